Background: an optimization exercise with open tools, aiming at small area. Do not read the settings as production practice.
RTL that was checked went through simulation tests only; none was proved equivalent to the original.
The runs stand in the order in which they began. Some may have run side by side, so a run need not build on the results above it, and the first need not be the original design.
Not every run is shown, and edits may drop behaviour that the tests do not exercise.
No functional check of the RTL was part of run 6.

## flow/config.mk

```make
export PLATFORM = sky130hd
export DESIGN_NAME = tcpu_core
export DESIGN_NICKNAME = tcpu_core
export VERILOG_FILES = /design/flow/design.v
export SDC_FILE = /design/flow/constraint.sdc
export NUM_CORES = 4
export LEC_CHECK = 0
export CAP_MARGIN = 20
export CORE_MARGIN = 2
export CORE_UTILIZATION = 30
export PLACE_DENSITY = 0.45
export SLEW_MARGIN = 20
```

## flow/constraint.sdc

```tcl
create_clock -name core_clock -period 10.0 [get_ports {clk}]
set_input_delay 2.0000 -clock core_clock [delete_from_list [all_inputs] [get_ports {clk}]]
set_output_delay 2.0000 -clock core_clock [all_outputs]
set_load 0.01 [all_outputs]
```

## flow/design.v

```verilog
module tcpu_core (
    input  wire        clk,
    input  wire        rst,
    output reg         mem_req,
    output reg         mem_we,
    output reg  [15:0] mem_addr,
    output reg  [7:0]  mem_wdata,
    input  wire        mem_gnt,
    input  wire        mem_rvalid,
    input  wire [7:0]  mem_rdata,
    input  wire        ev_post,
    input  wire [2:0]  ev_kind,
    input  wire [15:0] ev_payload,
    output reg         disk_req,
    output reg         disk_drive,
    output reg         disk_write,
    output reg  [15:0] disk_maddr,
    output reg  [15:0] disk_daddr,
    output wire        halted,
    output wire        waiting,
    output reg  [1:0]  halt_cause,
    input  wire [3:0]  dbg_sel,
    output reg  [15:0] dbg_data
);
    localparam [3:0] S_OP   = 4'd0,    
                     S_OB   = 4'd1,    
                     S_IMMA = 4'd2,    
                     S_IMMB = 4'd3,    
                     S_OFF  = 4'd4,    
                     S_EXEC = 4'd5,    
                     S_MRD  = 4'd6,    
                     S_MWR  = 4'd7,    
                     S_WAIT = 4'd8,    
                     S_HALT = 4'd9;    
    localparam [1:0] HC_NONE = 2'd0, HC_HALT = 2'd1, HC_BADOP = 2'd2, HC_BADDST = 2'd3;
    reg  [3:0]  state;
    reg  [15:0] ip;         
    reg  [15:0] cur;        
    reg  [7:0]  op;
    reg  [7:0]  ob;
    reg  [15:0] imm_a;
    reg  [15:0] imm_b;
    reg  [15:0] off;
    reg         bidx;       
    reg         pend;       
    reg  [7:0]  mlo;        
    reg  [15:0] x [0:7];    
    reg  [2:0]  ev_k;
    reg  [15:0] ev_p;
    wire [3:0] rcls = mem_rdata[7:4];
    wire [3:0] rsub = mem_rdata[3:0];
    reg        rd_legal;
    always @* begin
        case (rcls)
            4'h0:    rd_legal = (rsub <= 4'd4);
            4'h1:    rd_legal = (rsub <= 4'd7);
            4'h2:    rd_legal = (rsub <= 4'd5);
            4'h3:    rd_legal = (rsub[1:0] != 2'd3);
            4'h4:    rd_legal = (rsub <= 4'd5);
            4'h5:    rd_legal = (rsub[3:2] == 2'd0);
            default: rd_legal = 1'b0;
        endcase
    end
    wire [3:0] cls = op[7:4];
    wire [3:0] sub = op[3:0];
    wire is_alu   = (cls == 4'h1);
    wire is_not   = (op == 8'h20);
    wire is_neg   = (op == 8'h21);
    wire is_pop   = (op == 8'h22);
    wire is_push  = (op == 8'h23);
    wire is_jmp   = (op == 8'h24);
    wire is_call  = (op == 8'h25);
    wire is_mem   = (cls == 4'h3);
    wire is_load  = is_mem & ~op[3];
    wire is_store = is_mem &  op[3];
    wire is_jcc   = (cls == 4'h4);
    wire is_disk  = (cls == 4'h5);
    wire is_ret   = (op == 8'h01);
    wire is_halt  = (op == 8'h02);
    wire is_wait  = (op == 8'h03);
    wire is_poll  = (op == 8'h04);
    wire a_dst = is_alu | is_not | is_neg | is_pop | is_load;
    wire a_src = is_store | is_jcc | is_disk;
    wire b_src = is_alu | is_push | is_jmp | is_call | is_mem | is_jcc | is_disk;
    wire [3:0] ca  = ob[7:4];
    wire [3:0] cb  = ob[3:0];
    wire [7:0] obx = (state == S_OB) ? mem_rdata : ob;
    wire [3:0] cax = obx[7:4];
    wire [3:0] cbx = obx[3:0];
    wire [1:0] len_a   = !a_src ? 2'd0 : (cax == 4'd13) ? 2'd1 : (cax == 4'd14) ? 2'd2 : 2'd0;
    wire [1:0] len_b   = !b_src ? 2'd0 : (cbx == 4'd13) ? 2'd1 : (cbx == 4'd14) ? 2'd2 : 2'd0;
    wire [1:0] len_off = is_mem ? op[1:0] : 2'd0;
    wire [3:0] next_after_a = (len_b   != 2'd0) ? S_IMMB :
                              (len_off != 2'd0) ? S_OFF  : S_EXEC;
    wire [3:0] next_after_b = (len_off != 2'd0) ? S_OFF  : S_EXEC;
    wire [3:0] next_after_o = S_EXEC;
    wire [3:0] next_after_ob = (len_a != 2'd0) ? S_IMMA : next_after_a;
    reg [15:0] va, vb;
    always @* begin
        case (ca)
            4'd0, 4'd1, 4'd2, 4'd3, 4'd4, 4'd5, 4'd6, 4'd7: va = x[ca[2:0]];
            4'd8:  va = 16'h0000;
            4'd9:  va = 16'h0001;
            4'd10: va = 16'h0002;
            4'd11: va = 16'h0003;
            4'd12: va = 16'h0004;
            4'd13: va = imm_a;
            4'd14: va = imm_a;
            default: va = 16'hFFFF;
        endcase
        case (cb)
            4'd0, 4'd1, 4'd2, 4'd3, 4'd4, 4'd5, 4'd6, 4'd7: vb = x[cb[2:0]];
            4'd8:  vb = 16'h0000;
            4'd9:  vb = 16'h0001;
            4'd10: vb = 16'h0002;
            4'd11: vb = 16'h0003;
            4'd12: vb = 16'h0004;
            4'd13: vb = imm_b;
            4'd14: vb = imm_b;
            default: vb = 16'hFFFF;
        endcase
    end
    wire [15:0] xa = x[ca[2:0]];      
    wire [15:0] sp = x[7];
    reg [15:0] alu;
    always @* begin
        case (sub[2:0])
            3'd0: alu = xa + vb;
            3'd1: alu = xa - vb;
            3'd2: alu = xa ^ vb;
            3'd3: alu = xa & vb;
            3'd4: alu = xa | vb;
            3'd5: alu = (vb >= 16'd16) ? 16'h0000 : (xa << vb[3:0]);
            3'd6: alu = (vb >= 16'd16) ? 16'h0000 : (xa >> vb[3:0]);
            default: begin
                if ($signed(xa) > $signed(vb))      alu = 16'h0001;
                else if ($signed(xa) < $signed(vb)) alu = 16'hFFFF;
                else                                alu = 16'h0000;
            end
        endcase
    end
    wire t_eq = (va == 16'h0000);
    wire t_gt = (va == 16'h0001);
    wire t_lt = (va == 16'hFFFF);
    reg  taken;
    always @* begin
        case (sub[2:0])
            3'd0: taken = t_eq;
            3'd1: taken = ~t_eq;
            3'd2: taken = t_lt;
            3'd3: taken = t_gt;
            3'd4: taken = t_lt | t_eq;
            default: taken = t_gt | t_eq;
        endcase
    end
    wire        is_stack_rd = is_pop | is_ret;
    wire        is_stack_wr = is_push | is_call;
    wire [15:0] ea     = (is_store ? va : vb) + off;
    wire [15:0] mbase  = is_stack_rd ? (sp + 16'd2) :
                         is_stack_wr ? sp : ea;
    wire        mword  = is_stack_rd | is_stack_wr | op[2];
    wire [15:0] wval   = is_call ? cur : vb;
    wire [15:0] maddr  = mbase + {15'd0, bidx};
    wire [15:0] ld_val = mword ? {mem_rdata, mlo} : {8'h00, mem_rdata};
    always @* begin
        mem_req   = 1'b0;
        mem_we    = 1'b0;
        mem_addr  = cur;
        mem_wdata = 8'h00;
        case (state)
            S_OP, S_OB, S_IMMA, S_IMMB, S_OFF: begin
                mem_req  = ~pend;
                mem_addr = cur;
            end
            S_MRD: begin
                mem_req  = ~pend;
                mem_addr = maddr;
            end
            S_MWR: begin
                mem_req   = 1'b1;
                mem_we    = 1'b1;
                mem_addr  = maddr;
                mem_wdata = bidx ? wval[15:8] : wval[7:0];
            end
            default: ;
        endcase
    end
    always @* begin
        disk_req   = (state == S_EXEC) & is_disk;
        disk_drive = op[0];
        disk_write = op[1];
        disk_maddr = va;
        disk_daddr = vb;
    end
    assign halted  = (state == S_HALT);
    assign waiting = (state == S_WAIT);
    always @* begin
        case (dbg_sel)
            4'd0, 4'd1, 4'd2, 4'd3, 4'd4, 4'd5, 4'd6, 4'd7: dbg_data = x[dbg_sel[2:0]];
            4'd8:    dbg_data = ip;
            default: dbg_data = 16'h0000;
        endcase
    end
    wire rd_done = pend & mem_rvalid;
    wire consume = ((state == S_EXEC) & (is_poll | (is_wait & (ev_k != 3'd0)))) |
                   ((state == S_WAIT) & (ev_k != 3'd0));
    integer i;
    always @(posedge clk) begin
        if (rst) begin
            state      <= S_OP;
            ip         <= 16'h0000;
            cur        <= 16'h0000;
            op         <= 8'h00;
            ob         <= 8'h00;
            imm_a      <= 16'h0000;
            imm_b      <= 16'h0000;
            off        <= 16'h0000;
            bidx       <= 1'b0;
            pend       <= 1'b0;
            mlo        <= 8'h00;
            halt_cause <= HC_NONE;
            ev_k       <= 3'd0;
            ev_p       <= 16'h0000;
            for (i = 0; i < 8; i = i + 1)
                x[i] <= 16'h0000;
        end else begin
            if (mem_req & ~mem_we & mem_gnt)
                pend <= 1'b1;
            if (rd_done)
                pend <= 1'b0;
            case (state)
                S_OP: if (rd_done) begin
                    op <= mem_rdata;
                    if (!rd_legal) begin
                        state      <= S_HALT;
                        halt_cause <= HC_BADOP;
                    end else begin
                        cur   <= cur + 16'd1;
                        state <= (rcls == 4'h0) ? S_EXEC : S_OB;
                    end
                end
                S_OB: if (rd_done) begin
                    ob    <= mem_rdata;
                    imm_a <= 16'h0000;
                    imm_b <= 16'h0000;
                    off   <= 16'h0000;
                    bidx  <= 1'b0;
                    if (a_dst && cax[3]) begin
                        state      <= S_HALT;
                        halt_cause <= HC_BADDST;
                    end else begin
                        cur   <= cur + 16'd1;
                        state <= next_after_ob;
                    end
                end
                S_IMMA: if (rd_done) begin
                    cur <= cur + 16'd1;
                    if (bidx) imm_a[15:8] <= mem_rdata;
                    else      imm_a[7:0]  <= mem_rdata;
                    if ({1'b0, bidx} + 2'd1 == len_a) begin
                        bidx  <= 1'b0;
                        state <= next_after_a;
                    end else
                        bidx <= 1'b1;
                end
                S_IMMB: if (rd_done) begin
                    cur <= cur + 16'd1;
                    if (bidx) imm_b[15:8] <= mem_rdata;
                    else      imm_b[7:0]  <= mem_rdata;
                    if ({1'b0, bidx} + 2'd1 == len_b) begin
                        bidx  <= 1'b0;
                        state <= next_after_b;
                    end else
                        bidx <= 1'b1;
                end
                S_OFF: if (rd_done) begin
                    cur <= cur + 16'd1;
                    if (bidx) off[15:8] <= mem_rdata;
                    else      off[7:0]  <= mem_rdata;
                    if ({1'b0, bidx} + 2'd1 == len_off) begin
                        bidx  <= 1'b0;
                        state <= next_after_o;
                    end else
                        bidx <= 1'b1;
                end
                S_EXEC: begin
                    ip    <= cur;
                    state <= S_OP;
                    bidx  <= 1'b0;
                    if (is_alu)
                        x[ca[2:0]] <= alu;
                    else if (is_not)
                        x[ca[2:0]] <= ~xa;
                    else if (is_neg)
                        x[ca[2:0]] <= 16'h0000 - xa;
                    else if (is_jmp) begin
                        ip  <= vb;
                        cur <= vb;
                    end else if (is_jcc) begin
                        if (taken) begin
                            ip  <= vb;
                            cur <= vb;
                        end
                    end else if (is_load | is_stack_rd) begin
                        ip    <= ip;
                        state <= S_MRD;
                    end else if (is_store | is_stack_wr) begin
                        ip    <= ip;
                        state <= S_MWR;
                    end else if (is_halt) begin
                        state      <= S_HALT;
                        halt_cause <= HC_HALT;
                    end else if (is_wait & (ev_k == 3'd0))
                        state <= S_WAIT;
                end
                S_MRD: if (rd_done) begin
                    if (!bidx && mword) begin
                        mlo  <= mem_rdata;
                        bidx <= 1'b1;
                    end else begin
                        bidx  <= 1'b0;
                        state <= S_OP;
                        ip    <= cur;
                        if (is_ret) begin
                            x[7] <= sp + 16'd2;
                            ip   <= ld_val;
                            cur  <= ld_val;
                        end else if (is_pop) begin
                            x[7]       <= sp + 16'd2;
                            x[ca[2:0]] <= ld_val;    
                        end else
                            x[ca[2:0]] <= ld_val;
                    end
                end
                S_MWR: if (mem_gnt) begin
                    if (!bidx && mword)
                        bidx <= 1'b1;
                    else begin
                        bidx  <= 1'b0;
                        state <= S_OP;
                        ip    <= cur;
                        if (is_stack_wr)
                            x[7] <= sp - 16'd2;
                        if (is_call) begin
                            ip  <= vb;
                            cur <= vb;
                        end
                    end
                end
                S_WAIT: if (ev_k != 3'd0)
                    state <= S_OP;
                default: ;    
            endcase
            if (consume) begin
                x[0] <= {13'd0, ev_k};
                x[1] <= ev_p;
                ev_k <= 3'd0;
                ev_p <= 16'h0000;
            end
            if (ev_post) begin
                ev_k <= ev_kind;
                ev_p <= ev_payload;
            end
        end
    end
endmodule
```

## flow/run.sh

```bash
#!/bin/bash
# synth_recipe.tcl (not shown) runs the flow's synth.tcl, then flattens the netlist and writes it again
# the make line also repeats each setting of config.mk as NAME=value (left out here)
make -C /OpenROAD-flow-scripts/flow DESIGN_CONFIG=/design/flow/config.mk WORK_HOME=/design/flow/orfs CLKGATE_MAP_FILE= SYNTH_SCRIPT=/design/flow/synth_recipe.tcl finish
```

==> impl_table.tex, run 1 <==
\begin{tabular}{lr}
\hline
Metric & Value \\
\hline
\multicolumn{2}{l}{\textbf{Setup path}} \\
\quad Data arrival, critical path & about 7.0 ns \\
\quad Kind of end point of the critical path & primary output \\
\quad Path depth of the worst reg2reg path & 16 \\
\quad Crit path required time & roughly 8.0 ns \\
\quad CP Launch Type & register \\
\quad Top fanout value on the critical path & 13 \\
\quad Start-to-end type of the worst setup path & register to primary output \\
\multicolumn{2}{l}{\textbf{Clock tree}} \\
\quad TritonCTS clock tree & built \\
\quad Post-cts gate resize count & 0 \\
\quad Clock insertion delay at the later pin of the skew report & 0.56 ns \\
\quad Number of buffers inserted by post-CTS setup repair & 0 \\
\quad Clock transition at the registers of the reported paths & roughly 0.06 ns \\
\quad Clock root buffer & sky130\_fd\_sc\_hd\_\_clkbuf\_16 \\
\quad Max Buffers Root-to-Sink & 3 \\
\quad Total of hold buffers inserted after clock tree synthesis & 0 \\
\quad Clock buffer count from CTS & 34 \\
\quad Level count of the clock H-tree & 2 \\
\quad Sink Count & 265 \\
\multicolumn{2}{l}{\textbf{Global routing}} \\
\quad Antenna violations before repair & 15 \\
\quad Via count of the first global-routing pass & 23477 \\
\quad GRT Overall Usage & 31.2\% \\
\quad Final global-route overflow total & 0 \\
\quad Global-route wire length before repair & 182000 µm \\
\quad Pin count of the biggest net entering global routing & 65 \\
\multicolumn{2}{l}{\textbf{Route}} \\
\quad Total length of routed wires & $\sim$130000 µm \\
\quad Average wire length per cell after detail routing & 32.7 µm \\
\quad First-pass iteration count of the detailed router & 8 \\
\quad Vias per Instance & approximately 6.3 \\
\quad DR DRC count & 0 \\
\quad Initial DRC Count & about 3200 \\
\quad Antenna-violating nets left & 0 \\
\quad Via total after detailed routing & 24819 \\
\multicolumn{2}{l}{\textbf{Die}} \\
\quad Starting density of the core & 30.3\% \\
\quad Die footprint & between 80000 and 90000 µm² \\
\quad Width of the die & 283 µm \\
\quad Io pins & 117 \\
\quad Standard-cell rows & 102 \\
\quad Placeable core region & roughly 77000 µm² \\
\quad Die Span Y & approximately 280 µm \\
\multicolumn{2}{l}{\textbf{Synthesis}} \\
\quad Leading cell types by total area after synthesis & sky130\_fd\_sc\_hd\_\_edfxtp\_1 (16\%), sky130\_fd\_sc\_hd\_\_dfxtp\_1 (12\%), sky130\_fd\_sc\_hd\_\_mux4\_2 (7.5\%), sky130\_fd\_sc\_hd\_\_mux2i\_1 (6.5\%), sky130\_fd\_sc\_hd\_\_nor2\_1 (6.1\%) \\
\quad Sequential element share of the synthesized area & between 20\% and 30\% \\
\quad Area share of fa/ha/maj cells after synthesis & 4.18\% \\
\quad EDFF count, synth & approximately 130 \\
\quad Share of async-settable or async-resettable flops after synthesis & 0\% \\
\quad Avg Cell Area, Syn & between 8 and 9 µm² \\
\quad Post-synth top area cell & sky130\_fd\_sc\_hd\_\_edfxtp\_1 \\
\quad Count of unique library cells instantiated by Yosys & 104 \\
\quad Fraction of synthesized area in multiplexers & 15.1\% \\
\quad Total number of yosys warnings & 1 \\
\quad Number of nets produced by synthesis & 2982 \\
\quad XOR/XNOR Fraction of Synth Area & 2.51\% \\
\quad Compound-gate portion of the synthesized area & roughly 23\% \\
\quad Dominant synthesized flop cell & sky130\_fd\_sc\_hd\_\_dfxtp\_1 \\
\quad Area share of the largest cell type after synthesis & 16.4\% \\
\quad FF+latch count, synth & 265 \\
\quad Area share of and/or/nand/nor cells after synthesis & 21.3\% \\
\quad Cells after synthesis & approximately 2900 \\
\quad Netlist Area Pre-Place & 23400 µm² \\
\quad Largest family of logic cells by synthesized area & compound AO/OA/AOI/OAI gates \\
\multicolumn{2}{l}{\textbf{STA}} \\
\quad Worst hold margin & 0.459 ns \\
\quad Slew @ Worst Pin & around 1.2 ns \\
\quad Largest clock skew in the final design & 0.0176 ns \\
\quad RSZ-0062 raised after global routing & no \\
\quad Final setup margin & 1.03 ns \\
\quad Sum of negative setup slack & 0 ns \\
\quad Final Hold Violating Endpoints & 0 \\
\quad Max-Slew Margin vs Limit & a little under a quarter \\
\quad Slew Viols, Final & 0 \\
\quad Peak clock frequency supported by timing & around 0.11 GHz \\
\quad Period Utilization, post-route & 89.7\% \\
\quad Final Setup Violations & 0 \\
\quad Min cycle time layout & approximately 9 ns \\
\multicolumn{2}{l}{\textbf{Layout}} \\
\quad Total number of nets in the final design & 2990 \\
\quad Layout cell share with drive strength beyond 1 & between 10\% and 20\% \\
\quad Count of fill cells added during filler insertion & 8221 \\
\quad Area delta synth->final & 14.2\% \\
\quad Finished Cell Area & 26700 µm² \\
\multicolumn{2}{l}{\textbf{Job}} \\
\quad Max-capacitance violation count & 0 \\
\multicolumn{2}{l}{\textbf{Place}} \\
\quad \# port buffers & between 100 and 150 \\
\quad Post-detail-place hpwl & 96100 µm \\
\quad Placer Congestion & 0.982 \\
\quad Post-detailed-placement cell area & approximately 26000 µm² \\
\quad Placement-stage worst setup slack & 1.62 ns \\
\multicolumn{2}{l}{\textbf{Min path}} \\
\quad Worst Hold Class & register to register \\
\quad Depth of the worst hold-timing path & 2 \\
\multicolumn{2}{l}{\textbf{Outcome}} \\
\quad Outcome & complete, no violations \\
\hline
\end{tabular}
## layer usage
metal	vias to the layer above	GRT usage, %	part of all wire [%]
met2	1585	47.5	43
met5	-	0	0.021
li1	10724	-	-
met4	4	15.9	5.8
met1	12214	41.9	42
met3	292	6.14	9.6
## flip-flops by register name, indices dropped and copies added (netlist names), 3 cells and up, named ones only
name / count
cur: 16
ev_k: 3
ev_p: 16
imm_a: 16
imm_b: 16
ip: 16
mlo: 8
ob: 8
off: 16
op: 8
state: 4
x: 128
## per-stage QoR
stage / std cells / util (%)
detailed placement: 3884 / 33.1
CTS: 3946 / 34.5
global route: 3947 / 34.6
finish: 3949 / 34.6
floorplan: 2873 / -
global placement: 3884 / 33.1
## layout by cell type (no fill, tap or decap), types with 16 or more instances in the layout
cell type,count
sky130_fd_sc_hd__inv_1,70
sky130_fd_sc_hd__o21a_1,16
sky130_fd_sc_hd__clkbuf_16,35
sky130_fd_sc_hd__nand2b_1,30
sky130_fd_sc_hd__a31oi_1,30
sky130_fd_sc_hd__a221o_1,17
sky130_fd_sc_hd__nand3_1,83
sky130_fd_sc_hd__nor2b_1,22
sky130_fd_sc_hd__and3_1,41
sky130_fd_sc_hd__o31ai_1,16
sky130_fd_sc_hd__nand2_1,310
sky130_fd_sc_hd__and2_1,23
sky130_fd_sc_hd__clkdlybuf4s50_1,113
sky130_fd_sc_hd__xnor2_1,54
sky130_fd_sc_hd__or3_1,21
sky130_fd_sc_hd__o21ai_0,147
sky130_fd_sc_hd__mux2i_1,152
sky130_fd_sc_hd__mux2_2,16
sky130_fd_sc_hd__a211oi_1,41
sky130_fd_sc_hd__nor4_1,39
sky130_fd_sc_hd__a311oi_1,18
sky130_fd_sc_hd__a221oi_1,17
sky130_fd_sc_hd__dfxtp_1,133
sky130_fd_sc_hd__o221ai_1,17
sky130_fd_sc_hd__o22ai_1,40
sky130_fd_sc_hd__ha_1,71
sky130_fd_sc_hd__nor2_1,378
sky130_fd_sc_hd__nor3_1,66
sky130_fd_sc_hd__a21oi_1,214
sky130_fd_sc_hd__edfxtp_1,128
sky130_fd_sc_hd__o211ai_1,28
sky130_fd_sc_hd__a22o_1,20
sky130_fd_sc_hd__mux4_2,78
sky130_fd_sc_hd__buf_4,95
sky130_fd_sc_hd__a22oi_1,40
## logic make-up after synthesis
family                   after synthesis
AND/OR/NAND/NOR                     1084
AO/OA/AOI/OAI                        804
buffers and inverters                324
flip-flops                           265
multiplexers                         251
adder cells (fa/ha/maj)               78
XOR/XNOR                              67
## final timing paths
kind | start | endpoint | slack, ns
max | register | mem_addr[14] | 1.03
min | imm_a[13] | imm_a[13] | 0.46
max reg2reg | register | x[7][8] | 2.86
min reg2reg | imm_a[13] | imm_a[13] | 0.46
## synth_stat cells (54+ instances only)
| master | number |
|---|---|
| sky130_fd_sc_hd__clkbuf_1 | 179 |
| sky130_fd_sc_hd__mux4_2 | 78 |
| sky130_fd_sc_hd__edfxtp_1 | 128 |
| sky130_fd_sc_hd__dfxtp_1 | 137 |
| sky130_fd_sc_hd__nand3_1 | 83 |
| sky130_fd_sc_hd__ha_1 | 71 |
| sky130_fd_sc_hd__xnor2_1 | 54 |
| sky130_fd_sc_hd__nor3_1 | 67 |
| sky130_fd_sc_hd__nor2_1 | 379 |
| sky130_fd_sc_hd__nand2_1 | 311 |
| sky130_fd_sc_hd__a21oi_1 | 218 |
| sky130_fd_sc_hd__mux2i_1 | 152 |
| sky130_fd_sc_hd__inv_1 | 70 |
| sky130_fd_sc_hd__o21ai_0 | 149 |
## layout make-up
type                    count  area [µm²]  area share [%]
diodes                      2        5.00          0.0187
clock buffers              43         926            3.46
clock inverters            19         169           0.632
inverters                  85         324            1.21
multi-input cells        2284       15500            58.2
flip-flops and latches    265        6590            24.7
well taps                1040        1300            4.87
repair buffers            211        1870            6.99
## critical path, cell delays in order, from the launching register on
cell	delay [ns]
sky130_fd_sc_hd__dfxtp_1	0.88
sky130_fd_sc_hd__nor2b_1	0.75
sky130_fd_sc_hd__a22oi_1	0.25
sky130_fd_sc_hd__o21ai_2	0.13
sky130_fd_sc_hd__clkinv_1	0.11
sky130_fd_sc_hd__a21oi_1	0.33
sky130_fd_sc_hd__ha_1	0.34
sky130_fd_sc_hd__nor2b_1	0.15
sky130_fd_sc_hd__o21a_1	0.20
sky130_fd_sc_hd__o311ai_0	0.78
sky130_fd_sc_hd__a21boi_0	0.30
sky130_fd_sc_hd__o21a_1	0.25
sky130_fd_sc_hd__o31ai_1	0.41
sky130_fd_sc_hd__nor2b_1	0.23
sky130_fd_sc_hd__nand4_1	0.12
sky130_fd_sc_hd__or4_1	0.44
sky130_fd_sc_hd__a31oi_1	0.18
sky130_fd_sc_hd__clkdlybuf4s50_1	0.57
Power of run 1 is not shown: the default activity estimate is doubtful for this run.
==> inputs of run 2 (changes only) <==
==> flow/design.v (replaced) <==
module tcpu_core (
    input  wire        clk,
    input  wire        rst,
    output wire        mem_req,
    output wire        mem_we,
    output wire [15:0] mem_addr,
    output wire [7:0]  mem_wdata,
    input  wire        mem_gnt,
    input  wire        mem_rvalid,
    input  wire [7:0]  mem_rdata,
    input  wire        ev_post,
    input  wire [2:0]  ev_kind,
    input  wire [15:0] ev_payload,
    output wire        disk_req,
    output wire        disk_drive,
    output wire        disk_write,
    output wire [15:0] disk_maddr,
    output wire [15:0] disk_daddr,
    output wire        halted,
    output wire        waiting,
    output reg  [1:0]  halt_cause,
    input  wire [3:0]  dbg_sel,
    output wire [15:0] dbg_data
);
    localparam [4:0] S_FOP  = 5'd0,    
                     S_FOB  = 5'd1,    
                     S_FLD  = 5'd2,    
                     S_FB   = 5'd3,    
                     S_DRD  = 5'd4,    
                     S_DWR  = 5'd5,    
                     S_DK2  = 5'd6,    
                     S_WAIT = 5'd7,    
                     S_HALT = 5'd8,    
                     S_CLR  = 5'd16,   
                     S_INC  = 5'd17,   
                     S_OPR  = 5'd18,   
                     S_IMV  = 5'd19,   
                     S_EX1  = 5'd20,   
                     S_CMP1 = 5'd21,   
                     S_SH0  = 5'd22,   
                     S_SHL  = 5'd23,   
                     S_SP   = 5'd24,   
                     S_LD   = 5'd25,   
                     S_AW   = 5'd26,   
                     S_FIN  = 5'd27,   
                     S_JC   = 5'd28,   
                     S_DK1  = 5'd29,   
                     S_EV   = 5'd30;   
    reg  [4:0]  st;
    reg  [3:0]  ph;
    reg         run;        
    reg         pend;       
    reg         hb;         
    reg  [1:0]  fld;        
    reg         C;          
    reg         cA;         
    reg         F1, F2;     
    reg  [6:0]  op;
    reg  [7:0]  ob;
    reg  [15:0] x0, x1, x2, x3, x4, x5, x6, x7;
    reg  [15:0] ipr, T, U, A;
    reg  [7:0]  R;
    reg  [2:0]  ev_k;
    reg  [15:0] ev_p;
    wire ph0  = (ph == 4'd0);
    wire ph15 = (ph == 4'd15);
    wire lane = (ph[3] == hb);
    wire act  = st[4] & (ph0 | run);
    wire last = act & ph15;
    wire [2:0] cls = op[6:4];
    wire [2:0] sb  = op[2:0];
    wire c0 = (cls == 3'd0);
    wire c1 = (cls == 3'd1);
    wire c2 = (cls == 3'd2);
    wire c3 = (cls == 3'd3);
    wire c4 = (cls == 3'd4);
    wire c5 = (cls == 3'd5);
    wire is_ret   = c0 & (sb == 3'd1);
    wire is_push  = c2 & (sb == 3'd3);
    wire is_jmp   = c2 & (sb == 3'd4);
    wire is_call  = c2 & (sb == 3'd5);
    wire is_store = c3 & op[3];
    wire is_load  = c3 & ~op[3];
    wire a_src = is_store | c4 | c5;
    wire b_src = c1 | (c2 & (sb >= 3'd3)) | c3 | c4 | c5;
    wire a_dst = c1 | (c2 & (sb <= 3'd2)) | is_load;
    wire word  = ~c3 | op[2];
    wire stk   = is_push | is_call;
    wire [3:0] ca = ob[7:4];
    wire [3:0] cb = ob[3:0];
    wire [3:0] code = fld[0] ? cb : ca;
    wire imm  = (code == 4'd13) | (code == 4'd14);
    wire two  = fld[1] ? op[1] : (code == 4'd14);
    wire used = (fld == 2'd0) ? a_src : (fld == 2'd1) ? b_src : (c3 & (op[1:0] != 2'd0));
    wire dT   = fld[1] | (fld[0] ^ is_store);
    wire [3:0] rcls = mem_rdata[7:4];
    wire [3:0] rsub = mem_rdata[3:0];
    reg        rd_legal;
    always @* begin
        case (rcls)
            4'h0:    rd_legal = (rsub <= 4'd4);
            4'h1:    rd_legal = (rsub <= 4'd7);
            4'h2:    rd_legal = (rsub <= 4'd5);
            4'h3:    rd_legal = (rsub[1:0] != 2'd3);
            4'h4:    rd_legal = (rsub <= 4'd5);
            4'h5:    rd_legal = (rsub[3:2] == 2'd0);
            default: rd_legal = 1'b0;
        endcase
    end
    wire [2:0] rs = (st == S_OPR) ? code[2:0] :
                    ((st == S_SP) | (st == S_FIN) | (st == S_AW)) ? 3'd7 : ca[2:0];
    reg RA;
    always @* begin
        case (rs)
            3'd0: RA = x0[0];
            3'd1: RA = x1[0];
            3'd2: RA = x2[0];
            3'd3: RA = x3[0];
            3'd4: RA = x4[0];
            3'd5: RA = x5[0];
            3'd6: RA = x6[0];
            default: RA = x7[0];
        endcase
    end
    wire T0 = T[0];
    wire U0 = U[0];
    wire I0 = ipr[0];
    wire R0 = R[0];
    wire lit = (code == 4'd15) | ((ph[3:2] == 2'd0) & (ph[1:0] != 2'd3) & code[ph[1:0]]);
    wire opv = code[3] ? lit : RA;
    wire cAe  = ph0 | cA;
    wire incA = A[0] ^ cAe;
    reg X, Y, cin0;
    always @* begin
        X = RA; Y = 1'b0; cin0 = 1'b0;
        case (st)
            S_IMV:  begin X = T0; Y = R0 & lane; end
            S_EX1:  begin
                        if (c2) begin X = ~RA; cin0 = 1'b1; end
                        else if (sb[0]) begin Y = ~T0; cin0 = 1'b1; end
                        else Y = T0;
                    end
            S_CMP1: begin Y = ~T0; cin0 = 1'b1; end
            S_SHL:  begin X = T0; Y = 1'b1; end
            S_SP:   Y = (ph == 4'd1);
            S_FIN:  Y = ~ph0;
            S_JC:   begin X = U0; cin0 = 1'b1; end
            default: ;
        endcase
    end
    wire cin  = ph0 ? cin0 : C;
    wire SUM  = X ^ Y ^ cin;
    wire COUT = (X & Y) | (X & cin) | (Y & cin);
    wire tap = (sb == 3'd5) ? (~ph0 & R[7]) : (~ph15 & U[1]);
    wire lt = (RA & ~T0) | (~(RA ^ T0) & SUM);
    reg  s1, s2;
    always @* begin
        s1 = 1'b0; s2 = 1'b0;
        case (st)
            S_CMP1: begin s1 = SUM; s2 = ph15 & ~lt; end
            S_SH0:  begin s1 = T0;  s2 = RA; end
            S_SHL:  begin s1 = SUM; s2 = tap; end
            S_JC:   begin s1 = U0 & ~ph0; s2 = U0 & ph0; end
            default: ;
        endcase
    end
    wire fl_en = act & ((st == S_CMP1) | (st == S_SH0) | (st == S_SHL) | (st == S_JC));
    wire F1a = ph0 | F1;
    wire F2a = ph0 | F2;
    wire f1f = F1a & ~s1;
    wire f2f = F2a & ~s2;
    wire sh_done = f1f | f2f;
    wire jz  = f1f & f2f;
    wire j1  = f1f & ~f2f;
    wire jm  = COUT;
    reg  taken;
    always @* begin
        case (sb)
            3'd0: taken = jz;
            3'd1: taken = ~jz;
            3'd2: taken = jm;
            3'd3: taken = j1;
            3'd4: taken = jm | jz;
            default: taken = j1 | jz;
        endcase
    end
    reg W;
    always @* begin
        case (st)
            S_EX1: begin
                if (c2) W = sb[0] ? SUM : ~RA;
                else case (sb)
                    3'd2: W = RA ^ T0;
                    3'd3: W = RA & T0;
                    3'd4: W = RA | T0;
                    3'd7: W = ph0 ? ~F1 : F2;
                    default: W = SUM;
                endcase
            end
            S_SHL:  W = tap;
            S_LD:   W = lane & R0;
            default: W = SUM;
        endcase
    end
    wire [2:0] wsel = ((st == S_SP) | (st == S_FIN)) ? 3'd7 : ca[2:0];
    reg  wx;
    always @* begin
        case (st)
            S_EX1, S_SHL, S_SP: wx = 1'b1;
            S_FIN: wx = stk;
            S_LD:  wx = ~is_ret & (lane | (~hb & ~word));
            default: wx = 1'b0;
        endcase
    end
    wire evk_bit = (ph[3:2] == 2'd0) & (ph[1:0] != 2'd3) & ev_k[ph[1:0]];
    wire evp_bit = (ev_k != 3'd0) & ev_p[ph];
    wire clr = (st == S_CLR);
    wire wen = act & wx;
    wire ev  = act & (st == S_EV);
    function in_x(input [2:0] i, input b0);
        in_x = (wen & (wsel == i)) ? W : b0;
    endfunction
    wire x0_in = clr ? 1'b0 : ev ? evk_bit : in_x(3'd0, x0[0]);
    wire x1_in = clr ? 1'b0 : ev ? evp_bit : in_x(3'd1, x1[0]);
    wire x2_in = ~clr & in_x(3'd2, x2[0]);
    wire x3_in = ~clr & in_x(3'd3, x3[0]);
    wire x4_in = ~clr & in_x(3'd4, x4[0]);
    wire x5_in = ~clr & in_x(3'd5, x5[0]);
    wire x6_in = ~clr & in_x(3'd6, x6[0]);
    wire x7_in = ~clr & in_x(3'd7, x7[0]);
    reg ip_in;
    always @* begin
        ip_in = I0;
        if (act) case (st)
            S_CLR: ip_in = 1'b0;
            S_INC: if (hb | c0) ip_in = incA;
            S_IMV: ip_in = incA;
            S_LD:  if (is_ret & lane) ip_in = R0;
            S_FIN: if (is_call | is_jmp | c4) ip_in = T0;
            default: ;
        endcase
    end
    reg a_sh, a_in;
    always @* begin
        a_sh = act; a_in = ip_in;
        case (st)
            S_CLR: a_in = 1'b0;
            S_INC, S_IMV: a_in = incA;
            S_SP:  a_in = SUM;
            S_LD:  a_in = (~hb & word) ? incA : ip_in;
            S_AW:  a_in = hb ? incA : (stk ? RA : T0);
            S_FIN: a_in = ip_in;
            S_DK1: a_in = U0;
            default: a_sh = 1'b0;
        endcase
    end
    reg t_in, u_in;
    always @* begin
        t_in = T0; u_in = U0;
        if (act) case (st)
            S_OPR: if (dT) t_in = opv; else u_in = opv;
            S_IMV: if (fld[1]) t_in = SUM;
                   else if (dT) t_in = lane ? R0 : (hb & T0);
                   else         u_in = lane ? R0 : (hb & U0);
            S_SH0: u_in = RA;
            S_SHL: begin t_in = SUM; u_in = tap; end
            default: ;
        endcase
    end
    wire rdst   = (st == S_FOP) | (st == S_FOB) | (st == S_FB) | (st == S_DRD);
    wire rd_done = pend & mem_rvalid;
    wire r_cap  = rd_done & ((st == S_FB) | (st == S_DRD));
    wire r_sh   = act & (((st == S_IMV) | (st == S_LD) | (st == S_AW)) ? lane : (st == S_SHL));
    wire r_sin  = is_push ? T0 : is_call ? I0 : U0;
    assign mem_we    = (st == S_DWR);
    assign mem_req   = mem_we | (rdst & ~pend);
    assign mem_addr  = A;
    assign mem_wdata = R;
    assign disk_req   = (st == S_DK2);
    assign disk_drive = op[0];
    assign disk_write = op[1];
    assign disk_maddr = A;
    assign halted  = (st == S_HALT);
    assign waiting = (st == S_WAIT);
    wire [3:0] psel = halted ? dbg_sel : 4'd9;
    reg  [15:0] psrc;
    always @* begin
        case (psel)
            4'd0: psrc = x0;
            4'd1: psrc = x1;
            4'd2: psrc = x2;
            4'd3: psrc = x3;
            4'd4: psrc = x4;
            4'd5: psrc = x5;
            4'd6: psrc = x6;
            4'd7: psrc = x7;
            4'd8: psrc = ipr;
            default: psrc = T;
        endcase
    end
    wire [15:0] r1 = ph[0] ? {psrc[14:0], psrc[15]}    : psrc;
    wire [15:0] r2 = ph[1] ? {r1[13:0],   r1[15:14]}   : r1;
    wire [15:0] r4 = ph[2] ? {r2[11:0],   r2[15:12]}   : r2;
    wire [15:0] r8 = ph[3] ? {r4[7:0],    r4[15:8]}    : r4;
    assign dbg_data   = r8;
    assign disk_daddr = r8;
    always @(posedge clk) begin
        ph <= rst ? 4'd0 : ph + 4'd1;
        C  <= COUT;
        cA <= A[0] & cAe;
        if (fl_en) begin
            F1 <= f1f;
            F2 <= f2f;
        end
        x0 <= {x0_in, x0[15:1]};
        x1 <= {x1_in, x1[15:1]};
        x2 <= {x2_in, x2[15:1]};
        x3 <= {x3_in, x3[15:1]};
        x4 <= {x4_in, x4[15:1]};
        x5 <= {x5_in, x5[15:1]};
        x6 <= {x6_in, x6[15:1]};
        x7 <= {x7_in, x7[15:1]};
        ipr <= {ip_in, ipr[15:1]};
        T   <= {t_in, T[15:1]};
        U   <= {u_in, U[15:1]};
        if (a_sh)  A <= {a_in, A[15:1]};
        if (ev_post) ev_p <= ev_payload;
        if (r_cap) R <= mem_rdata;
        else if (r_sh) R <= {r_sin, R[7:1]};
        if (rst) begin
            st         <= S_CLR;
            run        <= 1'b0;
            pend       <= 1'b0;
            ev_k       <= 3'd0;
            halt_cause <= 2'd0;
        end else begin
            run <= act & ~ph15 & ~((st == S_EV) & ev_post);
            if (mem_req & ~mem_we & mem_gnt) pend <= 1'b1;
            if (rd_done) pend <= 1'b0;
            case (st)
                S_CLR: if (last) st <= S_FOP;
                S_FOP: if (rd_done) begin
                    if (!rd_legal) begin
                        st <= S_HALT;
                        halt_cause <= 2'd2;
                    end else begin
                        op <= mem_rdata[6:0];
                        hb <= 1'b0;
                        st <= S_INC;
                    end
                end
                S_FOB: if (rd_done) begin
                    if (a_dst & mem_rdata[7]) begin
                        st <= S_HALT;
                        halt_cause <= 2'd3;
                    end else begin
                        ob <= mem_rdata;
                        hb <= 1'b1;
                        st <= S_INC;
                    end
                end
                S_INC: if (last) begin
                    hb <= 1'b0;
                    if (hb) begin fld <= 2'd0; st <= S_FLD; end
                    else if (c0) begin fld <= 2'd3; st <= S_FLD; end
                    else st <= S_FOB;
                end
                S_FLD: begin
                    hb <= 1'b0;
                    if (fld == 2'd3) begin
                        case (cls)
                            3'd0: case (sb)
                                3'd0: st <= S_FOP;
                                3'd1: st <= S_SP;
                                3'd2: begin st <= S_HALT; halt_cause <= 2'd1; end
                                3'd3: st <= (ev_k != 3'd0) ? S_EV : S_WAIT;
                                default: st <= S_EV;
                            endcase
                            3'd1: st <= (sb == 3'd7) ? S_CMP1 : ((sb == 3'd5) | (sb == 3'd6)) ? S_SH0 : S_EX1;
                            3'd2: case (sb)
                                3'd0, 3'd1: st <= S_EX1;
                                3'd2: st <= S_SP;
                                3'd4: st <= S_FIN;
                                default: st <= S_AW;
                            endcase
                            3'd3: st <= S_AW;
                            3'd4: st <= S_JC;
                            default: st <= S_DK1;
                        endcase
                    end else if (used)
                        st <= (fld[1] | imm) ? S_FB : S_OPR;
                    else
                        fld <= fld + 2'd1;
                end
                S_OPR: if (last) begin fld <= fld + 2'd1; st <= S_FLD; end
                S_FB:  if (rd_done) st <= S_IMV;
                S_IMV: if (last) begin
                    if (two & ~hb) begin hb <= 1'b1; st <= S_FB; end
                    else begin hb <= 1'b0; fld <= fld + 2'd1; st <= S_FLD; end
                end
                S_EX1:  if (last) st <= S_FOP;
                S_CMP1: if (last) st <= S_EX1;
                S_SH0, S_SHL: if (last) st <= sh_done ? S_FOP : S_SHL;
                S_SP:   if (last) begin hb <= 1'b0; st <= S_DRD; end
                S_DRD:  if (rd_done) st <= S_LD;
                S_LD:   if (last) begin
                    if (~hb & word) begin hb <= 1'b1; st <= S_DRD; end
                    else st <= S_FOP;
                end
                S_AW:   if (last) st <= is_load ? S_DRD : S_DWR;
                S_DWR:  if (mem_gnt) begin
                    if (word & ~hb) begin hb <= 1'b1; st <= S_AW; end
                    else st <= S_FIN;
                end
                S_FIN:  if (last) st <= S_FOP;
                S_JC:   if (last) st <= taken ? S_FIN : S_FOP;
                S_DK1:  if (last) st <= S_DK2;
                S_DK2:  st <= S_FIN;
                S_EV:   if (last) begin
                    ev_k <= 3'd0;
                    st <= S_FOP;
                end
                S_WAIT: if (ev_k != 3'd0) st <= S_EV;
                default: ;
            endcase
            if (ev_post)
                ev_k <= ev_kind;
        end
    end
endmodule
==> run 2 against run 1 <==
- utilization increased by 1.9 points
- wire length decreased by 71%
- flip-flop and latch count decreased by 11
- clock-buffer cell count increased by 3
- critical path type is now input pin to primary output
- highest routed layer unchanged
- non-clock buffer count decreased by 74
- die area decreased by 50%
- synthesized cell count decreased by 60%
- first-iteration DRC count decreased by 75%
- largest cell class is now flip-flops and latches
- sequential share of layout area increased by 16 points
- area after synthesis decreased by 50%
- still clean
- setup slack improved by 1.0 ns
- maximum frequency increased by 13%
==> impl_table.tex, run 2 <==
\begin{tabular}{lr}
\hline
Metric & Value \\
\hline
\multicolumn{2}{l}{\textbf{Place}} \\
\quad Number of placed cells counting well taps & 1696 (was 3884) \\
\quad \# port buffers & 116 (unchanged) \\
\quad Placement-stage worst setup slack & 2.12 ns (was 1.62 ns) \\
\quad Post-detail-place hpwl & 27300 µm (was 96100 µm) \\
\quad Placer Congestion & 0.917 (was 0.982) \\
\multicolumn{2}{l}{\textbf{Route}} \\
\quad First-pass iteration count of the detailed router & 5 (was 8) \\
\quad Average wire length per cell after detail routing & 21.4 µm (was 32.7 µm) \\
\quad Vias per Instance & 5.37 (was 6.28) \\
\quad Antenna-violating nets left & 0 (unchanged) \\
\quad Total length of routed wires & 37500 µm (was 129000 µm) \\
\quad DR DRC count & 0 (unchanged) \\
\quad Via total after detailed routing & 9408 (was 24819) \\
\quad Initial DRC Count & 789 (was 3206) \\
\multicolumn{2}{l}{\textbf{Synthesis}} \\
\quad Avg Cell Area, Syn & 10.2 µm² (was 8.15 µm²) \\
\quad FF+latch count, synth & 254 (was 265) \\
\quad Leading cell types by total area after synthesis & sky130\_fd\_sc\_hd\_\_dfxtp\_1 (33\%), sky130\_fd\_sc\_hd\_\_edfxtp\_1 (15\%), sky130\_fd\_sc\_hd\_\_mux2i\_1 (5.2\%), sky130\_fd\_sc\_hd\_\_mux2\_2 (3.1\%), sky130\_fd\_sc\_hd\_\_nor2\_1 (2.9\%) (was sky130\_fd\_sc\_hd\_\_edfxtp\_1 (16\%), sky130\_fd\_sc\_hd\_\_dfxtp\_1 (12\%), sky130\_fd\_sc\_hd\_\_mux4\_2 (7.5\%), sky130\_fd\_sc\_hd\_\_mux2i\_1 (6.5\%), sky130\_fd\_sc\_hd\_\_nor2\_1 (6.1\%)) \\
\quad Most frequent cell after synthesis & sky130\_fd\_sc\_hd\_\_dfxtp\_1 (was sky130\_fd\_sc\_hd\_\_nor2\_1) \\
\quad Netlist Area Pre-Place & 11600 µm² (was 23400 µm²) \\
\quad EDFF count, synth & 60 (was 128) \\
\quad Dominant synthesized flop cell & sky130\_fd\_sc\_hd\_\_dfxtp\_1 (unchanged) \\
\quad Cells after synthesis & 1146 (was 2873) \\
\quad Leading post-synthesis cells by instance count & sky130\_fd\_sc\_hd\_\_dfxtp\_1 (194), sky130\_fd\_sc\_hd\_\_nor2\_1 (91), sky130\_fd\_sc\_hd\_\_nand2\_1 (64), sky130\_fd\_sc\_hd\_\_o21ai\_0 (64), sky130\_fd\_sc\_hd\_\_a21oi\_1 (62) (was sky130\_fd\_sc\_hd\_\_nor2\_1 (379), sky130\_fd\_sc\_hd\_\_nand2\_1 (311), sky130\_fd\_sc\_hd\_\_a21oi\_1 (218)) \\
\quad Total number of yosys warnings & 1 (unchanged) \\
\quad Post-synth top area cell & sky130\_fd\_sc\_hd\_\_dfxtp\_1 (was sky130\_fd\_sc\_hd\_\_edfxtp\_1) \\
\quad Sequential element share of the synthesized area & 48.8\% (was 28.1\%) \\
\quad Share of async-settable or async-resettable flops after synthesis & 0\% (unchanged) \\
\quad Area share of the largest cell type after synthesis & 33.4\% (was 16.4\%) \\
\quad Number of nets produced by synthesis & 1193 (was 2982) \\
\quad Count of unique library cells instantiated by Yosys & 93 (was 104) \\
\multicolumn{2}{l}{\textbf{Min path}} \\
\quad Worst Hold Class & register to register (unchanged) \\
\multicolumn{2}{l}{\textbf{Layout}} \\
\quad Non-filler instance count after layout & 1752 (was 3949) \\
\quad Count of fill cells added during filler insertion & 3928 (was 8221) \\
\quad Most frequent cells in the layout & sky130\_fd\_sc\_hd\_\_dfxtp\_1 (194), sky130\_fd\_sc\_hd\_\_clkdlybuf4s50\_1 (115), sky130\_fd\_sc\_hd\_\_nor2\_1 (91) (was sky130\_fd\_sc\_hd\_\_nor2\_1 (378), sky130\_fd\_sc\_hd\_\_nand2\_1 (310), sky130\_fd\_sc\_hd\_\_a21oi\_1 (214)) \\
\quad Leading cell type in the layout, fill and taps excluded & sky130\_fd\_sc\_hd\_\_dfxtp\_1 (was sky130\_fd\_sc\_hd\_\_nor2\_1) \\
\quad \# diodes & 0 (was 2) \\
\quad Total number of nets in the final design & 1257 (was 2990) \\
\quad Area of the multi-input gates & 5270 µm² (was 15500 µm²) \\
\quad Layout cell share with drive strength beyond 1 & 11.6\% (was 10.7\%) \\
\quad Area delta synth->final & 20.6\% (was 14.2\%) \\
\quad Area taken by flip-flops and latches & 5690 µm² (was 6590 µm²) \\
\multicolumn{2}{l}{\textbf{Setup path}} \\
\quad CP Launch Type & input pin (was register) \\
\quad Start-to-end type of the worst setup path & input pin to primary output (was register to primary output) \\
\quad Top fanout value on the critical path & 15 (was 13) \\
\quad Crit path required time & 8.00 ns (about the same) \\
\quad Data arrival, critical path & 5.94 ns (was 6.97 ns) \\
\quad Kind of end point of the critical path & primary output (unchanged) \\
\multicolumn{2}{l}{\textbf{Die}} \\
\quad Starting density of the core & 30.3\% (about the same) \\
\quad Io pins & 117 (unchanged) \\
\quad Die Span Y & 201 µm (was 283 µm) \\
\quad Placeable core region & 38500 µm² (was 77300 µm²) \\
\quad Die footprint & 40400 µm² (was 80300 µm²) \\
\quad Standard-cell rows & 72 (was 102) \\
\quad Width of the die & 201 µm (was 283 µm) \\
\multicolumn{2}{l}{\textbf{STA}} \\
\quad Final Setup Violations & 0 (unchanged) \\
\quad RSZ-0062 raised after global routing & no (unchanged) \\
\quad Max-Slew Margin vs Limit & 28.6\% (was 22.9\%) \\
\quad Slew @ Worst Pin & 1.07 ns (was 1.16 ns) \\
\quad Period Utilization, post-route & 79.4\% (was 89.7\%) \\
\quad Peak clock frequency supported by timing & 0.126 GHz (was 0.112 GHz) \\
\quad Min cycle time layout & 7.94 ns (was 8.97 ns) \\
\quad Final setup margin & 2.06 ns (was 1.03 ns) \\
\quad Sum of negative setup slack & 0 ns (unchanged) \\
\quad Slew Viols, Final & 0 (unchanged) \\
\quad Final Hold Violating Endpoints & 0 (unchanged) \\
\quad Largest clock skew in the final design & 0.0107 ns (was 0.0176 ns) \\
\multicolumn{2}{l}{\textbf{Clock tree}} \\
\quad Clock root buffer & sky130\_fd\_sc\_hd\_\_clkbuf\_16 (unchanged) \\
\quad Sink Count & 254 (was 265) \\
\quad Max Buffers Root-to-Sink & 3 (unchanged) \\
\quad Post-cts gate resize count & 0 (unchanged) \\
\quad Clock buffer count from CTS & 30 (was 34) \\
\quad Level count of the clock H-tree & 1 (was 2) \\
\quad Clock insertion delay at the later pin of the skew report & 0.58 ns (was 0.56 ns) \\
\quad TritonCTS clock tree & built (unchanged) \\
\quad Clock transition at the registers of the reported paths & 0.06 ns (about the same) \\
\quad Number of buffers inserted by post-CTS setup repair & 0 (unchanged) \\
\quad Total of hold buffers inserted after clock tree synthesis & 0 (unchanged) \\
\multicolumn{2}{l}{\textbf{Global routing}} \\
\quad GRT Overall Usage & 18.2\% (was 31.2\%) \\
\quad Final global-route overflow total & 0 (unchanged) \\
\quad Antenna violations before repair & 1 (was 15) \\
\quad Pin count of the biggest net entering global routing & 39 (was 65) \\
\quad Global-route wire length before repair & 57300 µm (was 182000 µm) \\
\quad Via count of the first global-routing pass & 9142 (was 23477) \\
\multicolumn{2}{l}{\textbf{Outcome}} \\
\quad Outcome & complete, no violations (unchanged) \\
\multicolumn{2}{l}{\textbf{Job}} \\
\quad Max-capacitance violation count & 0 (unchanged) \\
\hline
\end{tabular}
## run 2: cell types whose count changed after synthesis, sizes merged, moves of 94 or more
| cell | delta |
|---|---|
| mux2i | -94 |
| a21oi | -156 |
| clkbuf | -138 |
| nor2 | -292 |
| nand2 | -247 |
| o21ai | -100 |
## run 2: worst max-delay path, cell delays in order
cell and delay, ns:
sky130_fd_sc_hd__clkdlybuf4s50_1 0.66, sky130_fd_sc_hd__nor2_1 0.56, sky130_fd_sc_hd__nand4_1 0.50, sky130_fd_sc_hd__nand2_1 0.54, sky130_fd_sc_hd__o2bb2ai_1 0.21, sky130_fd_sc_hd__mux4_2 0.53, sky130_fd_sc_hd__nor2_1 0.10, sky130_fd_sc_hd__a21oi_1 0.06
sky130_fd_sc_hd__mux2i_1 0.20, sky130_fd_sc_hd__clkdlybuf4s50_1 0.58
## run 2: final cells by class
class,instances,area share (%)
well taps,518,4.62
clock inverters,10,0.571
clock buffers,46,6.59
multi-input cells,757,37.6
flip-flops and latches,254,40.5
repair buffers,137,9.36
inverters,30,0.802
## run 2: cells by family (layout without fill, tap and decap cells)
group / Yosys count / count (layout) / share of synthesized area (%)
flip-flops: 254 / 254 / 48.8
AND/OR/NAND/NOR: 327 / 327 / 14.6
AO/OA/AOI/OAI: 307 / 307 / 18.1
multiplexers: 105 / 105 / 10.8
XOR/XNOR: 7 / 7 / 0.527
buffers and inverters: 135 / 223 / 5.91
adder cells (fa/ha/maj): 11 / 11 / 1.25
## run 2: path summary, 6_finish.rpt
path | from | end | slack [ns] | depth (start not counted)
hold / removal | U[12] | U[11] | 0.32 | 0
setup reg to reg | st[1] | st[1] | 4.24 | 18
hold reg to reg | U[12] | U[11] | 0.32 | 0
setup / recovery | dbg_sel[1] | disk_daddr[2] | 2.06 | 10
## run 2: metrics by stage
stage	hold WS, ns	util [%]	instance area (µm²)
6_report	0.325	36.5	14000
5_1_grt	0.328	36.5	14000
4_1_cts	0.323	36.5	14000
3_5_place_dp	0.312	33.9	13000
3_3_place_gp	0.312	33.9	13000
2_1_floorplan	0.310	-	11600
## run 2: layer usage
layer  GRT usage [%]  part of all wire, %  vias to the layer above
met5               0                0.029                        -
met4            4.71                  2.1                        2
met3            2.97                  6.2                       56
met2            27.1                   42                      340
met1            27.1                   49                     4620
li1                -                    -                     4390
Power of run 2 is not shown: the default activity estimate is doubtful for this run.
==> inputs of run 3 (changes only) <==
--- a/flow/design.v
+++ b/flow/design.v
@@ -18,7 +18,7 @@
     output wire [15:0] disk_daddr,
     output wire        halted,
     output wire        waiting,
-    output reg  [1:0]  halt_cause,
+    output wire [1:0]  halt_cause,
     input  wire [3:0]  dbg_sel,
     output wire [15:0] dbg_data
 );
@@ -30,7 +30,9 @@
                      S_DWR  = 5'd5,    
                      S_DK2  = 5'd6,    
                      S_WAIT = 5'd7,    
-                     S_HALT = 5'd8,    
+                     S_H1   = 5'd9,    
+                     S_H2   = 5'd10,
+                     S_H3   = 5'd11,
                      S_CLR  = 5'd16,   
                      S_INC  = 5'd17,   
                      S_OPR  = 5'd18,   
@@ -58,7 +60,7 @@
     reg  [6:0]  op;
     reg  [7:0]  ob;
     reg  [15:0] x0, x1, x2, x3, x4, x5, x6, x7;
-    reg  [15:0] ipr, T, U, A;
+    reg  [15:0] ipr, T, A;
     reg  [7:0]  R;
     reg  [2:0]  ev_k;
     reg  [15:0] ev_p;
@@ -92,7 +94,7 @@
     wire imm  = (code == 4'd13) | (code == 4'd14);
     wire two  = fld[1] ? op[1] : (code == 4'd14);
     wire used = (fld == 2'd0) ? a_src : (fld == 2'd1) ? b_src : (c3 & (op[1:0] != 2'd0));
-    wire dT   = fld[1] | (fld[0] ^ is_store);
+    wire dI   = (fld == 2'd1) & a_src;       
     wire [3:0] rcls = mem_rdata[7:4];
     wire [3:0] rsub = mem_rdata[3:0];
     reg        rd_legal;
@@ -109,7 +111,7 @@
     end
     wire [2:0] rs = (st == S_OPR) ? code[2:0] :
                     ((st == S_SP) | (st == S_FIN) | (st == S_AW)) ? 3'd7 : ca[2:0];
-    reg RA;
+    reg RA, RA1;
     always @* begin
         case (rs)
             3'd0: RA = x0[0];
@@ -121,15 +123,25 @@
             3'd6: RA = x6[0];
             default: RA = x7[0];
         endcase
+        case (ca[2:0])
+            3'd0: RA1 = x0[1];
+            3'd1: RA1 = x1[1];
+            3'd2: RA1 = x2[1];
+            3'd3: RA1 = x3[1];
+            3'd4: RA1 = x4[1];
+            3'd5: RA1 = x5[1];
+            3'd6: RA1 = x6[1];
+            default: RA1 = x7[1];
+        endcase
     end
     wire T0 = T[0];
-    wire U0 = U[0];
     wire I0 = ipr[0];
     wire R0 = R[0];
+    wire A0 = A[0];
     wire lit = (code == 4'd15) | ((ph[3:2] == 2'd0) & (ph[1:0] != 2'd3) & code[ph[1:0]]);
     wire opv = code[3] ? lit : RA;
     wire cAe  = ph0 | cA;
-    wire incA = A[0] ^ cAe;
+    wire incA = A0 ^ cAe;
     reg X, Y, cin0;
     always @* begin
         X = RA; Y = 1'b0; cin0 = 1'b0;
@@ -144,14 +156,14 @@
             S_SHL:  begin X = T0; Y = 1'b1; end
             S_SP:   Y = (ph == 4'd1);
             S_FIN:  Y = ~ph0;
-            S_JC:   begin X = U0; cin0 = 1'b1; end
+            S_JC:   begin X = T0; cin0 = 1'b1; end
             default: ;
         endcase
     end
     wire cin  = ph0 ? cin0 : C;
     wire SUM  = X ^ Y ^ cin;
     wire COUT = (X & Y) | (X & cin) | (Y & cin);
-    wire tap = (sb == 3'd5) ? (~ph0 & R[7]) : (~ph15 & U[1]);
+    wire tap = (sb == 3'd5) ? (~ph0 & R[7]) : (~ph15 & RA1);
     wire lt = (RA & ~T0) | (~(RA ^ T0) & SUM);
     reg  s1, s2;
     always @* begin
@@ -160,7 +172,7 @@
             S_CMP1: begin s1 = SUM; s2 = ph15 & ~lt; end
             S_SH0:  begin s1 = T0;  s2 = RA; end
             S_SHL:  begin s1 = SUM; s2 = tap; end
-            S_JC:   begin s1 = U0 & ~ph0; s2 = U0 & ph0; end
+            S_JC:   begin s1 = T0 & ~ph0; s2 = T0 & ph0; end
             default: ;
         endcase
     end
@@ -212,8 +224,30 @@
             default: wx = 1'b0;
         endcase
     end
+    wire [15:0] ev_w = {ev_p[1], ev_p[2], ev_p[3], ev_p[4], ev_p[5], ev_p[6], ev_p[7], ev_p[8],
+                        ev_p[9], ev_p[10], ev_p[11], ev_p[12], ev_p[13], ev_p[14], ev_p[15], ev_p[0]};
+    wire [3:0] psel = halted ? dbg_sel : (st == S_EV) ? 4'd9 : 4'd8;
+    reg  [15:0] psrc;
+    always @* begin
+        case (psel)
+            4'd0: psrc = x0;
+            4'd1: psrc = x1;
+            4'd2: psrc = x2;
+            4'd3: psrc = x3;
+            4'd4: psrc = x4;
+            4'd5: psrc = x5;
+            4'd6: psrc = x6;
+            4'd7: psrc = x7;
+            4'd8: psrc = ipr;
+            default: psrc = ev_w;
+        endcase
+    end
+    wire [15:0] r1 = ph[0] ? {psrc[14:0], psrc[15]}    : psrc;
+    wire [15:0] r2 = ph[1] ? {r1[13:0],   r1[15:14]}   : r1;
+    wire [15:0] r4 = ph[2] ? {r2[11:0],   r2[15:12]}   : r2;
+    wire [15:0] rp = ph[3] ? {r4[7:0],    r4[15:8]}    : r4;
     wire evk_bit = (ph[3:2] == 2'd0) & (ph[1:0] != 2'd3) & ev_k[ph[1:0]];
-    wire evp_bit = (ev_k != 3'd0) & ev_p[ph];
+    wire evp_bit = (ev_k != 3'd0) & rp[0];
     wire clr = (st == S_CLR);
     wire wen = act & wx;
     wire ev  = act & (st == S_EV);
@@ -228,15 +262,18 @@
     wire x5_in = ~clr & in_x(3'd5, x5[0]);
     wire x6_in = ~clr & in_x(3'd6, x6[0]);
     wire x7_in = ~clr & in_x(3'd7, x7[0]);
+    wire upd = is_call | is_jmp | is_store | c5 | (c4 & ~hb);
     reg ip_in;
     always @* begin
         ip_in = I0;
         if (act) case (st)
             S_CLR: ip_in = 1'b0;
-            S_INC: if (hb | c0) ip_in = incA;
-            S_IMV: ip_in = incA;
+            S_INC: if (hb ? ~a_src : c0) ip_in = incA;
+            S_OPR: if (dI) ip_in = opv;
+            S_IMV: if (dI) ip_in = lane ? R0 : (hb & I0);
+                   else if (~a_src) ip_in = incA;
             S_LD:  if (is_ret & lane) ip_in = R0;
-            S_FIN: if (is_call | is_jmp | c4) ip_in = T0;
+            S_FIN: if (upd) ip_in = T0;
             default: ;
         endcase
     end
@@ -250,28 +287,29 @@
             S_LD:  a_in = (~hb & word) ? incA : ip_in;
             S_AW:  a_in = hb ? incA : (stk ? RA : T0);
             S_FIN: a_in = ip_in;
-            S_DK1: a_in = U0;
+            S_JC:  a_in = A0;
+            S_DK1: a_in = T0;
             default: a_sh = 1'b0;
         endcase
     end
-    reg t_in, u_in;
+    reg t_in;
     always @* begin
-        t_in = T0; u_in = U0;
+        t_in = T0;
         if (act) case (st)
-            S_OPR: if (dT) t_in = opv; else u_in = opv;
+            S_OPR: if (~dI) t_in = opv;
             S_IMV: if (fld[1]) t_in = SUM;
-                   else if (dT) t_in = lane ? R0 : (hb & T0);
-                   else         u_in = lane ? R0 : (hb & U0);
-            S_SH0: u_in = RA;
-            S_SHL: begin t_in = SUM; u_in = tap; end
+                   else if (~dI) t_in = lane ? R0 : (hb & T0);
+            S_SHL: t_in = SUM;
+            S_AW:  if (~hb & c3) t_in = A0;
+            S_JC, S_DK1: t_in = A0;
             default: ;
         endcase
     end
-    wire rdst   = (st == S_FOP) | (st == S_FOB) | (st == S_FB) | (st == S_DRD);
+    wire rdst    = (st == S_FOP) | (st == S_FOB) | (st == S_FB) | (st == S_DRD);
     wire rd_done = pend & mem_rvalid;
-    wire r_cap  = rd_done & ((st == S_FB) | (st == S_DRD));
-    wire r_sh   = act & (((st == S_IMV) | (st == S_LD) | (st == S_AW)) ? lane : (st == S_SHL));
-    wire r_sin  = is_push ? T0 : is_call ? I0 : U0;
+    wire r_cap   = rd_done & ((st == S_FB) | (st == S_DRD));
+    wire r_sh    = act & (((st == S_IMV) | (st == S_LD) | (st == S_AW)) ? lane : (st == S_SHL));
+    wire r_sin   = (st == S_SHL) ? RA : is_push ? T0 : I0;
     assign mem_we    = (st == S_DWR);
     assign mem_req   = mem_we | (rdst & ~pend);
     assign mem_addr  = A;
@@ -280,34 +318,15 @@
     assign disk_drive = op[0];
     assign disk_write = op[1];
     assign disk_maddr = A;
-    assign halted  = (st == S_HALT);
-    assign waiting = (st == S_WAIT);
-    wire [3:0] psel = halted ? dbg_sel : 4'd9;
-    reg  [15:0] psrc;
-    always @* begin
-        case (psel)
-            4'd0: psrc = x0;
-            4'd1: psrc = x1;
-            4'd2: psrc = x2;
-            4'd3: psrc = x3;
-            4'd4: psrc = x4;
-            4'd5: psrc = x5;
-            4'd6: psrc = x6;
-            4'd7: psrc = x7;
-            4'd8: psrc = ipr;
-            default: psrc = T;
-        endcase
-    end
-    wire [15:0] r1 = ph[0] ? {psrc[14:0], psrc[15]}    : psrc;
-    wire [15:0] r2 = ph[1] ? {r1[13:0],   r1[15:14]}   : r1;
-    wire [15:0] r4 = ph[2] ? {r2[11:0],   r2[15:12]}   : r2;
-    wire [15:0] r8 = ph[3] ? {r4[7:0],    r4[15:8]}    : r4;
-    assign dbg_data   = r8;
-    assign disk_daddr = r8;
+    assign disk_daddr = rp;
+    assign halted     = (st[4:2] == 3'b010);
+    assign halt_cause = st[1:0];
+    assign waiting    = (st == S_WAIT);
+    assign dbg_data   = rp;
     always @(posedge clk) begin
         ph <= rst ? 4'd0 : ph + 4'd1;
         C  <= COUT;
-        cA <= A[0] & cAe;
+        cA <= A0 & cAe;
         if (fl_en) begin
             F1 <= f1f;
             F2 <= f2f;
@@ -322,7 +341,6 @@
         x7 <= {x7_in, x7[15:1]};
         ipr <= {ip_in, ipr[15:1]};
         T   <= {t_in, T[15:1]};
-        U   <= {u_in, U[15:1]};
         if (a_sh)  A <= {a_in, A[15:1]};
         if (ev_post) ev_p <= ev_payload;
         if (r_cap) R <= mem_rdata;
@@ -332,7 +350,6 @@
             run        <= 1'b0;
             pend       <= 1'b0;
             ev_k       <= 3'd0;
-            halt_cause <= 2'd0;
         end else begin
             run <= act & ~ph15 & ~((st == S_EV) & ev_post);
             if (mem_req & ~mem_we & mem_gnt) pend <= 1'b1;
@@ -340,20 +357,18 @@
             case (st)
                 S_CLR: if (last) st <= S_FOP;
                 S_FOP: if (rd_done) begin
-                    if (!rd_legal) begin
-                        st <= S_HALT;
-                        halt_cause <= 2'd2;
-                    end else begin
+                    if (!rd_legal)
+                        st <= S_H2;
+                    else begin
                         op <= mem_rdata[6:0];
                         hb <= 1'b0;
                         st <= S_INC;
                     end
                 end
                 S_FOB: if (rd_done) begin
-                    if (a_dst & mem_rdata[7]) begin
-                        st <= S_HALT;
-                        halt_cause <= 2'd3;
-                    end else begin
+                    if (a_dst & mem_rdata[7])
+                        st <= S_H3;
+                    else begin
                         ob <= mem_rdata;
                         hb <= 1'b1;
                         st <= S_INC;
@@ -372,7 +387,7 @@
                             3'd0: case (sb)
                                 3'd0: st <= S_FOP;
                                 3'd1: st <= S_SP;
-                                3'd2: begin st <= S_HALT; halt_cause <= 2'd1; end
+                                3'd2: st <= S_H1;
                                 3'd3: st <= (ev_k != 3'd0) ? S_EV : S_WAIT;
                                 default: st <= S_EV;
                             endcase
@@ -413,7 +428,7 @@
                     else st <= S_FIN;
                 end
                 S_FIN:  if (last) st <= S_FOP;
-                S_JC:   if (last) st <= taken ? S_FIN : S_FOP;
+                S_JC:   if (last) begin hb <= taken; st <= S_FIN; end
                 S_DK1:  if (last) st <= S_DK2;
                 S_DK2:  st <= S_FIN;
                 S_EV:   if (last) begin
--- a/flow/config.mk
+++ b/flow/config.mk
@@ -5,8 +5,10 @@
 export SDC_FILE = /design/flow/constraint.sdc
 export NUM_CORES = 4
 export LEC_CHECK = 0
+export ABC_AREA = 1
 export CAP_MARGIN = 20
 export CORE_MARGIN = 2
 export CORE_UTILIZATION = 30
+export CTS_BUF_LIST = sky130_fd_sc_hd__clkbuf_4
 export PLACE_DENSITY = 0.45
 export SLEW_MARGIN = 20
==> run 3 against run 2 <==
- still clean on timing, DRC and antenna
- cell count rose by 14%
- area after synthesis fell by 6.6%
- synthesized cell count rose by 20%
- critical path depth rose by 6
- wire length rose by 0.33%
==> impl_table.tex, run 3 <==
\begin{tabular}{lr}
\hline
Metric & Value \\
\hline
\multicolumn{2}{l}{\textbf{Outcome}} \\
\quad Outcome & complete, no violations (unchanged) \\
\multicolumn{2}{l}{\textbf{Clock tree}} \\
\quad TritonCTS clock tree & built (unchanged) \\
\quad Level count of the clock H-tree & 3 (was 1) \\
\quad Clock transition at the registers of the reported paths & 0.06 ns (about the same) \\
\quad Number of buffers inserted by post-CTS setup repair & 0 (unchanged) \\
\quad Clock root buffer & sky130\_fd\_sc\_hd\_\_clkbuf\_4 (was sky130\_fd\_sc\_hd\_\_clkbuf\_16) \\
\quad Clock buffer count from CTS & 66 (was 30) \\
\quad Clock insertion delay at the later pin of the skew report & 0.72 ns (was 0.58 ns) \\
\quad Max Buffers Root-to-Sink & 3 (unchanged) \\
\quad Total of hold buffers inserted after clock tree synthesis & 0 (unchanged) \\
\quad Sink Count & 236 (was 254) \\
\quad Post-cts gate resize count & 0 (unchanged) \\
\multicolumn{2}{l}{\textbf{Setup path}} \\
\quad Data arrival, critical path & 5.65 ns (was 5.94 ns) \\
\quad Largest stage delay, worst path & 0.68 ns (was 0.66 ns) \\
\quad Kind of end point of the critical path & primary output (unchanged) \\
\quad Critical path cell sequence & clkdlybuf4s50\_1 > nand4\_1 > nand2\_2 > nor2\_4 > nand2\_2 > o21ai\_0 > nand3\_1 > nand2\_1 > nor2\_1 > a31oi\_1 > nand2\_1 > nand3\_1 > o21ai\_1 > nand2\_1 > nand2\_1 > clkdlybuf4s50\_1 (was clkdlybuf4s50\_1 > nor2\_1 > nand4\_1 > nand2\_1 > o2bb2ai\_1 > mux4\_2 > nor2\_1 > a21oi\_1 > mux2i\_1 > clkdlybuf4s50\_1) \\
\quad Cell with the largest stage delay on the worst path & sky130\_fd\_sc\_hd\_\_nor2\_4 (was sky130\_fd\_sc\_hd\_\_clkdlybuf4s50\_1) \\
\quad CP bufs+invs & 2 (unchanged) \\
\quad Crit path required time & 8.00 ns (about the same) \\
\quad Worst path top cell family by delay & simple AND/OR/NAND/NOR gates (unchanged) \\
\quad CP Launch Type & input pin (unchanged) \\
\quad Top fanout value on the critical path & 34 (was 15) \\
\quad Worst path most repeated cell & sky130\_fd\_sc\_hd\_\_nand2\_1 \\
\quad Setup slack, reg-to-reg & 4.88 ns (was 4.24 ns) \\
\quad Start-to-end type of the worst setup path & input pin to primary output (unchanged) \\
\multicolumn{2}{l}{\textbf{Synthesis}} \\
\quad FF+latch count, synth & 236 (was 254) \\
\quad Leading post-synthesis cells by instance count & sky130\_fd\_sc\_hd\_\_nand2\_1 (321), sky130\_fd\_sc\_hd\_\_dfxtp\_1 (176), sky130\_fd\_sc\_hd\_\_nand3\_1 (175) (was sky130\_fd\_sc\_hd\_\_dfxtp\_1 (194), sky130\_fd\_sc\_hd\_\_nor2\_1 (91), sky130\_fd\_sc\_hd\_\_nand2\_1 (64), sky130\_fd\_sc\_hd\_\_o21ai\_0 (64), sky130\_fd\_sc\_hd\_\_a21oi\_1 (62)) \\
\quad Post-synth top area cell & sky130\_fd\_sc\_hd\_\_dfxtp\_1 (unchanged) \\
\quad Sequential element share of the synthesized area & 49.0\% (was 48.8\%) \\
\quad Share of async-settable or async-resettable flops after synthesis & 0\% (unchanged) \\
\quad Total number of yosys warnings & 1 (unchanged) \\
\quad Dominant synthesized flop cell & sky130\_fd\_sc\_hd\_\_dfxtp\_1 (unchanged) \\
\quad Leading cell types by total area after synthesis & sky130\_fd\_sc\_hd\_\_dfxtp\_1 (32\%), sky130\_fd\_sc\_hd\_\_edfxtp\_1 (17\%), sky130\_fd\_sc\_hd\_\_nand2\_1 (11\%), sky130\_fd\_sc\_hd\_\_nand3\_1 (8.1\%), sky130\_fd\_sc\_hd\_\_nor2\_1 (4.3\%) (was sky130\_fd\_sc\_hd\_\_dfxtp\_1 (33\%), sky130\_fd\_sc\_hd\_\_edfxtp\_1 (15\%), sky130\_fd\_sc\_hd\_\_mux2i\_1 (5.2\%), sky130\_fd\_sc\_hd\_\_mux2\_2 (3.1\%), sky130\_fd\_sc\_hd\_\_nor2\_1 (2.9\%)) \\
\quad Number of nets produced by synthesis & 1419 (was 1193) \\
\quad Netlist Area Pre-Place & 10900 µm² (was 11600 µm²) \\
\quad Area share of the largest cell type after synthesis & 32.4\% (was 33.4\%) \\
\quad Avg Cell Area, Syn & 7.92 µm² (was 10.2 µm²) \\
\quad EDFF count, synth & 60 (unchanged) \\
\quad Cells after synthesis & 1372 (was 1146) \\
\quad Count of unique library cells instantiated by Yosys & 57 (was 93) \\
\quad Most frequent cell after synthesis & sky130\_fd\_sc\_hd\_\_nand2\_1 (was sky130\_fd\_sc\_hd\_\_dfxtp\_1) \\
\multicolumn{2}{l}{\textbf{STA}} \\
\quad Min cycle time layout & 7.65 ns (was 7.94 ns) \\
\quad Largest clock skew in the final design & 0.0457 ns (was 0.0107 ns) \\
\quad Final Hold Violating Endpoints & 0 (unchanged) \\
\quad Slew Viols, Final & 0 (unchanged) \\
\quad RSZ-0062 raised after global routing & no (unchanged) \\
\quad Final Setup Violations & 0 (unchanged) \\
\quad Max-Slew Margin vs Limit & 31.4\% (was 28.6\%) \\
\quad Sum of negative setup slack & 0 ns (unchanged) \\
\quad Peak clock frequency supported by timing & 0.131 GHz (was 0.126 GHz) \\
\quad Slew @ Worst Pin & 1.03 ns (was 1.07 ns) \\
\quad Period Utilization, post-route & 76.5\% (was 79.4\%) \\
\multicolumn{2}{l}{\textbf{Layout}} \\
\quad Leading cell type in the layout, fill and taps excluded & sky130\_fd\_sc\_hd\_\_nand2\_1 (was sky130\_fd\_sc\_hd\_\_dfxtp\_1) \\
\quad Area taken by flip-flops and latches & 5330 µm² (was 5690 µm²) \\
\quad Area of the multi-input gates & 4580 µm² (was 5270 µm²) \\
\quad Total number of nets in the final design & 1534 (was 1257) \\
\quad Finished Cell Area & 13000 µm² (was 14000 µm²) \\
\quad Non-filler instance count after layout & 1989 (was 1752) \\
\quad Count of fill cells added during filler insertion & 3817 (was 3928) \\
\quad Area delta synth->final & 19.6\% (was 20.6\%) \\
\quad Layout cell share with drive strength beyond 1 & 11.1\% (was 11.6\%) \\
\quad Share of the core filled with cells & 36.4\% (was 36.5\%) \\
\quad Most frequent cells in the layout & sky130\_fd\_sc\_hd\_\_nand2\_1 (321), sky130\_fd\_sc\_hd\_\_dfxtp\_1 (176), sky130\_fd\_sc\_hd\_\_nand3\_1 (175) (was sky130\_fd\_sc\_hd\_\_dfxtp\_1 (194), sky130\_fd\_sc\_hd\_\_clkdlybuf4s50\_1 (115), sky130\_fd\_sc\_hd\_\_nor2\_1 (91)) \\
\multicolumn{2}{l}{\textbf{Route}} \\
\quad Initial DRC Count & 694 (was 789) \\
\quad Average wire length per cell after detail routing & 18.9 µm (was 21.4 µm) \\
\quad Total length of routed wires & 37600 µm (was 37500 µm) \\
\quad DR DRC count & 0 (unchanged) \\
\quad Vias per Instance & 4.91 (was 5.37) \\
\quad Via total after detailed routing & 9758 (was 9408) \\
\quad First-pass iteration count of the detailed router & 24 (was 5) \\
\quad Antenna-violating nets left & 0 (unchanged) \\
\multicolumn{2}{l}{\textbf{Place}} \\
\quad Post-detailed-placement cell area & 12200 µm² (was 13000 µm²) \\
\quad \# port buffers & 116 (unchanged) \\
\quad Placer Congestion & 0.947 (was 0.917) \\
\quad Number of placed cells counting well taps & 1880 (was 1696) \\
\quad Post-detail-place hpwl & 28100 µm (was 27300 µm) \\
\multicolumn{2}{l}{\textbf{Die}} \\
\quad Placeable core region & 35700 µm² (was 38500 µm²) \\
\quad Die Span Y & 194 µm (was 201 µm) \\
\quad Width of the die & 194 µm (was 201 µm) \\
\quad Io pins & 117 (unchanged) \\
\quad Starting density of the core & 30.5\% (was 30.3\%) \\
\quad Standard-cell rows & 69 (was 72) \\
\quad Die footprint & 37800 µm² (was 40400 µm²) \\
\multicolumn{2}{l}{\textbf{Global routing}} \\
\quad GRT Overall Usage & 20.0\% (was 18.2\%) \\
\quad Final global-route overflow total & 0 (unchanged) \\
\quad Global-route wire length before repair & 57700 µm (was 57300 µm) \\
\quad Via count of the first global-routing pass & 9829 (was 9142) \\
\quad Antenna violations before repair & 1 (unchanged) \\
\quad Pin count of the biggest net entering global routing & 35 (was 39) \\
\multicolumn{2}{l}{\textbf{Job}} \\
\quad Max-capacitance violation count & 0 (unchanged) \\
\multicolumn{2}{l}{\textbf{Min path}} \\
\quad Worst Hold Class & register to register (unchanged) \\
\hline
\end{tabular}
==> run 3: cell count changes after synthesis, sizes merged, moves of 28 or more <==
cell / previous run / this run
clkbuf: 41 / 13
nand2: 64 / 329
mux2: 32 / 4
mux2i: 60 / 1
inv: 23 / 129
nand3: 42 / 183
o21ai: 67 / 96
nor2: 92 / 137
==> run 3: path summary, 6_finish.rpt <==
path	from	endpoint	cells after the start
setup reg to reg	ph[1]	st[2]	17
hold / removal	T[7]	T[6]	0
setup / recovery	dbg_sel[0]	disk_daddr[5]	16
hold reg to reg	T[7]	T[6]	0
==> run 3: cells by family (layout without fill, tap and decap cells) <==
family                     Yosys count  after routing  synth area share [%]
AOI/OAI and AO/OA                  189            189                  10.0
xor gates and xnor gates             1              1                0.0806
adders and majority gates           11             11                  1.34
buffers and inverters              208            363                  9.03
DFF                                236            236                  49.0
muxes                                5              5                 0.507
other                                0              1                     0
and+or+nand+nor                    722            722                  30.0
==> run 3: layout make-up <==
class / instances / share of cell area [%]
Tap cell: 461 / 4.44
Clock buffer: 93 / 5.37
Timing Repair Buffer: 122 / 9.28
Inverter: 133 / 3.85
Sequential cell: 236 / 41.0
Clock inverter: 15 / 0.838
Antenna cell: 1 / 0.0193
Multi-Input combinational cell: 928 / 35.2
==> run 3: layer usage <==
layer,GRT usage (%),up-vias,routed length [µm]
met4,8.72,0,1320
met2,33.5,311,17600
met3,3.45,76,1850
met1,25.3,4557,16800
li1,-,4814,-
met5,0,-,0
==> run 3: per-stage QoR <==
| step | hold WS, ns | setup WS (ns) |
|---|---|---|
| 2_1_floorplan | 0.310 | 4.33 |
| 3_3_place_gp | 0.312 | 2.23 |
| 3_5_place_dp | 0.312 | 2.23 |
| 4_1_cts | 0.296 | 2.24 |
| 5_1_grt | 0.321 | 1.96 |
| 6_report | 0.302 | 2.35 |
Power of run 3 is not shown: the default activity estimate is doubtful for this run.
==> inputs of run 4 (changes only) <==
--- a/flow/config.mk
+++ b/flow/config.mk
@@ -8,7 +8,7 @@
 export ABC_AREA = 1
 export CAP_MARGIN = 20
 export CORE_MARGIN = 2
-export CORE_UTILIZATION = 30
-export CTS_BUF_LIST = sky130_fd_sc_hd__clkbuf_4
-export PLACE_DENSITY = 0.45
+export CORE_UTILIZATION = 55
+export CTS_BUF_LIST = sky130_fd_sc_hd__clkbuf_2 sky130_fd_sc_hd__clkbuf_4
+export PLACE_DENSITY = 0.7
 export SLEW_MARGIN = 20
==> run 4 against run 3 <==
- highest routed layer unchanged
- global-route usage increased by 11 points
- area after synthesis unchanged
- setup slack improved by 0.060 ns
- clock-buffer cell count decreased by 6
==> impl_table.tex, run 4 <==
\begin{tabular}{lr}
\hline
Metric & Value \\
\hline
\multicolumn{2}{l}{\textbf{Global routing}} \\
\quad Via count of the first global-routing pass & 9277 (was 9829) \\
\quad Antenna violations before repair & 2 (was 1) \\
\quad Global-route wire length before repair & 49700 µm (was 57700 µm) \\
\quad Pin count of the biggest net entering global routing & 35 (unchanged) \\
\quad GRT Overall Usage & 31.4\% (was 20.0\%) \\
\quad Final global-route overflow total & 0 (unchanged) \\
\multicolumn{2}{l}{\textbf{Route}} \\
\quad Total length of routed wires & 32500 µm (was 37600 µm) \\
\quad First-pass iteration count of the detailed router & 5 (was 24) \\
\quad Via total after detailed routing & 9794 (was 9758) \\
\quad Vias per Instance & 5.49 (was 4.91) \\
\quad Average wire length per cell after detail routing & 18.2 µm (was 18.9 µm) \\
\quad Initial DRC Count & 845 (was 694) \\
\quad Antenna-violating nets left & 0 (unchanged) \\
\quad DR DRC count & 0 (unchanged) \\
\multicolumn{2}{l}{\textbf{Synthesis}} \\
\quad Share of async-settable or async-resettable flops after synthesis & 0\% (unchanged) \\
\quad Area share of the largest cell type after synthesis & 32.4\% (unchanged) \\
\quad Most frequent cell after synthesis & sky130\_fd\_sc\_hd\_\_nand2\_1 (unchanged) \\
\quad Count of unique library cells instantiated by Yosys & 57 (unchanged) \\
\quad Cells after synthesis & 1372 (unchanged) \\
\quad EDFF count, synth & 60 (unchanged) \\
\quad Post-synth top area cell & sky130\_fd\_sc\_hd\_\_dfxtp\_1 (unchanged) \\
\quad Netlist Area Pre-Place & 10900 µm² (unchanged) \\
\quad Avg Cell Area, Syn & 7.92 µm² (unchanged) \\
\quad Number of nets produced by synthesis & 1419 (unchanged) \\
\quad FF+latch count, synth & 236 (unchanged) \\
\quad Leading post-synthesis cells by instance count & sky130\_fd\_sc\_hd\_\_nand2\_1 (321), sky130\_fd\_sc\_hd\_\_dfxtp\_1 (176), sky130\_fd\_sc\_hd\_\_nand3\_1 (175) (unchanged) \\
\quad Sequential element share of the synthesized area & 49.0\% (unchanged) \\
\quad Leading cell types by total area after synthesis & sky130\_fd\_sc\_hd\_\_dfxtp\_1 (32\%), sky130\_fd\_sc\_hd\_\_edfxtp\_1 (17\%), sky130\_fd\_sc\_hd\_\_nand2\_1 (11\%), sky130\_fd\_sc\_hd\_\_nand3\_1 (8.1\%), sky130\_fd\_sc\_hd\_\_nor2\_1 (4.3\%) (unchanged) \\
\quad Total number of yosys warnings & 1 (unchanged) \\
\quad Dominant synthesized flop cell & sky130\_fd\_sc\_hd\_\_dfxtp\_1 (unchanged) \\
\multicolumn{2}{l}{\textbf{Min path}} \\
\quad Worst Hold Class & register to register (unchanged) \\
\multicolumn{2}{l}{\textbf{Setup path}} \\
\quad Path depth of the worst reg2reg path & 19 (was 17) \\
\quad Critical path capture point & disk\_daddr[0] (was disk\_daddr[5]) \\
\quad Setup slack, reg-to-reg & 5.34 ns (was 4.88 ns) \\
\quad Crit path required time & 8.00 ns (about the same) \\
\quad Launch point of the critical path & dbg\_sel[0] (unchanged) \\
\quad Kind of end point of the critical path & primary output (unchanged) \\
\quad Top fanout value on the critical path & 34 (unchanged) \\
\quad Critical R2R Capture & hb (was st[2]) \\
\quad Start-to-end type of the worst setup path & input pin to primary output (unchanged) \\
\quad Data arrival, critical path & 5.59 ns (was 5.65 ns) \\
\quad CP Launch Type & input pin (unchanged) \\
\quad Startpoint of the most critical register-to-register path & ph[1] (unchanged) \\
\multicolumn{2}{l}{\textbf{Clock tree}} \\
\quad Level count of the clock H-tree & 2 (was 3) \\
\quad Clock buffer count from CTS & 56 (was 66) \\
\quad Clock transition at the registers of the reported paths & 0.07 ns (was 0.06 ns) \\
\quad Number of buffers inserted by post-CTS setup repair & 0 (unchanged) \\
\quad Total of hold buffers inserted after clock tree synthesis & 0 (unchanged) \\
\quad TritonCTS clock tree & built (unchanged) \\
\quad Sink Count & 236 (unchanged) \\
\quad Post-cts gate resize count & 0 (unchanged) \\
\quad Clock root buffer & sky130\_fd\_sc\_hd\_\_clkbuf\_4 (unchanged) \\
\quad Clock insertion delay at the later pin of the skew report & 0.71 ns (was 0.72 ns) \\
\quad Max Buffers Root-to-Sink & 3 (unchanged) \\
\multicolumn{2}{l}{\textbf{STA}} \\
\quad Min cycle time layout & 7.59 ns (was 7.65 ns) \\
\quad Worst hold margin & 0.318 ns (was 0.302 ns) \\
\quad Period Utilization, post-route & 75.9\% (was 76.5\%) \\
\quad Slew Viols, Final & 0 (unchanged) \\
\quad Sum of negative setup slack & 0 ns (unchanged) \\
\quad Final Setup Violations & 0 (unchanged) \\
\quad Max-Slew Margin vs Limit & 26.6\% (was 31.4\%) \\
\quad Final Hold Violating Endpoints & 0 (unchanged) \\
\quad Slew @ Worst Pin & 1.10 ns (was 1.03 ns) \\
\quad Largest clock skew in the final design & 0.0352 ns (was 0.0457 ns) \\
\quad RSZ-0062 raised after global routing & no (unchanged) \\
\quad Peak clock frequency supported by timing & 0.132 GHz (was 0.131 GHz) \\
\multicolumn{2}{l}{\textbf{Die}} \\
\quad Width of the die & 145 µm (was 194 µm) \\
\quad Die footprint & 20900 µm² (was 37800 µm²) \\
\quad Io pins & 117 (unchanged) \\
\quad Placeable core region & 19400 µm² (was 35700 µm²) \\
\quad Standard-cell rows & 51 (was 69) \\
\quad Starting density of the core & 56.0\% (was 30.5\%) \\
\quad Die Span Y & 145 µm (was 194 µm) \\
\multicolumn{2}{l}{\textbf{Layout}} \\
\quad Leading cell type in the layout, fill and taps excluded & sky130\_fd\_sc\_hd\_\_nand2\_1 (unchanged) \\
\quad Most frequent cells in the layout & sky130\_fd\_sc\_hd\_\_nand2\_1 (321), sky130\_fd\_sc\_hd\_\_dfxtp\_1 (176), sky130\_fd\_sc\_hd\_\_nand3\_1 (175) (unchanged) \\
\quad Total number of nets in the final design & 1522 (was 1534) \\
\quad Area delta synth->final & 16.4\% (was 19.6\%) \\
\quad Layout cell share with drive strength beyond 1 & 10.4\% (was 11.1\%) \\
\multicolumn{2}{l}{\textbf{Place}} \\
\quad \# port buffers & 116 (unchanged) \\
\quad Placer Congestion & 0.997 (was 0.947) \\
\quad Post-detail-place hpwl & 24000 µm (was 28100 µm) \\
\multicolumn{2}{l}{\textbf{Outcome}} \\
\quad Outcome & complete, no violations (unchanged) \\
\multicolumn{2}{l}{\textbf{Job}} \\
\quad Max-capacitance violation count & 0 (unchanged) \\
\hline
\end{tabular}
run 4: worst min-delay path by stage:
stage,startpoint,to,slack [ns],depth (start not counted)
after detailed placement,T[11],T[10],0.31,0
final,T[5],T[4],0.32,0
after floorplan,T[1],T[0],0.31,0
after global routing,x2[9],x2[8],0.31,0
after CTS,x2[9],x2[8],0.32,0
after global placement,T[6],T[5],0.31,0
run 4: area by class of cell:
class                           instances  area, µm²
Fill cell                            1766       6750
Sequential cell                       236       5330
Multi-Input combinational cell        928       4570
Timing Repair Buffer                  120       1190
Clock buffer                           87        653
Inverter                              133        500
Tap cell                              265        332
Clock inverter                         14       77.6
Antenna cell                            2       5.00
run 4: through the flow:
stage | cells | util [%] | area (µm²) | worst slack, ns
floorplan | 1372 | - | 10900 | 4.33
global placement | 1682 | 61.4 | 11900 | 2.52
detailed placement | 1682 | 61.4 | 11900 | 2.44
CTS | 1783 | 65.2 | 12600 | 2.43
global route | 1785 | 65.2 | 12700 | 2.03
finish | 1785 | 65.2 | 12700 | 2.41
run 4: cell families after synthesis:
| group | share of synthesized area [%] |
|---|---|
| multiplexers | 0.507 |
| AO/OA/AOI/OAI | 10.0 |
| XOR/XNOR | 0.0806 |
| adder cells (fa/ha/maj) | 1.34 |
| flip-flops | 49.0 |
| buffers and inverters | 9.03 |
| AND/OR/NAND/NOR | 30.0 |
run 4: per-layer routing:
metal	wire length, µm	vias to the layer above	global-route usage, %
li1	-	4783	-
met1	13100	4510	38.1
met2	15700	395	53.2
met3	1960	106	5.10
met4	1740	0	17.2
met5	0	-	0
run 4: critical path: stages:
cell and delay (ns):
sky130_fd_sc_hd__clkdlybuf4s50_1 0.50, sky130_fd_sc_hd__nand4_1 0.15, sky130_fd_sc_hd__nand2_2 0.19, sky130_fd_sc_hd__nor2_4 0.65, sky130_fd_sc_hd__nand2_2 0.34, sky130_fd_sc_hd__o21ai_1 0.32
sky130_fd_sc_hd__nand3_1 0.24, sky130_fd_sc_hd__nand3_1 0.15, sky130_fd_sc_hd__nand3_1 0.11, sky130_fd_sc_hd__nand3_1 0.17, sky130_fd_sc_hd__nand3_2 0.09, sky130_fd_sc_hd__and2_1 0.19
sky130_fd_sc_hd__clkdlybuf4s50_1 0.48
Power of run 4 is not shown: the default activity estimate is doubtful for this run.
==> inputs of run 5 (changes only) <==
==> flow/flow/run.sh (new file) <==
#!/bin/bash
# The standard layout, with three changes: the smallest buffer on the
# ports, every combinational cell started at its smallest size after
# floorplan (repair sizes them up as needed), and a clock tree of fewer,
# larger leaf buffers without dummy loads.
set -e
cat >> "$FLOW_CONFIG" <<EOC
export BUFFER_PORTS_ARGS = -buffer_cell sky130_fd_sc_hd__buf_1
export CTS_ARGS = -sink_clustering_enable -repair_clock_nets -dont_use_dummy_load -buf_list sky130_fd_sc_hd__clkbuf_16 -sink_clustering_size 25 -sink_clustering_max_diameter 100
export POST_FLOORPLAN_TCL = $PWD/flow/downsize.tcl
EOC
bash standard.sh > standard.log 2>&1
==> flow/flow/downsize.tcl (new file) <==
# Replace every combinational cell by the smallest cell of its family (same
# function and pins); the later repair steps size up what timing, slew or
# capacitance need.
set block [ord::get_db_block]
set db [ord::get_db]
set smallest [dict create]
foreach lib [$db getLibs] {
  foreach m [$lib getMasters] {
    set n [$m getName]
    if {[regexp {^(sky130_fd_sc_hd__[a-z0-9]+)_([0-9]+)$} $n -> base k]} {
      set a [expr {[$m getWidth] * [$m getHeight]}]
      if {![dict exists $smallest $base] || $a < [lindex [dict get $smallest $base] 1]} {
        dict set smallest $base [list $n $a]
      }
    }
  }
}
set count 0
foreach inst [$block getInsts] {
  set n [[$inst getMaster] getName]
  if {![regexp {^(sky130_fd_sc_hd__[a-z0-9]+)_([0-9]+)$} $n -> base k]} { continue }
  if {[regexp {__(df|edf|sdf|dl|conb|tap|fill|decap|clk|lpflow|probe|diode)} $n]} { continue }
  set new [lindex [dict get $smallest $base] 0]
  if {$new ne $n} {
    replace_cell [get_cells [$inst getName]] $new
    incr count
  }
}
puts "downsize: replaced $count cells"
==> flow/standard.sh (new file) <==
#!/bin/bash
# synth_recipe.tcl (not shown) runs the flow's synth.tcl, then flattens the netlist and writes it again
# the make line also repeats each setting of config.mk as NAME=value (left out here)
make -C /OpenROAD-flow-scripts/flow DESIGN_CONFIG=/design/flow/config.mk WORK_HOME=/design/flow/orfs CLKGATE_MAP_FILE= SYNTH_SCRIPT=/design/flow/synth_recipe.tcl "${@:-finish}"
--- a/flow/config.mk
+++ b/flow/config.mk
@@ -9,6 +9,8 @@
 export CAP_MARGIN = 20
 export CORE_MARGIN = 2
 export CORE_UTILIZATION = 55
-export CTS_BUF_LIST = sky130_fd_sc_hd__clkbuf_2 sky130_fd_sc_hd__clkbuf_4
 export PLACE_DENSITY = 0.7
 export SLEW_MARGIN = 20
+export BUFFER_PORTS_ARGS = -buffer_cell sky130_fd_sc_hd__buf_1
+export CTS_ARGS = -sink_clustering_enable -repair_clock_nets -dont_use_dummy_load -buf_list sky130_fd_sc_hd__clkbuf_16 -sink_clustering_size 25 -sink_clustering_max_diameter 100
+export POST_FLOORPLAN_TCL = /design/flow/flow/downsize.tcl
removed: flow/run.sh
==> run 5 against run 4 <==
- still clean on timing, DRC and antenna
- flip-flop and latch count unchanged
- worst hold slack better by 0.012 ns
- die area unchanged
- critical path type unchanged
- critical endpoint is now dbg_data[5]
==> impl_table.tex, run 5 <==
\begin{tabular}{lr}
\hline
Metric & Value \\
\hline
\multicolumn{2}{l}{\textbf{STA}} \\
\quad Slew @ Worst Pin & 0.980 ns (was 1.10 ns) \\
\quad Final Setup Violations & 0 (unchanged) \\
\quad Min cycle time layout & 7.02 ns (was 7.59 ns) \\
\quad Sum of negative setup slack & 0 ns (unchanged) \\
\quad Max-Slew Margin vs Limit & 34.4\% (was 26.6\%) \\
\quad RSZ-0062 raised after global routing & no (unchanged) \\
\quad Largest clock skew in the final design & 0.0265 ns (was 0.0352 ns) \\
\quad Final Hold Violating Endpoints & 0 (unchanged) \\
\quad Peak clock frequency supported by timing & 0.142 GHz (was 0.132 GHz) \\
\quad Worst hold margin & 0.330 ns (was 0.318 ns) \\
\quad Slew Viols, Final & 0 (unchanged) \\
\quad Period Utilization, post-route & 70.2\% (was 75.9\%) \\
\multicolumn{2}{l}{\textbf{Setup path}} \\
\quad Start-to-end type of the worst setup path & input pin to primary output (unchanged) \\
\quad Top fanout value on the critical path & 13 (was 34) \\
\quad Data arrival, critical path & 5.02 ns (was 5.59 ns) \\
\quad Crit path required time & 8.00 ns (about the same) \\
\quad CP bufs+invs & 2 (unchanged) \\
\quad Critical path cell sequence & buf\_1 > nand4\_1 > nand2\_1 > nand3\_1 > o21ai\_0 > nor2\_1 > nand3\_1 > nand3\_1 > nand3\_1 > o21ai\_0 > o21ai\_0 > nand2\_1 > nand2\_1 > buf\_1 (was clkdlybuf4s50\_1 > nand4\_1 > nand2\_2 > nor2\_4 > nand2\_2 > o21ai\_1 > nand3\_1 > nand3\_1 > nand3\_1 > nand3\_1 > nand3\_2 > and2\_1 > clkdlybuf4s50\_1) \\
\quad CP Launch Type & input pin (unchanged) \\
\quad Kind of end point of the critical path & primary output (unchanged) \\
\quad Worst path most repeated cell & sky130\_fd\_sc\_hd\_\_nand3\_1 (unchanged) \\
\quad Largest stage delay, worst path & 0.52 ns (was 0.65 ns) \\
\quad Worst path top cell family by delay & simple AND/OR/NAND/NOR gates (unchanged) \\
\quad Cell with the largest stage delay on the worst path & sky130\_fd\_sc\_hd\_\_o21ai\_0 (was sky130\_fd\_sc\_hd\_\_nor2\_4) \\
\multicolumn{2}{l}{\textbf{Synthesis}} \\
\quad Leading cell types by total area after synthesis & sky130\_fd\_sc\_hd\_\_dfxtp\_1 (32\%), sky130\_fd\_sc\_hd\_\_edfxtp\_1 (17\%), sky130\_fd\_sc\_hd\_\_nand2\_1 (11\%), sky130\_fd\_sc\_hd\_\_nand3\_1 (8.1\%), sky130\_fd\_sc\_hd\_\_nor2\_1 (4.3\%) (unchanged) \\
\quad Leading post-synthesis cells by instance count & sky130\_fd\_sc\_hd\_\_nand2\_1 (321), sky130\_fd\_sc\_hd\_\_dfxtp\_1 (176), sky130\_fd\_sc\_hd\_\_nand3\_1 (175) (unchanged) \\
\quad Share of async-settable or async-resettable flops after synthesis & 0\% (unchanged) \\
\quad Area share of the largest cell type after synthesis & 32.4\% (unchanged) \\
\quad Avg Cell Area, Syn & 7.92 µm² (unchanged) \\
\quad FF+latch count, synth & 236 (unchanged) \\
\quad Post-synth top area cell & sky130\_fd\_sc\_hd\_\_dfxtp\_1 (unchanged) \\
\quad Sequential element share of the synthesized area & 49.0\% (unchanged) \\
\quad Dominant synthesized flop cell & sky130\_fd\_sc\_hd\_\_dfxtp\_1 (unchanged) \\
\quad Number of nets produced by synthesis & 1419 (unchanged) \\
\quad Cells after synthesis & 1372 (unchanged) \\
\quad EDFF count, synth & 60 (unchanged) \\
\quad Total number of yosys warnings & 1 (unchanged) \\
\quad Most frequent cell after synthesis & sky130\_fd\_sc\_hd\_\_nand2\_1 (unchanged) \\
\quad Netlist Area Pre-Place & 10900 µm² (unchanged) \\
\quad Count of unique library cells instantiated by Yosys & 57 (unchanged) \\
\multicolumn{2}{l}{\textbf{Die}} \\
\quad Starting density of the core & 56.0\% (unchanged) \\
\quad Standard-cell rows & 51 (unchanged) \\
\quad Placeable core region & 19400 µm² (unchanged) \\
\quad Die footprint & 20900 µm² (unchanged) \\
\quad Io pins & 117 (unchanged) \\
\quad Width of the die & 145 µm (unchanged) \\
\quad Die Span Y & 145 µm (unchanged) \\
\multicolumn{2}{l}{\textbf{Route}} \\
\quad Via total after detailed routing & 9618 (was 9794) \\
\quad Average wire length per cell after detail routing & 18.6 µm (was 18.2 µm) \\
\quad Antenna-violating nets left & 0 (unchanged) \\
\quad Vias per Instance & 5.65 (was 5.49) \\
\quad Total length of routed wires & 31600 µm (was 32500 µm) \\
\quad Initial DRC Count & 801 (was 845) \\
\quad First-pass iteration count of the detailed router & 5 (unchanged) \\
\quad DR DRC count & 0 (unchanged) \\
\multicolumn{2}{l}{\textbf{Clock tree}} \\
\quad Clock root buffer & sky130\_fd\_sc\_hd\_\_clkbuf\_16 (was sky130\_fd\_sc\_hd\_\_clkbuf\_4) \\
\quad Level count of the clock H-tree & 1 (was 2) \\
\quad Clock buffer count from CTS & 13 (was 56) \\
\quad Post-cts gate resize count & 0 (unchanged) \\
\quad Clock insertion delay at the later pin of the skew report & 0.48 ns (was 0.71 ns) \\
\quad Sink Count & 236 (unchanged) \\
\quad Clock transition at the registers of the reported paths & 0.09 ns (was 0.07 ns) \\
\quad Number of buffers inserted by post-CTS setup repair & 0 (unchanged) \\
\quad Max Buffers Root-to-Sink & 3 (unchanged) \\
\quad TritonCTS clock tree & built (unchanged) \\
\quad Total of hold buffers inserted after clock tree synthesis & 0 (unchanged) \\
\multicolumn{2}{l}{\textbf{Layout}} \\
\quad \# diodes & 0 (was 2) \\
\quad Total number of nets in the final design & 1485 (was 1522) \\
\quad Area delta synth->final & 4.79\% (was 16.4\%) \\
\quad Most frequent cells in the layout & sky130\_fd\_sc\_hd\_\_nand2\_1 (329), sky130\_fd\_sc\_hd\_\_nand3\_1 (183), sky130\_fd\_sc\_hd\_\_dfxtp\_1 (176) (was sky130\_fd\_sc\_hd\_\_nand2\_1 (321), sky130\_fd\_sc\_hd\_\_dfxtp\_1 (176), sky130\_fd\_sc\_hd\_\_nand3\_1 (175)) \\
\quad Layout cell share with drive strength beyond 1 & 1.95\% (was 10.4\%) \\
\quad Non-filler instance count after layout & 1701 (was 1785) \\
\quad Finished Cell Area & 11400 µm² (was 12700 µm²) \\
\quad Leading cell type in the layout, fill and taps excluded & sky130\_fd\_sc\_hd\_\_nand2\_1 (unchanged) \\
\multicolumn{2}{l}{\textbf{Global routing}} \\
\quad Global-route wire length before repair & 48100 µm (was 49700 µm) \\
\quad Routing usage on met1 & 38.0\% (was 38.1\%) \\
\quad GR Util met3 & 3.94\% (was 5.10\%) \\
\quad Busiest layer in global routing & met2 (unchanged) \\
\quad Antenna violations before repair & 0 (was 2) \\
\quad Global routing usage on met2 & 51.8\% (was 53.2\%) \\
\quad Via count of the first global-routing pass & 8781 (was 9277) \\
\quad Final global-route overflow total & 0 (unchanged) \\
\quad Pin count of the biggest net entering global routing & 33 (was 35) \\
\quad GRT Overall Usage & 30.2\% (was 31.4\%) \\
\multicolumn{2}{l}{\textbf{Job}} \\
\quad Max-capacitance violation count & 0 (unchanged) \\
\multicolumn{2}{l}{\textbf{Place}} \\
\quad Number of placed cells counting well taps & 1688 (was 1682) \\
\quad \# port buffers & 116 (unchanged) \\
\quad Post-detailed-placement cell area & 11100 µm² (was 11900 µm²) \\
\quad Placer Congestion & 1.01 (was 0.997) \\
\quad Post-detail-place hpwl & 24000 µm (about the same) \\
\multicolumn{2}{l}{\textbf{Min path}} \\
\quad Worst Hold Class & register to register (unchanged) \\
\multicolumn{2}{l}{\textbf{Outcome}} \\
\quad Outcome & complete, no violations (unchanged) \\
\hline
\end{tabular}
## run 5: cell counts after synthesis
No cell type changed its count.
## run 5: worst register-to-register path: stages, from the launching register on
cell and delay, ns:
sky130_fd_sc_hd__dfxtp_1 0.51, sky130_fd_sc_hd__inv_1 0.32, sky130_fd_sc_hd__nor2_1 0.23, sky130_fd_sc_hd__nand2_1 0.27
sky130_fd_sc_hd__o21ai_0 0.57, sky130_fd_sc_hd__inv_1 0.15, sky130_fd_sc_hd__nand2_1 0.09, sky130_fd_sc_hd__nand3_1 0.06
sky130_fd_sc_hd__nand3_1 0.14, sky130_fd_sc_hd__nand2_1 0.24, sky130_fd_sc_hd__inv_1 0.16, sky130_fd_sc_hd__nand2_1 0.06
sky130_fd_sc_hd__nand3_1 0.08, sky130_fd_sc_hd__o211ai_1 0.09, sky130_fd_sc_hd__inv_1 0.08, sky130_fd_sc_hd__fa_1 0.45
sky130_fd_sc_hd__inv_1 0.24, sky130_fd_sc_hd__a21oi_1 0.12, sky130_fd_sc_hd__nand3_1 0.09, sky130_fd_sc_hd__o21ai_0 0.09
sky130_fd_sc_hd__nor2_1 0.12, sky130_fd_sc_hd__nand3_1 0.13, sky130_fd_sc_hd__inv_1 0.12, sky130_fd_sc_hd__nand2_1 0.08
sky130_fd_sc_hd__nand2_1 0.06, sky130_fd_sc_hd__nand3_1 0.06, sky130_fd_sc_hd__nand2_1 0.09, sky130_fd_sc_hd__nand2_1 0.06
## run 5: path summary, 6_finish.rpt
path | start | end | slack (ns) | depth (start not counted)
min reg2reg | x5[14] | x5[13] | 0.33 | 0
min | x5[14] | x5[13] | 0.33 | 0
max reg2reg | st[4] | hb | 4.99 | 27
max | dbg_sel[0] | dbg_data[5] | 2.98 | 14
## run 5: cell type report
class | count | area (µm²)
clock buffer | 13 | 325
fill | 1906 | 8010
inverter | 133 | 500
multi-input combinational | 928 | 4390
sequential | 236 | 5330
tap | 265 | 332
timing repair buffer | 126 | 512
## run 5: per-layer routing
layer | routed length (µm) | vias up
met5 | 0 | -
met4 | 1520 | 0
met3 | 2110 | 87
met2 | 15200 | 425
met1 | 12800 | 4438
li1 | - | 4668
## run 5: through the flow
step	util, %	setup WS (ns)
5_1_grt	58.7	2.63
4_1_cts	58.7	3.04
3_5_place_dp	57.0	3.05
6_report	58.7	2.98
2_1_floorplan	-	4.33
3_3_place_gp	57.0	3.01
## run 5: cells by family after synthesis
group                    count (synthesis)  share of synthesized area, %
AO/OA/AOI/OAI                          189                          10.0
XOR/XNOR                                 1                        0.0806
adder cells (fa/ha/maj)                 11                          1.34
buffers and inverters                  208                          9.03
flip-flops                             236                          49.0
multiplexers                             5                         0.507
AND/OR/NAND/NOR                        722                          30.0
Power of run 5 is not shown: the default activity estimate is doubtful for this run.
==> inputs of run 6 (changes only) <==
--- a/flow/design.v
+++ b/flow/design.v
@@ -344,6 +344,8 @@
         if (a_sh)  A <= {a_in, A[15:1]};
         if (ev_post) ev_p <= ev_payload;
         if (r_cap) R <= mem_rdata;
+        if ((st == S_FOP) & rd_done) op <= mem_rdata[6:0];
+        if ((st == S_FOB) & rd_done) ob <= mem_rdata;
         else if (r_sh) R <= {r_sin, R[7:1]};
         if (rst) begin
             st         <= S_CLR;
@@ -356,24 +358,8 @@
             if (rd_done) pend <= 1'b0;
             case (st)
                 S_CLR: if (last) st <= S_FOP;
-                S_FOP: if (rd_done) begin
-                    if (!rd_legal)
-                        st <= S_H2;
-                    else begin
-                        op <= mem_rdata[6:0];
-                        hb <= 1'b0;
-                        st <= S_INC;
-                    end
-                end
-                S_FOB: if (rd_done) begin
-                    if (a_dst & mem_rdata[7])
-                        st <= S_H3;
-                    else begin
-                        ob <= mem_rdata;
-                        hb <= 1'b1;
-                        st <= S_INC;
-                    end
-                end
+                S_FOP: if (rd_done) begin hb <= 1'b0; st <= rd_legal ? S_INC : S_H2; end
+                S_FOB: if (rd_done) begin hb <= 1'b1; st <= (a_dst & mem_rdata[7]) ? S_H3 : S_INC; end
                 S_INC: if (last) begin
                     hb <= 1'b0;
                     if (hb) begin fld <= 2'd0; st <= S_FLD; end
--- a/flow/config.mk
+++ b/flow/config.mk
@@ -8,8 +8,8 @@
 export ABC_AREA = 1
 export CAP_MARGIN = 20
 export CORE_MARGIN = 2
-export CORE_UTILIZATION = 55
-export PLACE_DENSITY = 0.7
+export CORE_UTILIZATION = 70
+export PLACE_DENSITY = 0.85
 export SLEW_MARGIN = 20
 export BUFFER_PORTS_ARGS = -buffer_cell sky130_fd_sc_hd__buf_1
 export CTS_ARGS = -sink_clustering_enable -repair_clock_nets -dont_use_dummy_load -buf_list sky130_fd_sc_hd__clkbuf_16 -sink_clustering_size 25 -sink_clustering_max_diameter 100
==> run 6 against run 5 <==
- critical path depth up 2
- clock-buffer cell count unchanged
- clock skew up 0.028 ns
- critical endpoint is now disk_daddr[8]
==> impl_table.tex, run 6 <==
\begin{tabular}{lr}
\hline
Metric & Value \\
\hline
\multicolumn{2}{l}{\textbf{Setup path}} \\
\quad Top fanout value on the critical path & 12 (was 13) \\
\quad CP bufs+invs & 2 (unchanged) \\
\quad Largest stage delay, worst path & 0.97 ns (was 0.52 ns) \\
\quad Crit path required time & 8.00 ns (about the same) \\
\quad Cell depth of the worst setup path & 16 (was 14) \\
\quad Start-to-end type of the worst setup path & input pin to primary output (unchanged) \\
\quad CP Launch Type & input pin (unchanged) \\
\quad Kind of end point of the critical path & primary output (unchanged) \\
\quad Critical path cell sequence & buf\_1 > nand4\_1 > nand2\_1 > nand2\_1 > nor2\_1 > nand2\_1 > nand2\_1 > nor2\_1 > nand3\_1 > nand3\_1 > nand3\_1 > nand3\_1 > nand2\_1 > nor2\_1 > a31oi\_1 > buf\_1 (was buf\_1 > nand4\_1 > nand2\_1 > nand3\_1 > o21ai\_0 > nor2\_1 > nand3\_1 > nand3\_1 > nand3\_1 > o21ai\_0 > o21ai\_0 > nand2\_1 > nand2\_1 > buf\_1) \\
\quad Worst path most repeated cell & sky130\_fd\_sc\_hd\_\_nand2\_1 (was sky130\_fd\_sc\_hd\_\_nand3\_1) \\
\quad Cell with the largest stage delay on the worst path & sky130\_fd\_sc\_hd\_\_nor2\_1 (was sky130\_fd\_sc\_hd\_\_o21ai\_0) \\
\quad Worst path top cell family by delay & simple AND/OR/NAND/NOR gates (unchanged) \\
\quad Path depth of the worst reg2reg path & 25 (was 27) \\
\quad Data arrival, critical path & 5.39 ns (was 5.02 ns) \\
\multicolumn{2}{l}{\textbf{Synthesis}} \\
\quad Largest family of logic cells by synthesized area & simple AND/OR/NAND/NOR gates (unchanged) \\
\quad FF+latch count, synth & 236 (unchanged) \\
\quad Total number of yosys warnings & 1 (unchanged) \\
\quad Dominant synthesized flop cell & sky130\_fd\_sc\_hd\_\_dfxtp\_1 (unchanged) \\
\quad Area share of fa/ha/maj cells after synthesis & 1.33\% (was 1.34\%) \\
\quad Area share of and/or/nand/nor cells after synthesis & 32.3\% (was 30.0\%) \\
\quad Post-synth top area cell & sky130\_fd\_sc\_hd\_\_dfxtp\_1 (unchanged) \\
\quad Cells after synthesis & 1375 (was 1372) \\
\quad Leading post-synthesis cells by instance count & sky130\_fd\_sc\_hd\_\_nand2\_1 (336), sky130\_fd\_sc\_hd\_\_nand3\_1 (188), sky130\_fd\_sc\_hd\_\_dfxtp\_1 (184) (was sky130\_fd\_sc\_hd\_\_nand2\_1 (321), sky130\_fd\_sc\_hd\_\_dfxtp\_1 (176), sky130\_fd\_sc\_hd\_\_nand3\_1 (175)) \\
\quad XOR/XNOR Fraction of Synth Area & 0.0803\% (was 0.0806\%) \\
\quad EDFF count, synth & 52 (was 60) \\
\quad Netlist Area Pre-Place & 10900 µm² (about the same) \\
\quad Leading cell types by total area after synthesis & sky130\_fd\_sc\_hd\_\_dfxtp\_1 (34\%), sky130\_fd\_sc\_hd\_\_edfxtp\_1 (14\%), sky130\_fd\_sc\_hd\_\_nand2\_1 (12\%), sky130\_fd\_sc\_hd\_\_nand3\_1 (8.6\%), sky130\_fd\_sc\_hd\_\_nor2\_1 (4.4\%) (was sky130\_fd\_sc\_hd\_\_dfxtp\_1 (32\%), sky130\_fd\_sc\_hd\_\_edfxtp\_1 (17\%), sky130\_fd\_sc\_hd\_\_nand2\_1 (11\%), sky130\_fd\_sc\_hd\_\_nand3\_1 (8.1\%), sky130\_fd\_sc\_hd\_\_nor2\_1 (4.3\%)) \\
\quad Fraction of synthesized area in multiplexers & 0\% (was 0.507\%) \\
\quad Count of unique library cells instantiated by Yosys & 57 (unchanged) \\
\quad Area share of the largest cell type after synthesis & 33.8\% (was 32.4\%) \\
\quad Most frequent cell after synthesis & sky130\_fd\_sc\_hd\_\_nand2\_1 (unchanged) \\
\quad Avg Cell Area, Syn & 7.94 µm² (was 7.92 µm²) \\
\quad Number of nets produced by synthesis & 1422 (was 1419) \\
\quad Share of async-settable or async-resettable flops after synthesis & 0\% (unchanged) \\
\quad Compound-gate portion of the synthesized area & 9.78\% (was 10.0\%) \\
\quad Sequential element share of the synthesized area & 48.1\% (was 49.0\%) \\
\multicolumn{2}{l}{\textbf{Clock tree}} \\
\quad Clock buffer count from CTS & 13 (unchanged) \\
\quad Level count of the clock H-tree & 1 (unchanged) \\
\quad Clock transition at the registers of the reported paths & 0.10 ns (was 0.09 ns) \\
\quad Number of buffers inserted by post-CTS setup repair & 0 (unchanged) \\
\quad Clock insertion delay at the later pin of the skew report & 0.49 ns (was 0.48 ns) \\
\quad Post-cts gate resize count & 0 (unchanged) \\
\quad Max Buffers Root-to-Sink & 3 (unchanged) \\
\quad Sink Count & 236 (unchanged) \\
\quad TritonCTS clock tree & built (unchanged) \\
\quad Total of hold buffers inserted after clock tree synthesis & 0 (unchanged) \\
\quad Clock root buffer & sky130\_fd\_sc\_hd\_\_clkbuf\_16 (unchanged) \\
\multicolumn{2}{l}{\textbf{Layout}} \\
\quad Most frequent cells in the layout & sky130\_fd\_sc\_hd\_\_nand2\_1 (345), sky130\_fd\_sc\_hd\_\_nand3\_1 (208), sky130\_fd\_sc\_hd\_\_dfxtp\_1 (184) (was sky130\_fd\_sc\_hd\_\_nand2\_1 (329), sky130\_fd\_sc\_hd\_\_nand3\_1 (183), sky130\_fd\_sc\_hd\_\_dfxtp\_1 (176)) \\
\quad Leading cell type in the layout, fill and taps excluded & sky130\_fd\_sc\_hd\_\_nand2\_1 (unchanged) \\
\quad Non-filler instance count after layout & 1619 (was 1701) \\
\quad Total number of nets in the final design & 1480 (was 1485) \\
\quad Finished Cell Area & 11200 µm² (was 11400 µm²) \\
\quad \# diodes & 0 (unchanged) \\
\quad Area delta synth->final & 2.41\% (was 4.79\%) \\
\quad Layout cell share with drive strength beyond 1 & 1.61\% (was 1.95\%) \\
\multicolumn{2}{l}{\textbf{Route}} \\
\quad Initial DRC Count & 1824 (was 801) \\
\quad First-pass iteration count of the detailed router & 9 (was 5) \\
\quad Average wire length per cell after detail routing & 22.7 µm (was 18.6 µm) \\
\quad DR DRC count & 0 (unchanged) \\
\quad Via total after detailed routing & 10739 (was 9618) \\
\quad Vias per Instance & 6.63 (was 5.65) \\
\quad Antenna-violating nets left & 0 (unchanged) \\
\quad Total length of routed wires & 36700 µm (was 31600 µm) \\
\multicolumn{2}{l}{\textbf{Die}} \\
\quad Width of the die & 129 µm (was 145 µm) \\
\quad Io pins & 117 (unchanged) \\
\quad Placeable core region & 15200 µm² (was 19400 µm²) \\
\quad Standard-cell rows & 45 (was 51) \\
\quad Die footprint & 16600 µm² (was 20900 µm²) \\
\quad Starting density of the core & 71.8\% (was 56.0\%) \\
\quad Die Span Y & 129 µm (was 145 µm) \\
\multicolumn{2}{l}{\textbf{STA}} \\
\quad Min cycle time layout & 7.39 ns (was 7.02 ns) \\
\quad Sum of negative setup slack & 0 ns (unchanged) \\
\quad Peak clock frequency supported by timing & 0.135 GHz (was 0.142 GHz) \\
\quad Period Utilization, post-route & 73.9\% (was 70.2\%) \\
\quad Final Hold Violating Endpoints & 0 (unchanged) \\
\quad RSZ-0062 raised after global routing & no (unchanged) \\
\quad Largest clock skew in the final design & 0.0540 ns (was 0.0265 ns) \\
\quad Final setup margin & 2.61 ns (was 2.98 ns) \\
\quad Max-Slew Margin vs Limit & 16.7\% (was 34.4\%) \\
\quad Final Setup Violations & 0 (unchanged) \\
\quad Slew Viols, Final & 0 (unchanged) \\
\quad Slew @ Worst Pin & 1.25 ns (was 0.980 ns) \\
\multicolumn{2}{l}{\textbf{Global routing}} \\
\quad Antenna violations before repair & 0 (unchanged) \\
\quad Via count of the first global-routing pass & 10016 (was 8781) \\
\quad Global-route wire length before repair & 55000 µm (was 48100 µm) \\
\quad Pin count of the biggest net entering global routing & 34 (was 33) \\
\quad Final global-route overflow total & 0 (unchanged) \\
\quad GRT Overall Usage & 43.6\% (was 30.2\%) \\
\multicolumn{2}{l}{\textbf{Place}} \\
\quad \# port buffers & 116 (unchanged) \\
\quad Placement-stage worst setup slack & 2.90 ns (was 3.05 ns) \\
\quad Placer Congestion & 1.04 (was 1.01) \\
\quad Number of placed cells counting well taps & 1606 (was 1688) \\
\quad Post-detail-place hpwl & 25700 µm (was 24000 µm) \\
\quad Post-detailed-placement cell area & 10800 µm² (was 11100 µm²) \\
\multicolumn{2}{l}{\textbf{Job}} \\
\quad Max-capacitance violation count & 0 (unchanged) \\
\multicolumn{2}{l}{\textbf{Min path}} \\
\quad Worst Hold Class & register to register (unchanged) \\
\quad Depth of the worst hold-timing path & 0 (unchanged) \\
\multicolumn{2}{l}{\textbf{Outcome}} \\
\quad Outcome & complete, no violations (unchanged) \\
\hline
\end{tabular}
==> run 6: worst reg2reg max path, cell delays in order (launching register included) <==
cell	delay (ns)
sky130_fd_sc_hd__dfxtp_1	0.62
sky130_fd_sc_hd__inv_1	0.26
sky130_fd_sc_hd__nor2_1	0.33
sky130_fd_sc_hd__inv_1	0.16
sky130_fd_sc_hd__nor2_1	0.35
sky130_fd_sc_hd__nand2_1	0.10
sky130_fd_sc_hd__nand2_1	0.19
sky130_fd_sc_hd__inv_1	0.10
sky130_fd_sc_hd__nand2_1	0.07
sky130_fd_sc_hd__nand3_1	0.07
sky130_fd_sc_hd__nand3_1	0.14
sky130_fd_sc_hd__nand2_1	0.25
sky130_fd_sc_hd__o21ai_0	0.24
sky130_fd_sc_hd__o211ai_1	0.13
sky130_fd_sc_hd__fa_1	0.60
sky130_fd_sc_hd__a21oi_1	0.09
sky130_fd_sc_hd__nand3_1	0.08
sky130_fd_sc_hd__o31ai_1	0.07
sky130_fd_sc_hd__nor2_1	0.14
sky130_fd_sc_hd__nand3_1	0.17
sky130_fd_sc_hd__inv_1	0.13
sky130_fd_sc_hd__nand2_1	0.09
sky130_fd_sc_hd__nand2_1	0.09
sky130_fd_sc_hd__nand3_1	0.08
sky130_fd_sc_hd__nand2_1	0.12
sky130_fd_sc_hd__nand2_1	0.07
==> run 6: kinds of logic after synthesis <==
group | after synthesis
AOI/OAI and AO/OA | 181
buffers and inverters | 185
adders and majority gates | 11
xor gates and xnor gates | 1
DFF | 236
and+or+nand+nor | 761
==> run 6: path summary, 6_finish.rpt <==
check	endpoint	slack, ns	start
max	disk_daddr[8]	2.61	dbg_sel[0]
min	T[7]	0.31	T[8]
max reg2reg	hb	4.97	st[1]
min reg2reg	T[7]	0.31	T[8]
==> run 6: layout make-up <==
cell class | count | area, µm²
Sequential cell | 236 | 5250
Multi-Input combinational cell | 954 | 4490
Fill cell | 1113 | 4030
Timing Repair Buffer | 121 | 473
Inverter | 107 | 407
Clock buffer | 13 | 325
Tap cell | 188 | 235
==> run 6: metrics by stage <==
stage | hold WS [ns] | utilization [%]
2_1_floorplan | 0.310 | -
3_3_place_gp | 0.310 | 71.3
3_5_place_dp | 0.312 | 71.3
4_1_cts | 0.317 | 73.5
5_1_grt | 0.319 | 73.5
6_report | 0.310 | 73.5
==> run 6: layer usage <==
layer	vias up	share of wire [%]	GRT usage (%)
met3	274	12	10.4
met4	0	9.1	30.5
li1	4684	-	-
met1	4834	33	50.4
met2	947	46	71.7
met5	-	0	0
Power of run 6 is not shown: the default activity estimate is doubtful for this run.
==> inputs of run 7 (changes only) <==
--- a/flow/design.v
+++ b/flow/design.v
@@ -22,32 +22,32 @@
     input  wire [3:0]  dbg_sel,
     output wire [15:0] dbg_data
 );
-    localparam [4:0] S_FOP  = 5'd0,    
-                     S_FOB  = 5'd1,    
-                     S_FLD  = 5'd2,    
-                     S_FB   = 5'd3,    
-                     S_DRD  = 5'd4,    
-                     S_DWR  = 5'd5,    
-                     S_DK2  = 5'd6,    
-                     S_WAIT = 5'd7,    
-                     S_H1   = 5'd9,    
+    localparam [4:0] S_FOP  = 5'd2,   
+                     S_FOB  = 5'd6,   
+                     S_FLD  = 5'd14,   
+                     S_FB   = 5'd4,   
+                     S_DRD  = 5'd7,   
+                     S_DWR  = 5'd13,   
+                     S_DK2  = 5'd1,   
+                     S_WAIT = 5'd3,   
+                     S_H1   = 5'd9,   
                      S_H2   = 5'd10,
                      S_H3   = 5'd11,
-                     S_CLR  = 5'd16,   
-                     S_INC  = 5'd17,   
-                     S_OPR  = 5'd18,   
+                     S_CLR  = 5'd21,   
+                     S_INC  = 5'd24,   
+                     S_OPR  = 5'd30,   
                      S_IMV  = 5'd19,   
-                     S_EX1  = 5'd20,   
-                     S_CMP1 = 5'd21,   
-                     S_SH0  = 5'd22,   
-                     S_SHL  = 5'd23,   
-                     S_SP   = 5'd24,   
-                     S_LD   = 5'd25,   
-                     S_AW   = 5'd26,   
-                     S_FIN  = 5'd27,   
-                     S_JC   = 5'd28,   
-                     S_DK1  = 5'd29,   
-                     S_EV   = 5'd30;   
+                     S_EX1  = 5'd16,   
+                     S_CMP1 = 5'd27,   
+                     S_SH0  = 5'd31,   
+                     S_SHL  = 5'd22,   
+                     S_SP   = 5'd17,   
+                     S_LD   = 5'd23,   
+                     S_AW   = 5'd29,   
+                     S_FIN  = 5'd25,   
+                     S_JC   = 5'd26,   
+                     S_DK1  = 5'd20,   
+                     S_EV   = 5'd18;   
     reg  [4:0]  st;
     reg  [3:0]  ph;
     reg         run;        
@@ -164,7 +164,7 @@
     wire SUM  = X ^ Y ^ cin;
     wire COUT = (X & Y) | (X & cin) | (Y & cin);
     wire tap = (sb == 3'd5) ? (~ph0 & R[7]) : (~ph15 & RA1);
-    wire lt = (RA & ~T0) | (~(RA ^ T0) & SUM);
+    wire lt = ~(RA ^ T0) ^ COUT;
     reg  s1, s2;
     always @* begin
         s1 = 1'b0; s2 = 1'b0;
@@ -176,9 +176,9 @@
             default: ;
         endcase
     end
-    wire fl_en = act & ((st == S_CMP1) | (st == S_SH0) | (st == S_SHL) | (st == S_JC));
-    wire F1a = ph0 | F1;
-    wire F2a = ph0 | F2;
+    wire fst = (st == S_CMP1) | (st == S_SH0) | (st == S_SHL) | (st == S_JC);
+    wire F1a = (ph0 & fst) | F1;
+    wire F2a = (ph0 & fst) | F2;
     wire f1f = F1a & ~s1;
     wire f2f = F2a & ~s2;
     wire sh_done = f1f | f2f;
@@ -327,10 +327,8 @@
         ph <= rst ? 4'd0 : ph + 4'd1;
         C  <= COUT;
         cA <= A0 & cAe;
-        if (fl_en) begin
-            F1 <= f1f;
-            F2 <= f2f;
-        end
+        F1 <= f1f;
+        F2 <= f2f;
         x0 <= {x0_in, x0[15:1]};
         x1 <= {x1_in, x1[15:1]};
         x2 <= {x2_in, x2[15:1]};
--- a/flow/config.mk
+++ b/flow/config.mk
@@ -8,8 +8,8 @@
 export ABC_AREA = 1
 export CAP_MARGIN = 20
 export CORE_MARGIN = 2
-export CORE_UTILIZATION = 70
-export PLACE_DENSITY = 0.85
+export CORE_UTILIZATION = 55
+export PLACE_DENSITY = 0.7
 export SLEW_MARGIN = 20
 export BUFFER_PORTS_ARGS = -buffer_cell sky130_fd_sc_hd__buf_1
 export CTS_ARGS = -sink_clustering_enable -repair_clock_nets -dont_use_dummy_load -buf_list sky130_fd_sc_hd__clkbuf_16 -sink_clustering_size 25 -sink_clustering_max_diameter 100
==> run 7 against run 6 <==
- maximum frequency increased by 9.3%
- critical path depth stayed put
- flip-flop and latch count is the same
- worst hold slack better by 0.021 ns
- sequential share of layout area is 0.60 points lower
- cell count increased by 5.6%
- first-iteration DRC count shrank 52%
- critical endpoint unchanged
- die area rose by 23%
- register-to-register slack better by 0.30 ns
- via count decreased by 10%
- global-route usage down 13 points
- critical path type unchanged
- cell area grew 0.91%
==> impl_table.tex, run 7 <==
\begin{tabular}{lr}
\hline
Metric & Value \\
\hline
\multicolumn{2}{l}{\textbf{Synthesis}} \\
\quad Leading cell types by total area after synthesis & sky130\_fd\_sc\_hd\_\_dfxtp\_1 (35\%), sky130\_fd\_sc\_hd\_\_edfxtp\_1 (14\%), sky130\_fd\_sc\_hd\_\_nand2\_1 (13\%), sky130\_fd\_sc\_hd\_\_nand3\_1 (8.7\%), sky130\_fd\_sc\_hd\_\_nor2\_1 (4.9\%) (was sky130\_fd\_sc\_hd\_\_dfxtp\_1 (34\%), sky130\_fd\_sc\_hd\_\_edfxtp\_1 (14\%), sky130\_fd\_sc\_hd\_\_nand2\_1 (12\%), sky130\_fd\_sc\_hd\_\_nand3\_1 (8.6\%), sky130\_fd\_sc\_hd\_\_nor2\_1 (4.4\%)) \\
\quad EDFF count, synth & 50 (was 52) \\
\quad Share of async-settable or async-resettable flops after synthesis & 0\% (unchanged) \\
\quad FF+latch count, synth & 236 (unchanged) \\
\quad Leading post-synthesis cells by instance count & sky130\_fd\_sc\_hd\_\_nand2\_1 (372), sky130\_fd\_sc\_hd\_\_dfxtp\_1 (186), sky130\_fd\_sc\_hd\_\_nand3\_1 (185) (was sky130\_fd\_sc\_hd\_\_nand2\_1 (336), sky130\_fd\_sc\_hd\_\_nand3\_1 (188), sky130\_fd\_sc\_hd\_\_dfxtp\_1 (184)) \\
\quad Netlist Area Pre-Place & 10700 µm² (was 10900 µm²) \\
\quad Total number of yosys warnings & 1 (unchanged) \\
\quad Cells after synthesis & 1388 (was 1375) \\
\quad Post-synth top area cell & sky130\_fd\_sc\_hd\_\_dfxtp\_1 (unchanged) \\
\quad Avg Cell Area, Syn & 7.67 µm² (was 7.94 µm²) \\
\quad Most frequent cell after synthesis & sky130\_fd\_sc\_hd\_\_nand2\_1 (unchanged) \\
\quad Area share of the largest cell type after synthesis & 35.0\% (was 33.8\%) \\
\quad Count of unique library cells instantiated by Yosys & 44 (was 57) \\
\quad Number of nets produced by synthesis & 1434 (was 1422) \\
\quad Sequential element share of the synthesized area & 49.1\% (was 48.1\%) \\
\quad Dominant synthesized flop cell & sky130\_fd\_sc\_hd\_\_dfxtp\_1 (unchanged) \\
\multicolumn{2}{l}{\textbf{Die}} \\
\quad Die footprint & 20500 µm² (was 16600 µm²) \\
\quad Standard-cell rows & 50 (was 45) \\
\quad Io pins & 117 (unchanged) \\
\quad Width of the die & 143 µm (was 129 µm) \\
\quad Placeable core region & 18800 µm² (was 15200 µm²) \\
\quad Die Span Y & 143 µm (was 129 µm) \\
\quad Starting density of the core & 56.6\% (was 71.8\%) \\
\multicolumn{2}{l}{\textbf{Route}} \\
\quad Vias per Instance & 5.65 (was 6.63) \\
\quad DR DRC count & 0 (unchanged) \\
\quad Antenna-violating nets left & 0 (unchanged) \\
\quad Average wire length per cell after detail routing & 18.7 µm (was 22.7 µm) \\
\quad Total length of routed wires & 31900 µm (was 36700 µm) \\
\quad First-pass iteration count of the detailed router & 5 (was 9) \\
\quad Via total after detailed routing & 9669 (was 10739) \\
\quad Initial DRC Count & 882 (was 1824) \\
\multicolumn{2}{l}{\textbf{Min path}} \\
\quad Worst Hold Class & register to register (unchanged) \\
\quad Depth of the worst hold-timing path & 0 (unchanged) \\
\multicolumn{2}{l}{\textbf{Place}} \\
\quad Post-detail-place hpwl & 24200 µm (was 25700 µm) \\
\quad Number of placed cells counting well taps & 1697 (was 1606) \\
\quad \# port buffers & 116 (unchanged) \\
\quad Placer Congestion & 0.980 (was 1.04) \\
\quad Post-detailed-placement cell area & 10900 µm² (was 10800 µm²) \\
\multicolumn{2}{l}{\textbf{STA}} \\
\quad Final Setup Violations & 0 (unchanged) \\
\quad Worst hold margin & 0.331 ns (was 0.310 ns) \\
\quad Peak clock frequency supported by timing & 0.148 GHz (was 0.135 GHz) \\
\quad Largest clock skew in the final design & 0.0503 ns (was 0.0540 ns) \\
\quad Slew Viols, Final & 0 (unchanged) \\
\quad Final Hold Violating Endpoints & 0 (unchanged) \\
\quad Max-Slew Margin vs Limit & 34.0\% (was 16.7\%) \\
\quad Period Utilization, post-route & 67.6\% (was 73.9\%) \\
\quad RSZ-0062 raised after global routing & no (unchanged) \\
\quad Slew @ Worst Pin & 0.986 ns (was 1.25 ns) \\
\quad Sum of negative setup slack & 0 ns (unchanged) \\
\quad Min cycle time layout & 6.76 ns (was 7.39 ns) \\
\multicolumn{2}{l}{\textbf{Clock tree}} \\
\quad Level count of the clock H-tree & 1 (unchanged) \\
\quad Clock transition at the registers of the reported paths & 0.09 ns (was 0.10 ns) \\
\quad TritonCTS clock tree & built (unchanged) \\
\quad Sink Count & 236 (unchanged) \\
\quad Post-cts gate resize count & 0 (unchanged) \\
\quad Clock root buffer & sky130\_fd\_sc\_hd\_\_clkbuf\_16 (unchanged) \\
\quad Clock buffer count from CTS & 13 (unchanged) \\
\quad Number of buffers inserted by post-CTS setup repair & 0 (unchanged) \\
\quad Max Buffers Root-to-Sink & 3 (unchanged) \\
\quad Total of hold buffers inserted after clock tree synthesis & 0 (unchanged) \\
\quad Clock insertion delay at the later pin of the skew report & 0.49 ns (about the same) \\
\multicolumn{2}{l}{\textbf{Layout}} \\
\quad Total number of nets in the final design & 1498 (was 1480) \\
\quad Finished Cell Area & 11300 µm² (was 11200 µm²) \\
\quad Area delta synth->final & 5.87\% (was 2.41\%) \\
\quad Non-filler instance count after layout & 1710 (was 1619) \\
\quad Leading cell type in the layout, fill and taps excluded & sky130\_fd\_sc\_hd\_\_nand2\_1 (unchanged) \\
\quad \# diodes & 0 (unchanged) \\
\quad Layout cell share with drive strength beyond 1 & 1.66\% (was 1.61\%) \\
\quad Most frequent cells in the layout & sky130\_fd\_sc\_hd\_\_nand2\_1 (378), sky130\_fd\_sc\_hd\_\_nand3\_1 (188), sky130\_fd\_sc\_hd\_\_dfxtp\_1 (186) (was sky130\_fd\_sc\_hd\_\_nand2\_1 (345), sky130\_fd\_sc\_hd\_\_nand3\_1 (208), sky130\_fd\_sc\_hd\_\_dfxtp\_1 (184)) \\
\multicolumn{2}{l}{\textbf{Setup path}} \\
\quad Top fanout value on the critical path & 13 (was 12) \\
\quad Cell with the largest stage delay on the worst path & sky130\_fd\_sc\_hd\_\_nor2\_1 (unchanged) \\
\quad Cell depth of the worst setup path & 16 (unchanged) \\
\quad CP bufs+invs & 2 (unchanged) \\
\quad Start-to-end type of the worst setup path & input pin to primary output (unchanged) \\
\quad Worst path most repeated cell & sky130\_fd\_sc\_hd\_\_nand2\_1 (unchanged) \\
\quad Worst path top cell family by delay & simple AND/OR/NAND/NOR gates (unchanged) \\
\quad Largest stage delay, worst path & 0.76 ns (was 0.97 ns) \\
\quad Data arrival, critical path & 4.76 ns (was 5.39 ns) \\
\quad CP Launch Type & input pin (unchanged) \\
\quad Crit path required time & 8.00 ns (about the same) \\
\quad Path depth of the worst reg2reg path & 23 (was 25) \\
\quad Kind of end point of the critical path & primary output (unchanged) \\
\quad Critical path cell sequence & buf\_1 > nand4\_1 > nand2\_1 > nand2\_1 > nor2\_1 > nand2\_1 > nand2\_1 > nor2\_1 > nand3\_1 > nand3\_1 > nand3\_1 > nand3\_1 > nand2\_1 > nor2\_1 > a31oi\_1 > buf\_1 (unchanged) \\
\multicolumn{2}{l}{\textbf{Global routing}} \\
\quad Via count of the first global-routing pass & 9232 (was 10016) \\
\quad Pin count of the biggest net entering global routing & 33 (was 34) \\
\quad Final global-route overflow total & 0 (unchanged) \\
\quad GRT Overall Usage & 31.1\% (was 43.6\%) \\
\quad Global-route wire length before repair & 49200 µm (was 55000 µm) \\
\quad Antenna violations before repair & 0 (unchanged) \\
\multicolumn{2}{l}{\textbf{Job}} \\
\quad Max-capacitance violation count & 0 (unchanged) \\
\multicolumn{2}{l}{\textbf{Outcome}} \\
\quad Outcome & complete, no violations (unchanged) \\
\hline
\end{tabular}
run 7: path summary, 6_finish.rpt:
| path | end | start | slack (ns) |
|---|---|---|---|
| setup reg to reg | hb | st[4] | 5.27 |
| setup / recovery | disk_daddr[8] | dbg_sel[0] | 3.24 |
| hold / removal | T[14] | T[15] | 0.33 |
| hold reg to reg | T[14] | T[15] | 0.33 |
run 7: cells by family after synthesis:
group | after synthesis | share of synthesized area (%)
compound gates | 171 | 9.47
flops | 236 | 49.1
simple gates | 781 | 31.9
fa+ha+maj | 10 | 1.25
xor+xnor | 1 | 0.0823
buf+inv | 189 | 8.24
run 7: per-layer routing:
| metal | routed length, µm | global-route usage [%] | vias up | share of wire, % |
|---|---|---|---|---|
| met5 | 0 | 0 | - | 0 |
| li1 | - | - | 4697 | - |
| met4 | 2100 | 18.2 | 0 | 6.6 |
| met2 | 15300 | 52.9 | 395 | 48 |
| met3 | 1770 | 3.79 | 109 | 5.5 |
| met1 | 12800 | 38.0 | 4468 | 40 |
run 7: area by class of cell:
class	instances	area, µm²
fillers	1783	7550
flip-flops and latches	236	5230
multi-input cells	963	4480
repair buffers	123	493
inverters	115	432
clock buffers	13	325
well taps	260	325
run 7: through the flow:
step	worst slack (ns)	utilization (%)
detailed placement	3.31	58.1
global placement	3.38	58.1
floorplan	4.26	-
CTS	3.30	59.9
finish	3.24	59.9
global route	2.92	59.9
run 7: worst reg2reg max path, cell delays in order (launching register included):
cell and delay (ns):
sky130_fd_sc_hd__dfxtp_1 0.66, sky130_fd_sc_hd__nand3_1 0.35, sky130_fd_sc_hd__nor2_1 0.37, sky130_fd_sc_hd__nor2_1 0.11, sky130_fd_sc_hd__nand2_1 0.08, sky130_fd_sc_hd__nand2_1 0.13
sky130_fd_sc_hd__inv_1 0.13, sky130_fd_sc_hd__nand2_1 0.06, sky130_fd_sc_hd__nand3_1 0.07, sky130_fd_sc_hd__nand3b_1 0.10, sky130_fd_sc_hd__nand2_1 0.21, sky130_fd_sc_hd__inv_1 0.17
sky130_fd_sc_hd__o311ai_0 0.33, sky130_fd_sc_hd__inv_1 0.10, sky130_fd_sc_hd__fa_1 0.62, sky130_fd_sc_hd__a21oi_1 0.06, sky130_fd_sc_hd__a21oi_1 0.17, sky130_fd_sc_hd__o21ai_0 0.21
sky130_fd_sc_hd__inv_1 0.14, sky130_fd_sc_hd__nand4_1 0.13, sky130_fd_sc_hd__nand2_1 0.08, sky130_fd_sc_hd__nand3_1 0.07, sky130_fd_sc_hd__nand3_1 0.08, sky130_fd_sc_hd__nand2_1 0.05
Power of run 7 is not shown: the default activity estimate is doubtful for this run.
==> inputs of run 8 (changes only) <==
==> flow/flow/run.sh (replaced) <==
#!/bin/bash
# The standard layout (standard.sh) with these changes:
#  - the smallest buffer on the ports
#  - after floorplan every combinational cell starts at its smallest size;
#    the repair steps size up what timing, slew or capacitance need
#  - a clock tree of fewer, larger leaf buffers without dummy loads
# Each tool's output goes to its own log here.
set -e
cat >> "$FLOW_CONFIG" <<EOC
export BUFFER_PORTS_ARGS = -buffer_cell sky130_fd_sc_hd__buf_1
export CTS_ARGS = -sink_clustering_enable -repair_clock_nets -dont_use_dummy_load -buf_list sky130_fd_sc_hd__clkbuf_16 -sink_clustering_size 25 -sink_clustering_max_diameter 100
export POST_FLOORPLAN_TCL = $PWD/flow/downsize.tcl
EOC
mkdir -p scripts_synth
cp -r "$FLOW_HOME/scripts/." scripts_synth/
cp flow/abc_area.script scripts_synth/abc_area.script
SCRIPTS_DIR=$PWD/scripts_synth bash standard.sh synth > synth.log 2>&1
bash standard.sh > standard.log 2>&1
==> flow/flow/abc_area.script (new file) <==
strash
ifraig
dc2
&get -n
&deepsyn -T 60
&put
strash
dch -f
map -a
strash
dch -f
map -a
strash
dch -f
map -a
topo
--- a/flow/config.mk
+++ b/flow/config.mk
@@ -8,8 +8,8 @@
 export ABC_AREA = 1
 export CAP_MARGIN = 20
 export CORE_MARGIN = 2
-export CORE_UTILIZATION = 55
-export PLACE_DENSITY = 0.7
+export CORE_UTILIZATION = 65
+export PLACE_DENSITY = 0.8
 export SLEW_MARGIN = 20
 export BUFFER_PORTS_ARGS = -buffer_cell sky130_fd_sc_hd__buf_1
 export CTS_ARGS = -sink_clustering_enable -repair_clock_nets -dont_use_dummy_load -buf_list sky130_fd_sc_hd__clkbuf_16 -sink_clustering_size 25 -sink_clustering_max_diameter 100
==> run 8 against run 7 <==
- wire length is 8.2% lower
- via count is 11% lower
- setup slack worse by 1.2 ns
- cell area is 8.6% lower
- utilization is 12 points higher
==> impl_table.tex, run 8 <==
\begin{tabular}{lr}
\hline
Metric & Value \\
\hline
\multicolumn{2}{l}{\textbf{Global routing}} \\
\quad Via count of the first global-routing pass & 8044 (was 9232) \\
\quad Antenna violations before repair & 0 (unchanged) \\
\quad Global-route wire length before repair & 45000 µm (was 49200 µm) \\
\quad Final global-route overflow total & 0 (unchanged) \\
\quad GRT Overall Usage & 36.6\% (was 31.1\%) \\
\quad Pin count of the biggest net entering global routing & 26 (was 33) \\
\multicolumn{2}{l}{\textbf{Synthesis}} \\
\quad Post-synth top area cell & sky130\_fd\_sc\_hd\_\_dfxtp\_1 (unchanged) \\
\quad FF+latch count, synth & 236 (unchanged) \\
\quad Cells after synthesis & 1060 (was 1388) \\
\quad Dominant synthesized flop cell & sky130\_fd\_sc\_hd\_\_dfxtp\_1 (unchanged) \\
\quad Number of nets produced by synthesis & 1106 (was 1434) \\
\quad Netlist Area Pre-Place & 9530 µm² (was 10700 µm²) \\
\quad Share of async-settable or async-resettable flops after synthesis & 0\% (unchanged) \\
\quad Leading post-synthesis cells by instance count & sky130\_fd\_sc\_hd\_\_dfxtp\_1 (186), sky130\_fd\_sc\_hd\_\_nand2\_1 (150), sky130\_fd\_sc\_hd\_\_nor2\_1 (128) (was sky130\_fd\_sc\_hd\_\_nand2\_1 (372), sky130\_fd\_sc\_hd\_\_dfxtp\_1 (186), sky130\_fd\_sc\_hd\_\_nand3\_1 (185)) \\
\quad EDFF count, synth & 50 (unchanged) \\
\quad Sequential element share of the synthesized area & 54.8\% (was 49.1\%) \\
\quad Total number of yosys warnings & 1 (unchanged) \\
\quad Avg Cell Area, Syn & 8.99 µm² (was 7.67 µm²) \\
\quad Count of unique library cells instantiated by Yosys & 36 (was 44) \\
\quad Most frequent cell after synthesis & sky130\_fd\_sc\_hd\_\_dfxtp\_1 (was sky130\_fd\_sc\_hd\_\_nand2\_1) \\
\quad Leading cell types by total area after synthesis & sky130\_fd\_sc\_hd\_\_dfxtp\_1 (39\%), sky130\_fd\_sc\_hd\_\_edfxtp\_1 (16\%), sky130\_fd\_sc\_hd\_\_nand2\_1 (5.9\%), sky130\_fd\_sc\_hd\_\_o21ai\_0 (5.2\%), sky130\_fd\_sc\_hd\_\_nor2\_1 (5.0\%) (was sky130\_fd\_sc\_hd\_\_dfxtp\_1 (35\%), sky130\_fd\_sc\_hd\_\_edfxtp\_1 (14\%), sky130\_fd\_sc\_hd\_\_nand2\_1 (13\%), sky130\_fd\_sc\_hd\_\_nand3\_1 (8.7\%), sky130\_fd\_sc\_hd\_\_nor2\_1 (4.9\%)) \\
\quad Area share of the largest cell type after synthesis & 39.1\% (was 35.0\%) \\
\multicolumn{2}{l}{\textbf{STA}} \\
\quad Min cycle time layout & 7.97 ns (was 6.76 ns) \\
\quad Period Utilization, post-route & 79.7\% (was 67.6\%) \\
\quad Slew @ Worst Pin & 1.13 ns (was 0.986 ns) \\
\quad Slew Viols, Final & 0 (unchanged) \\
\quad Worst hold margin & 0.329 ns (was 0.331 ns) \\
\quad Peak clock frequency supported by timing & 0.126 GHz (was 0.148 GHz) \\
\quad Sum of negative setup slack & 0 ns (unchanged) \\
\quad RSZ-0062 raised after global routing & no (unchanged) \\
\quad Max-Slew Margin vs Limit & 24.4\% (was 34.0\%) \\
\quad Final setup margin & 2.03 ns (was 3.24 ns) \\
\quad Final Hold Violating Endpoints & 0 (unchanged) \\
\quad Final Setup Violations & 0 (unchanged) \\
\quad Largest clock skew in the final design & 0.0245 ns (was 0.0503 ns) \\
\multicolumn{2}{l}{\textbf{Route}} \\
\quad DR DRC count & 0 (unchanged) \\
\quad Average wire length per cell after detail routing & 21.8 µm (was 18.7 µm) \\
\quad Total length of routed wires & 29300 µm (was 31900 µm) \\
\quad Antenna-violating nets left & 0 (unchanged) \\
\quad First-pass iteration count of the detailed router & 8 (was 5) \\
\quad Via total after detailed routing & 8636 (was 9669) \\
\quad Vias per Instance & 6.43 (was 5.65) \\
\quad Initial DRC Count & 1076 (was 882) \\
\multicolumn{2}{l}{\textbf{Layout}} \\
\quad Leading cell type in the layout, fill and taps excluded & sky130\_fd\_sc\_hd\_\_dfxtp\_1 (was sky130\_fd\_sc\_hd\_\_nand2\_1) \\
\quad \# diodes & 0 (unchanged) \\
\quad Total number of nets in the final design & 1208 (was 1498) \\
\quad Most frequent cells in the layout & sky130\_fd\_sc\_hd\_\_dfxtp\_1 (186), sky130\_fd\_sc\_hd\_\_nand2\_1 (150), sky130\_fd\_sc\_hd\_\_nor2\_1 (122) (was sky130\_fd\_sc\_hd\_\_nand2\_1 (378), sky130\_fd\_sc\_hd\_\_nand3\_1 (188), sky130\_fd\_sc\_hd\_\_dfxtp\_1 (186)) \\
\quad Layout cell share with drive strength beyond 1 & 2.33\% (was 1.66\%) \\
\quad Non-filler instance count after layout & 1344 (was 1710) \\
\quad Area delta synth->final & 8.22\% (was 5.87\%) \\
\multicolumn{2}{l}{\textbf{Setup path}} \\
\quad Critical path cell sequence & buf\_1 > nor3\_1 > clkinv\_1 > nor2\_1 > clkinv\_1 > nor2\_2 > a22o\_1 > a21oi\_1 > nand4\_1 > mux2i\_1 > o21ai\_0 > o21ai\_0 > o21ai\_0 > buf\_1 (was buf\_1 > nand4\_1 > nand2\_1 > nand2\_1 > nor2\_1 > nand2\_1 > nand2\_1 > nor2\_1 > nand3\_1 > nand3\_1 > nand3\_1 > nand3\_1 > nand2\_1 > nor2\_1 > a31oi\_1 > buf\_1) \\
\quad Start-to-end type of the worst setup path & input pin to primary output (unchanged) \\
\quad Kind of end point of the critical path & primary output (unchanged) \\
\quad Top fanout value on the critical path & 14 (was 13) \\
\quad Largest stage delay, worst path & 0.66 ns (was 0.76 ns) \\
\quad CP Launch Type & input pin (unchanged) \\
\quad Crit path required time & 8.00 ns (about the same) \\
\quad Data arrival, critical path & 5.97 ns (was 4.76 ns) \\
\quad Cell with the largest stage delay on the worst path & sky130\_fd\_sc\_hd\_\_nor2\_2 (was sky130\_fd\_sc\_hd\_\_nor2\_1) \\
\quad Worst path most repeated cell & sky130\_fd\_sc\_hd\_\_o21ai\_0 (was sky130\_fd\_sc\_hd\_\_nand2\_1) \\
\multicolumn{2}{l}{\textbf{Clock tree}} \\
\quad Max Buffers Root-to-Sink & 3 (unchanged) \\
\quad Clock insertion delay at the later pin of the skew report & 0.47 ns (was 0.49 ns) \\
\quad Total of hold buffers inserted after clock tree synthesis & 0 (unchanged) \\
\quad Clock buffer count from CTS & 13 (unchanged) \\
\quad Clock root buffer & sky130\_fd\_sc\_hd\_\_clkbuf\_16 (unchanged) \\
\quad Clock transition at the registers of the reported paths & 0.10 ns (was 0.09 ns) \\
\quad Post-cts gate resize count & 0 (unchanged) \\
\quad Sink Count & 236 (unchanged) \\
\quad Number of buffers inserted by post-CTS setup repair & 0 (unchanged) \\
\quad Level count of the clock H-tree & 1 (unchanged) \\
\quad TritonCTS clock tree & built (unchanged) \\
\multicolumn{2}{l}{\textbf{Die}} \\
\quad Standard-cell rows & 44 (was 50) \\
\quad Width of the die & 125 µm (was 143 µm) \\
\quad Die footprint & 15600 µm² (was 20500 µm²) \\
\quad Io pins & 117 (unchanged) \\
\quad Die Span Y & 125 µm (was 143 µm) \\
\quad Starting density of the core & 66.0\% (was 56.6\%) \\
\quad Placeable core region & 14400 µm² (was 18800 µm²) \\
\multicolumn{2}{l}{\textbf{Place}} \\
\quad Placement-stage worst setup slack & 1.98 ns (was 3.31 ns) \\
\quad Number of placed cells counting well taps & 1331 (was 1697) \\
\quad Post-detail-place hpwl & 22400 µm (was 24200 µm) \\
\quad \# port buffers & 116 (unchanged) \\
\quad Placer Congestion & 1.03 (was 0.980) \\
\multicolumn{2}{l}{\textbf{Min path}} \\
\quad Worst Hold Class & register to register (unchanged) \\
\multicolumn{2}{l}{\textbf{Outcome}} \\
\quad Outcome & complete, no violations (unchanged) \\
\multicolumn{2}{l}{\textbf{Job}} \\
\quad Max-capacitance violation count & 0 (unchanged) \\
\hline
\end{tabular}
[run 8: per-layer routing]
metal  share of wire, %  vias to the layer above  GRT usage (%)
met5                  0                        -              0
met4                2.8                        0           10.6
met3                 12                       87           8.73
met2                 43                      637           54.8
met1                 42                     3992           53.5
li1                   -                     3920              -
[run 8: path summary, 6_finish.rpt]
| path | start | to | slack, ns | cells after the start |
|---|---|---|---|---|
| worst min register to register | T[12] | T[11] | 0.33 | 0 |
| worst min-delay path | T[12] | T[11] | 0.33 | 0 |
| worst max register to register | st[2] | x2[15] | 3.16 | 22 |
| worst max-delay path | dbg_sel[3] | disk_daddr[14] | 2.03 | 14 |
[run 8: cell families (layout without fill, tap and decap cells)]
logic type | Yosys count | count (layout) | synth area share (%)
simple gates | 358 | 358 | 15.5
buf+inv | 152 | 252 | 7.41
flops | 236 | 236 | 54.8
compound gates | 294 | 294 | 19.8
mux | 10 | 10 | 1.05
fa+ha+maj | 10 | 10 | 1.39
[run 8: per-stage QoR]
stage | cell area (µm²) | util [%]
after floorplan | 9530 | -
after global placement | 9950 | 69.0
after detailed placement | 9970 | 69.1
after CTS | 10300 | 71.4
after global routing | 10300 | 71.5
final | 10300 | 71.5
[run 8: layout make-up]
| cell class | instances | area (µm²) |
|---|---|---|
| well taps | 184 | 230 |
| repair buffers | 123 | 488 |
| multi-input cells | 672 | 3610 |
| flip-flops and latches | 236 | 5230 |
| clock buffers | 13 | 325 |
| fillers | 1101 | 4110 |
| inverters | 116 | 435 |
[run 8: critical path: cells and delay by family]
family	cells	cell delay (ns)
buffers and inverters	4	0.82
AND/OR/NAND/NOR	4	1.67
AO/OA/AOI/OAI	5	1.34
multiplexers	1	0.14
Power of run 8 is not shown: the default activity estimate is doubtful for this run.
==> inputs of run 9 (changes only) <==
--- a/flow/flow/run.sh
+++ b/flow/flow/run.sh
@@ -8,7 +8,7 @@
 set -e
 cat >> "$FLOW_CONFIG" <<EOC
 export BUFFER_PORTS_ARGS = -buffer_cell sky130_fd_sc_hd__buf_1
-export CTS_ARGS = -sink_clustering_enable -repair_clock_nets -dont_use_dummy_load -buf_list sky130_fd_sc_hd__clkbuf_16 -sink_clustering_size 25 -sink_clustering_max_diameter 100
+export CTS_ARGS = -sink_clustering_enable -repair_clock_nets -dont_use_dummy_load -buf_list sky130_fd_sc_hd__clkbuf_16 -sink_clustering_size 25 -sink_clustering_max_diameter 100 -root_buf sky130_fd_sc_hd__clkbuf_4
 export POST_FLOORPLAN_TCL = $PWD/flow/downsize.tcl
 EOC
 mkdir -p scripts_synth
==> flow/config.mk (replaced) <==
export PLATFORM = sky130hd
export DESIGN_NAME = tcpu_core
export DESIGN_NICKNAME = tcpu_core
export VERILOG_FILES = /design/flow/design.v
export SDC_FILE = /design/flow/constraint.sdc
export NUM_CORES = 4
export LEC_CHECK = 0
export ABC_AREA = 1
export CAP_MARGIN = 20
export CORE_MARGIN = 2
export CORE_UTILIZATION = 70
export PLACE_DENSITY = 0.85
export SLEW_MARGIN = 20
export BUFFER_PORTS_ARGS = -buffer_cell sky130_fd_sc_hd__buf_1
export CTS_ARGS = -sink_clustering_enable -repair_clock_nets -dont_use_dummy_load -buf_list sky130_fd_sc_hd__clkbuf_16 -sink_clustering_size 25 -sink_clustering_max_diameter 100 -root_buf sky130_fd_sc_hd__clkbuf_4
export POST_FLOORPLAN_TCL = /design/flow/flow/downsize.tcl
==> run 9 against run 8 <==
- utilization rose by 5.8 points
- first-iteration DRC count is 38% higher
- sequential share of layout area up 0.37 points
- area after synthesis is the same
- cell count fell by 0.67%
- global-route usage rose by 5.9 points
- maximum frequency shrank 5.3%
- register-to-register slack better by 0.53 ns
- synthesized cell count stayed put
- critical path type is now register to primary output
- highest routed layer unchanged
==> impl_table.tex, run 9 <==
\begin{tabular}{lr}
\hline
Metric & Value \\
\hline
\multicolumn{2}{l}{\textbf{Route}} \\
\quad Via total after detailed routing & 9069 (was 8636) \\
\quad DR DRC count & 0 (unchanged) \\
\quad Vias per Instance & 6.79 (was 6.43) \\
\quad First-pass iteration count of the detailed router & 10 (was 8) \\
\quad Antenna-violating nets left & 0 (unchanged) \\
\quad Average wire length per cell after detail routing & 23.4 µm (was 21.8 µm) \\
\quad Initial DRC Count & 1489 (was 1076) \\
\quad Total length of routed wires & 31200 µm (was 29300 µm) \\
\multicolumn{2}{l}{\textbf{Setup path}} \\
\quad Path depth of the worst reg2reg path & 23 (was 22) \\
\quad Data arrival, critical path & 6.41 ns (was 5.97 ns) \\
\quad Top fanout value on the critical path & 15 (was 14) \\
\quad Startpoint of the most critical register-to-register path & st[2] (unchanged) \\
\quad Kind of end point of the critical path & primary output (unchanged) \\
\quad Start-to-end type of the worst setup path & register to primary output (was input pin to primary output) \\
\quad CP Launch Type & register (was input pin) \\
\quad Crit path required time & 8.00 ns (about the same) \\
\quad Setup slack, reg-to-reg & 3.69 ns (was 3.16 ns) \\
\quad Critical R2R Capture & x0[15] (was x2[15]) \\
\multicolumn{2}{l}{\textbf{Outcome}} \\
\quad Outcome & complete, no violations (unchanged) \\
\multicolumn{2}{l}{\textbf{Place}} \\
\quad \# port buffers & 116 (unchanged) \\
\quad Post-detail-place hpwl & 23100 µm (was 22400 µm) \\
\quad Placer Congestion & 1.00 (was 1.03) \\
\quad Post-detailed-placement cell area & 9930 µm² (was 9970 µm²) \\
\quad Placement-stage worst setup slack & 1.79 ns (was 1.98 ns) \\
\multicolumn{2}{l}{\textbf{STA}} \\
\quad RSZ-0062 raised after global routing & no (unchanged) \\
\quad Final setup margin & 1.59 ns (was 2.03 ns) \\
\quad Max-Slew Margin vs Limit & 35.7\% (was 24.4\%) \\
\quad Slew Viols, Final & 0 (unchanged) \\
\quad Final Setup Violations & 0 (unchanged) \\
\quad Min cycle time layout & 8.41 ns (was 7.97 ns) \\
\quad Final Hold Violating Endpoints & 0 (unchanged) \\
\quad Sum of negative setup slack & 0 ns (unchanged) \\
\quad Period Utilization, post-route & 84.1\% (was 79.7\%) \\
\quad Largest clock skew in the final design & 0.0210 ns (was 0.0245 ns) \\
\quad Peak clock frequency supported by timing & 0.119 GHz (was 0.126 GHz) \\
\quad Slew @ Worst Pin & 0.962 ns (was 1.13 ns) \\
\multicolumn{2}{l}{\textbf{Synthesis}} \\
\quad EDFF count, synth & 50 (unchanged) \\
\quad Share of async-settable or async-resettable flops after synthesis & 0\% (unchanged) \\
\quad Number of nets produced by synthesis & 1106 (unchanged) \\
\quad Sequential element share of the synthesized area & 54.8\% (unchanged) \\
\quad Count of unique library cells instantiated by Yosys & 36 (unchanged) \\
\quad Leading cell types by total area after synthesis & sky130\_fd\_sc\_hd\_\_dfxtp\_1 (39\%), sky130\_fd\_sc\_hd\_\_edfxtp\_1 (16\%), sky130\_fd\_sc\_hd\_\_nand2\_1 (5.9\%), sky130\_fd\_sc\_hd\_\_o21ai\_0 (5.2\%), sky130\_fd\_sc\_hd\_\_nor2\_1 (5.0\%) (unchanged) \\
\quad FF+latch count, synth & 236 (unchanged) \\
\quad Post-synth top area cell & sky130\_fd\_sc\_hd\_\_dfxtp\_1 (unchanged) \\
\quad Total number of yosys warnings & 1 (unchanged) \\
\quad Netlist Area Pre-Place & 9530 µm² (unchanged) \\
\quad Dominant synthesized flop cell & sky130\_fd\_sc\_hd\_\_dfxtp\_1 (unchanged) \\
\quad Avg Cell Area, Syn & 8.99 µm² (unchanged) \\
\quad Leading post-synthesis cells by instance count & sky130\_fd\_sc\_hd\_\_dfxtp\_1 (186), sky130\_fd\_sc\_hd\_\_nand2\_1 (150), sky130\_fd\_sc\_hd\_\_nor2\_1 (128) (unchanged) \\
\quad Cells after synthesis & 1060 (unchanged) \\
\quad Most frequent cell after synthesis & sky130\_fd\_sc\_hd\_\_dfxtp\_1 (unchanged) \\
\quad Area share of the largest cell type after synthesis & 39.1\% (unchanged) \\
\multicolumn{2}{l}{\textbf{Clock tree}} \\
\quad Sink Count & 236 (unchanged) \\
\quad Clock buffer count from CTS & 13 (unchanged) \\
\quad Clock root buffer & sky130\_fd\_sc\_hd\_\_clkbuf\_4 (was sky130\_fd\_sc\_hd\_\_clkbuf\_16) \\
\quad Clock insertion delay at the later pin of the skew report & 0.62 ns (was 0.47 ns) \\
\quad Total of hold buffers inserted after clock tree synthesis & 0 (unchanged) \\
\quad Post-cts gate resize count & 0 (unchanged) \\
\quad TritonCTS clock tree & built (unchanged) \\
\quad Number of buffers inserted by post-CTS setup repair & 0 (unchanged) \\
\quad Level count of the clock H-tree & 1 (unchanged) \\
\quad Clock transition at the registers of the reported paths & 0.10 ns (about the same) \\
\quad Max Buffers Root-to-Sink & 3 (unchanged) \\
\multicolumn{2}{l}{\textbf{Layout}} \\
\quad Area delta synth->final & 7.43\% (was 8.22\%) \\
\quad Layout cell share with drive strength beyond 1 & 2.25\% (was 2.33\%) \\
\quad Most frequent cells in the layout & sky130\_fd\_sc\_hd\_\_dfxtp\_1 (186), sky130\_fd\_sc\_hd\_\_nand2\_1 (150), sky130\_fd\_sc\_hd\_\_nor2\_1 (121) (was sky130\_fd\_sc\_hd\_\_dfxtp\_1 (186), sky130\_fd\_sc\_hd\_\_nand2\_1 (150), sky130\_fd\_sc\_hd\_\_nor2\_1 (122)) \\
\quad Total number of nets in the final design & 1206 (was 1208) \\
\quad Leading cell type in the layout, fill and taps excluded & sky130\_fd\_sc\_hd\_\_dfxtp\_1 (unchanged) \\
\quad Count of fill cells added during filler insertion & 883 (was 1101) \\
\quad Area of the multi-input gates & 3610 µm² (about the same) \\
\quad Area taken by flip-flops and latches & 5230 µm² (unchanged) \\
\quad Finished Cell Area & 10200 µm² (was 10300 µm²) \\
\multicolumn{2}{l}{\textbf{Die}} \\
\quad Die footprint & 14600 µm² (was 15600 µm²) \\
\quad Starting density of the core & 71.9\% (was 66.0\%) \\
\quad Die Span Y & 121 µm (was 125 µm) \\
\quad Width of the die & 121 µm (was 125 µm) \\
\quad Io pins & 117 (unchanged) \\
\quad Standard-cell rows & 42 (was 44) \\
\quad Placeable core region & 13200 µm² (was 14400 µm²) \\
\multicolumn{2}{l}{\textbf{Global routing}} \\
\quad Final global-route overflow total & 0 (unchanged) \\
\quad Pin count of the biggest net entering global routing & 26 (unchanged) \\
\quad GRT Overall Usage & 42.6\% (was 36.6\%) \\
\quad Global-route wire length before repair & 47200 µm (was 45000 µm) \\
\quad Via count of the first global-routing pass & 8562 (was 8044) \\
\quad Antenna violations before repair & 1 (was 0) \\
\multicolumn{2}{l}{\textbf{Job}} \\
\quad Max-capacitance violation count & 0 (unchanged) \\
\multicolumn{2}{l}{\textbf{Min path}} \\
\quad Launch point of the worst hold path & T[9] (was T[12]) \\
\quad Hold endpoint & T[8] (was T[11]) \\
\quad Depth of the worst hold-timing path & 0 (unchanged) \\
\quad Worst Hold Class & register to register (unchanged) \\
\hline
\end{tabular}
run 9: kinds of logic (layout without fill, tap and decap cells):
logic type	Yosys count	in the layout	share of synthesized area, %
AND/OR/NAND/NOR	358	358	15.5
multiplexers	10	10	1.05
buffers and inverters	152	250	7.41
AO/OA/AOI/OAI	294	294	19.8
other	0	1	0
adder cells (fa/ha/maj)	10	10	1.39
flip-flops	236	236	54.8
run 9: cell type report:
cell class                      instances  share of cell area [%]
Multi-Input combinational cell        672                    35.3
Inverter                              116                    4.25
Antenna cell                            1                  0.0244
Timing Repair Buffer                  121                    4.60
Tap cell                              176                    2.15
Sequential cell                       236                    51.1
Clock buffer                           13                    2.67
run 9: routing by layer:
metal,GRT usage [%],up-vias,part of all wire (%)
met5,0,-,0
met4,19.0,0,4.7
met3,9.81,154,13
met2,63.8,821,43
met1,59.2,4160,39
li1,-,3934,-
run 9: worst max-delay path: stages (launching register included):
cell and delay, ns:
sky130_fd_sc_hd__dfxtp_1 0.53, sky130_fd_sc_hd__clkinv_1 0.46, sky130_fd_sc_hd__nor2_1 0.35, sky130_fd_sc_hd__clkinv_1 0.22
sky130_fd_sc_hd__nor3_1 0.31, sky130_fd_sc_hd__clkinv_1 0.19, sky130_fd_sc_hd__nor2_1 0.49, sky130_fd_sc_hd__clkinv_1 0.34
sky130_fd_sc_hd__nor2_2 0.70, sky130_fd_sc_hd__a22oi_1 0.23, sky130_fd_sc_hd__nand4_1 0.20, sky130_fd_sc_hd__clkinv_1 0.13
sky130_fd_sc_hd__o21ai_0 0.30, sky130_fd_sc_hd__o21ai_0 0.19, sky130_fd_sc_hd__nand2_1 0.11, sky130_fd_sc_hd__o21ai_0 0.16
sky130_fd_sc_hd__o21ai_0 0.66, sky130_fd_sc_hd__buf_1 0.22
run 9: worst max path at each step:
stage / start / end / slack (ns)
after floorplan: dbg_sel[3] / disk_daddr[6] / 3.26
after detailed placement: dbg_sel[1] / dbg_data[0] / 1.79
after global routing: st[3] / dbg_data[0] / 1.48
final: st[3] / dbg_data[0] / 1.59
after CTS: dbg_sel[1] / dbg_data[0] / 1.66
after global placement: dbg_sel[1] / dbg_data[0] / 2.31
run 9: metrics by stage:
| stage | utilization (%) | instances | hold WS, ns |
|---|---|---|---|
| 6_report | 77.3 | 1335 | 0.329 |
| 5_1_grt | 77.3 | 1335 | 0.339 |
| 4_1_cts | 77.1 | 1332 | 0.334 |
| 3_5_place_dp | 75.0 | 1319 | 0.314 |
| 3_3_place_gp | 75.0 | 1319 | 0.311 |
| 2_1_floorplan | - | 1060 | 0.310 |
Power of run 9 is not shown: the default activity estimate is doubtful for this run.
==> inputs of run 10 (changes only) <==
==> flow/flow/abc_area.script (replaced) <==
strash
ifraig
dc2
&get -n
&deepsyn -T 60
&put
strash
dch -f
map -a
strash
dch -f
map -a
strash
dch -f
map -a
strash
dch -f
amap
strash
dch -f
amap
topo
--- a/flow/config.mk
+++ b/flow/config.mk
@@ -8,8 +8,8 @@
 export ABC_AREA = 1
 export CAP_MARGIN = 20
 export CORE_MARGIN = 2
-export CORE_UTILIZATION = 70
-export PLACE_DENSITY = 0.85
+export CORE_UTILIZATION = 65
+export PLACE_DENSITY = 0.8
 export SLEW_MARGIN = 20
 export BUFFER_PORTS_ARGS = -buffer_cell sky130_fd_sc_hd__buf_1
 export CTS_ARGS = -sink_clustering_enable -repair_clock_nets -dont_use_dummy_load -buf_list sky130_fd_sc_hd__clkbuf_16 -sink_clustering_size 25 -sink_clustering_max_diameter 100 -root_buf sky130_fd_sc_hd__clkbuf_4
==> run 10 against run 9 <==
- still clean on timing, DRC and antenna
- cell area decreased by 1.6%
- first-iteration DRC count decreased by 23%
- clock skew increased by 0.045 ns
- flip-flop and latch count unchanged
- critical path type unchanged
- critical endpoint is now disk_daddr[0]
- largest cell class unchanged
- highest routed layer unchanged
==> impl_table.tex, run 10 <==
\begin{tabular}{lr}
\hline
Metric & Value \\
\hline
\multicolumn{2}{l}{\textbf{Outcome}} \\
\quad Outcome & complete, no violations (unchanged) \\
\multicolumn{2}{l}{\textbf{Setup path}} \\
\quad Launch point of the critical path & st[1] (was st[3]) \\
\quad CP bufs+invs & 5 (was 6) \\
\quad Setup slack, reg-to-reg & 3.42 ns (was 3.69 ns) \\
\quad Start-to-end type of the worst setup path & register to primary output (unchanged) \\
\quad Worst path top cell family by delay & compound AO/OA/AOI/OAI gates (was simple AND/OR/NAND/NOR gates) \\
\quad Cell depth of the worst setup path & 18 (was 17) \\
\quad Critical path cell sequence & clkinv\_1 > nor2\_1 > clkinv\_1 > nor3\_1 > a31o\_1 > buf\_4 > nor2\_1 > buf\_4 > a222oi\_1 > nand3\_1 > a2111oi\_0 > nor2\_1 > a21oi\_1 > o22a\_1 > nor2\_1 > a21oi\_1 > o22ai\_1 > buf\_1 (was clkinv\_1 > nor2\_1 > clkinv\_1 > nor3\_1 > clkinv\_1 > nor2\_1 > clkinv\_1 > nor2\_2 > a22oi\_1 > nand4\_1 > clkinv\_1 > o21ai\_0 > o21ai\_0 > nand2\_1 > o21ai\_0 > o21ai\_0 > buf\_1) \\
\quad Critical path capture point & disk\_daddr[0] (was dbg\_data[0]) \\
\quad Worst path most repeated cell & sky130\_fd\_sc\_hd\_\_nor2\_1 (was sky130\_fd\_sc\_hd\_\_clkinv\_1) \\
\quad CP Launch Type & register (unchanged) \\
\quad Cell with the largest stage delay on the worst path & sky130\_fd\_sc\_hd\_\_dfxtp\_1 (was sky130\_fd\_sc\_hd\_\_nor2\_2) \\
\quad Critical R2R Capture & x0[15] (unchanged) \\
\quad Path depth of the worst reg2reg path & 19 (was 23) \\
\quad Crit path required time & 8.00 ns (about the same) \\
\quad Startpoint of the most critical register-to-register path & st[2] (unchanged) \\
\quad Data arrival, critical path & 5.87 ns (was 6.41 ns) \\
\quad Top fanout value on the critical path & 17 (was 15) \\
\quad Largest stage delay, worst path & 0.63 ns (was 0.70 ns) \\
\quad Kind of end point of the critical path & primary output (unchanged) \\
\multicolumn{2}{l}{\textbf{STA}} \\
\quad Max-Slew Margin vs Limit & 35.4\% (was 35.7\%) \\
\quad Peak clock frequency supported by timing & 0.127 GHz (was 0.119 GHz) \\
\quad Period Utilization, post-route & 78.7\% (was 84.1\%) \\
\quad RSZ-0062 raised after global routing & no (unchanged) \\
\quad Largest clock skew in the final design & 0.0659 ns (was 0.0210 ns) \\
\quad Min cycle time layout & 7.87 ns (was 8.41 ns) \\
\quad Slew @ Worst Pin & 0.944 ns (was 0.962 ns) \\
\quad Final Hold Violating Endpoints & 0 (unchanged) \\
\quad Sum of negative setup slack & 0 ns (unchanged) \\
\quad Slew Viols, Final & 0 (unchanged) \\
\quad Final Setup Violations & 0 (unchanged) \\
\multicolumn{2}{l}{\textbf{Route}} \\
\quad Average wire length per cell after detail routing & 22.4 µm (was 23.4 µm) \\
\quad First-pass iteration count of the detailed router & 9 (was 10) \\
\quad Via total after detailed routing & 8290 (was 9069) \\
\quad Vias per Instance & 6.75 (was 6.79) \\
\quad Antenna-violating nets left & 0 (unchanged) \\
\quad Initial DRC Count & 1150 (was 1489) \\
\quad Total length of routed wires & 27500 µm (was 31200 µm) \\
\quad DR DRC count & 0 (unchanged) \\
\multicolumn{2}{l}{\textbf{Global routing}} \\
\quad Via count of the first global-routing pass & 7492 (was 8562) \\
\quad Global-route wire length before repair & 41400 µm (was 47200 µm) \\
\quad GRT Overall Usage & 36.0\% (was 42.6\%) \\
\quad Pin count of the biggest net entering global routing & 26 (unchanged) \\
\quad Final global-route overflow total & 0 (unchanged) \\
\quad Antenna violations before repair & 0 (was 1) \\
\multicolumn{2}{l}{\textbf{Die}} \\
\quad Standard-cell rows & 43 (was 42) \\
\quad Io pins & 117 (unchanged) \\
\quad Width of the die & 123 µm (was 121 µm) \\
\quad Starting density of the core & 66.7\% (was 71.9\%) \\
\quad Placeable core region & 13900 µm² (was 13200 µm²) \\
\quad Die footprint & 15200 µm² (was 14600 µm²) \\
\quad Die Span Y & 123 µm (was 121 µm) \\
\multicolumn{2}{l}{\textbf{Layout}} \\
\quad Layout cell share with drive strength beyond 1 & 3.34\% (was 2.25\%) \\
\quad Leading cell type in the layout, fill and taps excluded & sky130\_fd\_sc\_hd\_\_dfxtp\_1 (unchanged) \\
\quad \# diodes & 0 (was 1) \\
\quad Most frequent cells in the layout & sky130\_fd\_sc\_hd\_\_dfxtp\_1 (186), sky130\_fd\_sc\_hd\_\_nor2\_1 (119), sky130\_fd\_sc\_hd\_\_buf\_1 (116) (was sky130\_fd\_sc\_hd\_\_dfxtp\_1 (186), sky130\_fd\_sc\_hd\_\_nand2\_1 (150), sky130\_fd\_sc\_hd\_\_nor2\_1 (121)) \\
\quad Area of the multi-input gates & 3410 µm² (was 3610 µm²) \\
\quad Area delta synth->final & 8.71\% (was 7.43\%) \\
\quad Total number of nets in the final design & 1097 (was 1206) \\
\quad Count of fill cells added during filler insertion & 1068 (was 883) \\
\quad Area taken by flip-flops and latches & 5230 µm² (unchanged) \\
\multicolumn{2}{l}{\textbf{Synthesis}} \\
\quad FF+latch count, synth & 236 (unchanged) \\
\quad Avg Cell Area, Syn & 9.82 µm² (was 8.99 µm²) \\
\quad Count of unique library cells instantiated by Yosys & 45 (was 36) \\
\quad Share of async-settable or async-resettable flops after synthesis & 0\% (unchanged) \\
\quad Cells after synthesis & 943 (was 1060) \\
\quad Leading post-synthesis cells by instance count & sky130\_fd\_sc\_hd\_\_dfxtp\_1 (186), sky130\_fd\_sc\_hd\_\_nor2\_1 (119), sky130\_fd\_sc\_hd\_\_clkinv\_1 (107) (was sky130\_fd\_sc\_hd\_\_dfxtp\_1 (186), sky130\_fd\_sc\_hd\_\_nand2\_1 (150), sky130\_fd\_sc\_hd\_\_nor2\_1 (128)) \\
\quad Post-synth top area cell & sky130\_fd\_sc\_hd\_\_dfxtp\_1 (unchanged) \\
\quad Number of nets produced by synthesis & 989 (was 1106) \\
\quad Total number of yosys warnings & 1 (unchanged) \\
\quad Area share of the largest cell type after synthesis & 40.2\% (was 39.1\%) \\
\quad Netlist Area Pre-Place & 9260 µm² (was 9530 µm²) \\
\quad Sequential element share of the synthesized area & 56.4\% (was 54.8\%) \\
\quad Dominant synthesized flop cell & sky130\_fd\_sc\_hd\_\_dfxtp\_1 (unchanged) \\
\quad EDFF count, synth & 50 (unchanged) \\
\quad Leading cell types by total area after synthesis & sky130\_fd\_sc\_hd\_\_dfxtp\_1 (40\%), sky130\_fd\_sc\_hd\_\_edfxtp\_1 (16\%), sky130\_fd\_sc\_hd\_\_nor2\_1 (4.8\%), sky130\_fd\_sc\_hd\_\_clkinv\_1 (4.3\%), sky130\_fd\_sc\_hd\_\_o22ai\_1 (3.5\%) (was sky130\_fd\_sc\_hd\_\_dfxtp\_1 (39\%), sky130\_fd\_sc\_hd\_\_edfxtp\_1 (16\%), sky130\_fd\_sc\_hd\_\_nand2\_1 (5.9\%), sky130\_fd\_sc\_hd\_\_o21ai\_0 (5.2\%), sky130\_fd\_sc\_hd\_\_nor2\_1 (5.0\%)) \\
\quad Most frequent cell after synthesis & sky130\_fd\_sc\_hd\_\_dfxtp\_1 (unchanged) \\
\multicolumn{2}{l}{\textbf{Clock tree}} \\
\quad Clock buffer count from CTS & 13 (unchanged) \\
\quad Max Buffers Root-to-Sink & 3 (unchanged) \\
\quad Level count of the clock H-tree & 1 (unchanged) \\
\quad Number of buffers inserted by post-CTS setup repair & 0 (unchanged) \\
\quad TritonCTS clock tree & built (unchanged) \\
\quad Clock root buffer & sky130\_fd\_sc\_hd\_\_clkbuf\_4 (unchanged) \\
\quad Post-cts gate resize count & 0 (unchanged) \\
\quad Total of hold buffers inserted after clock tree synthesis & 0 (unchanged) \\
\quad Sink Count & 236 (unchanged) \\
\quad Clock transition at the registers of the reported paths & 0.09 ns (was 0.10 ns) \\
\quad Clock insertion delay at the later pin of the skew report & 0.63 ns (was 0.62 ns) \\
\multicolumn{2}{l}{\textbf{Place}} \\
\quad \# port buffers & 116 (unchanged) \\
\quad Post-detail-place hpwl & 20500 µm (was 23100 µm) \\
\quad Placer Congestion & 1.06 (was 1.00) \\
\multicolumn{2}{l}{\textbf{Min path}} \\
\quad Worst Hold Class & register to register (unchanged) \\
\quad Launch point of the worst hold path & T[13] (was T[9]) \\
\multicolumn{2}{l}{\textbf{Job}} \\
\quad Max-capacitance violation count & 0 (unchanged) \\
\hline
\end{tabular}
-- run 10: cell count changes after synthesis, moves of 15 or more --
cell and change:
sky130_fd_sc_hd__nand2_1 -106, sky130_fd_sc_hd__o21ai_0 -57, sky130_fd_sc_hd__o22ai_1 +31, sky130_fd_sc_hd__a222oi_1 +28, sky130_fd_sc_hd__nand3_1 -19, sky130_fd_sc_hd__nor3_1 +15
-- run 10: area by class of cell --
| cell class | count | area share [%] |
|---|---|---|
| Timing Repair Buffer | 129 | 5.29 |
| Inverter | 107 | 3.99 |
| Tap cell | 180 | 2.24 |
| Clock buffer | 13 | 2.71 |
| Multi-Input combinational cell | 564 | 33.9 |
| Sequential cell | 236 | 51.9 |
-- run 10: per-layer routing --
layer | part of all wire (%) | wire length [µm] | global-route usage, % | up-vias
met5 | 0 | 0 | 0 | -
met4 | 2.6 | 702 | 11.4 | 0
met3 | 13 | 3560 | 6.78 | 61
met2 | 43 | 12000 | 55.2 | 642
met1 | 41 | 11300 | 51.8 | 3859
li1 | - | - | - | 3728
-- run 10: logic make-up after synthesis --
| family | after synthesis | synth area share (%) |
|---|---|---|
| simple gates | 255 | 12.1 |
| flops | 236 | 56.4 |
| compound gates | 299 | 22.8 |
| fa+ha+maj | 10 | 1.43 |
| buf+inv | 143 | 7.25 |
-- run 10: per-stage QoR --
| step | setup WS (ns) | cell area (µm²) | instances | utilization, % | hold WS [ns] |
|---|---|---|---|---|---|
| after floorplan | 3.12 | 9260 | 943 | - | 0.310 |
| after global placement | 2.83 | 9790 | 1216 | 70.5 | 0.313 |
| after detailed placement | 2.63 | 9790 | 1216 | 70.5 | 0.314 |
| after CTS | 2.44 | 10100 | 1229 | 72.5 | 0.327 |
| after global routing | 1.97 | 10100 | 1229 | 72.5 | 0.331 |
| final | 2.13 | 10100 | 1229 | 72.5 | 0.337 |
-- run 10: how the worst min path moves through the flow --
| stage | end | slack (ns) | depth (start not counted) |
|---|---|---|---|
| after global placement | T[0] | 0.31 | 0 |
| after CTS | x5[8] | 0.33 | 0 |
| after floorplan | T[0] | 0.31 | 0 |
| after detailed placement | T[3] | 0.31 | 0 |
| after global routing | x5[8] | 0.33 | 0 |
| final | T[12] | 0.34 | 0 |
Power of run 10 is not shown: the default activity estimate is doubtful for this run.
==> inputs of run 11 (changes only) <==
--- a/flow/flow/run.sh
+++ b/flow/flow/run.sh
@@ -8,7 +8,7 @@
 set -e
 cat >> "$FLOW_CONFIG" <<EOC
 export BUFFER_PORTS_ARGS = -buffer_cell sky130_fd_sc_hd__buf_1
-export CTS_ARGS = -sink_clustering_enable -repair_clock_nets -dont_use_dummy_load -buf_list sky130_fd_sc_hd__clkbuf_16 -sink_clustering_size 25 -sink_clustering_max_diameter 100 -root_buf sky130_fd_sc_hd__clkbuf_4
+export CTS_ARGS = -sink_clustering_enable -repair_clock_nets -dont_use_dummy_load -buf_list sky130_fd_sc_hd__clkbuf_16 -sink_clustering_size 28 -sink_clustering_max_diameter 100 -root_buf sky130_fd_sc_hd__clkbuf_4
 export POST_FLOORPLAN_TCL = $PWD/flow/downsize.tcl
 EOC
 mkdir -p scripts_synth
==> flow/config.mk (replaced) <==
export PLATFORM = sky130hd
export DESIGN_NAME = tcpu_core
export DESIGN_NICKNAME = tcpu_core
export VERILOG_FILES = /design/flow/design.v
export SDC_FILE = /design/flow/constraint.sdc
export NUM_CORES = 4
export LEC_CHECK = 0
export ABC_AREA = 1
export CAP_MARGIN = 20
export CORE_MARGIN = 2
export CORE_UTILIZATION = 70
export PLACE_DENSITY = 0.85
export SLEW_MARGIN = 20
export BUFFER_PORTS_ARGS = -buffer_cell sky130_fd_sc_hd__buf_1
export CTS_ARGS = -sink_clustering_enable -repair_clock_nets -dont_use_dummy_load -buf_list sky130_fd_sc_hd__clkbuf_16 -sink_clustering_size 28 -sink_clustering_max_diameter 100 -root_buf sky130_fd_sc_hd__clkbuf_4
export POST_FLOORPLAN_TCL = /design/flow/flow/downsize.tcl
==> run 11 against run 10 <==
- critical path depth is 1 lower
- register-to-register slack worse by 0.54 ns
- maximum frequency is 6.4% lower
- highest routed layer unchanged
- utilization is 4.2 points higher
- area after synthesis stayed put
- sequential share of layout area is 0.14 points higher
- synthesized cell count stayed put
- non-clock buffer count stayed put
- worst hold slack worse by 0.030 ns
- global-route usage is 2.6 points higher
- via count is 1.4% higher
- flip-flop and latch count stayed put
==> impl_table.tex, run 11 <==
\begin{tabular}{lr}
\hline
Metric & Value \\
\hline
\multicolumn{2}{l}{\textbf{Synthesis}} \\
\quad Post-synth top area cell & sky130\_fd\_sc\_hd\_\_dfxtp\_1 (unchanged) \\
\quad EDFF count, synth & 50 (unchanged) \\
\quad Number of nets produced by synthesis & 989 (unchanged) \\
\quad Most frequent cell after synthesis & sky130\_fd\_sc\_hd\_\_dfxtp\_1 (unchanged) \\
\quad Dominant synthesized flop cell & sky130\_fd\_sc\_hd\_\_dfxtp\_1 (unchanged) \\
\quad Count of unique library cells instantiated by Yosys & 45 (unchanged) \\
\quad Share of async-settable or async-resettable flops after synthesis & 0\% (unchanged) \\
\quad Cells after synthesis & 943 (unchanged) \\
\quad Leading cell types by total area after synthesis & sky130\_fd\_sc\_hd\_\_dfxtp\_1 (40\%), sky130\_fd\_sc\_hd\_\_edfxtp\_1 (16\%), sky130\_fd\_sc\_hd\_\_nor2\_1 (4.8\%), sky130\_fd\_sc\_hd\_\_clkinv\_1 (4.3\%), sky130\_fd\_sc\_hd\_\_o22ai\_1 (3.5\%) (unchanged) \\
\quad Sequential element share of the synthesized area & 56.4\% (unchanged) \\
\quad Area share of the largest cell type after synthesis & 40.2\% (unchanged) \\
\quad Total number of yosys warnings & 1 (unchanged) \\
\quad Leading post-synthesis cells by instance count & sky130\_fd\_sc\_hd\_\_dfxtp\_1 (186), sky130\_fd\_sc\_hd\_\_nor2\_1 (119), sky130\_fd\_sc\_hd\_\_clkinv\_1 (107) (unchanged) \\
\quad Netlist Area Pre-Place & 9260 µm² (unchanged) \\
\quad Avg Cell Area, Syn & 9.82 µm² (unchanged) \\
\quad FF+latch count, synth & 236 (unchanged) \\
\multicolumn{2}{l}{\textbf{STA}} \\
\quad Sum of negative setup slack & 0 ns (unchanged) \\
\quad Slew @ Worst Pin & 1.18 ns (was 0.944 ns) \\
\quad Min cycle time layout & 8.41 ns (was 7.87 ns) \\
\quad Peak clock frequency supported by timing & 0.119 GHz (was 0.127 GHz) \\
\quad Max-Slew Margin vs Limit & 20.6\% (was 35.4\%) \\
\quad Largest clock skew in the final design & 0.104 ns (was 0.0659 ns) \\
\quad Final setup margin & 1.59 ns (was 2.13 ns) \\
\quad Final Hold Violating Endpoints & 0 (unchanged) \\
\quad RSZ-0062 raised after global routing & no (unchanged) \\
\quad Final Setup Violations & 0 (unchanged) \\
\quad Slew Viols, Final & 0 (unchanged) \\
\quad Period Utilization, post-route & 84.1\% (was 78.7\%) \\
\multicolumn{2}{l}{\textbf{Route}} \\
\quad Detailed-routed wire length on met3 & 3760 µm (was 3560 µm) \\
\quad Average wire length per cell after detail routing & 22.8 µm (was 22.4 µm) \\
\quad Via total after detailed routing & 8405 (was 8290) \\
\quad Total length of routed wires & 27900 µm (was 27500 µm) \\
\quad Initial DRC Count & 1499 (was 1150) \\
\quad Total routed wire length on the met1 layer & 11000 µm (was 11300 µm) \\
\quad Highest metal layer with signal wires & met4 (unchanged) \\
\quad First-pass iteration count of the detailed router & 6 (was 9) \\
\quad Vias per Instance & 6.86 (was 6.75) \\
\quad Met2 wirelength from detailed routing & 12300 µm (was 12000 µm) \\
\quad DR DRC count & 0 (unchanged) \\
\quad Antenna-violating nets left & 0 (unchanged) \\
\multicolumn{2}{l}{\textbf{Place}} \\
\quad Post-detail-place hpwl & 20800 µm (was 20500 µm) \\
\quad Post-detailed-placement cell area & 9790 µm² (about the same) \\
\quad \# port buffers & 116 (unchanged) \\
\quad Placer Congestion & 1.02 (was 1.06) \\
\quad Placement-stage worst setup slack & 2.35 ns (was 2.63 ns) \\
\multicolumn{2}{l}{\textbf{Setup path}} \\
\quad Crit path required time & 8.00 ns (about the same) \\
\quad Start-to-end type of the worst setup path & register to primary output (unchanged) \\
\quad CP Launch Type & register (unchanged) \\
\quad Largest stage delay, worst path & 0.83 ns (was 0.63 ns) \\
\quad Worst path most repeated cell & sky130\_fd\_sc\_hd\_\_nor2\_1 (unchanged) \\
\quad Path depth of the worst reg2reg path & 19 (unchanged) \\
\quad Critical path cell sequence & clkinv\_1 > nor2\_1 > clkinv\_1 > nor3\_1 > a31o\_1 > nor2\_1 > buf\_4 > a222oi\_1 > nand3\_1 > a2111oi\_0 > nor2\_1 > a21oi\_1 > o22a\_1 > nor2\_1 > a21oi\_1 > o22ai\_1 > buf\_1 (was clkinv\_1 > nor2\_1 > clkinv\_1 > nor3\_1 > a31o\_1 > buf\_4 > nor2\_1 > buf\_4 > a222oi\_1 > nand3\_1 > a2111oi\_0 > nor2\_1 > a21oi\_1 > o22a\_1 > nor2\_1 > a21oi\_1 > o22ai\_1 > buf\_1) \\
\quad Launch point of the critical path & st[1] (unchanged) \\
\quad Top fanout value on the critical path & 17 (unchanged) \\
\quad Kind of end point of the critical path & primary output (unchanged) \\
\quad Cell with the largest stage delay on the worst path & sky130\_fd\_sc\_hd\_\_a31o\_1 (was sky130\_fd\_sc\_hd\_\_dfxtp\_1) \\
\quad Data arrival, critical path & 6.41 ns (was 5.87 ns) \\
\quad Startpoint of the most critical register-to-register path & st[1] (was st[2]) \\
\multicolumn{2}{l}{\textbf{Clock tree}} \\
\quad Max Buffers Root-to-Sink & 3 (unchanged) \\
\quad Post-cts gate resize count & 0 (unchanged) \\
\quad Clock insertion delay at the later pin of the skew report & 0.64 ns (was 0.63 ns) \\
\quad Total of hold buffers inserted after clock tree synthesis & 0 (unchanged) \\
\quad Number of buffers inserted by post-CTS setup repair & 0 (unchanged) \\
\quad Clock buffer count from CTS & 12 (was 13) \\
\quad Clock root buffer & sky130\_fd\_sc\_hd\_\_clkbuf\_4 (unchanged) \\
\quad Sink Count & 236 (unchanged) \\
\quad Level count of the clock H-tree & 1 (unchanged) \\
\quad Clock transition at the registers of the reported paths & 0.11 ns (was 0.09 ns) \\
\quad TritonCTS clock tree & built (unchanged) \\
\multicolumn{2}{l}{\textbf{Die}} \\
\quad Width of the die & 119 µm (was 123 µm) \\
\quad Standard-cell rows & 42 (was 43) \\
\quad Die footprint & 14200 µm² (was 15200 µm²) \\
\quad Die Span Y & 119 µm (was 123 µm) \\
\quad Placeable core region & 13100 µm² (was 13900 µm²) \\
\quad Io pins & 117 (unchanged) \\
\quad Starting density of the core & 70.8\% (was 66.7\%) \\
\multicolumn{2}{l}{\textbf{Min path}} \\
\quad Depth of the worst hold-timing path & 0 (unchanged) \\
\quad Worst Hold Class & register to register (unchanged) \\
\quad Launch point of the worst hold path & ipr[2] (was T[13]) \\
\multicolumn{2}{l}{\textbf{Global routing}} \\
\quad Antenna violations before repair & 1 (was 0) \\
\quad Final global-route overflow total & 0 (unchanged) \\
\quad Via count of the first global-routing pass & 7661 (was 7492) \\
\quad GRT Overall Usage & 38.6\% (was 36.0\%) \\
\quad Global-route wire length before repair & 42400 µm (was 41400 µm) \\
\quad Pin count of the biggest net entering global routing & 29 (was 26) \\
\multicolumn{2}{l}{\textbf{Layout}} \\
\quad Area delta synth->final & 8.42\% (was 8.71\%) \\
\quad Total number of nets in the final design & 1096 (was 1097) \\
\quad Finished Cell Area & 10000 µm² (was 10100 µm²) \\
\quad Layout cell share with drive strength beyond 1 & 3.24\% (was 3.34\%) \\
\quad Share of the core filled with cells & 76.7\% (was 72.5\%) \\
\quad Most frequent cells in the layout & sky130\_fd\_sc\_hd\_\_dfxtp\_1 (186), sky130\_fd\_sc\_hd\_\_nor2\_1 (119), sky130\_fd\_sc\_hd\_\_buf\_1 (116) (unchanged) \\
\quad Leading cell type in the layout, fill and taps excluded & sky130\_fd\_sc\_hd\_\_dfxtp\_1 (unchanged) \\
\multicolumn{2}{l}{\textbf{Outcome}} \\
\quad Outcome & complete, no violations (unchanged) \\
\multicolumn{2}{l}{\textbf{Job}} \\
\quad Max-capacitance violation count & 0 (unchanged) \\
\hline
\end{tabular}
run 11: cell type report:
class | instances | area [µm²]
inverters | 107 | 402
diodes | 1 | 2.50
clock buffers | 12 | 248
flip-flops and latches | 236 | 5230
well taps | 176 | 220
fillers | 958 | 3040
repair buffers | 129 | 533
multi-input cells | 564 | 3410
run 11: stage by stage:
stage	std cells	hold slack [ns]
after floorplan	943	0.310
after global placement	1212	0.312
after detailed placement	1212	0.314
after CTS	1224	0.292
after global routing	1225	0.307
final	1225	0.307
run 11: critical path: cells and delay by family, from the launching register on:
family,cells,cell delay (ns)
flops,1,0.64
compound gates,7,2.47
buf+inv,4,1.17
simple gates,6,1.48
run 11: logic make-up after synthesis:
kind of cell	share of synthesized area [%]
adder cells (fa/ha/maj)	1.43
AO/OA/AOI/OAI	22.8
AND/OR/NAND/NOR	12.1
flip-flops	56.4
buffers and inverters	7.25
run 11: path summary, 6_finish.rpt:
check / slack [ns] / endpoint
max reg2reg: 2.88 / x1[15]
min reg2reg: 0.31 / ipr[1]
max: 1.59 / disk_daddr[0]
min: 0.31 / ipr[1]
run 11: per-layer routing:
| metal | global-route usage [%] | vias up |
|---|---|---|
| met5 | 0 | - |
| met4 | 12.5 | 0 |
| met3 | 8.91 | 84 |
| met2 | 57.9 | 688 |
| met1 | 55.8 | 3902 |
| li1 | - | 3731 |
Power of run 11 is not shown: the default activity estimate is doubtful for this run.
==> inputs of run 12 (changes only) <==
==> flow/flow/run.sh (replaced) <==
#!/bin/bash
# The standard layout (standard.sh) with these changes:
#  - the smallest buffer on the ports
#  - after floorplan every combinational cell starts at its smallest size;
#    the repair steps size up what timing, slew or capacitance need
#  - a clock tree of fewer, larger leaf buffers without dummy loads, and a
#    small root buffer
# Each tool's output goes to its own log here.
set -e
cat >> "$FLOW_CONFIG" <<EOC
export BUFFER_PORTS_ARGS = -buffer_cell sky130_fd_sc_hd__buf_1
export CTS_ARGS = -sink_clustering_enable -repair_clock_nets -dont_use_dummy_load -buf_list sky130_fd_sc_hd__clkbuf_16 -sink_clustering_size 25 -sink_clustering_max_diameter 100 -root_buf sky130_fd_sc_hd__clkbuf_4
export POST_FLOORPLAN_TCL = $PWD/flow/downsize.tcl
EOC
mkdir -p scripts_synth
cp -r "$FLOW_HOME/scripts/." scripts_synth/
cp flow/abc_area.script scripts_synth/abc_area.script
SCRIPTS_DIR=$PWD/scripts_synth bash standard.sh synth > synth.log 2>&1
bash standard.sh > standard.log 2>&1
--- a/flow/flow/abc_area.script
+++ b/flow/flow/abc_area.script
@@ -19,4 +19,21 @@
 strash
 dch -f
 amap
+strash
+ifraig
+&get -n
+&deepsyn -T 60
+&put
+strash
+dch -f
+map -a
+strash
+dch -f
+map -a
+strash
+dch -f
+amap
+strash
+dch -f
+amap
 topo
--- a/flow/config.mk
+++ b/flow/config.mk
@@ -12,5 +12,5 @@
 export PLACE_DENSITY = 0.85
 export SLEW_MARGIN = 20
 export BUFFER_PORTS_ARGS = -buffer_cell sky130_fd_sc_hd__buf_1
-export CTS_ARGS = -sink_clustering_enable -repair_clock_nets -dont_use_dummy_load -buf_list sky130_fd_sc_hd__clkbuf_16 -sink_clustering_size 28 -sink_clustering_max_diameter 100 -root_buf sky130_fd_sc_hd__clkbuf_4
+export CTS_ARGS = -sink_clustering_enable -repair_clock_nets -dont_use_dummy_load -buf_list sky130_fd_sc_hd__clkbuf_16 -sink_clustering_size 25 -sink_clustering_max_diameter 100 -root_buf sky130_fd_sc_hd__clkbuf_4
 export POST_FLOORPLAN_TCL = /design/flow/flow/downsize.tcl
==> run 12 against run 11 <==
- critical endpoint unchanged
- synthesized cell count down 2.0%
- clock skew decreased by 0.039 ns
- via count about the same
- maximum frequency increased by 6.7%
- highest routed layer is now met5
==> impl_table.tex, run 12 <==
\begin{tabular}{lr}
\hline
Metric & Value \\
\hline
\multicolumn{2}{l}{\textbf{Clock tree}} \\
\quad Level count of the clock H-tree & 1 (unchanged) \\
\quad Clock root buffer & sky130\_fd\_sc\_hd\_\_clkbuf\_4 (unchanged) \\
\quad Clock buffer count from CTS & 13 (was 12) \\
\quad Number of buffers inserted by post-CTS setup repair & 0 (unchanged) \\
\quad Clock transition at the registers of the reported paths & 0.10 ns (was 0.11 ns) \\
\quad TritonCTS clock tree & built (unchanged) \\
\quad Max Buffers Root-to-Sink & 3 (unchanged) \\
\quad Total of hold buffers inserted after clock tree synthesis & 0 (unchanged) \\
\quad Clock insertion delay at the later pin of the skew report & 0.65 ns (was 0.64 ns) \\
\quad Sink Count & 236 (unchanged) \\
\quad Post-cts gate resize count & 0 (unchanged) \\
\multicolumn{2}{l}{\textbf{STA}} \\
\quad Largest clock skew in the final design & 0.0649 ns (was 0.104 ns) \\
\quad Slew @ Worst Pin & 1.02 ns (was 1.18 ns) \\
\quad RSZ-0062 raised after global routing & no (unchanged) \\
\quad Period Utilization, post-route & 78.8\% (was 84.1\%) \\
\quad Slew Viols, Final & 0 (unchanged) \\
\quad Min cycle time layout & 7.88 ns (was 8.41 ns) \\
\quad Worst hold margin & 0.305 ns (was 0.307 ns) \\
\quad Max-Slew Margin vs Limit & 31.7\% (was 20.6\%) \\
\quad Final Setup Violations & 0 (unchanged) \\
\quad Sum of negative setup slack & 0 ns (unchanged) \\
\quad Peak clock frequency supported by timing & 0.127 GHz (was 0.119 GHz) \\
\quad Final Hold Violating Endpoints & 0 (unchanged) \\
\multicolumn{2}{l}{\textbf{Die}} \\
\quad Die Span Y & 119 µm (about the same) \\
\quad Die footprint & 14000 µm² (was 14200 µm²) \\
\quad Io pins & 117 (unchanged) \\
\quad Starting density of the core & 72.1\% (was 70.8\%) \\
\quad Placeable core region & 12700 µm² (was 13100 µm²) \\
\quad Width of the die & 119 µm (about the same) \\
\quad Standard-cell rows & 41 (was 42) \\
\multicolumn{2}{l}{\textbf{Synthesis}} \\
\quad Number of nets produced by synthesis & 970 (was 989) \\
\quad Most frequent cell after synthesis & sky130\_fd\_sc\_hd\_\_dfxtp\_1 (unchanged) \\
\quad Sequential element share of the synthesized area & 56.9\% (was 56.4\%) \\
\quad Area share of the largest cell type after synthesis & 40.6\% (was 40.2\%) \\
\quad Post-synth top area cell & sky130\_fd\_sc\_hd\_\_dfxtp\_1 (unchanged) \\
\quad FF+latch count, synth & 236 (unchanged) \\
\quad Avg Cell Area, Syn & 9.93 µm² (was 9.82 µm²) \\
\quad Leading cell types by total area after synthesis & sky130\_fd\_sc\_hd\_\_dfxtp\_1 (41\%), sky130\_fd\_sc\_hd\_\_edfxtp\_1 (16\%), sky130\_fd\_sc\_hd\_\_nor2\_1 (5.1\%), sky130\_fd\_sc\_hd\_\_o22ai\_1 (4.8\%), sky130\_fd\_sc\_hd\_\_clkinv\_1 (4.0\%) (was sky130\_fd\_sc\_hd\_\_dfxtp\_1 (40\%), sky130\_fd\_sc\_hd\_\_edfxtp\_1 (16\%), sky130\_fd\_sc\_hd\_\_nor2\_1 (4.8\%), sky130\_fd\_sc\_hd\_\_clkinv\_1 (4.3\%), sky130\_fd\_sc\_hd\_\_o22ai\_1 (3.5\%)) \\
\quad Total number of yosys warnings & 1 (unchanged) \\
\quad Share of async-settable or async-resettable flops after synthesis & 0\% (unchanged) \\
\quad EDFF count, synth & 50 (unchanged) \\
\quad Leading post-synthesis cells by instance count & sky130\_fd\_sc\_hd\_\_dfxtp\_1 (186), sky130\_fd\_sc\_hd\_\_nor2\_1 (124), sky130\_fd\_sc\_hd\_\_clkinv\_1 (99) (was sky130\_fd\_sc\_hd\_\_dfxtp\_1 (186), sky130\_fd\_sc\_hd\_\_nor2\_1 (119), sky130\_fd\_sc\_hd\_\_clkinv\_1 (107)) \\
\quad Netlist Area Pre-Place & 9180 µm² (was 9260 µm²) \\
\quad Count of unique library cells instantiated by Yosys & 43 (was 45) \\
\quad Dominant synthesized flop cell & sky130\_fd\_sc\_hd\_\_dfxtp\_1 (unchanged) \\
\quad Cells after synthesis & 924 (was 943) \\
\multicolumn{2}{l}{\textbf{Place}} \\
\quad Post-detail-place hpwl & 20500 µm (was 20800 µm) \\
\quad Post-detailed-placement cell area & 9710 µm² (was 9790 µm²) \\
\quad Placer Congestion & 1.04 (was 1.02) \\
\quad \# port buffers & 116 (unchanged) \\
\multicolumn{2}{l}{\textbf{Route}} \\
\quad Average wire length per cell after detail routing & 23.4 µm (was 22.8 µm) \\
\quad Antenna-violating nets left & 0 (unchanged) \\
\quad DR DRC count & 0 (unchanged) \\
\quad Total length of routed wires & 28200 µm (was 27900 µm) \\
\quad Vias per Instance & 6.98 (was 6.86) \\
\quad First-pass iteration count of the detailed router & 9 (was 6) \\
\quad Initial DRC Count & 1409 (was 1499) \\
\quad Via total after detailed routing & 8409 (was 8405) \\
\multicolumn{2}{l}{\textbf{Layout}} \\
\quad Total number of nets in the final design & 1079 (was 1096) \\
\quad Most frequent cells in the layout & sky130\_fd\_sc\_hd\_\_dfxtp\_1 (186), sky130\_fd\_sc\_hd\_\_nor2\_1 (124), sky130\_fd\_sc\_hd\_\_buf\_1 (116) (was sky130\_fd\_sc\_hd\_\_dfxtp\_1 (186), sky130\_fd\_sc\_hd\_\_nor2\_1 (119), sky130\_fd\_sc\_hd\_\_buf\_1 (116)) \\
\quad Area delta synth->final & 8.83\% (was 8.42\%) \\
\quad Leading cell type in the layout, fill and taps excluded & sky130\_fd\_sc\_hd\_\_dfxtp\_1 (unchanged) \\
\quad Count of fill cells added during filler insertion & 839 (was 958) \\
\quad Layout cell share with drive strength beyond 1 & 3.39\% (was 3.24\%) \\
\quad Finished Cell Area & 9990 µm² (was 10000 µm²) \\
\multicolumn{2}{l}{\textbf{Outcome}} \\
\quad Outcome & complete, no violations (unchanged) \\
\multicolumn{2}{l}{\textbf{Setup path}} \\
\quad Top fanout value on the critical path & 17 (unchanged) \\
\quad Crit path required time & 8.00 ns (about the same) \\
\quad Start-to-end type of the worst setup path & register to primary output (unchanged) \\
\quad Data arrival, critical path & 5.88 ns (was 6.41 ns) \\
\quad Kind of end point of the critical path & primary output (unchanged) \\
\quad CP Launch Type & register (unchanged) \\
\multicolumn{2}{l}{\textbf{Global routing}} \\
\quad Via count of the first global-routing pass & 7653 (was 7661) \\
\quad Busiest layer in global routing & met2 (unchanged) \\
\quad Pin count of the biggest net entering global routing & 27 (was 29) \\
\quad Global-route wire length before repair & 42300 µm (was 42400 µm) \\
\quad Global routing usage on met2 & 58.9\% (was 57.9\%) \\
\quad Routing usage on met1 & 54.9\% (was 55.8\%) \\
\quad GR Util met3 & 8.64\% (was 8.91\%) \\
\quad Antenna violations before repair & 1 (unchanged) \\
\quad GRT Overall Usage & 38.9\% (was 38.6\%) \\
\quad Final global-route overflow total & 0 (unchanged) \\
\multicolumn{2}{l}{\textbf{Job}} \\
\quad Max-capacitance violation count & 0 (unchanged) \\
\multicolumn{2}{l}{\textbf{Min path}} \\
\quad Worst Hold Class & register to register (unchanged) \\
\hline
\end{tabular}
run 12: critical path: stages (launching register included):
cell and delay (ns):
sky130_fd_sc_hd__dfxtp_1 0.54, sky130_fd_sc_hd__clkinv_1 0.34, sky130_fd_sc_hd__nor2_1 0.57, sky130_fd_sc_hd__clkinv_1 0.18, sky130_fd_sc_hd__nor2_1 0.39, sky130_fd_sc_hd__a31o_1 0.67, sky130_fd_sc_hd__nor2_1 0.09, sky130_fd_sc_hd__buf_4 0.23
sky130_fd_sc_hd__a222oi_1 0.28, sky130_fd_sc_hd__o21ai_0 0.13, sky130_fd_sc_hd__a2111oi_0 0.31, sky130_fd_sc_hd__o21ai_0 0.15, sky130_fd_sc_hd__a221oi_1 0.35, sky130_fd_sc_hd__nand2_1 0.09, sky130_fd_sc_hd__o21ai_0 0.15, sky130_fd_sc_hd__o22ai_1 0.14
sky130_fd_sc_hd__a21oi_1 0.26, sky130_fd_sc_hd__o22ai_1 0.19, sky130_fd_sc_hd__buf_1 0.21
run 12: logic make-up (layout without fill, tap and decap cells):
logic type | count (synthesis) | in the layout | synth area share (%)
AO/OA/AOI/OAI | 289 | 289 | 22.3
AND/OR/NAND/NOR | 254 | 254 | 12.3
flip-flops | 236 | 236 | 56.9
buffers and inverters | 135 | 242 | 6.99
adder cells (fa/ha/maj) | 10 | 10 | 1.44
other | 0 | 1 | 0
run 12: final timing paths:
kind | to | cells after the start | start | slack, ns
min | ipr[3] | 0 | ipr[4] | 0.30
max reg2reg | x1[15] | 23 | st[2] | 3.08
max | disk_daddr[0] | 18 | st[1] | 2.12
min reg2reg | ipr[3] | 0 | ipr[4] | 0.30
run 12: metrics by stage:
stage                     util, %  setup slack [ns]  std cells
after detailed placement     76.4              2.33       1190
after CTS                    78.5              2.25       1203
final                        78.5              2.12       1204
after floorplan                 -              2.58        924
after global placement       76.4              2.50       1190
after global routing         78.5              1.74       1203
run 12: per-layer routing:
layer  vias up  part of all wire (%)  wire, µm
met5         -                 0.053        15
met4         2                   4.2      1180
met3       119                    14      3940
met2       744                    43     12200
met1      3859                    38     10800
li1       3685                     -         -
run 12: cell type report:
class	count	area, µm²	share of cell area [%]
repair buffers	130	541	5.41
diodes	1	2.50	0.0251
multi-input cells	553	3360	33.7
clock buffers	13	273	2.73
well taps	172	215	2.15
inverters	99	372	3.72
flip-flops and latches	236	5230	52.3
Power of run 12 is not shown: the default activity estimate is doubtful for this run.

==> afterwards: timing with drivers on the ports <==
In the flow no input, the clock included, has a driving cell. The finished layouts below were timed again as built, in two steps.
Step 1, drivers: a clkbuf_16 drives clk and a buf_2 each remaining input, both assumed.
Step 2 times the ports against the registers' clock, not the clock port: input delays grow and output delays shrink by t, the midpoint of the rising clock arrivals with the driver on.
Slacks: ideal ports / drivers / drivers and shift; pairs: ideal ports / drivers.
run | shift t [ns] | setup slack, ns | worst register clock-pin slew, ns | worst data-port slew with drivers (ns)
run 1 | 0.619 | 1.033 / 0.968 / 1.587 | 0.07 / 0.07 | 0.05
run 2 | 0.629 | 2.058 / 2.037 / 2.037 | 0.06 / 0.06 | 0.05
run 3 | 0.736 | 2.354 / 2.295 / 2.295 | 0.07 / 0.07 | 0.08
run 4 | 0.738 | 2.414 / 2.353 / 2.353 | 0.08 / 0.08 | 0.08
run 5 | 0.518 | 2.981 / 2.957 / 2.957 | 0.10 / 0.10 | 0.07
run 6 | 0.507 | 2.609 / 2.587 / 2.587 | 0.11 / 0.11 | 0.06
run 7 | 0.518 | 3.235 / 3.184 / 3.184 | 0.10 / 0.10 | 0.05
run 8 | 0.504 | 2.034 / 2.003 / 2.003 | 0.10 / 0.10 | 0.04
run 9 | 0.653 | 1.590 / 1.548 / 1.587 | 0.10 / 0.10 | 0.04
run 10 | 0.634 | 2.129 / 2.094 / 2.459 | 0.10 / 0.10 | 0.04
run 11 | 0.629 | 1.594 / 1.552 / 1.991 | 0.11 / 0.11 | 0.04
run 12 | 0.653 | 2.121 / 2.082 / 2.105 | 0.10 / 0.10 | 0.05
After both steps every run listed still meets setup and hold. The setup slack of run 4, which loses most, moves by -0.061 ns with the drivers and by -0.061 ns with both steps.
